Background: an optimization exercise with open tools, aiming at small area, a short achievable clock period and few clock cycles per item. Do not read the settings as production practice.
RTL that was checked went through simulation tests only; none was proved equivalent to the original.
Runs are listed by start time; runs that overlapped did not see each other's results, and the first one shown may already differ from the original design.
Not every run is shown, and edits may drop behaviour that the tests do not exercise.
The RTL of runs 3 to 11 was laid out without a check of its function.
No activity file was given, so power comes from the tool's default toggle rates.

==> flow/design.v <==
module rle_enc (
    input  wire         clk,
    input  wire         rst,
    input  wire         in_valid,
    output wire         in_ready,
    input  wire [7:0]   in_data,
    input  wire         in_last,
    input  wire [5:0]   unit_size,
    output wire         out_valid,
    input  wire         out_ready,
    output wire [9:0]   out_count,
    output wire [5:0]   out_len,
    output wire [255:0] out_unit,
    output wire         out_last
);
    localparam CHUNK = 1000;
    reg          in_stream;      
    reg  [5:0]   u;              
    reg  [9:0]   chunk_pos;      
    reg  [255:0] str;
    reg  [5:0]   str_len;
    reg          str_full;       
    reg          str_end;        
    reg          str_last;       
    reg  [255:0] cur;
    reg  [5:0]   cur_len;
    reg  [9:0]   cnt;
    reg          cur_valid;
    reg          flush;          
    reg          flush_last;     
    reg          o_valid;
    reg  [9:0]   o_count;
    reg  [5:0]   o_len;
    reg  [255:0] o_unit;
    reg          o_last;
    wire out_free = !o_valid || out_ready;
    assign in_ready  = !str_full && !flush;
    assign out_valid = o_valid;
    assign out_count = o_count;
    assign out_len   = o_len;
    assign out_unit  = o_unit;
    assign out_last  = o_last;
    wire       accept   = in_valid && in_ready;
    wire [5:0] u_now    = in_stream ? u : unit_size;
    wire       byte_end = (str_len + 6'd1 == u_now);
    wire       chk_end  = (chunk_pos == CHUNK - 1) || in_last;
    reg [255:0] len_mask;
    integer k;
    always @(*) begin
        for (k = 0; k < 32; k = k + 1)
            len_mask[8*k +: 8] = (k < str_len) ? 8'hff : 8'h00;
    end
    wire match = cur_valid && (cur_len == str_len) &&
                 (((cur ^ str) & len_mask) == 256'd0);
    always @(posedge clk) begin
        if (rst) begin
            in_stream <= 1'b0;
            u         <= 6'd0;
            chunk_pos <= 10'd0;
            str       <= 256'd0;
            str_len   <= 6'd0;
            str_full  <= 1'b0;
            str_end   <= 1'b0;
            str_last  <= 1'b0;
            cur       <= 256'd0;
            cur_len   <= 6'd0;
            cnt       <= 10'd0;
            cur_valid <= 1'b0;
            flush     <= 1'b0;
            flush_last<= 1'b0;
            o_valid   <= 1'b0;
            o_count   <= 10'd0;
            o_len     <= 6'd0;
            o_unit    <= 256'd0;
            o_last    <= 1'b0;
        end else begin
            if (o_valid && out_ready)
                o_valid <= 1'b0;
            if (flush) begin
                if (out_free) begin
                    o_valid    <= 1'b1;
                    o_count    <= cnt;
                    o_len      <= cur_len;
                    o_unit     <= cur;
                    o_last     <= flush_last;
                    cur_valid  <= 1'b0;
                    flush      <= 1'b0;
                end
            end else if (str_full) begin
                if (match) begin
                    cnt        <= cnt + 10'd1;
                    str_full   <= 1'b0;
                    str_len    <= 6'd0;
                    flush      <= str_end;
                    flush_last <= str_last;
                end else if (!cur_valid || out_free) begin
                    if (cur_valid) begin
                        o_valid <= 1'b1;
                        o_count <= cnt;
                        o_len   <= cur_len;
                        o_unit  <= cur;
                        o_last  <= 1'b0;
                    end
                    cur        <= str;
                    cur_len    <= str_len;
                    cnt        <= 10'd1;
                    cur_valid  <= 1'b1;
                    str_full   <= 1'b0;
                    str_len    <= 6'd0;
                    flush      <= str_end;
                    flush_last <= str_last;
                end
            end else if (accept) begin
                str[8*str_len +: 8] <= in_data;
                if (!in_stream) begin
                    in_stream <= 1'b1;
                    u         <= unit_size;
                end
                if (in_last) begin
                    in_stream <= 1'b0;
                    chunk_pos <= 10'd0;
                end else if (chunk_pos == CHUNK - 1) begin
                    chunk_pos <= 10'd0;
                end else begin
                    chunk_pos <= chunk_pos + 10'd1;
                end
                str_len <= str_len + 6'd1;
                if (byte_end || chk_end) begin
                    str_full <= 1'b1;
                    str_end  <= chk_end;
                    str_last <= in_last;
                end
            end
        end
    end
endmodule
==> flow/run.sh <==
#!/bin/bash
# synth_recipe.tcl (not shown) runs the flow's synth.tcl, then flattens the netlist and writes it again
# the make line also repeats each setting of config.mk as NAME=value (left out here)
make -C /OpenROAD-flow-scripts/flow DESIGN_CONFIG=/design/flow/config.mk WORK_HOME=/design/flow/orfs CLKGATE_MAP_FILE= SYNTH_SCRIPT=/design/flow/synth_recipe.tcl finish
==> flow/config.mk <==
export PLATFORM = sky130hd
export DESIGN_NAME = rle_enc
export DESIGN_NICKNAME = rle_enc
export VERILOG_FILES = /design/flow/design.v
export SDC_FILE = /design/flow/constraint.sdc
export NUM_CORES = 4
export LEC_CHECK = 0
export CAP_MARGIN = 20
export CORE_MARGIN = 2
export CORE_UTILIZATION = 40
export SLEW_MARGIN = 20
==> flow/constraint.sdc <==
create_clock -name core_clock -period 5.0 [get_ports {clk}]
set_input_delay 1.0000 -clock core_clock [delete_from_list [all_inputs] [get_ports {clk}]]
set_output_delay 1.0000 -clock core_clock [all_outputs]
set_load 0.01 [all_outputs]
==> impl_results.md, run 1 <==
- Status: finished clean
- Post-Syn Nets: 4128
- Skew final: 0.0291 ns
- Setup bufs post-CTS: 0
- Fill count: between 8000 and 9000
- # hold bufs at CTS: 0
- FMAX: 233 MHz
- Routability congestion estimate: just under 0.9
- CP startpoint kind: register
- TritonCTS buffer count: approximately 90
- Compound-Gate Fraction of Synth Area: between 10 and 15%
- DRT Wirelength: ~110000 µm
- Yosys synthesis warning count: 1
- Drt first pass iters: 6
- Chip width: 301 µm
- Remaining DRCs: 0
- Die area: approximately 91000 µm²
- CTS clock-pin slew for the worst setup and hold paths: around 0.060 ns
- CTS tree: done
- GRT overflow: 0
- Fraction of the mapped netlist area in adder cells: 0.177%
- First-pass GRT wire length: roughly 160000 µm
- Worst Slack Setup Final: ~0.72 ns
- Post-synthesis register bit count: roughly 830
- Crit end category: register
- Seq. cell area: 16600 µm²
- Hold WS: between 0.4 and 0.5 ns
- Synth area leaders: dfxtp_1 (47%), mux2i_1 (11%), nand2_1 (8.2%), a21oi_1 (6.3%), nand3_1 (5.7%)
- Req. time, crit path: between 5 and 6 ns
- FP Rows: 108
- Tcrit/Tclk final: 85.7%
- Crit Path Class: reg2reg
- Sequential area share after synthesis: 47.1%
- Root buffer cell: clkbuf_16
- Unique masters post-synth: 60
- Worst slew margin: between 20 and 30%
- Arrival @ worst endpoint: roughly 4.9 ns
- Fin. max-slew vios: 0
- Largest area contributor in the netlist: dfxtp_1
- DR vias: 29200
- Simple-Gate Fraction of Synth Area: between 15 and 20%
- FFs w/ async S/R, synth: 0%
- Unrepaired setup endpoints after global routing: no
- Synth Flop Type: dfxtp_1
- Antenna violations before repair: 6
- Clock tree buffer depth: 3
- Share of layout cells above drive strength 1: under 10%
- Final-report setup violation count: 0
- Maximum vdd drop: 0.270 mV
- Avg Synthesized Cell Area: around 8.6 µm²
- Mux cell area share after synthesis: between 10 and 15%
- Power density cells: between 300 and 400 nW/µm²
- Minimum clock period: 4.28 ns
- Footprint of the multi-input gates: 17100 µm²
- Num ports: between 200 and 300
- Max-capacitance violation count: 0
- P&R area growth vs syn: 18.7%
- Crit path max fanout: between 90 and 100
- Post-synth EDFFs: 0
- Worst Tran Pin Value: around 1.1 ns
- Die height: 301 µm
- XOR/XNOR Fraction of Synth Area: 7.04%
- H-Tree Depth: 3
- Antenna Violating Nets Remaining: 0
- Iter 0 DRT Violations: 2600
- Final Hold Vio Count: 0
- Port-buffer cells: between 200 and 300
- Final Net Count: 4229
- Core box area: 87200 µm²
- Hold Path Class: reg2reg
- Largest net degree at the start of global routing: ~170
- WL/cell: 19.6 µm
- Resize count post-CTS: 0
- Vias in the first global route: approximately 27000
- Post-Syn Area: about 35000 µm²
- Setup slack at placement: 0.983 ns
- TNS Setup: 0 ns
- Clock sinks: 831
- Largest family of logic cells by synthesized area: simple AND/OR/NAND/NOR gates
- Post-synth top area share: ~47%
- Post-Synthesis Cells: 4104
- HPWL after DPL: about 65000 µm
- Drt via density: approximately 5.4
- Lkg Pwr: around 14 nW
- Worst-Skew Late Latency: 0.66 ns
- GRT Util Overall: a little under a quarter
- Effective utilization at floorplan: between 40 and 50%
## power by group
group / internal, mW / total (mW) / switching [mW]
sequential: 6.63 / 6.65 / 0.0174
combinational: 0.118 / 0.585 / 0.467
clock: 4.24 / 7.10 / 2.86
## flip-flops by register name, indices dropped and copies added (netlist names)
signal and flops:
chunk_pos 10, cnt 10, cur 256, cur_len 6, cur_valid 1, flush 1, flush_last 1, in_stream 1
o_count 10, o_last 1, o_len 6, o_unit 256, o_valid 1, str 256, str_end 1, str_full 1
str_last 1, str_len 6, u 6
## layout by cell type (no fill, tap or decap), drive strengths merged, types with 2 or more instances in the layout
cell / instances
o21ai: 292
o31ai: 9
a2bb2oi: 2
nor2: 162
or3: 5
bufinv: 7
o22ai: 6
clkinv: 20
o21a: 2
and3: 5
nor4: 41
ha: 5
buf: 62
nand4: 40
nor2b: 5
or4: 5
a22oi: 8
a22o: 2
mux2i: 392
xor2: 142
o31a: 2
inv: 15
clkbuf: 140
dfxtp: 831
and2: 2
nand2b: 4
nand2: 767
xnor2: 142
a31oi: 5
a311oi: 3
clkdlybuf4s50: 284
nand4b: 3
a21oi: 447
clkinvlp: 2
nor3: 9
o32ai: 2
nand3: 399
and4: 5
## synthesized netlist by cell type (6+ instances only)
master	n
dfxtp_1	831
nand2_1	767
a21oi_1	447
nand3_1	399
mux2i_1	392
clkbuf_1	232
o21ai_0	227
nor2_1	156
xnor2_1	142
xor2_1	142
o21ai_1	65
buf_6	38
nand4_1	38
nor4_1	37
buf_2	31
buf_1	27
buf_4	10
inv_1	10
a22oi_1	8
o31ai_1	7
o22ai_1	6
## path summary, 6_finish.rpt
check | start | end | slack (ns) | depth (start not counted)
hold reg to reg | o_unit[221]$_SDFFE_PP0P_ | o_unit[221]$_SDFFE_PP0P_ | 0.45 | 2
hold / removal | o_unit[221]$_SDFFE_PP0P_ | o_unit[221]$_SDFFE_PP0P_ | 0.45 | 2
setup / recovery | str_len[2]$_SDFFE_PP0P_ | o_unit[101]$_SDFFE_PP0P_ | 0.72 | 10
setup reg to reg | str_len[2]$_SDFFE_PP0P_ | o_unit[101]$_SDFFE_PP0P_ | 0.72 | 10
## worst max-delay path, cell delays in order, from the launching register on
cell and delay (ns):
dfxtp_1 0.99, nand2_1 0.28, o21ai_0 0.35, o21ai_0 0.27, and4_1 0.30, nand4_4 0.14
nor3_4 0.09, o31ai_4 0.44, buf_12 0.32, buf_16 0.44, mux2i_1 0.27
## layer usage
metal  part of all wire [%]  vias to the layer above  GRT usage (%)  routed length [µm]
li1                       -                    14200              -                   -
met1                     47                    14000           32.9               50300
met2                     44                      817           34.4               47100
met3                    6.5                      156           4.19                6890
met4                    2.2                       10           6.42                2340
met5                  0.059                        -              0                  63
## stage by stage
stage               power, mW  instance area, µm²  util, %  std cells
floorplan                7.19               35300        -       4104
global placement         7.37               38600     44.3       5264
detailed placement       7.37               38700     44.4       5264
CTS                      14.5               41900     48.0       5436
global route             14.8               41900     48.1       5438
finish                   14.3               41900     48.1       5439
## cells by family after synthesis
logic type / after synthesis
buf+inv: 351
simple gates: 1454
compound gates: 787
fa+ha+maj: 5
xor+xnor: 284
mux: 392
flops: 831
## layout make-up
| class | count | share of cell area (%) |
|---|---|---|
| Sequential cell | 831 | 39.7 |
| Inverter | 12 | 0.125 |
| Clock inverter | 32 | 0.982 |
| Multi-Input combinational cell | 2922 | 40.8 |
| Clock buffer | 140 | 6.68 |
| Timing Repair Buffer | 346 | 8.31 |
| Antenna cell | 1 | 0.00597 |
| Tap cell | 1155 | 3.45 |
Testbench counts, summed over its fixed seeds: cycles 226,031, bytes 184,078.
==> run 2: changes to the inputs <==
==> flow/design.v (replaced) <==
module rle_enc (
    input  wire         clk,
    input  wire         rst,
    input  wire         in_valid,
    output wire         in_ready,
    input  wire [7:0]   in_data,
    input  wire         in_last,
    input  wire [5:0]   unit_size,
    output wire         out_valid,
    input  wire         out_ready,
    output wire [9:0]   out_count,
    output wire [5:0]   out_len,
    output wire [255:0] out_unit,
    output wire         out_last
);
    localparam CHUNK = 1000;
    reg  [7:0]   cur [0:31];
    reg  [4:0]   pos;            
    reg  [9:0]   chunk_pos;      
    reg          m;              
    reg  [9:0]   cnt;            
    reg          u1;             
    reg  [7:0]   in_r;
    reg  [4:0]   p_r;
    reg          v_r;
    reg          fin_r;          
    reg          last_r;         
    reg          o_valid;
    reg  [9:0]   o_count;
    reg  [5:0]   o_len;
    reg          o_last;
    assign in_ready  = !o_valid;
    assign out_valid = o_valid;
    assign out_count = o_count;
    assign out_len   = o_len;
    assign out_last  = o_last;
    genvar g;
    generate
        for (g = 0; g < 32; g = g + 1) begin : g_unit
            assign out_unit[8*g +: 8] = cur[g];
        end
    endgenerate
    wire       accept = in_valid && !o_valid;
    wire [7:0] exp_b  = u1 ? in_r : cur[pos];
    wire       eq     = (in_data == exp_b);
    wire       full   = ({1'b0, pos} + 6'd1 == unit_size);
    wire       ce     = (chunk_pos == CHUNK - 1) || in_last;
    wire       s_end  = full || ce;
    wire       close  = m && (!eq || (ce && !full));
    wire       wr     = v_r && !o_valid;
    always @(posedge clk) begin
        if (wr)
            cur[p_r] <= in_r;
        if (accept) begin
            in_r   <= in_data;
            p_r    <= pos;
            fin_r  <= ce;
            last_r <= in_last;
            u1     <= (unit_size == 6'd1);
        end
        if (accept && s_end)
            cnt <= (m && !close) ? cnt + 10'd1 : 10'd1;
        if (accept && close) begin
            o_count <= cnt;
            o_len   <= unit_size;
            o_last  <= 1'b0;
        end else if (wr && fin_r) begin
            o_count <= cnt;
            o_len   <= {1'b0, p_r} + 6'd1;
            o_last  <= last_r;
        end
    end
    always @(posedge clk) begin
        if (rst) begin
            pos       <= 5'd0;
            chunk_pos <= 10'd0;
            m         <= 1'b0;
            v_r       <= 1'b0;
            o_valid   <= 1'b0;
        end else begin
            if (o_valid && out_ready)
                o_valid <= 1'b0;
            if (wr)
                v_r <= 1'b0;
            if ((accept && close) || (wr && fin_r))
                o_valid <= 1'b1;
            if (accept) begin
                v_r       <= 1'b1;
                pos       <= s_end ? 5'd0 : pos + 5'd1;
                chunk_pos <= ce ? 10'd0 : chunk_pos + 10'd1;
                if (s_end)
                    m <= !ce;
                else if (close)
                    m <= 1'b0;
            end
        end
    end
endmodule
==> run 2 against run 1 <==
Global-route usage is essentially flat. Routed wire length shrank 63%. Register-to-register slack gained 0.06 ns. First-iteration DRC count shrank 68%. Sequential share of layout area grew 15 points. Sequential cell count shrank 509. Area after synthesis shrank 63%. Clock skew shrank 0.0088 ns. Critical endpoint is now o_count[8]$_DFFE_PP_.
==> impl_results.md, run 2 <==
- Arrival @ worst endpoint: roughly 4.4 ns
- Post-synthesis register bit count: around 320
- Max-capacitance violation count: 0
- Post-synth top area share: 69.0%
- HPWL after DPL: about 28000 µm
- Iter 0 DRT Violations: a little over 800
- CP startpoint kind: register
- Hold Crit Start: v_r$_SDFFE_PP0P_
- DR vias: 8154
- Synth cell count leaders: edfxtp_1 (298), nor2_1 (64), mux4_2 (53)
- CTS clock-pin slew for the worst setup and hold paths: around 0.06 ns
- Num ports: 294
- H-Tree Depth: 1
- Antenna Violating Nets Remaining: 0
- Yosys synthesis warning count: 1
- Fill count: 2521
- Post-Syn Area: ~13000 µm²
- Drt via density: 5.55
- Crit path max fanout: 26
- Chip width: between 150 and 200 µm
- Worst-Skew Late Latency: between 0.5 and 0.6 ns
- Setup slack at placement: around 0.73 ns
- Crit path cell chain: buf_4 -> mux2_2 -> o22ai_1 -> o21ai_0 -> nand4_1 -> xnor2_1 -> nor4_2 -> a41o_1 -> a21o_1 -> nand2_1
- Worst slew margin: 28.6%
- Antenna violations before repair: 0
- Most frequent cell after synthesis: edfxtp_1
- Reg2reg path depth: 10
- Fin. max-slew vios: 0
- Resize count post-CTS: 0
- Cell family with most CP delay: compound AO/OA/AOI/OAI gates
- Max incr delay on CP: around 0.75 ns
- Hold Path Class: reg2reg
- Die height: 184 µm
- Largest area contributor in the netlist: edfxtp_1
- Drt first pass iters: 6
- Final Net Count: between 1000 and 1500
- Most frequent cells in the layout: edfxtp_1 (298), clkdlybuf4s50_1 (293), nor2_1 (64), mux4_2 (53)
- Share of layout cells above drive strength 1: approximately an eighth
- FMAX: between 200 and 250 MHz
- Remaining DRCs: 0
- Reg-to-Reg End: o_count[8]$_DFFE_PP_
- Leading cell type in the layout, fill and taps excluded: edfxtp_1
- Worst Slack Setup Final: between 0.7 and 0.8 ns
- TNS Setup: 0 ns
- Avg Synthesized Cell Area: approximately 18 µm²
- TritonCTS buffer count: 31
- Req. time, crit path: roughly 5.2 ns
- Synth Flop Type: edfxtp_1
- DRT Wirelength: a little under 40000 µm
- Clock tree buffer depth: 3
- Unrepaired setup endpoints after global routing: no
- Core box area: 31700 µm²
- WL/cell: 26.9 µm
- Crit-path slowest cell: dfxtp_4
- Reg with most FFs: cur
- Tcrit/Tclk final: 84.5%
- Hold depth: 2
- Crit end category: register
- Root buffer cell: clkbuf_16
- Die area: between 30000 and 40000 µm²
- Max reg flops: 256
- First-pass GRT wire length: between 50000 and 60000 µm
- Worst Tran Pin Value: approximately 1.1 ns
- Lkg Pwr: 5.60 nW
- Final Hold Vio Count: 0
- Post-Synthesis Cells: 730
- Vias in the first global route: about 8000
- P&R area growth vs syn: 34.0%
- Sequential area share after synthesis: approximately 73%
- Crit Path Class: reg2reg
- Final-report setup violation count: 0
- Routability congestion estimate: between 0.8 and 0.9
- Power density cells: 322 nW/µm²
- CTS tree: done
- FFs w/ async S/R, synth: 0%
- Synth area leaders: edfxtp_1 (69%), mux4_2 (9.2%), dfxtp_1 (3.7%), mux2i_1 (2.5%), nor2_1 (1.9%)
- Clock sinks: 322
- Minimum clock period: about 4.2 ns
- Unique masters post-synth: 50
- Port-buffer cells: between 200 and 300
- Effective utilization at floorplan: between 40% and 50%
- Post-Syn Nets: around 760
- Setup slack, reg-to-reg: 0.77 ns
- GRT Util Overall: between 20% and 30%
- Seq. cell area: about 9400 µm²
- GRT overflow: 0
- # diodes: 0
- Skew final: approximately 0.02 ns
- Hold path endpoint: v_r$_SDFFE_PP0P_
- Status: finished clean
- Buffers & Inverters on Critical Path: 1
- FP Rows: 65
- Setup bufs post-CTS: 0
- Largest net degree at the start of global routing: 39
- # hold bufs at CTS: 0
- Maximum vdd drop: 0.296 mV
- Footprint of the multi-input gates: roughly 3300 µm²
- Post-synth EDFFs: approximately 300
[run 2: area by class of cell]
class	count	share of cell area (%)
repair buffers	307	17.6
clock buffers	33	4.51
well taps	402	2.90
flip-flops and latches	322	54.3
multi-input cells	371	19.2
inverters	10	0.216
clock inverters	24	1.25
[run 2: how the worst max path moves through the flow]
stage / from / endpoint / cells past startpoint
final: register / o_count[8]$_DFFE_PP_ / 10
after global routing: register / o_count[1]$_DFFE_PP_ / 10
after CTS: register / o_count[9]$_DFFE_PP_ / 10
after floorplan: register / o_count[0]$_DFFE_PP_ / 10
after global placement: register / o_count[7]$_DFFE_PP_ / 10
after detailed placement: register / o_count[8]$_DFFE_PP_ / 10
[run 2: power breakdown]
part,internal (mW),total [mW],switching [mW]
clock network,1.33,2.32,0.988
registers,2.98,3.02,0.0420
logic,0.114,0.256,0.142
[run 2: logic make-up (layout without fill, tap and decap cells)]
group | Yosys count | after routing | synth area share (%)
AOI/OAI and AO/OA | 60 | 60 | 3.14
xor gates and xnor gates | 36 | 36 | 2.43
adders and majority gates | 7 | 7 | 0.676
buffers and inverters | 37 | 374 | 1.56
DFF | 322 | 322 | 72.7
muxes | 107 | 107 | 13.6
and+or+nand+nor | 161 | 161 | 5.89
[run 2: stage by stage]
| stage | hold WS (ns) | area (µm²) | util, % | cells | power (mW) |
|---|---|---|---|---|---|
| floorplan | 0.441 | 13000 | - | 730 | 3.21 |
| global placement | 0.448 | 16300 | 51.5 | 1409 | 3.32 |
| detailed placement | 0.455 | 16300 | 51.5 | 1409 | 3.33 |
| CTS | 0.465 | 17300 | 54.6 | 1466 | 5.63 |
| global route | 0.501 | 17400 | 54.8 | 1469 | 5.75 |
| finish | 0.462 | 17400 | 54.8 | 1469 | 5.59 |
[run 2: tightest hold or removal path: stages, from the launching register on]
cell and delay (ns):
dfxtp_1 0.31, nand2_1 0.06, a21oi_1 0.05
[run 2: metal layers]
layer	track usage, %	up-vias	share of wire, %
met5	0	-	0
met4	4.96	0	1.8
met3	4.26	48	7.9
met2	38.2	414	48
met1	31.0	4195	42
li1	-	3497	-
Testbench counts for the RTL of run 2, summed over its fixed seeds: cycles 186,589, bytes 184,078.
==> run 3: changes to the inputs <==
--- a/flow/design.v
+++ b/flow/design.v
@@ -17,9 +17,10 @@
     reg  [7:0]   cur [0:31];
     reg  [4:0]   pos;            
     reg  [9:0]   chunk_pos;      
+    reg          cl;             
     reg          m;              
     reg  [9:0]   cnt;            
-    reg          u1;             
+    reg  [7:0]   exp_r;          
     reg  [7:0]   in_r;
     reg  [4:0]   p_r;
     reg          v_r;
@@ -41,13 +42,16 @@
         end
     endgenerate
     wire       accept = in_valid && !o_valid;
-    wire [7:0] exp_b  = u1 ? in_r : cur[pos];
-    wire       eq     = (in_data == exp_b);
+    wire       eq     = (in_data == exp_r);
     wire       full   = ({1'b0, pos} + 6'd1 == unit_size);
-    wire       ce     = (chunk_pos == CHUNK - 1) || in_last;
+    wire       ce     = cl || in_last;
     wire       s_end  = full || ce;
     wire       close  = m && (!eq || (ce && !full));
     wire       wr     = v_r && !o_valid;
+    wire [4:0] pos1   = pos + 5'd1;
+    wire [7:0] exp_a  = (p_r == pos1) ? in_r : cur[pos1];
+    wire [7:0] exp_0  = (pos == 5'd0) ? in_data :
+                        (p_r == 5'd0) ? in_r : cur[0];
     always @(posedge clk) begin
         if (wr)
             cur[p_r] <= in_r;
@@ -56,24 +60,21 @@
             p_r    <= pos;
             fin_r  <= ce;
             last_r <= in_last;
-            u1     <= (unit_size == 6'd1);
+            exp_r  <= s_end ? exp_0 : exp_a;
+            if (s_end)
+                cnt <= (m && !close) ? cnt + 10'd1 : 10'd1;
         end
-        if (accept && s_end)
-            cnt <= (m && !close) ? cnt + 10'd1 : 10'd1;
-        if (accept && close) begin
+        if (!o_valid) begin
             o_count <= cnt;
-            o_len   <= unit_size;
-            o_last  <= 1'b0;
-        end else if (wr && fin_r) begin
-            o_count <= cnt;
-            o_len   <= {1'b0, p_r} + 6'd1;
-            o_last  <= last_r;
+            o_len   <= (v_r && fin_r) ? {1'b0, p_r} + 6'd1 : unit_size;
+            o_last  <= v_r && fin_r && last_r;
         end
     end
     always @(posedge clk) begin
         if (rst) begin
             pos       <= 5'd0;
             chunk_pos <= 10'd0;
+            cl        <= 1'b0;
             m         <= 1'b0;
             v_r       <= 1'b0;
             o_valid   <= 1'b0;
@@ -86,8 +87,9 @@
                 o_valid <= 1'b1;
             if (accept) begin
                 v_r       <= 1'b1;
-                pos       <= s_end ? 5'd0 : pos + 5'd1;
+                pos       <= s_end ? 5'd0 : pos1;
                 chunk_pos <= ce ? 10'd0 : chunk_pos + 10'd1;
+                cl        <= !ce && (chunk_pos == CHUNK - 2);
                 if (s_end)
                     m <= !ce;
                 else if (close)
==> run 3 against run 2 <==
Still clean on timing, DRC and antenna. Total power is 3.8% higher. Design area rose by 3.3%. Routed wire length rose by 2.8%. Via count grew 5.5%. Final cell count up 7.5%. Global-route usage increased by 0.083 points. Sequential share of layout area decreased by 1.0 points. Register-to-register slack gained 0.53 ns. First-iteration DRC count down 9.3%. Combinational power up 41%. Non-clock buffer count unchanged. Largest power group unchanged.
==> impl_results.md, run 3 <==
- Resize count post-CTS: 0
- Crit end category: register
- FFs w/ async S/R, synth: 0%
- Worst Tran Pin Value: roughly 1.1 ns
- CTS clock-pin slew for the worst setup and hold paths: 0.06 ns
- Arrival @ worst endpoint: between 3 and 4 ns
- Effective utilization at floorplan: 40.3%
- Lkg Pwr: about 5.9 nW
- Tcrit/Tclk final: 74.0%
- Max reg flops: 256
- Power density cells: ~320 nW/µm²
- H-Tree Depth: 2
- Yosys synthesis warning count: 1
- Antenna Violating Nets Remaining: 0
- Worst slew margin: between 20% and 30%
- Footprint of the multi-input gates: ~3700 µm²
- Synth cell count leaders: edfxtp_1 (306), nor2_1 (80), nand2_1 (69)
- Fin. max-slew vios: 0
- Remaining DRCs: 0
- Post-Syn Area: 13400 µm²
- Reg2reg path depth: 9
- First-pass GRT wire length: around 59000 µm
- Iter 0 DRT Violations: 748
- Die height: 187 µm
- FMAX: about 270 MHz
- # hold bufs at CTS: 0
- CP startpoint kind: register
- Final Net Count: 1133
- Status: finished clean
- Hold depth: 0
- Vias in the first global route: ~8700
- DRT Wirelength: just over 40000 µm
- Crit path cell chain: buf_4 -> inv_2 -> ha_4 -> buf_12 -> mux4_2 -> mux2i_1 -> a222oi_1 -> nand3_1 -> a31oi_1
- Worst-Skew Late Latency: ~0.52 ns
- Fill count: 2700
- Worst Slack Setup Final: 1.30 ns
- Cell family with most CP delay: buffers and inverters
- Synth Flop Type: edfxtp_1
- DR vias: between 8000 and 9000
- Req. time, crit path: 5.20 ns
- WL/cell: 25.7 µm
- Most frequent cell after synthesis: edfxtp_1
- Clock sinks: around 330
- Final Non-Filler Cells: between 1500 and 2000
- Largest net degree at the start of global routing: 67
- Maximum vdd drop: about 0.2 mV
- Setup slack, reg-to-reg: about 1.3 ns
- Setup slack at placement: ~1.3 ns
- P&R area growth vs syn: 33.7%
- Hold Path Class: reg2reg
- Chip width: 187 µm
- Skew final: ~0.025 ns
- Post-synthesis register bit count: 325
- Post-Syn Nets: between 800 and 900
- Port-buffer cells: a little under 300
- Seq. cell area: around 9600 µm²
- Root buffer cell: clkbuf_16
- Clock tree buffer depth: 3
- Hold path endpoint: o_count[9]$_DFFE_PN_
- # diodes: 0
- FF-to-FF Start: pos[0]$_SDFFE_PP0P_
- CP startpoint: pos[0]$_SDFFE_PP0P_
- Final Hold Vio Count: 0
- Max-capacitance violation count: 0
- Placed Cells: 1515
- Routability congestion estimate: 0.818
- CTS tree: done
- Setup bufs post-CTS: 0
- Largest area contributor in the netlist: edfxtp_1
- Max incr delay on CP: around 0.63 ns
- Drt first pass iters: 6
- GRT Util Overall: between 20 and 25%
- Crit Path Class: reg2reg
- Unrepaired setup endpoints after global routing: no
- TritonCTS buffer count: 35
- Buffers & Inverters on Critical Path: 3
- Final-report setup violation count: 0
- Num ports: between 200 and 300
- Reg with most FFs: cur
- Post-Synthesis Cells: ~800
- Share of layout cells above drive strength 1: about 12%
- Crit path max fanout: 66
- Antenna violations before repair: 0
- Post-synth EDFFs: between 300 and 400
- Avg Synthesized Cell Area: between 15 and 20 µm²
- TNS Setup: 0 ns
- FP Rows: 67
- HPWL after DPL: 28000 µm
- Reg-to-Reg End: exp_r[0]$_DFFE_PP_
- Core box area: about 33000 µm²
- Sequential area share after synthesis: a little under three quarters
- Crit-path slowest cell: mux4_2
- Minimum clock period: between 3 and 4 ns
- GRT overflow: 0
- Die area: ~35000 µm²
- Drt via density: 5.45
- Leading cell type in the layout, fill and taps excluded: edfxtp_1
- Final design utilization: 53.9%
- Hold Crit Start: cnt[9]$_SDFFCE_PN0P_
- Unique masters post-synth: 50
- Synth area leaders: edfxtp_1 (68%), mux4_2 (11%), dfxtp_1 (2.8%), nor2_1 (2.2%), nand2_1 (1.9%)
- Most frequent cells in the layout: edfxtp_1 (306), clkdlybuf4s50_1 (293), nor2_1 (80), nand2_1 (69), mux4_2 (64)
- Total power: 5.81 mW
- Post-synth top area share: 68.4%
run 3: changes by cell type in the layout (fill, tap and decap cells not counted), sizes merged, moves of 9 or more:
| cell | previous run | this run |
|---|---|---|
| nand3 | 19 | 37 |
| mux4 | 53 | 64 |
| nand2 | 33 | 69 |
| clkbuf | 33 | 45 |
| mux2 | 21 | 2 |
| a31oi | 1 | 20 |
| mux2i | 33 | 24 |
| a22oi | 14 | 0 |
| nor2 | 64 | 80 |
run 3: worst max-delay path by stage:
stage | slack (ns) | to | depth (start not counted)
after global routing | 1.08 | cnt[8]$_SDFFCE_PN0P_ | 8
after global placement | 1.30 | cnt[8]$_SDFFCE_PN0P_ | 6
after CTS | 1.27 | exp_r[0]$_DFFE_PP_ | 9
final | 1.30 | exp_r[0]$_DFFE_PP_ | 9
after detailed placement | 1.26 | cnt[8]$_SDFFCE_PN0P_ | 6
after floorplan | 1.47 | cnt[0]$_SDFFCE_PN1P_ | 12
run 3: kinds of logic (layout without fill, tap and decap cells):
family / count (synthesis) / count (layout) / synth area share [%]
compound gates: 57 / 57 / 2.93
xor+xnor: 39 / 39 / 2.70
fa+ha+maj: 9 / 9 / 0.839
buf+inv: 47 / 381 / 1.71
flops: 325 / 325 / 71.3
mux: 90 / 90 / 12.7
simple gates: 230 / 230 / 7.87
run 3: final cells by class:
class / count / area share [%]
Tap cell: 448 / 3.12
Timing Repair Buffer: 307 / 17.0
Clock inverter: 18 / 0.551
Multi-Input combinational cell: 425 / 20.4
Clock buffer: 45 / 5.32
Inverter: 11 / 0.230
Sequential cell: 325 / 53.3
run 3: per-stage QoR:
| stage | hold WS (ns) | instance area, µm² |
|---|---|---|
| 5_1_grt | 0.493 | 17900 |
| 6_report | 0.480 | 17900 |
| 4_1_cts | 0.481 | 17900 |
| 3_5_place_dp | 0.466 | 16900 |
| 3_3_place_gp | 0.456 | 16900 |
| 2_1_floorplan | 0.403 | 13400 |
run 3: power by group:
part | internal (mW) | total (mW) | switching (mW)
Sequential | 3.02 | 3.06 | 0.0338
Combinational | 0.155 | 0.362 | 0.207
Clock | 1.35 | 2.39 | 1.04
run 3: metal layers:
layer  share of wire, %  up-vias  GRT usage (%)  wire [µm]
met5                  0        -              0          0
met3                8.9       72           5.53       3610
li1                   -     3738              -          -
met4                2.8        0           6.72       1160
met1                 39     4371           30.5      16000
met2                 49      423           37.3      19800
==> run 4: changes to the inputs <==
==> flow/flow/run.sh (new file) <==
#!/bin/bash
# Standard ORFS layout, with the ports buffered by sky130_fd_sc_hd__buf_1
# instead of the default buffer that buffer_ports picks.
set -euo pipefail
echo 'export BUFFER_PORTS_ARGS = -buffer_cell sky130_fd_sc_hd__buf_1' >> config.mk
bash standard.sh > standard.log 2>&1
==> flow/standard.sh (new file) <==
#!/bin/bash
# synth_recipe.tcl (not shown) runs the flow's synth.tcl, then flattens the netlist and writes it again
# the make line also repeats each setting of config.mk as NAME=value (left out here)
make -C /OpenROAD-flow-scripts/flow DESIGN_CONFIG=/design/flow/config.mk WORK_HOME=/design/flow/orfs CLKGATE_MAP_FILE= SYNTH_SCRIPT=/design/flow/synth_recipe.tcl "${@:-finish}"
--- a/flow/config.mk
+++ b/flow/config.mk
@@ -8,4 +8,6 @@
 export CAP_MARGIN = 20
 export CORE_MARGIN = 2
 export CORE_UTILIZATION = 40
+export CTS_BUF_LIST = sky130_fd_sc_hd__clkbuf_4 sky130_fd_sc_hd__clkbuf_8
 export SLEW_MARGIN = 20
+export BUFFER_PORTS_ARGS = -buffer_cell sky130_fd_sc_hd__buf_1
removed: flow/run.sh
==> run 4 against run 3 <==
Still clean on timing, DRC and antenna. Design area down 10%. Combinational power down about 10%. Sequential cell count unchanged. Routed wire length down 1.1%. Final cell count up 2.2%. Register-to-register slack worse by 0.11 ns. Critical path type unchanged. Largest power group unchanged.
==> impl_results.md, run 4 <==
- Iter 0 DRT Violations: just under 900
- Synth cell count leaders: edfxtp_1 (306), nor2_1 (80), nand2_1 (69)
- Crit-path slowest cell: nor2_1
- Post-synthesis register bit count: 325
- Status: finished clean
- Synth area leaders: edfxtp_1 (68%), mux4_2 (11%), dfxtp_1 (2.8%), nor2_1 (2.2%), nand2_1 (1.9%)
- Antenna violations before repair: 0
- Largest area contributor in the netlist: edfxtp_1
- Most frequent cell after synthesis: edfxtp_1
- Effective utilization at floorplan: about two fifths
- Max-capacitance violation count: 0
- Fill count: 2964
- Port-buffer cells: 293
- Drt first pass iters: 6
- Post-Syn Nets: about 830
- Minimum clock period: 3.80 ns
- Reg2reg path depth: 7
- Reg-to-Reg End: cnt[8]$_SDFFCE_PN0P_
- Setup slack, reg-to-reg: around 1.2 ns
- Vias in the first global route: 8387
- GRT overflow: 0
- Leading cell type in the layout, fill and taps excluded: edfxtp_1
- GRT Util Overall: between 20 and 25%
- Final Non-Filler Cells: between 1500 and 2000
- Post-Synthesis Cells: approximately 800
- Sequential area share after synthesis: 71.3%
- Post-synth top area share: 68.4%
- Num ports: just under 300
- Chip width: between 150 and 200 µm
- Critical path depth: 7
- HPWL after DPL: approximately 28000 µm
- Tcrit/Tclk final: 76.1%
- Unrepaired setup endpoints after global routing: no
- Placed Cells: 1515
- Internal power: 4.43 mW
- H-Tree Depth: 2
- FFs w/ async S/R, synth: 0%
- Req. time, crit path: ~5.2 ns
- Remaining DRCs: 0
- Crit path cell chain: inv_2 -> ha_4 -> xor2_1 -> a311o_1 -> nor4_2 -> a21oi_2 -> nor2_1
- DRT Wirelength: ~40000 µm
- FMAX: roughly 260 MHz
- Reg with most FFs: cur
- CTS tree: done
- Avg Synthesized Cell Area: between 15 and 20 µm²
- Max reg flops: ~260
- Most frequent cells in the layout: edfxtp_1 (306), buf_1 (293), nor2_1 (80), nand2_1 (69), mux4_2 (64)
- Worst slew margin: 30.7%
- Post-Syn Area: between 10000 and 15000 µm²
- Largest net degree at the start of global routing: 50
- Hold depth: 0
- Antenna Violating Nets Remaining: 0
- # diodes: 0
- DR vias: 8767
- Die height: about 190 µm
- Yosys synthesis warning count: 1
- Clock tree buffer depth: 3
- Worst Tran Pin Value: between 1 and 1.5 ns
- Root buffer cell: clkbuf_8
- Crit path max fanout: 25
- Skew final: 0.0438 ns
- Max incr delay on CP: 0.75 ns
- CP startpoint: pos[0]$_SDFFE_PP0P_
- TNS Setup: 0 ns
- Crit Path Class: reg2reg
- Routability congestion estimate: 0.890
- FP Rows: 67
- Hold Path Class: reg2reg
- CP Capture Point: cnt[8]$_SDFFCE_PN0P_
- P&R area growth vs syn: 20.2%
- Maximum vdd drop: 0.185 mV
- TritonCTS buffer count: 53
- Clock Power Share: roughly two fifths
- Flop pwr share: a little over half
- Arrival @ worst endpoint: 3.99 ns
- Core box area: between 30000 and 40000 µm²
- Drt via density: 5.43
- CP startpoint kind: register
- Final Hold Vio Count: 0
- Clock sinks: 325
- NetSw: about 1.3 mW
- Share of layout cells above drive strength 1: ~15%
- Synth Flop Type: edfxtp_1
- Resize count post-CTS: 0
- Gate power share: roughly 5.6%
- Buffers & Inverters on Critical Path: 1
- Worst-Skew Late Latency: 0.60 ns
- Switch share: approximately 23%
- Die area: 35100 µm²
- CTS clock-pin slew for the worst setup and hold paths: around 0.07 ns
- # hold bufs at CTS: 0
- Crit end category: register
- FF-to-FF Start: pos[0]$_SDFFE_PP0P_
- WL/cell: around 25 µm
- Fin. max-slew vios: 0
- Post-synth EDFFs: approximately 310
- Unique masters post-synth: 50
- Cell family with most CP delay: simple AND/OR/NAND/NOR gates
- Final Net Count: approximately 1200
- Power density cells: about 360 nW/µm²
- First-pass GRT wire length: roughly 58000 µm
- Final-report setup violation count: 0
- Lkg Pwr: approximately 5.2 nW
- Setup bufs post-CTS: 0
==> run 4: worst min-delay path by stage <==
stage                              start                   endpoint  slack (ns)
6_report            cnt[9]$_SDFFCE_PN0P_       o_count[9]$_DFFE_PN_        0.49
5_1_grt             cnt[9]$_SDFFCE_PN0P_       o_count[9]$_DFFE_PN_        0.50
4_1_cts        chunk_pos[9]$_SDFFE_PP0P_  chunk_pos[9]$_SDFFE_PP0P_        0.49
3_5_place_dp        cnt[9]$_SDFFCE_PN0P_       o_count[9]$_DFFE_PN_        0.46
3_3_place_gp        cnt[9]$_SDFFCE_PN0P_       o_count[9]$_DFFE_PN_        0.46
2_1_floorplan        pos[3]$_SDFFE_PP0P_           p_r[3]$_DFFE_PP_        0.40
==> run 4: cell families after synthesis <==
logic type	after synthesis	synth area share, %
AOI/OAI and AO/OA	57	2.93
xor gates and xnor gates	39	2.70
adders and majority gates	9	0.839
buffers and inverters	47	1.71
DFF	325	71.3
muxes	90	12.7
and+or+nand+nor	230	7.87
==> run 4: metrics by stage <==
| step | hold slack, ns | util, % | setup slack (ns) | power (mW) | instance area, µm² |
|---|---|---|---|---|---|
| final | 0.485 | 48.5 | 1.20 | 5.76 | 16100 |
| after global routing | 0.497 | 48.5 | 0.868 | 5.94 | 16100 |
| after CTS | 0.490 | 48.4 | 1.12 | 5.79 | 16100 |
| after detailed placement | 0.463 | 45.2 | 1.14 | 3.44 | 15000 |
| after global placement | 0.457 | 45.1 | 1.21 | 3.44 | 15000 |
| after floorplan | 0.403 | - | 1.47 | 3.32 | 13400 |
==> run 4: final cells by class <==
type / instances / area (µm²) / area share (%)
Tap cell: 448 / 561 / 3.47
Multi-Input combinational cell: 425 / 3670 / 22.7
Sequential cell: 325 / 9570 / 59.3
Clock buffer: 62 / 803 / 4.98
Timing Repair Buffer: 307 / 1210 / 7.51
Inverter: 11 / 41.3 / 0.256
Clock inverter: 36 / 283 / 1.75
==> run 4: power groups by stage <==
stage	Clock [mW]	Combinational [mW]	Sequential, mW
finish	2.38	0.324	3.06
global placement	0	0.318	3.12
detailed placement	0	0.322	3.12
floorplan	0	0.199	3.12
global route	2.53	0.350	3.06
CTS	2.41	0.323	3.06
==> run 4: layer usage <==
metal / vias to the layer above / share of wire, % / global-route usage [%] / wire length, µm
met5: - / 0 / 0 / 0
met4: 0 / 1.9 / 5.53 / 758
met3: 50 / 8.3 / 4.88 / 3310
met1: 4495 / 41 / 30.5 / 16300
li1: 3791 / - / - / -
met2: 431 / 49 / 36.8 / 19700
==> run 5: changes to the inputs <==
--- a/flow/design.v
+++ b/flow/design.v
@@ -16,6 +16,8 @@
     localparam CHUNK = 1000;
     reg  [7:0]   cur [0:31];
     reg  [4:0]   pos;            
+    reg          ns;             
+    reg          full_r;         
     reg  [9:0]   chunk_pos;      
     reg          cl;             
     reg          m;              
@@ -27,10 +29,11 @@
     reg          fin_r;          
     reg          last_r;         
     reg          o_valid;
+    reg          rdy;            
     reg  [9:0]   o_count;
     reg  [5:0]   o_len;
     reg          o_last;
-    assign in_ready  = !o_valid;
+    assign in_ready  = rdy;
     assign out_valid = o_valid;
     assign out_count = o_count;
     assign out_len   = o_len;
@@ -41,26 +44,39 @@
             assign out_unit[8*g +: 8] = cur[g];
         end
     endgenerate
+    wire       u1     = (unit_size == 6'd1);
     wire       accept = in_valid && !o_valid;
     wire       eq     = (in_data == exp_r);
-    wire       full   = ({1'b0, pos} + 6'd1 == unit_size);
+    wire       full   = ns ? u1 : full_r;
     wire       ce     = cl || in_last;
     wire       s_end  = full || ce;
     wire       close  = m && (!eq || (ce && !full));
     wire       wr     = v_r && !o_valid;
-    wire [4:0] pos1   = pos + 5'd1;
-    wire [7:0] exp_a  = (p_r == pos1) ? in_r : cur[pos1];
+    wire       o_set  = (accept && close) || (wr && fin_r);
+    wire       o_nxt  = o_set || (o_valid && !out_ready);
+    wire [31:0] pdec = 32'd1 << pos;
+    reg  [7:0]  cur_a;
+    integer k;
+    always @(*) begin
+        cur_a = 8'd0;
+        for (k = 0; k < 31; k = k + 1)
+            cur_a = cur_a | (cur[k + 1] & {8{pdec[k]}});
+    end
+    wire [7:0] exp_a  = (pos == 5'd0 && p_r == 5'd1) ? in_r : cur_a;
     wire [7:0] exp_0  = (pos == 5'd0) ? in_data :
                         (p_r == 5'd0) ? in_r : cur[0];
     always @(posedge clk) begin
         if (wr)
             cur[p_r] <= in_r;
-        if (accept) begin
+        if (!o_valid) begin
             in_r   <= in_data;
             p_r    <= pos;
             fin_r  <= ce;
             last_r <= in_last;
+        end
+        if (accept) begin
             exp_r  <= s_end ? exp_0 : exp_a;
+            full_r <= s_end ? u1 : ({1'b0, pos} + 6'd2 == unit_size);
             if (s_end)
                 cnt <= (m && !close) ? cnt + 10'd1 : 10'd1;
         end
@@ -73,21 +89,22 @@
     always @(posedge clk) begin
         if (rst) begin
             pos       <= 5'd0;
+            ns        <= 1'b1;
             chunk_pos <= 10'd0;
             cl        <= 1'b0;
             m         <= 1'b0;
             v_r       <= 1'b0;
             o_valid   <= 1'b0;
+            rdy       <= 1'b1;
         end else begin
-            if (o_valid && out_ready)
-                o_valid <= 1'b0;
+            o_valid <= o_nxt;
+            rdy     <= !o_nxt;
             if (wr)
                 v_r <= 1'b0;
-            if ((accept && close) || (wr && fin_r))
-                o_valid <= 1'b1;
             if (accept) begin
                 v_r       <= 1'b1;
-                pos       <= s_end ? 5'd0 : pos1;
+                pos       <= s_end ? 5'd0 : pos + 5'd1;
+                ns        <= in_last;
                 chunk_pos <= ce ? 10'd0 : chunk_pos + 10'd1;
                 cl        <= !ce && (chunk_pos == CHUNK - 2);
                 if (s_end)
--- a/flow/config.mk
+++ b/flow/config.mk
@@ -9,5 +9,6 @@
 export CORE_MARGIN = 2
 export CORE_UTILIZATION = 40
 export CTS_BUF_LIST = sky130_fd_sc_hd__clkbuf_4 sky130_fd_sc_hd__clkbuf_8
+export SETUP_SLACK_MARGIN = 2.2
 export SLEW_MARGIN = 20
 export BUFFER_PORTS_ARGS = -buffer_cell sky130_fd_sc_hd__buf_1
==> run 5 against run 4 <==
Total power up 0.76%. Largest power group unchanged. Synthesized cell count up 19%. Largest cell class unchanged. Clock skew up 0.0063 ns. Sequential cell count up 3. Clock power up 3%. Area after synthesis up 1.4%. Register-to-register slack better by 1.1 ns. Sequential power about the same. Routed wire length up 28%. Sequential share of layout area down 0.42 points. Still clean. Final cell count up 9.0%. Worst hold slack worse by 0.0019 ns.
==> impl_results.md, run 5 <==
- P&R area growth vs syn: 20.3%
- Antenna violations before repair: 0
- Synth cell count leaders: edfxtp_1 (307), nor2_1 (73), nand2_1 (67)
- HPWL after DPL: roughly 36000 µm
- Unique masters post-synth: between 50 and 60
- Avg Synthesized Cell Area: roughly 14 µm²
- Synth area leaders: edfxtp_1 (68%), dfxtp_1 (3.1%), mux2i_1 (2.4%), nor2_1 (2.0%), nand2_1 (1.8%)
- CP startpoint: pos[1]$_SDFFE_PP0P_
- Met3 Use GR: under 10%
- Final Hold Vio Count: 0
- FP Rows: between 60 and 70
- Crit path max fanout: 18
- Clock Power Share: 42.0%
- Clock sinks: approximately 330
- Cell family with most CP delay: simple AND/OR/NAND/NOR gates
- Crit end category: register
- Effective utilization at floorplan: 40.6%
- Most frequent cells in the layout: edfxtp_1 (307), buf_1 (293), nand2_1 (66), nor2_1 (66), clkbuf_8 (58)
- Crit Path Class: reg2reg
- Maximum vdd drop: 0.182 mV
- Iter 0 DRT Violations: around 1700
- Largest area contributor in the netlist: edfxtp_1
- Total power: 5.81 mW
- CTS clock-pin slew for the worst setup and hold paths: around 0.06 ns
- GRT Util Overall: between 20% and 30%
- NetSw: 1.31 mW
- Met2 Resource Use GR: between 40 and 50%
- Reg-to-Reg End: exp_r[3]$_DFFE_PP_
- Switch share: roughly 23%
- DRT Wirelength: between 50000 and 60000 µm
- Unrepaired setup endpoints after global routing: no
- Post-synth EDFFs: 307
- Worst-Skew Late Latency: 0.61 ns
- Arrival @ worst endpoint: roughly 3.0 ns
- Gate power share: about 4.7%
- Core box area: roughly 34000 µm²
- First-pass GRT wire length: just over 70000 µm
- Chip width: 189 µm
- WL/cell: roughly 29 µm
- Skew final: 0.0501 ns
- Post-Syn Nets: 982
- H-Tree Depth: 2
- Drt first pass iters: 6
- Antenna Violating Nets Remaining: 0
- Minimum clock period: approximately 2.7 ns
- Crit-path slowest cell: dfxtp_1
- CP Capture Point: exp_r[3]$_DFFE_PP_
- Routability congestion estimate: 1.02
- Post-Syn Area: 13600 µm²
- Crit path cell chain: inv_1 -> ha_1 -> buf_4 -> and4bb_2 -> a22oi_1 -> nand3_1 -> nor4_1 -> and3_1 -> o22ai_1
- Top Usage Layer GRT: met2
- Die height: approximately 190 µm
- Lkg Pwr: between 5 and 6 nW
- Remaining DRCs: 0
- Vias in the first global route: just over 10000
- Worst slew margin: a little over a fifth
- Max incr delay on CP: between 0.4 and 0.5 ns
- Root buffer cell: clkbuf_8
- Sequential area share after synthesis: between 70% and 80%
- Req. time, crit path: ~5.3 ns
- Worst Tran Pin Value: between 1 and 1.5 ns
- Hold Path Class: reg2reg
- Setup slack, reg-to-reg: 2.26 ns
- GR Layer Usage met1: about two fifths
- Max reg flops: 256
- Final Net Count: 1303
- Reg2reg path depth: 9
- Num ports: a little under 300
- Port-buffer cells: about 290
- CTS tree: done
- Tcrit/Tclk final: between 50% and 60%
- Yosys synthesis warning count: 1
- Buffers & Inverters on Critical Path: 2
- Synth Flop Type: edfxtp_1
- FFs w/ async S/R, synth: 0%
- Setup slack at placement: 1.81 ns
- Clock tree buffer depth: 3
- Share of layout cells above drive strength 1: 11.7%
- Leading cell type in the layout, fill and taps excluded: edfxtp_1
- Internal power: approximately 4.5 mW
- Worst Slack Setup Final: 2.26 ns
- Reg with most FFs: cur
- Power density cells: about 350 nW/µm²
- TNS Setup: 0 ns
- Largest net degree at the start of global routing: 40
- CP startpoint kind: register
- # hold bufs at CTS: 0
- Status: finished clean
- Flop pwr share: 53.3%
- Critical path depth: 9
- Drt via density: 6.02
- Die area: roughly 36000 µm²
- GRT overflow: 0
- FF-to-FF Start: pos[1]$_SDFFE_PP0P_
- DR vias: around 11000
- Post-synth top area share: between 60% and 70%
- Post-Synthesis Cells: roughly 950
- # diodes: 0
- Most frequent cell after synthesis: edfxtp_1
- TritonCTS buffer count: between 50 and 60
- FMAX: approximately 360 MHz
- Post-synthesis register bit count: approximately 330
- Fin. max-slew vios: 0
- Final-report setup violation count: 0
- Max-capacitance violation count: 0
## run 5: cell types whose count changed after synthesis, sizes merged, moves of 13 or more
cell / previous run / this run
o21ai: 6 / 43
o22ai: 0 / 16
nor2b: 2 / 15
mux4: 64 / 1
a22oi: 0 / 26
clkbuf: 12 / 25
a22o: 1 / 18
mux2: 2 / 25
nand3: 37 / 50
a31oi: 20 / 3
## run 5: how the worst min path moves through the flow
stage | startpoint | end | slack [ns] | cells past startpoint
after floorplan | cnt[9]$_SDFFCE_PN0P_ | o_count[9]$_DFFE_PN_ | 0.45 | 0
after global placement | cl$_SDFFE_PP0P_ | cl$_SDFFE_PP0P_ | 0.47 | 2
after detailed placement | v_r$_SDFFE_PP0P_ | v_r$_SDFFE_PP0P_ | 0.48 | 2
after CTS | v_r$_SDFFE_PP0P_ | v_r$_SDFFE_PP0P_ | 0.49 | 2
after global routing | ns$_SDFFE_PP1P_ | ns$_SDFFE_PP1P_ | 0.53 | 2
final | v_r$_SDFFE_PP0P_ | v_r$_SDFFE_PP0P_ | 0.48 | 2
## run 5: through the flow
stage | hold WS (ns) | cell area [µm²] | instances | utilization (%)
finish | 0.483 | 16400 | 1760 | 48.9
global route | 0.532 | 16400 | 1760 | 48.9
CTS | 0.489 | 16400 | 1760 | 48.8
detailed placement | 0.482 | 15200 | 1661 | 45.4
global placement | 0.470 | 15200 | 1660 | 45.3
floorplan | 0.448 | 13600 | 949 | -
## run 5: area by class of cell
| type | instances | area (µm²) |
|---|---|---|
| multi-input cells | 557 | 3700 |
| flip-flops and latches | 328 | 9650 |
| clock inverters | 21 | 176 |
| well taps | 448 | 561 |
| inverters | 11 | 47.5 |
| fillers | 3029 | 17100 |
| repair buffers | 319 | 1320 |
| clock buffers | 76 | 933 |
## run 5: tightest hold or removal path, stage by stage (launching register included)
cell and delay, ns:
dfxtp_1 0.32, nand2_1 0.06, a21oi_1 0.05
## run 5: repair_timing
| action | 4_1_cts | 5_1_grt |
|---|---|---|
| setup buffers | 2 | 0 |
| resized for setup | 5 | 8 |
| endpoints found under the setup margin | 20 | 18 |
| pin swaps | 1 | 0 |
## run 5: power by group through the flow
stage               registers (mW)  logic (mW)  clock network, mW
CTS                           3.09       0.269               2.46
finish                        3.09       0.274               2.44
detailed placement            3.15       0.265                  0
floorplan                     3.17       0.126                  0
global placement              3.15       0.258                  0
global route                  3.10       0.293               2.58
## run 5: kinds of logic (layout without fill, tap and decap cells)
group           Yosys count  count (layout)  share of synthesized area (%)
compound gates          183             183                           9.44
xor+xnor                 31              31                           1.99
simple gates            270             270                           9.52
buf+inv                  64             427                           2.34
flops                   328             328                           70.8
mux                      59              59                           4.66
fa+ha+maj                14              14                           1.29
## run 5: routing by layer
metal,up-vias,wire (µm)
li1,4339,-
met1,5247,19800
met2,877,22900
met3,140,6690
met4,0,1910
met5,-,0
==> run 6: changes to the inputs <==
--- a/flow/config.mk
+++ b/flow/config.mk
@@ -5,6 +5,7 @@
 export SDC_FILE = /design/flow/constraint.sdc
 export NUM_CORES = 4
 export LEC_CHECK = 0
+export ABC_CLOCK_PERIOD_IN_PS = 2500
 export CAP_MARGIN = 20
 export CORE_MARGIN = 2
 export CORE_UTILIZATION = 40
==> run 6 against run 5 <==
Clock-buffer cell count is the same. Non-clock buffer count is the same. Critical path type unchanged. Critical endpoint unchanged. Sequential cell count is the same. Sequential power is essentially flat. Worst hold slack is the same. Via count is the same. Total power is the same. Largest cell class unchanged. Worst setup slack is the same. Global-route usage is the same. Die area is the same. Highest routed layer unchanged.
==> impl_results.md, run 6 <==
- Status: finished clean
- Maximum vdd drop: around 0.18 mV
- Die area: about 36000 µm²
- Worst slew margin: between 20% and 30%
- Largest family of logic cells by synthesized area: simple AND/OR/NAND/NOR gates
- Reg with most FFs: cur
- FFs w/ async S/R, synth: 0%
- Unique masters post-synth: between 50 and 60
- Fraction of the mapped netlist area in adder cells: between 1 and 1.5%
- Crit path cell chain: inv_1 -> ha_1 -> buf_4 -> and4bb_2 -> a22oi_1 -> nand3_1 -> nor4_1 -> and3_1 -> o22ai_1
- FMAX: roughly 360 MHz
- Crit end category: register
- Unrepaired setup endpoints after global routing: no
- DR vias: between 10000 and 15000
- Power density cells: around 350 nW/µm²
- Buffers & Inverters on Critical Path: 2
- Minimum clock period: ~2.7 ns
- TritonCTS buffer count: 53
- P&R area growth vs syn: 20.3%
- Clock tree buffer depth: 3
- Mux cell area share after synthesis: 4.66%
- Drt first pass iters: 6
- Simple-Gate Fraction of Synth Area: about a tenth
- GR Layer Usage met1: around two fifths
- Num ports: 294
- Met2 Resource Use GR: a little over two fifths
- TNS Setup: 0 ns
- Root buffer cell: clkbuf_8
- Synth cell count leaders: edfxtp_1 (307), nor2_1 (73), nand2_1 (67)
- Req. time, crit path: roughly 5.3 ns
- Core box area: 33500 µm²
- First-pass GRT wire length: just over 70000 µm
- # diodes: 0
- Port-buffer cells: 293
- Drt via density: roughly 6
- H-Tree Depth: 2
- Final-report setup violation count: 0
- Arrival @ worst endpoint: just over 3 ns
- Post-synth EDFFs: between 300 and 400
- Leading cell type in the layout, fill and taps excluded: edfxtp_1
- Effective utilization at floorplan: approximately two fifths
- Vias in the first global route: roughly 10000
- Synth Flop Type: edfxtp_1
- Max-capacitance violation count: 0
- GRT Util Overall: 27.9%
- Crit Path Class: reg2reg
- Max reg flops: between 200 and 300
- Worst Slack Setup Final: roughly 2.3 ns
- Setup slack at placement: about 1.8 ns
- Iter 0 DRT Violations: 1663
- Chip width: 189 µm
- Share of layout cells above drive strength 1: a little under an eighth
- Final Net Count: around 1300
- Post-Synthesis Cells: 949
- Post-synthesis register bit count: 328
- Hold Path Class: reg2reg
- Cell family with most CP delay: simple AND/OR/NAND/NOR gates
- Most frequent cell after synthesis: edfxtp_1
- Tcrit/Tclk final: a little over half
- Antenna violations before repair: 0
- Post-synth top area share: between 60% and 70%
- Post-Syn Area: approximately 14000 µm²
- Crit-path slowest cell: dfxtp_1
- WL/cell: 29.1 µm
- Compound-Gate Fraction of Synth Area: 9.44%
- Clock sinks: between 300 and 400
- CTS clock-pin slew for the worst setup and hold paths: about 0.060 ns
- Final design utilization: 48.9%
- XOR/XNOR Fraction of Synth Area: roughly 2%
- Remaining DRCs: 0
- Synth area leaders: edfxtp_1 (68%), dfxtp_1 (3.1%), mux2i_1 (2.4%), nor2_1 (2.0%), nand2_1 (1.8%)
- Post-Syn Nets: between 900 and 1000
- Final Hold Vio Count: 0
- Antenna Violating Nets Remaining: 0
- Worst Tran Pin Value: 1.17 ns
- Lkg Pwr: ~5.2 nW
- Die height: between 150 and 200 µm
- Avg Synthesized Cell Area: ~14 µm²
- DRT Wirelength: ~51000 µm
- FP Rows: 67
- Most frequent cells in the layout: edfxtp_1 (307), buf_1 (293), nand2_1 (66), nor2_1 (66), clkbuf_8 (58)
- Met3 Use GR: 8.18%
- HPWL after DPL: ~36000 µm
- Yosys synthesis warning count: 1
- Crit path max fanout: 18
- Top Usage Layer GRT: met2
- GRT overflow: 0
- Max incr delay on CP: 0.44 ns
- CTS tree: done
- Largest area contributor in the netlist: edfxtp_1
- Largest net degree at the start of global routing: 40
- Fin. max-slew vios: 0
- CP startpoint kind: register
- Worst-Skew Late Latency: 0.61 ns
- Sequential area share after synthesis: approximately 71%
- Routability congestion estimate: ~1
- Skew final: 0.0501 ns
==> run 6: layout make-up <==
type | count | area, µm²
fill | 3029 | 17100
sequential | 328 | 9650
multi-input combinational | 557 | 3700
timing repair buffer | 319 | 1320
clock buffer | 76 | 933
tap | 448 | 561
clock inverter | 21 | 176
inverter | 11 | 47.5
==> run 6: worst paths after layout <==
kind	slack, ns	end	cells after the start	startpoint
max	2.26	exp_r[3]$_DFFE_PP_	9	pos[1]$_SDFFE_PP0P_
min	0.48	v_r$_SDFFE_PP0P_	2	v_r$_SDFFE_PP0P_
max reg2reg	2.26	exp_r[3]$_DFFE_PP_	9	pos[1]$_SDFFE_PP0P_
min reg2reg	0.48	v_r$_SDFFE_PP0P_	2	v_r$_SDFFE_PP0P_
==> run 6: cell families (layout without fill, tap and decap cells) <==
family,Yosys count,count (layout)
XOR/XNOR,31,31
adder cells (fa/ha/maj),14,14
buffers and inverters,64,427
flip-flops,328,328
AO/OA/AOI/OAI,183,183
multiplexers,59,59
AND/OR/NAND/NOR,270,270
==> run 6: worst register-to-register path, cell delays in order (launching register included) <==
cell,delay [ns]
dfxtp_1,0.44
inv_1,0.14
ha_1,0.21
buf_4,0.21
and4bb_2,0.36
a22oi_1,0.37
nand3_1,0.14
nor4_1,0.22
and3_1,0.25
o22ai_1,0.10
==> run 6: layer usage <==
metal,share of wire [%],routed length (µm)
met3,13,6690
met4,3.7,1910
met2,45,22900
met5,0,0
met1,39,19800
==> run 6: metrics by stage <==
step	power, mW	hold WS, ns	std cells	area (µm²)
floorplan	3.30	0.448	949	13600
global placement	3.41	0.470	1660	15200
detailed placement	3.42	0.482	1661	15200
CTS	5.82	0.489	1760	16400
global route	5.97	0.532	1760	16400
finish	5.81	0.483	1760	16400
==> run 6: what timing repair did <==
item,4_1_cts,5_1_grt
setup buffers,2,0
hold buffers,0,0
pin swaps,1,0
resized for setup,5,8
setup endpoints to repair,20,18
==> run 6: where the power goes <==
part / leakage (nW) / switching, mW / internal (mW)
Clock: 0.579 / 1.08 / 1.35
Combinational: 1.64 / 0.197 / 0.0771
Sequential: 3.00 / 0.0321 / 3.06
Total: 5.22 / 1.31 / 4.49
==> run 7: changes to the inputs <==
==> flow/config.mk (replaced) <==
export PLATFORM = sky130hd
export DESIGN_NAME = rle_enc
export DESIGN_NICKNAME = rle_enc
export VERILOG_FILES = /design/flow/design.v
export SDC_FILE = /design/flow/constraint.sdc
export NUM_CORES = 4
export LEC_CHECK = 0
export CAP_MARGIN = 20
export CORE_MARGIN = 2
export CORE_UTILIZATION = 40
export CTS_BUF_LIST = sky130_fd_sc_hd__clkbuf_4 sky130_fd_sc_hd__clkbuf_8
export SETUP_SLACK_MARGIN = 2.6
export SLEW_MARGIN = 20
export BUFFER_PORTS_ARGS = -buffer_cell sky130_fd_sc_hd__buf_1
==> run 7 against run 6 <==
Largest cell class unchanged. Non-clock buffer count up 12. Still clean. Highest routed layer unchanged. Design area rose by 2.7%. Sequential cell count is the same. First-iteration DRC count shrank 35%.
==> impl_results.md, run 7 <==
- Status: finished clean
- DR vias: roughly 10000
- Reg with most FFs: cur
- Worst Tran Pin Value: 1.01 ns
- Hold Path Class: reg2reg
- Effective utilization at floorplan: about two fifths
- FFs w/ async S/R, synth: 0%
- Final design utilization: between 50% and 60%
- Yosys synthesis warning count: 1
- Chip width: ~190 µm
- Remaining DRCs: 0
- Arrival @ worst endpoint: 2.85 ns
- Post-synth top area share: roughly 68%
- GRT overflow: 0
- Post-Syn Nets: 982
- P&R area growth vs syn: 23.6%
- Post-Syn Area: approximately 14000 µm²
- Share of layout cells above drive strength 1: ~17%
- Synth Flop Type: edfxtp_1
- Sequential area share after synthesis: roughly 70%
- Req. time, crit path: between 5 and 6 ns
- First-pass GRT wire length: 71600 µm
- TNS Setup: 0 ns
- Leading cell type in the layout, fill and taps excluded: edfxtp_1
- Power density cells: ~350 nW/µm²
- Synth area leaders: edfxtp_1 (68%), dfxtp_1 (3.1%), mux2i_1 (2.4%), nor2_1 (2.0%), nand2_1 (1.8%)
- Post-synthesis register bit count: 328
- Worst slew margin: about a third
- CTS tree: done
- Port-buffer cells: between 200 and 300
- Clock sinks: approximately 330
- HPWL after DPL: roughly 36000 µm
- TritonCTS buffer count: between 50 and 60
- Unique masters post-synth: between 50 and 60
- FMAX: slightly below 400 MHz
- Drt via density: around 5.9
- Avg Synthesized Cell Area: between 10 and 15 µm²
- Most frequent cell after synthesis: edfxtp_1
- Hold WS: a little under 0.5 ns
- Unrepaired setup endpoints after global routing: yes
- Routability congestion estimate: about 0.98
- Die height: about 190 µm
- Crit Path Class: reg2reg
- Synth cell count leaders: edfxtp_1 (307), nor2_1 (73), nand2_1 (67)
- Tcrit/Tclk final: between 50% and 60%
- Core box area: 33500 µm²
- WL/cell: around 29 µm
- Worst-Skew Late Latency: around 0.62 ns
- Antenna Violating Nets Remaining: 0
- GRT Util Overall: 28.3%
- # diodes: 0
- Num ports: 294
- H-Tree Depth: 2
- Largest net degree at the start of global routing: 35
- Final Hold Vio Count: 0
- Max reg flops: ~260
- Die area: roughly 36000 µm²
- Crit end category: register
- Fill count: around 3000
- Minimum clock period: 2.52 ns
- Final Net Count: 1316
- Crit path max fanout: 15
- Post-Synthesis Cells: about 950
- Iter 0 DRT Violations: between 1000 and 1500
- Final-report setup violation count: 0
- Drt first pass iters: 6
- # hold bufs at CTS: 0
- CP startpoint kind: register
- Root buffer cell: clkbuf_8
- Antenna violations before repair: 0
- Setup slack, reg-to-reg: around 2.5 ns
- Largest area contributor in the netlist: edfxtp_1
- Most frequent cells in the layout: edfxtp_1 (307), buf_1 (293), nand2_1 (64), clkbuf_8 (53), nor2_1 (52)
- Lkg Pwr: 5.37 nW
- Skew final: roughly 0.033 ns
- FP Rows: 67
- CTS clock-pin slew for the worst setup and hold paths: 0.07 ns
- Max-capacitance violation count: 0
- Post-synth EDFFs: between 300 and 400
- Clock tree buffer depth: 3
- DRT Wirelength: between 50000 and 60000 µm
- Vias in the first global route: 9850
- Maximum vdd drop: 0.157 mV
- Fin. max-slew vios: 0
## run 7: changes by cell type in the layout (fill, tap and decap cells not counted), moves of 4 or more
cell | previous run | this run
clkinv_2 | 2 | 12
a22oi_1 | 24 | 18
nor2_2 | 6 | 19
buf_6 | 0 | 6
a22oi_2 | 2 | 8
nor2_1 | 66 | 52
buf_4 | 24 | 28
nor2b_1 | 15 | 10
clkbuf_8 | 58 | 53
clkbuf_4 | 18 | 13
## run 7: kinds of logic after synthesis
group | share of synthesized area [%]
AOI/OAI and AO/OA | 9.44
xor gates and xnor gates | 1.99
adders and majority gates | 1.29
buffers and inverters | 2.34
DFF | 70.8
muxes | 4.66
and+or+nand+nor | 9.52
## run 7: worst paths after layout
kind | to | cells past startpoint | startpoint
hold / removal | o_count[9]$_DFFE_PN_ | 0 | cnt[9]$_SDFFCE_PN0P_
setup / recovery | exp_r[2]$_DFFE_PP_ | 9 | pos[0]$_SDFFE_PP0P_
setup reg to reg | exp_r[2]$_DFFE_PP_ | 9 | pos[0]$_SDFFE_PP0P_
hold reg to reg | o_count[9]$_DFFE_PN_ | 0 | cnt[9]$_SDFFCE_PN0P_
## run 7: layout make-up
class / instances / area (µm²) / area share [%]
clock buffers: 66 / 827 / 4.91
clock inverters: 32 / 285 / 1.69
inverters: 11 / 47.5 / 0.282
multi-input cells: 557 / 3990 / 23.7
flip-flops and latches: 328 / 9660 / 57.4
well taps: 448 / 561 / 3.33
repair buffers: 331 / 1460 / 8.66
repair inverters: 1 / 5.00 / 0.0297
## run 7: timing repair
action,4_1_cts,5_1_grt
setup buffers,10,4
setup endpoints to repair,115,106
resized for setup,57,41
cloned,1,0
pin swaps,5,13
## run 7: metal layers
metal / vias up / track usage, % / wire length [µm] / share of wire, %
met5: - / 0 / 0 / 0
met4: 0 / 8.29 / 1510 / 2.9
met3: 99 / 6.07 / 5460 / 11
met2: 720 / 43.4 / 23400 / 45
met1: 5214 / 40.7 / 21400 / 41
li1: 4371 / - / - / -
## run 7: metrics by stage
step	worst slack (ns)	instance area [µm²]	power [mW]	std cells
final	2.48	16800	5.85	1774
after global routing	2.40	16800	6.01	1774
after CTS	2.46	16600	5.86	1770
after detailed placement	1.81	15200	3.42	1661
after global placement	1.85	15200	3.42	1661
after floorplan	2.60	13700	3.30	949
## run 7: where the power goes
part / internal [mW] / leakage, nW / switching [mW]
Sequential: 3.06 / 3.00 / 0.0303
Clock: 1.36 / 0.582 / 1.11
Combinational: 0.0862 / 1.79 / 0.206
## run 7: critical path: stages (launching register included)
cell       delay [ns]
dfxtp_4          0.39
inv_1            0.12
ha_4             0.23
buf_6            0.17
nor2b_4          0.17
a22oi_2          0.19
o211ai_1         0.22
a2111oi_2        0.33
nor4b_4          0.30
o22ai_1          0.12
==> run 8: changes to the inputs <==
--- a/flow/config.mk
+++ b/flow/config.mk
@@ -9,6 +9,6 @@
 export CORE_MARGIN = 2
 export CORE_UTILIZATION = 40
 export CTS_BUF_LIST = sky130_fd_sc_hd__clkbuf_4 sky130_fd_sc_hd__clkbuf_8
-export SETUP_SLACK_MARGIN = 2.6
+export SETUP_SLACK_MARGIN = 3.0
 export SLEW_MARGIN = 20
 export BUFFER_PORTS_ARGS = -buffer_cell sky130_fd_sc_hd__buf_1
==> run 8 against run 7 <==
Largest power group unchanged. Largest cell class unchanged. Clock power down 6%. Still clean on timing, DRC and antenna. Clock skew fell by 0.0063 ns. First-iteration DRC count is 38% higher.
==> impl_results.md, run 8 <==
- Die height: ~190 µm
- Simple-Gate Fraction of Synth Area: a little under a tenth
- # hold bufs at CTS: 0
- Unrepaired setup endpoints after global routing: yes
- Fin. max-slew vios: 0
- Remaining DRCs: 0
- Arrival @ worst endpoint: roughly 2.8 ns
- GRT overflow: 0
- Final-report setup violation count: 0
- Unique masters post-synth: 57
- Skew final: 0.0271 ns
- DRT Wirelength: 55800 µm
- Max reg flops: roughly 260
- Crit end category: register
- Most frequent cell after synthesis: edfxtp_1
- TNS Setup: 0 ns
- Clock tree buffer depth: 3
- Minimum clock period: 2.46 ns
- Placed cell areas: between 15000 and 20000 µm²
- Lkg Pwr: ~7.4 nW
- H-Tree Depth: 2
- Fraction of the mapped netlist area in adder cells: around 1.3%
- Final instance area: approximately 20000 µm²
- Largest net degree at the start of global routing: 35
- Antenna Violating Nets Remaining: 0
- XOR/XNOR Fraction of Synth Area: around 2%
- Maximum vdd drop: 0.196 mV
- Crit-path slowest cell: dfxtp_4
- Routability congestion estimate: approximately 0.99
- Req. time, crit path: ~5.3 ns
- Crit Path Class: reg2reg
- DR vias: 11800
- Final Hold Vio Count: 0
- CTS tree: done
- First-pass GRT wire length: 76300 µm
- TritonCTS buffer count: between 50 and 60
- P&R area growth vs syn: 43.6%
- Port-buffer cells: between 200 and 300
- Synth area leaders: edfxtp_1 (68%), dfxtp_1 (3.1%), mux2i_1 (2.4%), nor2_1 (2.0%), nand2_1 (1.8%)
- Synth Flop Type: edfxtp_1
- Largest family of logic cells by synthesized area: simple AND/OR/NAND/NOR gates
- Drt first pass iters: 6
- Chip width: 189 µm
- Mux cell area share after synthesis: about 4.7%
- FMAX: 406 MHz
- HPWL after DPL: around 37000 µm
- Post-Syn Area: 13600 µm²
- FF-to-FF Start: pos[1]$_SDFFE_PP0P_
- Reg-to-Reg End: exp_r[3]$_DFFE_PP_
- Final Non-Filler Cells: 2033
- Reg2reg path depth: 8
- Most frequent cells in the layout: edfxtp_1 (307), buf_4 (274), clkbuf_2 (194), buf_1 (82), clkbuf_8 (57)
- Worst slew margin: 34.0%
- Buffers & Inverters on Critical Path: 1
- Synth cell count leaders: edfxtp_1 (307), nor2_1 (73), nand2_1 (67)
- Clock sinks: approximately 330
- Compound-Gate Fraction of Synth Area: 9.44%
- Crit path cell chain: inv_1 -> ha_4 -> and4bb_4 -> a22oi_2 -> nand3_2 -> nor4_4 -> and3_4 -> o22ai_1
- GRT Util Overall: a little under a third
- Drt via density: 5.78
- Post-synthesis register bit count: about 330
- Setup slack, reg-to-reg: ~2.5 ns
- Final Net Count: about 1600
- Leading cell type in the layout, fill and taps excluded: edfxtp_1
- Worst-Skew Late Latency: about 0.60 ns
- Vias in the first global route: approximately 11000
- Critical path depth: 8
- Post-synth EDFFs: slightly above 300
- Largest area contributor in the netlist: edfxtp_1
- Post-Synthesis Cells: between 900 and 1000
- Worst Tran Pin Value: just under 1 ns
- Avg Synthesized Cell Area: around 14 µm²
- WL/cell: approximately 27 µm
- Sequential area share after synthesis: 70.8%
- FP Rows: 67
- Hold WS: 0.484 ns
- Effective utilization at floorplan: around two fifths
- Num ports: about 290
- Die area: 35500 µm²
- Hold Path Class: reg2reg
- Status: finished clean
- Share of layout cells above drive strength 1: a little under half
- CTS clock-pin slew for the worst setup and hold paths: approximately 0.06 ns
- CP Capture Point: exp_r[3]$_DFFE_PP_
- Crit path max fanout: 6
- Tcrit/Tclk final: 49.2%
- Post-Syn Nets: a little under 1000
- FFs w/ async S/R, synth: 0%
- Cell family with most CP delay: simple AND/OR/NAND/NOR gates
- Max incr delay on CP: about 0.39 ns
- Yosys synthesis warning count: 1
- Root buffer cell: clkbuf_8
- Placed Cells: approximately 1700
- Power density cells: around 290 nW/µm²
- Antenna violations before repair: 1
- CP startpoint: pos[1]$_SDFFE_PP0P_
- CP startpoint kind: register
- Max-capacitance violation count: 0
- Post-synth top area share: 67.7%
- Iter 0 DRT Violations: 1497
- Reg with most FFs: cur
- Core box area: 33500 µm²
==> run 8: cell count changes in the layout (fill, tap and decap cells not counted), moves of 8 or more <==
cell	previous run	this run
buf_1	293	82
buf_2	0	11
buf_4	28	274
clkbuf_2	0	194
nand2_1	64	56
nor2_1	52	41
nor2_2	19	3
nor2_4	2	29
==> run 8: worst min path at each step <==
| stage | startpoint | depth (start not counted) | end |
|---|---|---|---|
| after floorplan | cnt[9]$_SDFFCE_PN0P_ | 0 | o_count[9]$_DFFE_PN_ |
| after global placement | v_r$_SDFFE_PP0P_ | 2 | v_r$_SDFFE_PP0P_ |
| after detailed placement | cnt[9]$_SDFFCE_PN0P_ | 0 | o_count[9]$_DFFE_PN_ |
| after CTS | cnt[9]$_SDFFCE_PN0P_ | 0 | o_count[9]$_DFFE_PN_ |
| after global routing | cnt[9]$_SDFFCE_PN0P_ | 0 | o_count[9]$_DFFE_PN_ |
| final | cnt[9]$_SDFFCE_PN0P_ | 0 | o_count[9]$_DFFE_PN_ |
==> run 8: kinds of logic (layout without fill, tap and decap cells) <==
kind of cell | after synthesis | after routing
multiplexers | 59 | 59
AND/OR/NAND/NOR | 270 | 270
adder cells (fa/ha/maj) | 14 | 14
other | 0 | 1
AO/OA/AOI/OAI | 183 | 183
XOR/XNOR | 31 | 31
flip-flops | 328 | 328
buffers and inverters | 64 | 699
==> run 8: what timing repair did <==
item                       in CTS  in global routing
resized for setup             149                237
setup buffers                 189                 80
setup endpoints to repair     558                430
pin swaps                      17                 26
gates cloned                    5                  2
==> run 8: per-stage QoR <==
step	power, mW	worst slack (ns)	util (%)
2_1_floorplan	3.30	2.60	-
3_3_place_gp	3.42	1.66	45.4
3_5_place_dp	3.43	1.60	45.5
4_1_cts	5.75	2.65	55.0
5_1_grt	5.91	2.56	58.3
6_report	5.76	2.54	58.3
==> run 8: final cells by class <==
type	instances	area, µm²
timing repair inverter	1	5.00
tap	448	561
sequential	328	9660
clock inverter	25	158
fill	2746	14000
antenna	1	2.50
multi-input combinational	557	4280
clock buffer	70	882
inverter	11	57.6
timing repair buffer	592	3960
==> run 8: routing by layer <==
layer / track usage, % / part of all wire (%)
met5: 0 / 0
met1: 42.4 / 40
met3: 7.80 / 12
met4: 10.5 / 4.0
met2: 45.3 / 44
==> run 8: power by group <==
part | switching (mW) | internal, mW | total [mW]
Clock | 1.10 | 1.21 | 2.31
Combinational | 0.228 | 0.125 | 0.353
Sequential | 0.0378 | 3.06 | 3.10
Total | 1.37 | 4.39 | 5.76
==> run 9: changes to the inputs <==
==> flow/flow/run.sh (replaced) <==
#!/bin/bash
# Standard ORFS layout (standard.sh), with two changes made through
# config.mk: the ports are buffered by sky130_fd_sc_hd__buf_1 instead of the
# default buffer that buffer_ports picks, and clock tree synthesis runs
# with the arguments in flow/cts_args.txt (larger sink clusters, no dummy
# loads). Each tool's output is in standard.log.
set -euo pipefail
echo 'export BUFFER_PORTS_ARGS = -buffer_cell sky130_fd_sc_hd__buf_1' >> config.mk
if [[ -s flow/cts_args.txt ]]; then
  echo "export CTS_ARGS = $(cat flow/cts_args.txt)" >> config.mk
fi
bash standard.sh > standard.log 2>&1
==> flow/flow/cts_args.txt (new file) <==
-sink_clustering_enable -repair_clock_nets -dont_use_dummy_load -sink_clustering_size 20 -sink_clustering_max_diameter 60 -buf_list "sky130_fd_sc_hd__clkbuf_8 sky130_fd_sc_hd__clkbuf_16"
==> flow/config.mk (replaced) <==
export PLATFORM = sky130hd
export DESIGN_NAME = rle_enc
export DESIGN_NICKNAME = rle_enc
export VERILOG_FILES = /design/flow/design.v
export SDC_FILE = /design/flow/constraint.sdc
export NUM_CORES = 4
export LEC_CHECK = 0
export CAP_MARGIN = 20
export CORE_MARGIN = 2
export CORE_UTILIZATION = 60
export SETUP_SLACK_MARGIN = 2.6
export SLEW_MARGIN = 20
export BUFFER_PORTS_ARGS = -buffer_cell sky130_fd_sc_hd__buf_1
export CTS_ARGS = -sink_clustering_enable -repair_clock_nets -dont_use_dummy_load -sink_clustering_size 20 -sink_clustering_max_diameter 60 -buf_list "sky130_fd_sc_hd__clkbuf_8 sky130_fd_sc_hd__clkbuf_16"
==> run 9 against run 8 <==
Die area decreased by 33%. Total power decreased by 13%. Non-clock buffer count decreased by 251. Worst setup slack got worse by 0.019 ns. Synthesized cell count unchanged. Global-route usage increased by 8.3 points. Sequential cell count unchanged. Utilization increased by 14 points. Register-to-register slack got worse by 0.02 ns. Sequential share of layout area increased by 10 points. Highest routed layer unchanged. First-iteration DRC count increased by 0.53%. Still clean. Worst hold slack about the same.
==> impl_results.md, run 9 <==
- Status: finished clean
- Lkg Pwr: 5.15 nW
- Die area: between 20000 and 25000 µm²
- # hold bufs at CTS: 0
- Antenna violations before repair: 2
- Skew final: ~0.040 ns
- Port-buffer cells: 293
- Hold Path Class: reg2reg
- Reg with most FFs: cur
- DRT Wirelength: about 47000 µm
- Req. time, crit path: about 5.3 ns
- Arrival @ worst endpoint: between 2 and 3 ns
- Maximum vdd drop: between 0.2 and 0.3 mV
- Hold depth: 0
- FP Rows: 55
- Unique masters post-synth: 57
- GRT Util Overall: 38.4%
- Clock tree buffer depth: 3
- FMAX: just over 400 MHz
- H-Tree Depth: 1
- Effective utilization at floorplan: about three fifths
- Max reg flops: about 260
- Chip width: roughly 150 µm
- Drt first pass iters: 6
- TNS Setup: 0 ns
- Power density cells: 310 nW/µm²
- Most frequent cell after synthesis: edfxtp_1
- Avg Synthesized Cell Area: around 14 µm²
- Antenna Violating Nets Remaining: 0
- Final instance area: approximately 16000 µm²
- Leading cell type in the layout, fill and taps excluded: edfxtp_1
- Post-Syn Area: 13600 µm²
- Reg-to-Reg End: exp_r[4]$_DFFE_PP_
- Post-synth EDFFs: 307
- DR vias: approximately 10000
- Unrepaired setup endpoints after global routing: yes
- Reg2reg path depth: 7
- Sequential area share after synthesis: a little over two thirds
- Worst slew margin: slightly below 30%
- Setup slack, reg-to-reg: 2.52 ns
- Crit path max fanout: 20
- Hold path endpoint: o_count[9]$_DFFE_PN_
- Routability congestion estimate: approximately 1.0
- Max-capacitance violation count: 0
- GRT overflow: 0
- HPWL after DPL: between 30000 and 40000 µm
- Drt via density: ~6.7
- Post-Synthesis Cells: ~950
- Crit end category: register
- Remaining DRCs: 0
- Synth Flop Type: edfxtp_1
- Largest net degree at the start of global routing: 39
- Final Net Count: ~1300
- Placed cell areas: about 15000 µm²
- CTS tree: done
- Vias in the first global route: between 9000 and 10000
- Post-synth top area share: 67.7%
- Yosys synthesis warning count: 1
- Tcrit/Tclk final: about half
- WL/cell: approximately 31 µm
- Worst Tran Pin Value: 1.06 ns
- Hold Crit Start: cnt[9]$_SDFFCE_PN0P_
- Synth area leaders: edfxtp_1 (68%), dfxtp_1 (3.1%), mux2i_1 (2.4%), nor2_1 (2.0%), nand2_1 (1.8%)
- Num ports: about 290
- Die height: between 150 and 200 µm
- Synth cell count leaders: edfxtp_1 (307), nor2_1 (73), nand2_1 (67)
- Worst-Skew Late Latency: around 0.54 ns
- Fin. max-slew vios: 0
- Iter 0 DRT Violations: 1505
- Root buffer cell: clkbuf_16
- Post-Syn Nets: 982
- Minimum clock period: around 2.5 ns
- Final Hold Vio Count: 0
- P&R area growth vs syn: 18.6%
- Crit Path Class: reg2reg
- Total power: 5.02 mW
- Most frequent cells in the layout: edfxtp_1 (307), buf_1 (293), nand2_1 (64), nor2_1 (59), nand3_1 (48)
- First-pass GRT wire length: about 66000 µm
- TritonCTS buffer count: 22
- Core box area: roughly 22000 µm²
- CP startpoint kind: register
- Post-synthesis register bit count: about 330
- Final-report setup violation count: 0
- CTS clock-pin slew for the worst setup and hold paths: around 0.08 ns
- Share of layout cells above drive strength 1: 12.5%
- Clock sinks: approximately 330
- FFs w/ async S/R, synth: 0%
- FF-to-FF Start: pos[3]$_SDFFE_PP0P_
- Largest area contributor in the netlist: edfxtp_1
==> run 9: cell counts after synthesis <==
Identical to the previous run, type by type.
==> run 9: power breakdown <==
part | total, mW | switching (mW) | internal [mW] | leakage (nW)
sequential | 3.09 | 0.0352 | 3.06 | 3.00
clock | 1.63 | 0.853 | 0.779 | 0.271
combinational | 0.294 | 0.204 | 0.0900 | 1.87
==> run 9: cell families after synthesis <==
kind of cell / count (synthesis) / share of synthesized area (%)
flops: 328 / 70.8
xor+xnor: 31 / 1.99
fa+ha+maj: 14 / 1.29
mux: 59 / 4.66
buf+inv: 64 / 2.34
simple gates: 270 / 9.52
compound gates: 183 / 9.44
==> run 9: cell type report <==
class                           count  area (µm²)
Antenna cell                        1        2.50
Clock buffer                       22         551
Fill cell                        1591        6270
Inverter                           11        51.3
Multi-Input combinational cell    557        3960
Sequential cell                   328        9660
Tap cell                          285         357
Timing Repair Buffer              341        1580
Timing Repair inverter              1        5.00
==> run 9: per-layer routing <==
metal	vias up	global-route usage [%]	part of all wire (%)
li1	4281	-	-
met1	5020	55.6	38
met2	950	57.7	44
met3	131	9.39	13
met4	0	13.4	4.0
met5	-	0	0
==> run 9: per-stage QoR <==
step / cells / utilization, % / setup WS (ns) / hold slack [ns]
after floorplan: 949 / - / 2.60 / 0.448
after global placement: 1498 / 66.9 / 2.00 / 0.469
after detailed placement: 1499 / 67.0 / 1.84 / 0.477
after CTS: 1536 / 71.1 / 2.53 / 0.490
after global routing: 1545 / 72.0 / 2.44 / 0.505
final: 1546 / 72.0 / 2.52 / 0.484
==> run 9: worst max-delay path by stage <==
stage / start / to / depth (start not counted)
after floorplan: unit_size[4] / cnt[0]$_SDFFCE_PN1P_ / 6
after global placement: pos[2]$_SDFFE_PP0P_ / exp_r[6]$_DFFE_PP_ / 7
after detailed placement: pos[2]$_SDFFE_PP0P_ / exp_r[6]$_DFFE_PP_ / 7
after CTS: pos[3]$_SDFFE_PP0P_ / exp_r[2]$_DFFE_PP_ / 8
after global routing: pos[3]$_SDFFE_PP0P_ / exp_r[4]$_DFFE_PP_ / 7
final: pos[3]$_SDFFE_PP0P_ / exp_r[4]$_DFFE_PP_ / 7
==> run 9: repair_timing <==
item,in CTS,in global routing
pin swaps,13,9
setup buffers,14,5
cloned,1,1
endpoints found under the setup margin,42,70
gates resized for setup,50,32
==> run 9: worst max-delay path, stage by stage, from the launching register on <==
cell and delay, ns:
dfxtp_2 0.40, buf_4 0.33, mux2i_1 0.43, o22ai_1 0.16
a22oi_1 0.25, nand4_1 0.20, nor4_4 0.31, o22ai_1 0.13
==> run 10: changes to the inputs <==
--- a/flow/design.v
+++ b/flow/design.v
@@ -56,7 +56,7 @@
     wire       o_nxt  = o_set || (o_valid && !out_ready);
     wire [31:0] pdec = 32'd1 << pos;
     reg  [7:0]  cur_a;
-    integer k;
+    integer k, j;
     always @(*) begin
         cur_a = 8'd0;
         for (k = 0; k < 31; k = k + 1)
@@ -66,8 +66,9 @@
     wire [7:0] exp_0  = (pos == 5'd0) ? in_data :
                         (p_r == 5'd0) ? in_r : cur[0];
     always @(posedge clk) begin
-        if (wr)
-            cur[p_r] <= in_r;
+        for (j = 0; j < 32; j = j + 1)
+            if (wr && p_r == j)
+                cur[j] <= in_r;
         if (!o_valid) begin
             in_r   <= in_data;
             p_r    <= pos;
==> run 10 against run 9 <==
Combinational power is 3% higher. Still clean on timing, DRC and antenna. First-iteration DRC count is 10% higher. Sequential share of layout area is 0.99 points lower. Largest cell class unchanged. Critical path type unchanged. Critical endpoint is now exp_r[0]$_DFFE_PP_. Largest power group unchanged.
==> impl_results.md, run 10 <==
- Leading cell type in the layout, fill and taps excluded: edfxtp_1
- Port-buffer cells: 293
- Drt first pass iters: 7
- Lkg Pwr: between 5 and 6 nW
- Max incr delay on CP: roughly 0.46 ns
- Arrival @ worst endpoint: between 2 and 3 ns
- Synth area leaders: edfxtp_1 (67%), dfxtp_1 (3.1%), nand3_1 (2.3%), mux2i_1 (2.1%), mux2_2 (1.5%)
- # hold bufs at CTS: 0
- H-Tree Depth: 1
- Clock Power Share: between 30% and 40%
- FMAX: between 300 and 400 MHz
- Die area: 24000 µm²
- Clock sinks: ~330
- Iter 0 DRT Violations: about 1700
- Post-Synthesis Cells: about 940
- Crit Path Class: reg2reg
- Max reg flops: 256
- Skew final: around 0.040 ns
- Worst slew margin: approximately 36%
- Post-synth top area share: 67.3%
- Antenna violations before repair: 1
- Switch share: around 22%
- Max-capacitance violation count: 0
- TNS Setup: 0 ns
- Final Hold Vio Count: 0
- Power density cells: a little over 300 nW/µm²
- Synth cell count leaders: edfxtp_1 (307), nand3_1 (62), nor2_1 (54)
- Setup slack, reg-to-reg: 2.49 ns
- Largest family of logic cells by synthesized area: simple AND/OR/NAND/NOR gates
- Most frequent cell after synthesis: edfxtp_1
- XOR/XNOR Fraction of Synth Area: between 1.5 and 2%
- TritonCTS buffer count: 23
- Wire length on met3: between 7000 and 8000 µm
- Compound-Gate Fraction of Synth Area: between 8 and 9%
- Crit path max fanout: 8
- CTS tree: done
- Root buffer cell: clkbuf_16
- Remaining DRCs: 0
- Tcrit/Tclk final: about half
- Simple-Gate Fraction of Synth Area: between 10% and 20%
- WL/cell: roughly 31 µm
- Die height: between 150 and 200 µm
- NetSw: ~1.1 mW
- Core box area: 22500 µm²
- Reg2reg path depth: 9
- First-pass GRT wire length: ~67000 µm
- Flop pwr share: roughly three fifths
- Final Net Count: ~1300
- CP startpoint kind: register
- FFs w/ async S/R, synth: 0%
- Post-synthesis register bit count: 328
- FP Rows: 55
- # diodes: 0
- Hold Path Class: reg2reg
- Worst-Skew Late Latency: between 0.5 and 0.6 ns
- Chip width: ~160 µm
- Post-synth EDFFs: between 300 and 400
- Avg Synthesized Cell Area: around 15 µm²
- Minimum clock period: roughly 2.5 ns
- Total power: 5.07 mW
- Hold depth: 0
- Share of layout cells above drive strength 1: between 10 and 15%
- Most frequent cells in the layout: edfxtp_1 (307), buf_1 (293), nand3_1 (62), buf_4 (52), nor2_1 (47)
- Vias in the first global route: between 9000 and 10000
- Hold path endpoint: o_count[9]$_DFFE_PN_
- Fraction of the mapped netlist area in adder cells: 1.46%
- Cell family with most CP delay: compound AO/OA/AOI/OAI gates
- Fin. max-slew vios: 0
- CTS clock-pin slew for the worst setup and hold paths: around 0.080 ns
- Top sig layer: met4
- Buffers & Inverters on Critical Path: 2
- Largest net degree at the start of global routing: 35
- Hold Crit Start: cnt[9]$_SDFFCE_PN0P_
- P&R area growth vs syn: 20.1%
- Yosys synthesis warning count: 2
- GRT overflow: 0
- Mux cell area share after synthesis: 4.51%
- Sequential area share after synthesis: 70.4%
- DRT Wirelength: between 40000 and 50000 µm
- Synth Flop Type: edfxtp_1
- Effective utilization at floorplan: between 60 and 70%
- Reg with most FFs: cur
- Internal power: about 4.0 mW
- Maximum vdd drop: between 0.2 and 0.3 mV
- Post-Syn Area: 13700 µm²
- Routability congestion estimate: 1.02
- Largest area contributor in the netlist: edfxtp_1
- DR vias: roughly 11000
- Reg-to-Reg End: exp_r[0]$_DFFE_PP_
- Status: finished clean
- Unique masters post-synth: 67
- Clock tree buffer depth: 3
- Antenna Violating Nets Remaining: 0
- GRT Util Overall: approximately two fifths
- HPWL after DPL: between 30000 and 40000 µm
- Worst Tran Pin Value: 0.964 ns
- Drt via density: roughly 6.8
- Final-report setup violation count: 0
- Gate power share: about 6.0%
- Crit path cell chain: ha_4 -> ha_4 -> buf_12 -> buf_12 -> a22o_4 -> a221oi_2 -> o211ai_1 -> a2111o_1 -> o21a_1
- WL met2: 20800 µm
- Unrepaired setup endpoints after global routing: yes
- Crit end category: register
- Post-Syn Nets: 978
- Num ports: just under 300
- FF-to-FF Start: pos[0]$_SDFFE_PP0P_
- Req. time, crit path: between 5 and 6 ns
- Hold WS: just under 0.5 ns
- Crit-path slowest cell: a2111o_1
- Wl on met1: roughly 18000 µm
==> run 10: through the flow <==
stage               instance area (µm²)  cells  setup slack [ns]  utilization, %
global placement                  15200   1495              1.79            67.4
detailed placement                15200   1496              1.69            67.4
floorplan                         13800    943              2.59               -
global route                      16400   1556              2.49            73.1
CTS                               16100   1540              2.51            71.6
finish                            16400   1556              2.49            73.1
==> run 10: cell type report <==
type / count / area, µm²
Timing Repair Buffer: 359 / 1700
Fill cell: 1526 / 6060
Multi-Input combinational cell: 547 / 4080
Clock buffer: 23 / 576
Timing Repair inverter: 1 / 7.51
Sequential cell: 328 / 9660
Tap cell: 285 / 357
Inverter: 13 / 60.1
==> run 10: logic make-up (layout without fill, tap and decap cells) <==
logic type | Yosys count | count (layout)
and+or+nand+nor | 279 | 280
muxes | 53 | 53
AOI/OAI and AO/OA | 167 | 167
buffers and inverters | 69 | 396
adders and majority gates | 16 | 16
xor gates and xnor gates | 31 | 31
DFF | 328 | 328
==> run 10: worst max-delay path by stage <==
stage                              from                    to  slack (ns)  depth (start not counted)
finish              pos[0]$_SDFFE_PP0P_    exp_r[0]$_DFFE_PP_        2.49                          9
global route        pos[0]$_SDFFE_PP0P_    exp_r[0]$_DFFE_PP_        2.49                          9
CTS                    v_r$_SDFFE_PP0P_  cur[22][2]$_DFFE_PP_        2.51                          4
detailed placement  pos[0]$_SDFFE_PP0P_    exp_r[0]$_DFFE_PP_        1.69                          7
global placement    pos[0]$_SDFFE_PP0P_    exp_r[0]$_DFFE_PP_        1.79                          7
floorplan                  unit_size[4]  cnt[0]$_SDFFCE_PN1P_        2.59                          6
==> run 10: per-layer routing <==
layer	GRT usage (%)	vias up
li1	-	4318
met1	56.6	5109
met2	57.7	1049
met3	10.4	164
met4	16.9	0
met5	0	-
==> run 10: what timing repair did <==
item | in CTS | in global routing
gates cloned | 2 | 0
pin swaps | 6 | 18
hold endpoints to repair | 0 | 0
setup buffers | 19 | 16
gates resized for setup | 44 | 46
setup endpoints to repair | 45 | 88
==> run 10: worst register-to-register path: cells and delay by family, from the launching register on <==
kind / cells / cell delay [ns]
AOI/OAI and AO/OA: 5 / 1.27
adders and majority gates: 2 / 0.37
buffers and inverters: 2 / 0.27
DFF: 1 / 0.36
==> run 10: power groups by stage <==
stage	clock, mW	sequential, mW	combinational [mW]
final	1.68	3.09	0.304
after global routing	1.75	3.09	0.321
after CTS	1.67	3.09	0.280
after detailed placement	0	3.15	0.268
after global placement	0	3.15	0.266
after floorplan	0	3.17	0.132
==> run 11: changes to the inputs <==
--- a/flow/config.mk
+++ b/flow/config.mk
@@ -8,7 +8,7 @@
 export CAP_MARGIN = 20
 export CORE_MARGIN = 2
 export CORE_UTILIZATION = 60
-export SETUP_SLACK_MARGIN = 2.6
+export SETUP_SLACK_MARGIN = 2.9
 export SLEW_MARGIN = 20
 export BUFFER_PORTS_ARGS = -buffer_cell sky130_fd_sc_hd__buf_1
 export CTS_ARGS = -sink_clustering_enable -repair_clock_nets -dont_use_dummy_load -sink_clustering_size 20 -sink_clustering_max_diameter 60 -buf_list "sky130_fd_sc_hd__clkbuf_8 sky130_fd_sc_hd__clkbuf_16"
==> run 11 against run 10 <==
Still clean on timing, DRC and antenna. First-iteration DRC count up 30%. Maximum frequency rose by 2.6%. Register-to-register slack better by 0.06 ns. Worst hold slack better by 0.0057 ns. Global-route usage grew 2.0 points. Final cell count grew 16%. Combinational power rose by 25%. Non-clock buffer count grew 245. Total power up 1.9%. Area after synthesis stayed put. Sequential share of layout area decreased by 7.6 points. Clock skew rose by 0.0045 ns. Largest cell class unchanged. Highest routed layer unchanged.
==> impl_results.md, run 11 <==
- Sequential area share after synthesis: between 70% and 80%
- Remaining DRCs: 0
- Fin. max-slew vios: 0
- Hold depth: 0
- TNS Setup: 0 ns
- Worst-Skew Late Latency: 0.55 ns
- Post-Synthesis Cells: around 940
- CP startpoint kind: register
- Final Hold Vio Count: 0
- DR vias: about 12000
- Synth cell count leaders: edfxtp_1 (307), nand3_1 (62), nor2_1 (54)
- Max incr delay on CP: 0.47 ns
- Arrival @ worst endpoint: approximately 2.7 ns
- Unique masters post-synth: 67
- Synth area leaders: edfxtp_1 (67%), dfxtp_1 (3.1%), nand3_1 (2.3%), mux2i_1 (2.1%), mux2_2 (1.5%)
- Final-report setup violation count: 0
- Status: finished clean
- Chip width: about 160 µm
- Die area: 24000 µm²
- Final design utilization: a little over four fifths
- Crit path cell chain: buf_4 -> nor2_2 -> buf_4 -> a22o_1 -> a221oi_2 -> o211ai_1 -> a2111o_1 -> o21a_1
- Port-buffer cells: around 300
- Crit end category: register
- Unrepaired setup endpoints after global routing: yes
- Skew final: 0.0449 ns
- Clock tree buffer depth: 3
- Vias in the first global route: about 11000
- FP Rows: 55
- Synth Flop Type: edfxtp_1
- Hold path endpoint: o_count[9]$_DFFE_PN_
- Hold Crit Start: cnt[9]$_SDFFCE_PN0P_
- TritonCTS buffer count: 23
- Most frequent cells in the layout: edfxtp_1 (307), buf_4 (285), buf_1 (159), clkbuf_2 (133), nand3_1 (62)
- Setup slack, reg-to-reg: about 2.6 ns
- FF-to-FF Start: pos[2]$_SDFFE_PP0P_
- Largest net degree at the start of global routing: 35
- Critical path depth: 8
- Effective utilization at floorplan: between 60 and 70%
- Buffers & Inverters on Critical Path: 2
- Most frequent cell after synthesis: edfxtp_1
- Req. time, crit path: approximately 5.3 ns
- Antenna violations before repair: 0
- DRT Wirelength: ~54000 µm
- # diodes: 0
- Core box area: 22500 µm²
- Avg Synthesized Cell Area: ~15 µm²
- Num ports: about 290
- Crit-path slowest cell: dfxtp_4
- Crit Path Class: reg2reg
- Reg-to-Reg End: exp_r[0]$_DFFE_PP_
- Die height: between 150 and 200 µm
- Maximum vdd drop: ~0.25 mV
- Reg with most FFs: cur
- CP dominant cell by count: buf_4
- # hold bufs at CTS: 0
- Root buffer cell: clkbuf_16
- Tcrit/Tclk final: between 40% and 50%
- First-pass GRT wire length: 71100 µm
- Worst Tran Pin Value: a little under 1 ns
- Post-Syn Area: 13700 µm²
- Hold Path Class: reg2reg
- Max-capacitance violation count: 0
- CTS clock-pin slew for the worst setup and hold paths: 0.08 ns
- Cell family with most CP delay: compound AO/OA/AOI/OAI gates
- Worst slew margin: a little over a third
- FFs w/ async S/R, synth: 0%
- Routability congestion estimate: 1.06
- Post-Syn Nets: between 900 and 1000
- HPWL after DPL: between 30000 and 40000 µm
- Largest area contributor in the netlist: edfxtp_1
- Drt via density: approximately 6.8
- Clock sinks: roughly 330
- Reg2reg path depth: 8
- CTS tree: done
- P&R area growth vs syn: 38.0%
- Drt first pass iters: 10
- Yosys synthesis warning count: 2
- Crit path max fanout: 9
- WL/cell: ~30 µm
- Iter 0 DRT Violations: 2154
- Post-synthesis register bit count: about 330
- Lkg Pwr: ~7 nW
- Share of layout cells above drive strength 1: approximately two fifths
- GRT overflow: 0
- FMAX: ~400 MHz
- Power density cells: 273 nW/µm²
- GRT Util Overall: around two fifths
- Post-synth top area share: about two thirds
- Final Net Count: between 1500 and 2000
- Leading cell type in the layout, fill and taps excluded: edfxtp_1
- Max reg flops: roughly 260
- Minimum clock period: about 2.4 ns
- Fill count: 1168
- Antenna Violating Nets Remaining: 0
- H-Tree Depth: 1
- Post-synth EDFFs: 307
-- run 11: cell counts after synthesis --
Identical to the previous run, type by type.
-- run 11: what timing repair did --
action | 4_1_cts | 5_1_grt
setup buffers | 165 | 118
gates cloned | 3 | 1
pin swaps | 15 | 16
setup endpoints to repair | 409 | 407
resized for setup | 116 | 191
-- run 11: cell type report --
cell class                 instances  area (µm²)  area share, %
sequential                       328        9660           51.1
multi-input combinational        546        4360           23.1
timing repair buffer             604        3870           20.5
clock buffer                      23         576           3.05
tap                              285         357           1.89
inverter                          13        65.1          0.344
timing repair inverter             1        5.00         0.0265
-- run 11: metal layers --
layer / part of all wire [%] / wire length [µm] / track usage (%)
met1: 35 / 18600 / 59.2
met2: 43 / 23300 / 60.4
met3: 16 / 8600 / 11.6
met4: 6.1 / 3300 / 17.7
met5: 0 / 0 / 0
-- run 11: cells by family (layout without fill, tap and decap cells) --
| logic type | after synthesis | count (layout) | synth area share (%) |
|---|---|---|---|
| compound gates | 167 | 167 | 8.80 |
| xor+xnor | 31 | 31 | 1.98 |
| fa+ha+maj | 16 | 16 | 1.46 |
| buf+inv | 69 | 641 | 2.35 |
| flops | 328 | 328 | 70.4 |
| mux | 53 | 53 | 4.51 |
| simple gates | 279 | 279 | 10.5 |
-- run 11: per-stage QoR --
stage	cell area [µm²]	setup slack [ns]	power, mW	cells	hold slack, ns
after detailed placement	15200	1.96	3.42	1490	0.476
after global routing	18900	2.51	5.25	1800	0.510
after CTS	17500	2.62	5.07	1681	0.496
after floorplan	13800	2.59	3.30	943	0.403
after global placement	15200	2.05	3.42	1489	0.466
final	18900	2.55	5.16	1800	0.495
-- run 11: report_power, final --
group / internal (mW) / switching (mW) / total [mW]
sequential: 3.06 / 0.0298 / 3.09
clock: 0.813 / 0.885 / 1.70
combinational: 0.139 / 0.241 / 0.380
-- run 11: worst max-delay path by stage --
stage	start	end	slack, ns
final	pos[2]$_SDFFE_PP0P_	exp_r[0]$_DFFE_PP_	2.55
after global routing	pos[3]$_SDFFE_PP0P_	exp_r[2]$_DFFE_PP_	2.51
after CTS	pos[4]$_SDFFE_PP0P_	exp_r[7]$_DFFE_PP_	2.62
after detailed placement	pos[0]$_SDFFE_PP0P_	exp_r[1]$_DFFE_PP_	1.96
after global placement	pos[0]$_SDFFE_PP0P_	exp_r[1]$_DFFE_PP_	2.05
after floorplan	unit_size[4]	cnt[0]$_SDFFCE_PN1P_	2.59
==> run 12: changes to the inputs <==
--- a/flow/design.v
+++ b/flow/design.v
@@ -15,27 +15,29 @@
 );
     localparam CHUNK = 1000;
     reg  [7:0]   cur [0:31];
-    reg  [4:0]   pos;            
+    reg  [3:0]   ph;             
+    reg  [7:0]   pl;             
     reg          ns;             
     reg          full_r;         
     reg  [9:0]   chunk_pos;      
     reg          cl;             
     reg          m;              
     reg  [9:0]   cnt;            
+    reg          rs;             
     reg  [7:0]   exp_r;          
     reg  [7:0]   in_r;
     reg  [4:0]   p_r;
     reg          v_r;
+    reg          wr;             
     reg          fin_r;          
     reg          last_r;         
     reg          o_valid;
     reg          rdy;            
-    reg  [9:0]   o_count;
     reg  [5:0]   o_len;
     reg          o_last;
     assign in_ready  = rdy;
     assign out_valid = o_valid;
-    assign out_count = o_count;
+    assign out_count = cnt;
     assign out_len   = o_len;
     assign out_last  = o_last;
     genvar g;
@@ -51,19 +53,26 @@
     wire       ce     = cl || in_last;
     wire       s_end  = full || ce;
     wire       close  = m && (!eq || (ce && !full));
-    wire       wr     = v_r && !o_valid;
-    wire       o_set  = (accept && close) || (wr && fin_r);
+    wire       a_set  = accept && close;     
+    wire       b_set  = wr && fin_r;         
+    wire       o_set  = a_set || b_set;
+    wire [9:0] base   = rs ? 10'd1 : cnt;
     wire       o_nxt  = o_set || (o_valid && !out_ready);
-    wire [31:0] pdec = 32'd1 << pos;
+    wire       v_nxt  = accept || (v_r && !wr);
+    wire       pos0   = ph[0] && pl[0];
+    wire [4:0] pos    = {ph[2] | ph[3], ph[1] | ph[3],
+                         pl[4] | pl[5] | pl[6] | pl[7],
+                         pl[2] | pl[3] | pl[6] | pl[7],
+                         pl[1] | pl[3] | pl[5] | pl[7]};
     reg  [7:0]  cur_a;
     integer k, j;
     always @(*) begin
         cur_a = 8'd0;
         for (k = 0; k < 31; k = k + 1)
-            cur_a = cur_a | (cur[k + 1] & {8{pdec[k]}});
+            cur_a = cur_a | (cur[k + 1] & {8{ph[k / 8] & pl[k % 8]}});
     end
-    wire [7:0] exp_a  = (pos == 5'd0 && p_r == 5'd1) ? in_r : cur_a;
-    wire [7:0] exp_0  = (pos == 5'd0) ? in_data :
+    wire [7:0] exp_a  = (pos0 && p_r == 5'd1) ? in_r : cur_a;
+    wire [7:0] exp_0  = pos0 ? in_data :
                         (p_r == 5'd0) ? in_r : cur[0];
     always @(posedge clk) begin
         for (j = 0; j < 32; j = j + 1)
@@ -78,18 +87,25 @@
         if (accept) begin
             exp_r  <= s_end ? exp_0 : exp_a;
             full_r <= s_end ? u1 : ({1'b0, pos} + 6'd2 == unit_size);
-            if (s_end)
-                cnt <= (m && !close) ? cnt + 10'd1 : 10'd1;
         end
+        if (o_set)
+            cnt <= base;
+        else if (accept && s_end)
+            cnt <= m ? base + 10'd1 : 10'd1;
+        if (accept && s_end)
+            rs <= o_set;
+        else if (o_set)
+            rs <= 1'b0;
         if (!o_valid) begin
-            o_count <= cnt;
             o_len   <= (v_r && fin_r) ? {1'b0, p_r} + 6'd1 : unit_size;
             o_last  <= v_r && fin_r && last_r;
         end
     end
     always @(posedge clk) begin
         if (rst) begin
-            pos       <= 5'd0;
+            ph        <= 4'd1;
+            pl        <= 8'd1;
+            wr        <= 1'b0;
             ns        <= 1'b1;
             chunk_pos <= 10'd0;
             cl        <= 1'b0;
@@ -100,11 +116,17 @@
         end else begin
             o_valid <= o_nxt;
             rdy     <= !o_nxt;
-            if (wr)
-                v_r <= 1'b0;
+            v_r     <= v_nxt;
+            wr      <= v_nxt && !o_nxt;
             if (accept) begin
-                v_r       <= 1'b1;
-                pos       <= s_end ? 5'd0 : pos + 5'd1;
+                if (s_end) begin
+                    ph <= 4'd1;
+                    pl <= 8'd1;
+                end else begin
+                    pl <= {pl[6:0], pl[7]};
+                    if (pl[7])
+                        ph <= {ph[2:0], ph[3]};
+                end
                 ns        <= in_last;
                 chunk_pos <= ce ? 10'd0 : chunk_pos + 10'd1;
                 cl        <= !ce && (chunk_pos == CHUNK - 2);
--- a/flow/config.mk
+++ b/flow/config.mk
@@ -8,7 +8,7 @@
 export CAP_MARGIN = 20
 export CORE_MARGIN = 2
 export CORE_UTILIZATION = 60
-export SETUP_SLACK_MARGIN = 2.9
+export SETUP_SLACK_MARGIN = 2.5
 export SLEW_MARGIN = 20
 export BUFFER_PORTS_ARGS = -buffer_cell sky130_fd_sc_hd__buf_1
 export CTS_ARGS = -sink_clustering_enable -repair_clock_nets -dont_use_dummy_load -sink_clustering_size 20 -sink_clustering_max_diameter 60 -buf_list "sky130_fd_sc_hd__clkbuf_8 sky130_fd_sc_hd__clkbuf_16"
==> run 12 against run 11 <==
Final cell count fell by 18%. Critical endpoint unchanged. Register-to-register slack got worse by 0.02 ns. Still clean. Largest cell class unchanged. Clock power barely moved. Sequential cell count fell by 1. Worst hold slack improved by 0.0035 ns.
==> impl_results.md, run 12 <==
- Status: finished clean
- FMAX: between 400 and 500 MHz
- Drt first pass iters: 5
- Synth area leaders: edfxtp_1 (68%), dfxtp_1 (4.4%), a22oi_1 (3.3%), a22o_1 (3.2%), and2_1 (1.6%)
- Tcrit/Tclk final: 49.4%
- Antenna violations before repair: 0
- Clock sinks: about 330
- Final instance area: roughly 15000 µm²
- Leading cell type in the layout, fill and taps excluded: edfxtp_1
- Most frequent cells in the layout: edfxtp_1 (298), buf_1 (293), a22oi_1 (58), a22o_1 (49), nand2_1 (48)
- Effective utilization at floorplan: about three fifths
- Post-Synthesis Cells: between 900 and 1000
- Largest net degree at the start of global routing: 35
- DR vias: between 9000 and 10000
- Drt via density: 6.65
- Root buffer cell: clkbuf_16
- TritonCTS buffer count: 23
- Switch share: between 20% and 30%
- Routability congestion estimate: between 0.9 and 1
- Antenna Violating Nets Remaining: 0
- Final Hold Vio Count: 0
- CTS clock-pin slew for the worst setup and hold paths: 0.08 ns
- Final-report setup violation count: 0
- Internal power: around 4.0 mW
- Max reg flops: 256
- Crit end category: register
- Lkg Pwr: approximately 5 nW
- Total power: around 5.2 mW
- Unique masters post-synth: 57
- P&R area growth vs syn: 16.0%
- CTS tree: done
- DRT Wirelength: about 43000 µm
- Post-Syn Nets: 942
- Fin. max-slew vios: 0
- Crit path max fanout: 28
- Clock tree buffer depth: 3
- Post-synth top area share: around two thirds
- Maximum vdd drop: ~0.26 mV
- Worst-Skew Late Latency: around 0.54 ns
- GRT Util Overall: 36.1%
- FP Rows: 54
- Final design utilization: between 70% and 80%
- Top flop regs: cur x256, chunk_pos x10, cnt x10
- Yosys synthesis warning count: 2
- HPWL after DPL: slightly below 30000 µm
- Post-synth EDFFs: 298
- Placed Cells: around 1500
- Skew final: 0.0415 ns
- Setup slack at placement: 1.51 ns
- Minimum clock period: roughly 2.5 ns
- Avg Synthesized Cell Area: 14.5 µm²
- Remaining DRCs: 0
- Iter 0 DRT Violations: around 1400
- Chip width: 153 µm
- Req. time, crit path: 5.26 ns
- Die height: roughly 150 µm
- Num ports: approximately 290
- H-Tree Depth: 1
- Synth cell count leaders: edfxtp_1 (298), a22oi_1 (58), a22o_1 (49), clkbuf_1 (49), nand2_1 (48)
- Power density cells: approximately 340 nW/µm²
- Share of layout cells above drive strength 1: 6.73%
- Reg with most FFs: cur
- Worst slew margin: between 20% and 30%
- CP startpoint kind: register
- # diodes: 0
- Hold WS: approximately 0.5 ns
- FFs w/ async S/R, synth: 0%
- Vias in the first global route: 9379
- Port-buffer cells: 293
- Worst Tran Pin Value: 1.09 ns
- Post-Syn Area: between 10000 and 15000 µm²
- Post-synthesis register bit count: 327
- Worst Slack Setup Final: roughly 2.5 ns
- GRT overflow: 0
- Placed cell areas: 14700 µm²
- Die area: around 23000 µm²
- Unrepaired setup endpoints after global routing: no
- Crit Path Class: reg2reg
- Sequential area share after synthesis: 72.0%
- Hold Path Class: reg2reg
- TNS Setup: 0 ns
- Arrival @ worst endpoint: between 2 and 3 ns
- Final Net Count: 1235
- NetSw: about 1.2 mW
- Most frequent cell after synthesis: edfxtp_1
- Gate power share: under 10%
- Clock Power Share: between 30% and 40%
- Largest area contributor in the netlist: edfxtp_1
- Synth Flop Type: edfxtp_1
- Core box area: 21800 µm²
- WL/cell: between 20 and 30 µm
- Final Non-Filler Cells: around 1500
- Max-capacitance violation count: 0
- First-pass GRT wire length: approximately 62000 µm
- Flop pwr share: 59.9%
## run 12: area by class of cell
class,instances,area (µm²)
fillers,1578,6390
repair buffers,324,1340
inverters,21,78.8
clock buffers,23,576
well taps,280,350
multi-input cells,509,3480
flip-flops and latches,327,9530
## run 12: layer usage
layer | GRT usage [%] | part of all wire, %
met4 | 12.3 | 3.8
met2 | 57.5 | 48
met5 | 0 | 0
met3 | 9.36 | 12
met1 | 49.1 | 36
## run 12: timing repair
| item | 4_1_cts | 5_1_grt |
|---|---|---|
| hold buffers | 0 | 0 |
| setup buffers | 3 | 2 |
| pin swaps | 1 | 4 |
| gates cloned | 0 | 0 |
| setup endpoints to repair | 31 | 11 |
| resized for setup | 6 | 8 |
## run 12: worst paths after layout
path	from	end	slack, ns	depth (start not counted)
min	chunk_pos[9]$_SDFFE_PP0P_	chunk_pos[9]$_SDFFE_PP0P_	0.50	2
max reg2reg	pl[5]$_SDFFE_PP0P_	exp_r[0]$_DFFE_PP_	2.53	6
min reg2reg	chunk_pos[9]$_SDFFE_PP0P_	chunk_pos[9]$_SDFFE_PP0P_	0.50	2
max	pl[5]$_SDFFE_PP0P_	exp_r[0]$_DFFE_PP_	2.53	6
## run 12: cell families after synthesis
family	share of synthesized area, %
flops	72.0
compound gates	13.6
simple gates	8.79
buf+inv	2.25
xor+xnor	1.52
mux	0.945
fa+ha+maj	0.945
## run 12: power by group through the flow
stage | Clock [mW] | Combinational [mW] | Sequential [mW]
floorplan | 0 | 0.209 | 3.21
global placement | 0 | 0.387 | 3.19
detailed placement | 0 | 0.393 | 3.19
CTS | 1.68 | 0.400 | 3.13
global route | 1.77 | 0.444 | 3.13
finish | 1.68 | 0.415 | 3.12
## run 12: worst max-delay path, cell delays in order, from the launching register on
cell and delay [ns]:
dfxtp_1 0.44, buf_4 0.34, a222oi_1 0.32, nand3_1 0.16, a211o_1 0.39, a211oi_1 0.37, o22ai_1 0.15
Testbench counts for the RTL of run 12, summed over its fixed seeds: cycles 186,589, bytes 184,078.
==> run 13: changes to the inputs <==
--- a/flow/config.mk
+++ b/flow/config.mk
@@ -8,7 +8,7 @@
 export CAP_MARGIN = 20
 export CORE_MARGIN = 2
 export CORE_UTILIZATION = 60
-export SETUP_SLACK_MARGIN = 2.5
+export SETUP_SLACK_MARGIN = 2.8
 export SLEW_MARGIN = 20
 export BUFFER_PORTS_ARGS = -buffer_cell sky130_fd_sc_hd__buf_1
 export CTS_ARGS = -sink_clustering_enable -repair_clock_nets -dont_use_dummy_load -sink_clustering_size 20 -sink_clustering_max_diameter 60 -buf_list "sky130_fd_sc_hd__clkbuf_8 sky130_fd_sc_hd__clkbuf_16"
==> run 13 against run 12 <==
Still clean on timing, DRC and antenna. Design area grew 4.8%. Sequential share of layout area shrank 2.7 points. First-iteration DRC count shrank 2.5%. Routed wire length grew 4.5%. Area after synthesis is the same. Sequential power is essentially flat. Critical path depth shrank 1. Clock skew grew 0.0081 ns. Non-clock buffer count grew 36. Worst setup slack gained 0.12 ns. Final cell count grew 2.6%. Largest power group unchanged.
==> impl_results.md, run 13 <==
- Hold depth: 2
- Reg with most FFs: cur
- Most frequent cells in the layout: edfxtp_1 (298), buf_1 (282), a22oi_1 (57), buf_4 (53), a22o_1 (49)
- TritonCTS buffer count: 25
- Post-Syn Area: about 13000 µm²
- CP dominant cell by count: a222oi_1
- Drt via density: 6.73
- Synth area leaders: edfxtp_1 (68%), dfxtp_1 (4.4%), a22oi_1 (3.3%), a22o_1 (3.2%), and2_1 (1.6%)
- Max reg flops: 256
- Port-buffer cells: about 290
- Unrepaired setup endpoints after global routing: yes
- Final Net Count: around 1300
- Antenna violations before repair: 1
- Vias in the first global route: just under 10000
- Yosys synthesis warning count: 2
- First-pass GRT wire length: 64600 µm
- Routability congestion estimate: slightly below 0.9
- Hold Path Class: reg2reg
- Post-Syn Nets: approximately 940
- Die height: roughly 150 µm
- FFs w/ async S/R, synth: 0%
- Reg2reg path depth: 5
- FMAX: approximately 430 MHz
- Effective utilization at floorplan: about three fifths
- CTS clock-pin slew for the worst setup and hold paths: about 0.08 ns
- Crit path cell chain: a222oi_1 -> nand2_1 -> a222oi_1 -> nor3b_2 -> o22ai_1
- HPWL after DPL: ~30000 µm
- Clock sinks: 327
- Remaining DRCs: 0
- WL/cell: slightly below 30 µm
- CP startpoint kind: register
- Lkg Pwr: 5.42 nW
- GRT overflow: 0
- Largest net degree at the start of global routing: 35
- Iter 0 DRT Violations: 1380
- Buffers & Inverters on Critical Path: 0
- CTS tree: done
- Max incr delay on CP: 0.67 ns
- Worst Tran Pin Value: ~1.1 ns
- TNS Setup: 0 ns
- Chip width: roughly 150 µm
- Final-report setup violation count: 0
- Post-synth top area share: about two thirds
- Fin. max-slew vios: 0
- # diodes: 0
- P&R area growth vs syn: 21.6%
- Total power: 5.38 mW
- Largest area contributor in the netlist: edfxtp_1
- Share of layout cells above drive strength 1: 14.0%
- Synth Flop Type: edfxtp_1
- Drt first pass iters: 6
- Arrival @ worst endpoint: around 2.6 ns
- Status: finished clean
- Crit-path slowest cell: a222oi_1
- FF-to-FF Start: cur[2][1]$_DFFE_PP_
- Crit Path Class: reg2reg
- Root buffer cell: clkbuf_16
- Max-capacitance violation count: 0
- Worst slew margin: 29.0%
- Setup slack, reg-to-reg: around 2.7 ns
- Top flop regs: cur x256, chunk_pos x10, cnt x10
- Skew final: roughly 0.050 ns
- Hold path endpoint: chunk_pos[9]$_SDFFE_PP0P_
- Maximum vdd drop: around 0.24 mV
- Post-synthesis register bit count: between 300 and 400
- Final Hold Vio Count: 0
- GRT Util Overall: between 30% and 40%
- Cell family with most CP delay: compound AO/OA/AOI/OAI gates
- Sequential area share after synthesis: 72.0%
- DR vias: 10200
- Minimum clock period: around 2.3 ns
- Most frequent cell after synthesis: edfxtp_1
- DRT Wirelength: roughly 45000 µm
- Synth cell count leaders: edfxtp_1 (298), a22oi_1 (58), a22o_1 (49), clkbuf_1 (49), nand2_1 (48)
- Crit path max fanout: 2
- Leading cell type in the layout, fill and taps excluded: edfxtp_1
- # hold bufs at CTS: 0
- Reg-to-Reg End: exp_r[1]$_DFFE_PP_
- Core box area: 21800 µm²
- H-Tree Depth: 1
- Avg Synthesized Cell Area: approximately 15 µm²
- Final design utilization: roughly 74%
- Clock tree buffer depth: 3
- Num ports: 294
- Crit end category: register
- FP Rows: 54
- Hold Crit Start: chunk_pos[9]$_SDFFE_PP0P_
- Req. time, crit path: ~5.3 ns
- Tcrit/Tclk final: a little under half
- Unique masters post-synth: 57
- Power density cells: approximately 330 nW/µm²
- Worst-Skew Late Latency: between 0.5 and 0.6 ns
- Post-Synthesis Cells: a little over 900
- Post-synth EDFFs: between 200 and 300
- Die area: about 23000 µm²
- Antenna Violating Nets Remaining: 0
==> run 13: repair_timing <==
item                                    in CTS  in global routing
gates resized for setup                     57                 64
endpoints found under the setup margin      42                101
pin swaps                                   21                 27
setup buffers                               22                 17
gates cloned                                 1                  0
==> run 13: metal layers <==
layer  GRT usage (%)  up-vias  wire length [µm]
met5               0        -                13
met4            14.4        2              2100
met3            10.3      134              5770
met2            59.6      797             21300
met1            50.2     5068             16100
li1                -     4245                 -
==> run 13: cell families after synthesis <==
group,after synthesis,synth area share (%)
mux,12,0.945
compound gates,242,13.6
fa+ha+maj,10,0.945
simple gates,222,8.79
flops,327,72.0
buf+inv,77,2.25
xor+xnor,23,1.52
==> run 13: layout make-up <==
cell class / count / area, µm²
multi-input cells: 509 / 3700
inverters: 21 / 78.8
repair buffers: 360 / 1790
flip-flops and latches: 327 / 9560
clock buffers: 25 / 626
fillers: 1485 / 5650
well taps: 280 / 350
==> run 13: worst max path at each step <==
| stage | startpoint | endpoint | slack [ns] | depth (start not counted) |
|---|---|---|---|---|
| after floorplan | unit_size[1] | cnt[7]$_DFFE_PP_ | 2.27 | 5 |
| after CTS | unit_size[3] | cnt[7]$_DFFE_PP_ | 2.70 | 7 |
| after global placement | unit_size[1] | cnt[7]$_DFFE_PP_ | 1.53 | 6 |
| final | cur[2][1]$_DFFE_PP_ | exp_r[1]$_DFFE_PP_ | 2.65 | 5 |
| after detailed placement | unit_size[1] | cnt[7]$_DFFE_PP_ | 1.51 | 6 |
| after global routing | in_data[3] | cnt[7]$_DFFE_PP_ | 2.65 | 7 |
==> run 13: worst reg2reg max path: stages, from the launching register on <==
cell      delay, ns
edfxtp_1       0.40
a222oi_1       0.43
nand2_1        0.23
a222oi_1       0.67
nor3b_2        0.28
o22ai_1        0.09
==> run 13: through the flow <==
stage          hold slack [ns]  std cells  cell area (µm²)  setup slack (ns)
2_1_floorplan            0.458        913            13300              2.27
3_3_place_gp             0.476       1456            14700              1.53
3_5_place_dp             0.488       1456            14700              1.51
4_1_cts                  0.496       1504            15700              2.70
5_1_grt                  0.523       1522            16100              2.65
6_report                 0.496       1522            16100              2.65
==> run 13: where the power goes <==
group	leakage, nW	internal (mW)	switching (mW)
Combinational	2.13	0.180	0.308
Sequential	2.98	3.07	0.0582
Clock	0.308	0.880	0.885
==> run 14: changes to the inputs <==
==> flow/flow/cts_args.txt (replaced) <==
-sink_clustering_enable -repair_clock_nets -dont_use_dummy_load -sink_clustering_size 16 -sink_clustering_max_diameter 50 -buf_list "sky130_fd_sc_hd__clkbuf_8"
==> flow/config.mk (replaced) <==
export PLATFORM = sky130hd
export DESIGN_NAME = rle_enc
export DESIGN_NICKNAME = rle_enc
export VERILOG_FILES = /design/flow/design.v
export SDC_FILE = /design/flow/constraint.sdc
export NUM_CORES = 4
export LEC_CHECK = 0
export CAP_MARGIN = 20
export CORE_MARGIN = 2
export CORE_UTILIZATION = 70
export SETUP_SLACK_MARGIN = 2.8
export SLEW_MARGIN = 20
export BUFFER_PORTS_ARGS = -buffer_cell sky130_fd_sc_hd__buf_1
export CTS_ARGS = -sink_clustering_enable -repair_clock_nets -dont_use_dummy_load -sink_clustering_size 16 -sink_clustering_max_diameter 50 -buf_list "sky130_fd_sc_hd__clkbuf_8"
==> run 14 against run 13 <==
Utilization is 13 points higher. Area after synthesis unchanged. Worst setup slack worse by 0.016 ns. Critical path depth is 1 higher. Clock power down 24%. Clock skew increased by 0.012 ns. Largest power group unchanged.
==> impl_results.md, run 14 <==
- Clock tree buffer depth: 3
- Max-capacitance violation count: 0
- Drt via density: 7.16
- Routability congestion estimate: 0.950
- Compound-Gate Fraction of Synth Area: between 10% and 20%
- Antenna Violating Nets Remaining: 0
- Largest area contributor in the netlist: edfxtp_1
- Sequential area share after synthesis: 72.0%
- Status: finished clean
- Synth area leaders: edfxtp_1 (68%), dfxtp_1 (4.4%), a22oi_1 (3.3%), a22o_1 (3.2%), and2_1 (1.6%)
- FP Rows: 50
- Skew final: about 0.062 ns
- Leading cell type in the layout, fill and taps excluded: edfxtp_1
- TritonCTS buffer count: 29
- TNS Setup: 0 ns
- Max incr delay on CP: 0.60 ns
- Lkg Pwr: 5.61 nW
- Cell family with most CP delay: compound AO/OA/AOI/OAI gates
- Crit path max fanout: 4
- Synth Flop Type: edfxtp_1
- P&R area growth vs syn: 21.8%
- First-pass GRT wire length: approximately 60000 µm
- Reg with most FFs: cur
- CP dominant cell by count: a222oi_1
- Crit path cell chain: buf_8 -> a222oi_1 -> nand2_1 -> a222oi_1 -> nor3b_2 -> o22ai_1
- Crit end category: register
- Unique masters post-synth: 57
- Max reg flops: ~260
- Worst Tran Pin Value: approximately 1.0 ns
- Post-Synthesis Cells: between 900 and 1000
- CTS clock-pin slew for the worst setup and hold paths: 0.09 ns
- Avg Synthesized Cell Area: around 15 µm²
- Root buffer cell: clkbuf_8
- Fraction of the mapped netlist area in adder cells: 0.945%
- Worst slew margin: 30.9%
- Remaining DRCs: 0
- Die area: around 20000 µm²
- Fin. max-slew vios: 0
- Final-report setup violation count: 0
- WL/cell: about 30 µm
- FFs w/ async S/R, synth: 0%
- DR vias: around 11000
- Crit Path Class: reg2reg
- Mux cell area share after synthesis: less than 1%
- Fill count: 911
- Largest net degree at the start of global routing: 35
- Core box area: between 15000 and 20000 µm²
- Yosys synthesis warning count: 2
- Power density cells: 308 nW/µm²
- Arrival @ worst endpoint: 2.66 ns
- Top flop regs: cur x256, chunk_pos x10, cnt x10
- Largest family of logic cells by synthesized area: compound AO/OA/AOI/OAI gates
- Clock sinks: between 300 and 400
- Post-Syn Area: 13200 µm²
- Hold WS: ~0.5 ns
- Post-Syn Nets: between 900 and 1000
- Effective utilization at floorplan: a little under three quarters
- GRT Util Overall: between 40% and 50%
- XOR/XNOR Fraction of Synth Area: between 1.5 and 2%
- Vias in the first global route: 9730
- Buffers & Inverters on Critical Path: 1
- Crit-path slowest cell: a222oi_1
- DRT Wirelength: approximately 45000 µm
- FMAX: around 420 MHz
- HPWL after DPL: roughly 29000 µm
- Final Net Count: between 1000 and 1500
- Minimum clock period: between 2 and 2.5 ns
- Final design utilization: between 80% and 90%
- Post-synthesis register bit count: approximately 330
- CP startpoint kind: register
- Simple-Gate Fraction of Synth Area: under 10%
- Post-synth top area share: between 60% and 70%
- Synth cell count leaders: edfxtp_1 (298), a22oi_1 (58), a22o_1 (49), clkbuf_1 (49), nand2_1 (48)
- Maximum vdd drop: 0.253 mV
- Die height: ~140 µm
- Iter 0 DRT Violations: approximately 1800
- Hold Path Class: reg2reg
- Post-synth EDFFs: approximately 300
- Port-buffer cells: roughly 290
- Worst-Skew Late Latency: approximately 0.61 ns
- CTS tree: done
- GRT overflow: 0
- Antenna violations before repair: 0
- Chip width: about 140 µm
- Share of layout cells above drive strength 1: between 10% and 20%
- H-Tree Depth: 1
- Req. time, crit path: approximately 5.3 ns
- Most frequent cells in the layout: edfxtp_1 (298), buf_1 (237), buf_4 (85), a22oi_1 (56), a22o_1 (49)
- Final Hold Vio Count: 0
- Drt first pass iters: 8
- Tcrit/Tclk final: roughly 47%
- Most frequent cell after synthesis: edfxtp_1
- Unrepaired setup endpoints after global routing: yes
- Num ports: about 300
run 14: cell counts after synthesis:
Identical to the previous run, type by type.
run 14: area by class of cell:
class / count / area [µm²] / area share [%]
Clock buffer: 29 / 399 / 2.47
Multi-Input combinational cell: 510 / 3690 / 22.9
Sequential cell: 327 / 9550 / 59.2
Antenna cell: 1 / 2.50 / 0.0155
Tap cell: 234 / 293 / 1.81
Timing Repair Buffer: 393 / 2120 / 13.2
Inverter: 21 / 78.8 / 0.489
run 14: power by group:
group          switching (mW)  total [mW]  internal, mW
registers              0.0652        3.14          3.07
clock network           0.828        1.34         0.515
logic                   0.300       0.483         0.183
total                    1.19        4.97          3.77
run 14: metal layers:
metal	vias to the layer above	routed length (µm)	track usage (%)
li1	4326	-	-
met1	5178	14600	56.6
met2	1125	20800	65.0
met3	217	6850	11.8
met4	0	2900	19.9
met5	-	0	0
run 14: final timing paths:
check / startpoint / endpoint / slack [ns] / cells after the start
setup / recovery: pl[4]$_SDFFE_PP0P_ / exp_r[1]$_DFFE_PP_ / 2.63 / 6
setup reg to reg: pl[4]$_SDFFE_PP0P_ / exp_r[1]$_DFFE_PP_ / 2.63 / 6
hold / removal: chunk_pos[9]$_SDFFE_PP0P_ / chunk_pos[9]$_SDFFE_PP0P_ / 0.49 / 2
hold reg to reg: chunk_pos[9]$_SDFFE_PP0P_ / chunk_pos[9]$_SDFFE_PP0P_ / 0.49 / 2
run 14: stage by stage:
step	total power, mW	area, µm²	cells	worst slack (ns)
after floorplan	3.42	13300	913	2.27
after detailed placement	3.58	14700	1413	1.67
after global routing	5.05	16100	1514	2.68
after CTS	4.86	15400	1463	2.75
final	4.97	16100	1515	2.63
after global placement	3.57	14700	1412	1.74
run 14: worst reg2reg max path: cells and delay by family, from the launching register on:
family,cells,cell delay [ns]
flops,1,0.40
compound gates,3,1.07
simple gates,2,0.48
buf+inv,1,0.15
run 14: kinds of logic after synthesis:
kind of cell / count (synthesis)
buf+inv: 77
flops: 327
xor+xnor: 23
simple gates: 222
compound gates: 242
fa+ha+maj: 10
mux: 12
run 14: timing repair:
action / 4_1_cts / 5_1_grt
cloned: 1 / 1
setup buffers: 20 / 48
hold buffers: 0 / 0
gates resized for setup: 54 / 122
pin swaps: 18 / 23
setup endpoints to repair: 40 / 129
==> run 15: changes to the inputs <==
--- a/flow/design.v
+++ b/flow/design.v
@@ -14,6 +14,8 @@
     output wire         out_last
 );
     localparam CHUNK = 1000;
+    localparam [9:0] LF_0   = 10'd1;       
+    localparam [9:0] LF_998 = 10'd1003;    
     reg  [7:0]   cur [0:31];
     reg  [3:0]   ph;             
     reg  [7:0]   pl;             
@@ -107,7 +109,7 @@
             pl        <= 8'd1;
             wr        <= 1'b0;
             ns        <= 1'b1;
-            chunk_pos <= 10'd0;
+            chunk_pos <= LF_0;
             cl        <= 1'b0;
             m         <= 1'b0;
             v_r       <= 1'b0;
@@ -128,8 +130,9 @@
                         ph <= {ph[2:0], ph[3]};
                 end
                 ns        <= in_last;
-                chunk_pos <= ce ? 10'd0 : chunk_pos + 10'd1;
-                cl        <= !ce && (chunk_pos == CHUNK - 2);
+                chunk_pos <= ce ? LF_0 :
+                             {chunk_pos[8:0], chunk_pos[9] ^ chunk_pos[6]};
+                cl        <= !ce && (chunk_pos == LF_998);
                 if (s_end)
                     m <= !ce;
                 else if (close)
==> flow/config.mk (replaced) <==
export PLATFORM = sky130hd
export DESIGN_NAME = rle_enc
export DESIGN_NICKNAME = rle_enc
export VERILOG_FILES = /design/flow/design.v
export SDC_FILE = /design/flow/constraint.sdc
export NUM_CORES = 4
export LEC_CHECK = 0
export CAP_MARGIN = 0
export CORE_MARGIN = 2
export CORE_UTILIZATION = 60
export SETUP_SLACK_MARGIN = 2.8
export SLEW_MARGIN = 0
export BUFFER_PORTS_ARGS = -buffer_cell sky130_fd_sc_hd__buf_1
export CTS_ARGS = -sink_clustering_enable -repair_clock_nets -dont_use_dummy_load -sink_clustering_size 16 -sink_clustering_max_diameter 50 -buf_list "sky130_fd_sc_hd__clkbuf_8"
==> run 15 against run 14 <==
Clock-buffer cell count up 5. Largest power group unchanged. Utilization down 14 points. Sequential cell count unchanged. Critical endpoint is now cnt[3]$_DFFE_PP_. Still clean.
==> impl_results.md, run 15 <==
- Status: finished clean
- Num ports: between 200 and 300
- # diodes: 0
- DRT Wirelength: between 40000 and 50000 µm
- HPWL after DPL: ~30000 µm
- Final Hold Vio Count: 0
- Unique masters post-synth: 65
- Post-synthesis register bit count: about 330
- Worst Slack Setup Final: about 2.8 ns
- Largest net degree at the start of global routing: 35
- Sequential area share after synthesis: around 73%
- Chip width: ~150 µm
- Most frequent cells in the layout: edfxtp_1 (298), buf_1 (282), a22oi_1 (100), nor2_1 (35), nand2_1 (35)
- Final Net Count: approximately 1200
- Tcrit/Tclk final: 44.9%
- Share of layout cells above drive strength 1: between 10% and 20%
- Effective utilization at floorplan: between 60% and 70%
- Lkg Pwr: 5.04 nW
- Remaining DRCs: 0
- Setup slack at placement: 1.74 ns
- Unrepaired setup endpoints after global routing: yes
- Req. time, crit path: 5.26 ns
- Worst slew margin: 14.8%
- CTS tree: done
- Post-Syn Nets: just over 900
- First-pass GRT wire length: around 64000 µm
- Synth Flop Type: edfxtp_1
- DR vias: approximately 10000
- Post-Synthesis Cells: approximately 900
- Core box area: roughly 22000 µm²
- Post-synth EDFFs: roughly 300
- Clock Power Share: ~30%
- Drt first pass iters: 5
- Die area: between 20000 and 25000 µm²
- P&R area growth vs syn: 19.3%
- FMAX: roughly 450 MHz
- Worst Tran Pin Value: between 1 and 1.5 ns
- Iter 0 DRT Violations: 1412
- NetSw: 1.16 mW
- Max reg flops: 256
- Maximum vdd drop: roughly 0.25 mV
- Crit path max fanout: 5
- Largest area contributor in the netlist: edfxtp_1
- Drt via density: roughly 6.7
- Final-report setup violation count: 0
- Synth cell count leaders: edfxtp_1 (298), a22oi_1 (102), nor2_1 (54)
- Post-Syn Area: 13100 µm²
- Crit Path Class: in2reg
- Gate power share: under 10%
- FFs w/ async S/R, synth: 0%
- Crit end category: register
- Minimum clock period: approximately 2.2 ns
- FP Rows: 54
- Post-synth top area share: between 60% and 70%
- Yosys synthesis warning count: 2
- Leading cell type in the layout, fill and taps excluded: edfxtp_1
- Final design utilization: 72.4%
- TritonCTS buffer count: 34
- Avg Synthesized Cell Area: 14.7 µm²
- CP startpoint kind: input pin
- Die height: roughly 150 µm
- Vias in the first global route: roughly 9700
- Port-buffer cells: ~290
- Reg with most FFs: cur
- Arrival @ worst endpoint: 2.50 ns
- Flop pwr share: between 60% and 70%
- Clock tree buffer depth: 3
- Fin. max-slew vios: 0
- Root buffer cell: clkbuf_8
- Max-capacitance violation count: 0
- Power density cells: about 320 nW/µm²
- Top flop regs: cur x256, chunk_pos x10, cnt x10
- GRT Util Overall: approximately 38%
- Most frequent cell after synthesis: edfxtp_1
- CTS clock-pin slew for the worst setup and hold paths: ~0.070 ns
- GRT overflow: 0
- Hold WS: 0.485 ns
- Skew final: around 0.068 ns
- Antenna Violating Nets Remaining: 0
- TNS Setup: 0 ns
- Worst-Skew Late Latency: roughly 0.56 ns
- Routability congestion estimate: 0.903
- WL/cell: 29.8 µm
- Switch share: about a quarter
- Synth area leaders: edfxtp_1 (68%), a22oi_1 (5.8%), dfxtp_1 (4.4%), nor2_1 (1.5%), a21oi_1 (1.1%)
- H-Tree Depth: 2
- Hold Path Class: reg2reg
- Clock sinks: ~330
- Internal power: roughly 3.8 mW
- Antenna violations before repair: 0
-- run 15: cell types whose count changed in the layout (fill, tap and decap cells not counted), moves of 7 or more --
cell,previous run,this run
clkbuf_2,39,5
buf_4,85,28
a22oi_1,56,100
a22o_1,49,14
nand4_1,18,8
and2_1,26,15
buf_1,237,282
nor2_2,2,18
nand3_1,30,22
o22ai_1,9,19
a31oi_1,0,7
nand2_1,48,35
a222oi_1,19,10
-- run 15: through the flow --
stage               instances  power, mW  cell area (µm²)
finish                   1491       4.97            15700
detailed placement       1436       3.48            14500
global route             1491       5.08            15700
floorplan                 894       3.35            13200
global placement         1436       3.48            14500
CTS                      1485       4.93            15400
-- run 15: what timing repair did --
action / 4_1_cts / 5_1_grt
gates cloned: 3 / 0
pin swaps: 12 / 16
setup endpoints to repair: 121 / 90
hold buffers: 0 / 0
gates resized for setup: 78 / 52
setup buffers: 12 / 6
-- run 15: area by class of cell --
class                           instances  area [µm²]
Clock buffer                           34         468
Multi-Input combinational cell        492        3660
Fill cell                            1544        5970
Timing Repair Buffer                  335        1540
Tap cell                              280         350
Sequential cell                       327        9540
Inverter                               23         105
-- run 15: metal layers --
metal	GRT usage (%)	up-vias	share of wire, %
met4	19.4	0	5.2
met5	0	-	0
li1	-	4155	-
met3	9.47	130	13
met1	51.5	4938	36
met2	57.9	788	46
-- run 15: cells by family after synthesis --
family                   Yosys count  synth area share, %
XOR/XNOR                          16                 1.07
AND/OR/NAND/NOR                  208                 8.39
adder cells (fa/ha/maj)            8                0.763
AO/OA/AOI/OAI                    247                 13.6
multiplexers                      12                0.944
buffers and inverters             76                 2.62
flip-flops                       327                 72.7
-- run 15: worst paths after layout --
kind,from,to,slack [ns],depth (start not counted)
max,unit_size[1],cnt[3]$_DFFE_PP_,2.76,7
min,chunk_pos[1]$_SDFFE_PP0P_,chunk_pos[1]$_SDFFE_PP0P_,0.48,2
max reg2reg,p_r[0]$_DFFE_PN_,exp_r[7]$_DFFE_PP_,2.76,6
min reg2reg,chunk_pos[1]$_SDFFE_PP0P_,chunk_pos[1]$_SDFFE_PP0P_,0.48,2
-- run 15: worst max-delay path, stage by stage --
cell      delay, ns
buf_8          0.10
nor4b_4        0.36
a211oi_2       0.16
o41ai_4        0.33
buf_6          0.19
nand4_1        0.08
mux2_2         0.28
-- run 15: power groups by stage --
stage / clock network, mW / registers (mW) / logic (mW)
3_5_place_dp: 0 / 3.17 / 0.309
6_report: 1.48 / 3.12 / 0.373
5_1_grt: 1.56 / 3.12 / 0.395
4_1_cts: 1.47 / 3.11 / 0.348
3_3_place_gp: 0 / 3.17 / 0.305
2_1_floorplan: 0 / 3.17 / 0.178
Testbench counts for the RTL of run 15, summed over its fixed seeds: cycles 186,589, bytes 184,078.
==> run 16: changes to the inputs <==
--- a/flow/config.mk
+++ b/flow/config.mk
@@ -7,8 +7,8 @@
 export LEC_CHECK = 0
 export CAP_MARGIN = 0
 export CORE_MARGIN = 2
-export CORE_UTILIZATION = 60
-export SETUP_SLACK_MARGIN = 2.8
+export CORE_UTILIZATION = 50
+export SETUP_SLACK_MARGIN = 3.0
 export SLEW_MARGIN = 0
 export BUFFER_PORTS_ARGS = -buffer_cell sky130_fd_sc_hd__buf_1
 export CTS_ARGS = -sink_clustering_enable -repair_clock_nets -dont_use_dummy_load -sink_clustering_size 16 -sink_clustering_max_diameter 50 -buf_list "sky130_fd_sc_hd__clkbuf_8"
==> run 16 against run 15 <==
Non-clock buffer count increased by 208. Global-route usage decreased by 3.3 points. Utilization decreased by 2.0 points. Maximum frequency decreased by 1.5%. Critical path depth increased by 1. Die area increased by 19%. Clock skew decreased by 0.031 ns. Synthesized cell count unchanged. Sequential cell count unchanged. Design area increased by 16%. Sequential share of layout area decreased by 8.5 points. Worst setup slack got worse by 0.035 ns.
==> impl_results.md, run 16 <==
- Post-Syn Area: ~13000 µm²
- Most frequent cell after synthesis: edfxtp_1
- Tcrit/Tclk final: approximately 46%
- Maximum vdd drop: between 0.15 and 0.2 mV
- Status: finished clean
- FP Rows: ~60
- Routability congestion estimate: slightly below 0.9
- Switch share: between 20% and 30%
- Post-synthesis register bit count: 327
- Final Net Count: 1447
- DRT Wirelength: between 50000 and 60000 µm
- Num ports: 294
- Final Non-Filler Cells: 1753
- Post-synth EDFFs: 298
- Drt via density: roughly 6.3
- P&R area growth vs syn: 39.0%
- Fill count: ~1800
- Final Hold Vio Count: 0
- Remaining DRCs: 0
- Final-report setup violation count: 0
- Worst slew margin: between 15 and 20%
- CTS clock-pin slew for the worst setup and hold paths: around 0.080 ns
- Most frequent cells in the layout: edfxtp_1 (298), buf_4 (213), clkbuf_2 (175), a22oi_1 (97), buf_1 (67)
- Largest net degree at the start of global routing: 35
- # diodes: 0
- Worst Tran Pin Value: between 1 and 1.5 ns
- Chip width: 166 µm
- Total power: ~5.1 mW
- Arrival @ worst endpoint: 2.57 ns
- Worst-Skew Late Latency: approximately 0.56 ns
- Flop pwr share: 61.0%
- Internal power: a little under 4 mW
- Reg with most FFs: cur
- Final design utilization: 70.4%
- Gate power share: approximately a tenth
- Avg Synthesized Cell Area: 14.7 µm²
- Skew final: 0.0367 ns
- Post-Syn Nets: slightly above 900
- Clock sinks: ~330
- Iter 0 DRT Violations: approximately 1500
- Antenna Violating Nets Remaining: 0
- Synth area leaders: edfxtp_1 (68%), a22oi_1 (5.8%), dfxtp_1 (4.4%), nor2_1 (1.5%), a21oi_1 (1.1%)
- Post-synth top area share: between 60% and 70%
- Top flop regs: cur x256, chunk_pos x10, cnt x10
- Hold depth: 2
- Unrepaired setup endpoints after global routing: yes
- WL/cell: about 29 µm
- Yosys synthesis warning count: 2
- DR vias: approximately 11000
- Lkg Pwr: between 6 and 7 nW
- CP startpoint kind: input pin
- Clock tree buffer depth: 3
- H-Tree Depth: 2
- Setup slack, reg-to-reg: 2.81 ns
- Core box area: ~26000 µm²
- Crit Path Class: in2reg
- Drt first pass iters: 8
- Crit path max fanout: 4
- Crit end category: register
- Vias in the first global route: just over 10000
- Antenna violations before repair: 0
- Synth cell count leaders: edfxtp_1 (298), a22oi_1 (102), nor2_1 (54)
- Share of layout cells above drive strength 1: between 40% and 50%
- Sequential area share after synthesis: 72.7%
- TNS Setup: 0 ns
- Placed Cells: about 1500
- Req. time, crit path: approximately 5.3 ns
- Die area: around 28000 µm²
- NetSw: 1.23 mW
- TritonCTS buffer count: 34
- Largest area contributor in the netlist: edfxtp_1
- Port-buffer cells: 293
- Hold WS: between 0.4 and 0.5 ns
- Synth Flop Type: edfxtp_1
- Unique masters post-synth: 65
- Minimum clock period: between 2 and 2.5 ns
- Hold Path Class: reg2reg
- Leading cell type in the layout, fill and taps excluded: edfxtp_1
- GRT overflow: 0
- CTS tree: done
- Root buffer cell: clkbuf_8
- FMAX: ~440 MHz
- Post-Synthesis Cells: between 800 and 900
- Power density cells: between 200 and 300 nW/µm²
- First-pass GRT wire length: between 60000 and 70000 µm
- # hold bufs at CTS: 0
- Die height: roughly 170 µm
- Max-capacitance violation count: 0
- HPWL after DPL: 31700 µm
- Max reg flops: 256
- FFs w/ async S/R, synth: 0%
- GRT Util Overall: between 30% and 40%
- Effective utilization at floorplan: 50.6%
- Fin. max-slew vios: 0
- Reg2reg path depth: 6
- Clock Power Share: 29.6%
-- run 16: cell count changes in the layout (fill, tap and decap cells not counted), sizes merged --
cell      change
buf          +36
clkbuf      +171
bufbuf        +1
o21ai         -1
clkinvlp      +1
inv           -1
-- run 16: repair_timing --
action                     4_1_cts  5_1_grt
setup endpoints to repair      524      460
pin swaps                       34       31
setup buffers                  143       76
gates resized for setup        207      297
gates cloned                     5        0
-- run 16: logic make-up after synthesis --
family / synth area share (%)
buf+inv: 2.62
xor+xnor: 1.07
mux: 0.944
simple gates: 8.39
flops: 72.7
compound gates: 13.6
fa+ha+maj: 0.763
-- run 16: cell type report --
cell class / count / area (µm²) / share of cell area (%)
clock buffer: 34 / 468 / 2.57
timing repair buffer: 543 / 3750 / 20.6
sequential: 327 / 9560 / 52.4
inverter: 23 / 106 / 0.583
tap: 335 / 419 / 2.30
multi-input combinational: 491 / 3930 / 21.6
-- run 16: metal layers --
| metal | vias to the layer above | wire (µm) | global-route usage (%) | part of all wire (%) |
|---|---|---|---|---|
| li1 | 4581 | - | - | - |
| met5 | - | 0 | 0 | 0 |
| met1 | 5462 | 18600 | 46.1 | 37 |
| met3 | 140 | 5600 | 8.08 | 11 |
| met2 | 812 | 23500 | 55.2 | 47 |
| met4 | 0 | 2490 | 15.1 | 5.0 |
-- run 16: final timing paths --
check                                            endpoint                       from
worst min-delay path            chunk_pos[1]$_SDFFE_PP0P_  chunk_pos[1]$_SDFFE_PP0P_
worst max-delay path                     cnt[9]$_DFFE_PP_               unit_size[2]
worst min register to register  chunk_pos[1]$_SDFFE_PP0P_  chunk_pos[1]$_SDFFE_PP0P_
worst max register to register         exp_r[0]$_DFFE_PP_           p_r[0]$_DFFE_PN_
-- run 16: through the flow --
stage / worst slack, ns / instance area [µm²]
2_1_floorplan: 2.55 / 13200
3_3_place_gp: 1.79 / 14600
3_5_place_dp: 1.70 / 14600
4_1_cts: 2.74 / 17000
5_1_grt: 2.67 / 18200
6_report: 2.72 / 18200
-- run 16: critical path: stages --
cell and delay (ns):
buf_8 0.10, nor4b_4 0.36, a211oi_2 0.14, o41ai_4 0.36, buf_6 0.18, buf_6 0.11
a311oi_2 0.08, a41o_1 0.23
-- run 16: power by group through the flow --
stage,clock (mW),sequential [mW],combinational [mW]
after floorplan,0,3.17,0.178
after global routing,1.59,3.11,0.503
after global placement,0,3.17,0.319
final,1.50,3.10,0.478
after detailed placement,0,3.17,0.322
after CTS,1.49,3.10,0.421
==> run 17: changes to the inputs <==
--- a/flow/config.mk
+++ b/flow/config.mk
@@ -7,8 +7,8 @@
 export LEC_CHECK = 0
 export CAP_MARGIN = 0
 export CORE_MARGIN = 2
-export CORE_UTILIZATION = 50
-export SETUP_SLACK_MARGIN = 3.0
+export CORE_UTILIZATION = 40
+export SETUP_SLACK_MARGIN = 2.9
 export SLEW_MARGIN = 0
 export BUFFER_PORTS_ARGS = -buffer_cell sky130_fd_sc_hd__buf_1
 export CTS_ARGS = -sink_clustering_enable -repair_clock_nets -dont_use_dummy_load -sink_clustering_size 16 -sink_clustering_max_diameter 50 -buf_list "sky130_fd_sc_hd__clkbuf_8"
==> run 17 against run 16 <==
Still clean. Register-to-register slack got worse by 0.02 ns. Clock-buffer cell count did not move. First-iteration DRC count fell by 17%. Via count rose by 0.23%. Worst hold slack lost 0.011 ns. Non-clock buffer count is 4 lower. Worst setup slack better by 0.0076 ns. Utilization decreased by 14 points. Sequential power about the same. Sequential cell count did not move. Clock power barely moved. Maximum frequency rose by 0.33%. Critical endpoint is now cnt[3]$_DFFE_PP_.
==> impl_results.md, run 17 <==
- Status: finished clean
- Port-buffer cells: a little under 300
- Seq. cell area: between 9000 and 10000 µm²
- DRT Wirelength: around 53000 µm
- Lkg Pwr: slightly below 7 nW
- Avg Synthesized Cell Area: 14.7 µm²
- Worst-Skew Late Latency: 0.58 ns
- Max-capacitance violation count: 0
- Simple-Gate Fraction of Synth Area: 8.39%
- Setup slack, reg-to-reg: about 2.8 ns
- Largest family of logic cells by synthesized area: compound AO/OA/AOI/OAI gates
- # diodes: 0
- Unrepaired setup endpoints after global routing: yes
- Fill count: 2666
- TritonCTS buffer count: 34
- Placed cell areas: about 15000 µm²
- Sequential area share after synthesis: between 70% and 80%
- Skew final: 0.0820 ns
- Post-Syn Nets: ~900
- CP startpoint kind: input pin
- Largest area contributor in the netlist: edfxtp_1
- Max reg flops: around 260
- P&R area growth vs syn: 39.7%
- Switch share: ~24%
- Met2 Resource Use GR: about 46%
- Post-synth EDFFs: around 300
- Vias in the first global route: roughly 10000
- Crit Path Class: in2reg
- Hold Path Class: reg2reg
- Crit path cell chain: buf_8 -> nor4b_4 -> a211oi_2 -> o41ai_4 -> buf_6 -> nand4_1 -> mux2_4
- Flop pwr share: about three fifths
- Antenna Violating Nets Remaining: 0
- Worst Tran Pin Value: roughly 1.2 ns
- Die area: approximately 34000 µm²
- Crit-path slowest cell: o41ai_4
- Final Hold Vio Count: 0
- Clock tree buffer depth: 3
- H-Tree Depth: 2
- Req. time, crit path: between 5 and 6 ns
- FP Rows: 66
- Synth area leaders: edfxtp_1 (68%), a22oi_1 (5.8%), dfxtp_1 (4.4%), nor2_1 (1.5%), a21oi_1 (1.1%)
- Drt via density: between 5 and 6
- Power density cells: between 200 and 300 nW/µm²
- Met3 Use GR: 10.0%
- # hold bufs at CTS: 0
- Post-Synthesis Cells: roughly 890
- Tcrit/Tclk final: 45.4%
- Arrival @ worst endpoint: ~2.6 ns
- Chip width: 185 µm
- Final Net Count: 1445
- CTS tree: done
- Worst slew margin: a little under a fifth
- Footprint of the multi-input gates: between 3000 and 4000 µm²
- Clock Power Share: 29.9%
- Fin. max-slew vios: 0
- Share of layout cells above drive strength 1: between 40 and 50%
- Most frequent cells in the layout: edfxtp_1 (298), buf_4 (221), clkbuf_2 (133), a22oi_1 (93), buf_6 (67)
- GRT Util Overall: between 20 and 30%
- GR Layer Usage met1: 38.6%
- Maximum vdd drop: approximately 0.21 mV
- Drt first pass iters: 6
- Max incr delay on CP: ~0.40 ns
- Yosys synthesis warning count: 2
- Clock sinks: approximately 330
- Final-report setup violation count: 0
- Top flop regs: cur x256, chunk_pos x10, cnt x10
- First-pass GRT wire length: ~70000 µm
- Top Usage Layer GRT: met2
- XOR/XNOR Fraction of Synth Area: under 10%
- Post-synthesis register bit count: around 330
- WL/cell: approximately 29 µm
- Compound-Gate Fraction of Synth Area: between 10% and 20%
- Internal power: ~3.8 mW
- Mux cell area share after synthesis: 0.944%
- FFs w/ async S/R, synth: 0%
- Post-Syn Area: approximately 13000 µm²
- Num ports: roughly 290
- Worst Slack Setup Final: 2.73 ns
- Crit end category: register
- Antenna violations before repair: 0
- Fraction of the mapped netlist area in adder cells: less than 1%
- Iter 0 DRT Violations: 1273
- Hold WS: 0.465 ns
- Die height: approximately 190 µm
- Post-synth top area share: 68.2%
- Core box area: 32500 µm²
- Remaining DRCs: 0
- Routability congestion estimate: between 0.9 and 1
- Largest net degree at the start of global routing: 35
- Setup slack at placement: 1.68 ns
- Most frequent cell after synthesis: edfxtp_1
- Gate power share: under 10%
- CTS clock-pin slew for the worst setup and hold paths: ~0.080 ns
- DR vias: 11000
- Unique masters post-synth: 65
- TNS Setup: 0 ns
- GRT overflow: 0
- HPWL after DPL: ~34000 µm
- NetSw: between 1 and 1.5 mW
- Crit path max fanout: 4
- Leading cell type in the layout, fill and taps excluded: edfxtp_1
- Root buffer cell: clkbuf_8
- Minimum clock period: approximately 2.3 ns
- Synth cell count leaders: edfxtp_1 (298), a22oi_1 (102), nor2_1 (54)
- FMAX: approximately 440 MHz
- Synth Flop Type: edfxtp_1
- Final instance area: ~18000 µm²
- Total power: approximately 5 mW
- Reg with most FFs: cur
- Effective utilization at floorplan: between 40% and 50%
-- run 17: cell counts after synthesis --
No cell type changed its count.
-- run 17: per-layer routing --
| metal | wire length [µm] | share of wire, % |
|---|---|---|
| met1 | 19800 | 37 |
| met2 | 23900 | 45 |
| met3 | 6830 | 13 |
| met4 | 2540 | 4.8 |
| met5 | 0 | 0 |
-- run 17: through the flow --
step / cells / util, %
6_report: 1858 / 56.5
5_1_grt: 1858 / 56.5
4_1_cts: 1778 / 52.6
3_5_place_dp: 1605 / 45.6
3_3_place_gp: 1605 / 45.6
2_1_floorplan: 894 / -
-- run 17: timing repair --
item	CTS	global route
cloned	4	2
setup buffers	135	78
endpoints found under the setup margin	346	425
resized for setup	229	288
pin swaps	29	28
-- run 17: power groups by stage --
stage / combinational (mW) / sequential, mW / clock [mW]
2_1_floorplan: 0.178 / 3.17 / 0
3_3_place_gp: 0.324 / 3.17 / 0
3_5_place_dp: 0.327 / 3.17 / 0
4_1_cts: 0.381 / 3.10 / 1.50
5_1_grt: 0.454 / 3.11 / 1.60
6_report: 0.426 / 3.10 / 1.51
-- run 17: worst paths after layout --
check,start,endpoint,depth (start not counted)
setup / recovery,unit_size[3],cnt[3]$_DFFE_PP_,7
hold / removal,cl$_SDFFE_PP0P_,cl$_SDFFE_PP0P_,2
setup reg to reg,ph[1]$_SDFFE_PP0P_,exp_r[6]$_DFFE_PP_,6
hold reg to reg,cl$_SDFFE_PP0P_,cl$_SDFFE_PP0P_,2
-- run 17: cell type report --
cell class	instances	area share [%]
inverters	23	0.553
clock buffers	34	2.55
well taps	442	3.02
flip-flops and latches	327	52.2
multi-input cells	493	20.8
repair buffers	539	20.9
-- run 17: logic make-up after synthesis --
family,after synthesis
AO/OA/AOI/OAI,247
XOR/XNOR,16
adder cells (fa/ha/maj),8
multiplexers,12
AND/OR/NAND/NOR,208
buffers and inverters,76
flip-flops,327
-- run 17: worst max-delay path: cells and delay by family --
| kind | cells | cell delay (ns) |
|---|---|---|
| AOI/OAI and AO/OA | 2 | 0.56 |
| and+or+nand+nor | 2 | 0.43 |
| muxes | 1 | 0.31 |
| buffers and inverters | 2 | 0.29 |
==> run 18: changes to the inputs <==
--- a/flow/config.mk
+++ b/flow/config.mk
@@ -7,8 +7,8 @@
 export LEC_CHECK = 0
 export CAP_MARGIN = 0
 export CORE_MARGIN = 2
-export CORE_UTILIZATION = 40
-export SETUP_SLACK_MARGIN = 2.9
+export CORE_UTILIZATION = 50
+export SETUP_SLACK_MARGIN = 2.8
 export SLEW_MARGIN = 0
 export BUFFER_PORTS_ARGS = -buffer_cell sky130_fd_sc_hd__buf_1
 export CTS_ARGS = -sink_clustering_enable -repair_clock_nets -dont_use_dummy_load -sink_clustering_size 16 -sink_clustering_max_diameter 50 -buf_list "sky130_fd_sc_hd__clkbuf_8"
==> run 18 against run 17 <==
Sequential share of layout area is 8.6 points higher. Synthesized cell count did not move. Non-clock buffer count decreased by 198. Routed wire length shrank 12%. First-iteration DRC count down 1.3%. Combinational power down 11%. Final cell count fell by 16%. Clock skew decreased by 0.043 ns. Total power fell by 1.4%. Via count fell by 9.8%. Utilization rose by 4.1 points. Clock power is essentially flat. Largest power group unchanged.
==> impl_results.md, run 18 <==
- Synth area leaders: edfxtp_1 (68%), a22oi_1 (5.8%), dfxtp_1 (4.4%), nor2_1 (1.5%), a21oi_1 (1.1%)
- Drt via density: about 6.4
- Largest net degree at the start of global routing: 36
- Worst slew margin: 16.5%
- Vias in the first global route: 9546
- Setup slack, reg-to-reg: around 2.8 ns
- Switch share: 23.6%
- DR vias: around 9900
- Status: finished clean
- Yosys synthesis warning count: 2
- GRT overflow: 0
- Internal power: approximately 3.8 mW
- TNS Setup: 0 ns
- NetSw: between 1 and 1.5 mW
- Sequential area share after synthesis: between 70 and 80%
- Crit path cell chain: buf_1
- Most frequent cell after synthesis: edfxtp_1
- CTS clock-pin slew for the worst setup and hold paths: ~0.10 ns
- CP startpoint kind: register
- Die height: 166 µm
- CP startpoint: cur[2][2]$_DFFE_PP_
- Max incr delay on CP: roughly 0.49 ns
- Chip width: approximately 170 µm
- Clock Power Share: 29.9%
- Clock tree buffer depth: 3
- Unique masters post-synth: 65
- Num ports: slightly below 300
- Wire length on met3: ~5100 µm
- H-Tree Depth: 2
- Top flop regs: cur x256, chunk_pos x10, cnt x10
- FFs w/ async S/R, synth: 0%
- Crit path max fanout: 2
- P&R area growth vs syn: 19.7%
- Port-buffer cells: about 290
- # diodes: 0
- Maximum vdd drop: roughly 0.21 mV
- Power density cells: between 300 and 400 nW/µm²
- Post-Synthesis Cells: 894
- Buffers & Inverters on Critical Path: 1
- Gate power share: roughly 7.7%
- Die area: about 28000 µm²
- WL/cell: a little over 30 µm
- Lkg Pwr: a little over 5 nW
- Wl on met1: about 18000 µm
- Hold Path Class: reg2reg
- Hold Crit Start: chunk_pos[1]$_SDFFE_PP0P_
- Req. time, crit path: ~4 ns
- Hold path endpoint: chunk_pos[1]$_SDFFE_PP0P_
- Drt first pass iters: 6
- WL met2: ~22000 µm
- Crit Path Class: reg2out
- Reg with most FFs: cur
- Final-report setup violation count: 0
- FF-to-FF Start: ph[0]$_SDFFE_PP1P_
- GRT Util Overall: between 30% and 40%
- Crit-path slowest cell: edfxtp_1
- Flop pwr share: between 60% and 70%
- Root buffer cell: clkbuf_8
- Worst Tran Pin Value: between 1 and 1.5 ns
- Largest area contributor in the netlist: edfxtp_1
- First-pass GRT wire length: around 66000 µm
- Iter 0 DRT Violations: between 1000 and 1500
- TritonCTS buffer count: 34
- Routability congestion estimate: 0.890
- Effective utilization at floorplan: between 50% and 60%
- Avg Synthesized Cell Area: between 10 and 15 µm²
- Post-synth EDFFs: between 200 and 300
- Minimum clock period: about 2.2 ns
- Arrival @ worst endpoint: 1.22 ns
- Most frequent cells in the layout: edfxtp_1 (298), buf_1 (281), a22oi_1 (96), nor2_1 (40), buf_4 (38)
- Max reg flops: 256
- Hold depth: 2
- Skew final: slightly below 0.04 ns
- Fin. max-slew vios: 0
- Hold WS: roughly 0.48 ns
- Final Hold Vio Count: 0
- HPWL after DPL: ~31000 µm
- Unrepaired setup endpoints after global routing: yes
- FP Rows: 59
- Reg-to-Reg End: exp_r[1]$_DFFE_PP_
- Crit end category: output port
- CTS tree: done
- DRT Wirelength: roughly 47000 µm
- Tcrit/Tclk final: ~44%
- Share of layout cells above drive strength 1: around 15%
- Reg2reg path depth: 5
- Post-synthesis register bit count: ~330
- FMAX: 451 MHz
- Fill count: 2134
- Top sig layer: met4
- Clock sinks: between 300 and 400
- Antenna violations before repair: 0
- Antenna Violating Nets Remaining: 0
- Cell family with most CP delay: flip-flops
- Leading cell type in the layout, fill and taps excluded: edfxtp_1
- Max-capacitance violation count: 0
- Synth Flop Type: edfxtp_1
- Post-Syn Area: around 13000 µm²
- Post-synth top area share: 68.2%
- Core box area: between 20000 and 30000 µm²
- Worst-Skew Late Latency: ~0.55 ns
- Synth cell count leaders: edfxtp_1 (298), a22oi_1 (102), nor2_1 (54)
- Final Net Count: roughly 1200
- Post-Syn Nets: a little over 900
- Remaining DRCs: 0
## run 18: logic make-up (layout without fill, tap and decap cells)
kind of cell | after synthesis | after routing | synth area share (%)
AOI/OAI and AO/OA | 247 | 247 | 13.6
xor gates and xnor gates | 16 | 16 | 1.07
adders and majority gates | 8 | 8 | 0.763
buffers and inverters | 76 | 398 | 2.62
DFF | 327 | 327 | 72.7
muxes | 12 | 12 | 0.944
and+or+nand+nor | 208 | 209 | 8.39
## run 18: through the flow
stage                     setup slack, ns  power (mW)  cell area, µm²  utilization (%)  instances
after floorplan                      2.55        3.35           13200                -        894
after global placement               1.77        3.49           14700             56.5       1497
after detailed placement             1.69        3.49           14700             56.5       1497
after CTS                            2.70        4.94           15400             59.4       1540
after global routing                 2.76        5.09           15700             60.6       1552
final                                2.78        4.96           15700             60.6       1552
## run 18: routing by layer
layer | global-route usage (%) | vias up
met5 | 0 | -
met4 | 13.3 | 0
met3 | 8.56 | 107
met2 | 52.0 | 668
met1 | 43.8 | 4994
li1 | - | 4171
## run 18: power by group through the flow
| stage | sequential (mW) | clock [mW] | combinational, mW |
|---|---|---|---|
| 2_1_floorplan | 3.17 | 0 | 0.178 |
| 3_3_place_gp | 3.16 | 0 | 0.328 |
| 3_5_place_dp | 3.16 | 0 | 0.330 |
| 4_1_cts | 3.10 | 1.49 | 0.353 |
| 5_1_grt | 3.10 | 1.58 | 0.406 |
| 6_report | 3.10 | 1.48 | 0.381 |
## run 18: area by class of cell
| class | count | area [µm²] | area share, % |
|---|---|---|---|
| inverter | 23 | 111 | 0.709 |
| timing repair buffer | 341 | 1530 | 9.76 |
| tap | 335 | 419 | 2.67 |
| sequential | 327 | 9540 | 60.8 |
| multi-input combinational | 492 | 3630 | 23.1 |
| clock buffer | 34 | 468 | 2.98 |
## run 18: what timing repair did
item / CTS / global route
hold buffers: 0 / 0
setup endpoints to repair: 104 / 132
cloned: 2 / 1
setup buffers: 7 / 11
resized for setup: 48 / 65
pin swaps: 9 / 12
## run 18: worst max-delay path by stage
stage	end	cells past startpoint
4_1_cts	cur[17][5]$_DFFE_PP_	3
3_5_place_dp	cnt[3]$_DFFE_PP_	8
2_1_floorplan	cnt[0]$_DFFE_PP_	5
3_3_place_gp	cnt[3]$_DFFE_PP_	8
6_report	out_unit[18]	1
5_1_grt	cnt[3]$_DFFE_PP_	7
==> run 19: changes to the inputs <==
==> flow/flow/cts_args.txt (replaced) <==
-sink_clustering_enable -repair_clock_nets -dont_use_dummy_load -sink_clustering_size 16 -sink_clustering_max_diameter 50 -buf_list "sky130_fd_sc_hd__clkbuf_8" -root_buf sky130_fd_sc_hd__clkbuf_16
--- a/flow/config.mk
+++ b/flow/config.mk
@@ -11,4 +11,4 @@
 export SETUP_SLACK_MARGIN = 2.8
 export SLEW_MARGIN = 0
 export BUFFER_PORTS_ARGS = -buffer_cell sky130_fd_sc_hd__buf_1
-export CTS_ARGS = -sink_clustering_enable -repair_clock_nets -dont_use_dummy_load -sink_clustering_size 16 -sink_clustering_max_diameter 50 -buf_list "sky130_fd_sc_hd__clkbuf_8"
+export CTS_ARGS = -sink_clustering_enable -repair_clock_nets -dont_use_dummy_load -sink_clustering_size 16 -sink_clustering_max_diameter 50 -buf_list "sky130_fd_sc_hd__clkbuf_8" -root_buf sky130_fd_sc_hd__clkbuf_16
==> run 19 against run 18 <==
Final cell count increased by 0.32%. Sequential share of layout area decreased by 0.54 points. First-iteration DRC count decreased by 0.80%. Sequential cell count unchanged. Routed wire length increased by 0.36%. Synthesized cell count unchanged. Critical path type is now in2reg. Largest power group unchanged.
==> impl_results.md, run 19 <==
- Crit end category: register
- Gate power share: around 7.7%
- XOR/XNOR Fraction of Synth Area: roughly 1.1%
- Post-synth top area share: around two thirds
- Worst-Skew Late Latency: 0.51 ns
- Internal power: about 4 mW
- Core box area: 25900 µm²
- Post-synth EDFFs: roughly 300
- Maximum vdd drop: 0.206 mV
- Final-report setup violation count: 0
- Final Net Count: 1251
- GRT overflow: 0
- Max reg flops: 256
- Effective utilization at floorplan: 50.6%
- Port-buffer cells: around 300
- Compound-Gate Fraction of Synth Area: between 10% and 20%
- Post-synthesis register bit count: ~330
- Vias in the first global route: about 9600
- Flop pwr share: about three fifths
- Crit path max fanout: 5
- Avg Synthesized Cell Area: ~15 µm²
- Most frequent cells in the layout: edfxtp_1 (298), buf_1 (282), a22oi_1 (95), nor2_1 (41), buf_4 (40)
- NetSw: ~1.2 mW
- Post-Syn Nets: 921
- Hold path endpoint: chunk_pos[1]$_SDFFE_PP0P_
- Clock Power Share: roughly 31%
- Reg with most FFs: cur
- Final instance area: between 15000 and 20000 µm²
- H-Tree Depth: 2
- CTS tree: done
- # diodes: 0
- DRT Wirelength: about 47000 µm
- Clock tree buffer depth: 3
- Arrival @ worst endpoint: around 2.5 ns
- FMAX: 444 MHz
- Req. time, crit path: approximately 5.3 ns
- Die height: ~170 µm
- WL/cell: ~30 µm
- Final Hold Vio Count: 0
- Largest net degree at the start of global routing: 36
- Synth area leaders: edfxtp_1 (68%), a22oi_1 (5.8%), dfxtp_1 (4.4%), nor2_1 (1.5%), a21oi_1 (1.1%)
- Unique masters post-synth: between 60 and 70
- Skew final: a little over 0.04 ns
- Simple-Gate Fraction of Synth Area: between 8 and 9%
- Largest area contributor in the netlist: edfxtp_1
- Share of layout cells above drive strength 1: between 15 and 20%
- Crit Path Class: in2reg
- Max-capacitance violation count: 0
- Clock sinks: about 330
- Reg2reg path depth: 3
- FF-to-FF Start: p_r[3]$_DFFE_PN_
- Hold depth: 2
- Power density cells: ~320 nW/µm²
- Leading cell type in the layout, fill and taps excluded: edfxtp_1
- Post-Syn Area: between 10000 and 15000 µm²
- CTS clock-pin slew for the worst setup and hold paths: 0.08 ns
- Fraction of the mapped netlist area in adder cells: less than 1%
- Final design utilization: 61.2%
- TNS Setup: 0 ns
- Iter 0 DRT Violations: approximately 1200
- Max incr delay on CP: about 0.37 ns
- Synth Flop Type: edfxtp_1
- Remaining DRCs: 0
- Drt via density: roughly 6.5
- DR vias: between 10000 and 15000
- Placed cell areas: 14700 µm²
- HPWL after DPL: 31300 µm
- First-pass GRT wire length: roughly 66000 µm
- Status: finished clean
- Crit path cell chain: buf_8 -> nor4b_4 -> a211oi_2 -> o41ai_4 -> buf_6 -> nand4_1 -> mux2_2
- Worst Tran Pin Value: about 1.3 ns
- Tcrit/Tclk final: 45.1%
- Top flop regs: cur x256, chunk_pos x10, cnt x10
- CP startpoint: unit_size[3]
- FFs w/ async S/R, synth: 0%
- TritonCTS buffer count: 34
- Mux cell area share after synthesis: less than 1%
- Post-Synthesis Cells: about 900
- Fin. max-slew vios: 0
- # hold bufs at CTS: 0
- Antenna Violating Nets Remaining: 0
- Largest family of logic cells by synthesized area: compound AO/OA/AOI/OAI gates
- Routability congestion estimate: 0.890
- Antenna violations before repair: 0
- CP startpoint kind: input pin
- Root buffer cell: clkbuf_16
- Hold Crit Start: chunk_pos[1]$_SDFFE_PP0P_
- Drt first pass iters: 6
- Switch share: around a quarter
- Die area: between 20000 and 30000 µm²
- FP Rows: between 50 and 60
- Setup slack, reg-to-reg: between 2 and 3 ns
- Most frequent cell after synthesis: edfxtp_1
- Chip width: approximately 170 µm
- Hold Path Class: reg2reg
- P&R area growth vs syn: 20.9%
- Reg-to-Reg End: cur[23][5]$_DFFE_PP_
- Num ports: approximately 290
- Synth cell count leaders: edfxtp_1 (298), a22oi_1 (102), nor2_1 (54)
- Worst slew margin: between 10% and 20%
- Unrepaired setup endpoints after global routing: yes
- Crit-path slowest cell: nor4b_4
- Sequential area share after synthesis: approximately 73%
- Minimum clock period: 2.25 ns
- Lkg Pwr: just over 5 nW
- GRT Util Overall: about a third
- Yosys synthesis warning count: 2
run 19: layout make-up:
class	instances	area (µm²)
timing repair buffer	346	1610
timing repair inverter	1	5.00
fill	2126	10100
tap	335	419
inverter	23	111
clock buffer	34	524
multi-input combinational	491	3630
sequential	327	9550
run 19: how the worst max path moves through the flow:
stage and end:
3_5_place_dp cnt[3]$_DFFE_PP_, 6_report cnt[3]$_DFFE_PP_, 3_3_place_gp cnt[3]$_DFFE_PP_, 5_1_grt cnt[3]$_DFFE_PP_, 2_1_floorplan cnt[0]$_DFFE_PP_, 4_1_cts cur[17][2]$_DFFE_PP_
run 19: power by group through the flow:
stage	clock, mW	combinational (mW)	sequential (mW)
6_report	1.58	0.393	3.10
5_1_grt	1.68	0.418	3.10
4_1_cts	1.59	0.364	3.10
3_5_place_dp	0	0.330	3.16
3_3_place_gp	0	0.328	3.16
2_1_floorplan	0	0.178	3.17
run 19: metal layers:
layer / part of all wire (%) / global-route usage (%)
met3: 11 / 8.32
met2: 46 / 51.6
met1: 38 / 44.0
met4: 4.9 / 14.1
met5: 0 / 0
run 19: critical path, delay by kind of cell:
family          cells  cell delay [ns]
buf+inv             2             0.29
mux                 1             0.28
compound gates      2             0.46
simple gates        2             0.46
run 19: cell families after synthesis:
family | count (synthesis)
AND/OR/NAND/NOR | 208
AO/OA/AOI/OAI | 247
adder cells (fa/ha/maj) | 8
XOR/XNOR | 16
flip-flops | 327
buffers and inverters | 76
multiplexers | 12
run 19: timing repair:
action | CTS | global route
endpoints found under the setup margin | 106 | 113
resized for setup | 59 | 56
endpoints found under the hold margin | 0 | 0
cloned | 2 | 2
pin swaps | 10 | 24
setup buffers | 8 | 14
run 19: stage by stage:
step | std cells | power (mW) | hold WS, ns | worst slack, ns
final | 1557 | 5.08 | 0.485 | 2.75
after floorplan | 894 | 3.35 | 0.432 | 2.55
after global placement | 1497 | 3.49 | 0.443 | 1.77
after global routing | 1557 | 5.20 | 0.509 | 2.67
after CTS | 1541 | 5.05 | 0.470 | 2.69
after detailed placement | 1497 | 3.49 | 0.451 | 1.69
==> run 20: changes to the inputs <==
==> flow/flow/cts_args.txt (replaced) <==
-sink_clustering_enable -repair_clock_nets -dont_use_dummy_load -sink_clustering_size 24 -sink_clustering_max_diameter 60 -buf_list "sky130_fd_sc_hd__clkbuf_16"
--- a/flow/config.mk
+++ b/flow/config.mk
@@ -11,4 +11,4 @@
 export SETUP_SLACK_MARGIN = 2.8
 export SLEW_MARGIN = 0
 export BUFFER_PORTS_ARGS = -buffer_cell sky130_fd_sc_hd__buf_1
-export CTS_ARGS = -sink_clustering_enable -repair_clock_nets -dont_use_dummy_load -sink_clustering_size 16 -sink_clustering_max_diameter 50 -buf_list "sky130_fd_sc_hd__clkbuf_8" -root_buf sky130_fd_sc_hd__clkbuf_16
+export CTS_ARGS = -sink_clustering_enable -repair_clock_nets -dont_use_dummy_load -sink_clustering_size 24 -sink_clustering_max_diameter 60 -buf_list "sky130_fd_sc_hd__clkbuf_16"
==> run 20 against run 19 <==
Still clean on timing, DRC and antenna. Clock skew grew 0.0097 ns. Routed wire length is essentially flat. Sequential cell count is the same. Worst hold slack worse by 0.00058 ns. Area after synthesis unchanged. Global-route usage shrank 0.089 points. Non-clock buffer count rose by 1. Critical path depth shrank 2. Via count shrank 1.1%. Sequential share of layout area fell by 0.62 points. Critical path type is now reg2reg. Critical endpoint is now exp_r[1]$_DFFE_PP_.
==> impl_results.md, run 20 <==
- Effective utilization at floorplan: between 50% and 60%
- Die height: 166 µm
- Routability congestion estimate: 0.890
- Synth Flop Type: edfxtp_1
- NetSw: between 1 and 1.5 mW
- Largest net degree at the start of global routing: 36
- Sequential area share after synthesis: between 70% and 80%
- HPWL after DPL: 31300 µm
- Placed Cells: between 1000 and 1500
- Top flop regs: cur x256, chunk_pos x10, cnt x10
- Max reg flops: ~260
- Clock sinks: approximately 330
- Met3 Use GR: under 10%
- Total power: 5.34 mW
- Synth cell count leaders: edfxtp_1 (298), a22oi_1 (102), nor2_1 (54)
- Vias in the first global route: 9549
- Final Hold Vio Count: 0
- Met2 Resource Use GR: 51.7%
- Arrival @ worst endpoint: approximately 2.6 ns
- Max-capacitance violation count: 0
- FMAX: approximately 440 MHz
- Avg Synthesized Cell Area: 14.7 µm²
- Post-synthesis register bit count: 327
- Crit end category: register
- H-Tree Depth: 1
- Final Non-Filler Cells: 1550
- # diodes: 0
- Port-buffer cells: 293
- Fill count: between 2000 and 2500
- Iter 0 DRT Violations: 1437
- Crit path max fanout: 35
- WL/cell: about 30 µm
- Num ports: between 200 and 300
- Lkg Pwr: 5.17 nW
- CTS clock-pin slew for the worst setup and hold paths: around 0.07 ns
- Max incr delay on CP: about 0.7 ns
- Hold Path Class: reg2reg
- Synth area leaders: edfxtp_1 (68%), a22oi_1 (5.8%), dfxtp_1 (4.4%), nor2_1 (1.5%), a21oi_1 (1.1%)
- Reg with most FFs: cur
- DRT Wirelength: between 40000 and 50000 µm
- CP startpoint kind: register
- Crit-path slowest cell: a222oi_1
- Top Usage Layer GRT: met2
- Req. time, crit path: roughly 5.3 ns
- Largest area contributor in the netlist: edfxtp_1
- Fin. max-slew vios: 0
- Crit path cell chain: buf_6 -> a222oi_1 -> o221ai_1 -> nor4_2 -> o22ai_1
- FFs w/ async S/R, synth: 0%
- TritonCTS buffer count: 27
- GRT Util Overall: about a third
- Cell family with most CP delay: compound AO/OA/AOI/OAI gates
- Post-Synthesis Cells: around 890
- Core box area: 25900 µm²
- Die area: 27500 µm²
- Final-report setup violation count: 0
- TNS Setup: 0 ns
- Most frequent cell after synthesis: edfxtp_1
- Skew final: 0.0509 ns
- Antenna Violating Nets Remaining: 0
- Clock Power Share: between 30% and 40%
- Clock tree buffer depth: 3
- Post-Syn Area: about 13000 µm²
- Unique masters post-synth: 65
- Worst-Skew Late Latency: 0.57 ns
- Power density cells: approximately 330 nW/µm²
- Most frequent cells in the layout: edfxtp_1 (298), buf_1 (280), a22oi_1 (96), nor2_1 (40), buf_4 (36)
- Setup slack at placement: around 1.7 ns
- Share of layout cells above drive strength 1: ~15%
- Drt first pass iters: 5
- Yosys synthesis warning count: 2
- Post-Syn Nets: approximately 900
- Flop pwr share: 58.1%
- Gate power share: ~7.2%
- Buffers & Inverters on Critical Path: 1
- P&R area growth vs syn: 22.1%
- Worst slew margin: ~16%
- Post-synth EDFFs: 298
- Minimum clock period: ~2.3 ns
- Worst Tran Pin Value: 1.27 ns
- GRT overflow: 0
- Post-synth top area share: 68.2%
- Unrepaired setup endpoints after global routing: yes
- Drt via density: ~6.4
- First-pass GRT wire length: around 66000 µm
- FP Rows: 59
- Worst Slack Setup Final: 2.73 ns
- Switch share: about 22%
- DR vias: between 9000 and 10000
- GR Layer Usage met1: 43.8%
- Chip width: around 170 µm
- Tcrit/Tclk final: 45.4%
- Antenna violations before repair: 1
- Internal power: just over 4 mW
- # hold bufs at CTS: 0
- Maximum vdd drop: around 0.24 mV
- Status: finished clean
- Leading cell type in the layout, fill and taps excluded: edfxtp_1
- Root buffer cell: clkbuf_16
- Crit Path Class: reg2reg
- Remaining DRCs: 0
- Final Net Count: between 1000 and 1500
- CTS tree: done
## run 20: changes by cell type in the layout (fill, tap and decap cells not counted), moves of 3 or more
cell	change
clkbuf_8	-29
buf_6	+3
buf_4	-4
buf_12	+3
clkbuf_16	+22
## run 20: metrics by stage
stage / util [%] / hold WS (ns) / instance area, µm²
2_1_floorplan: - / 0.432 / 13200
3_3_place_gp: 56.5 / 0.443 / 14700
3_5_place_dp: 56.5 / 0.451 / 14700
4_1_cts: 60.6 / 0.458 / 15700
5_1_grt: 61.8 / 0.506 / 16000
6_report: 61.8 / 0.484 / 16000
## run 20: worst paths after layout
kind	startpoint	end	slack, ns	cells past startpoint
setup reg to reg	ph[0]$_SDFFE_PP1P_	exp_r[1]$_DFFE_PP_	2.73	5
setup / recovery	ph[0]$_SDFFE_PP1P_	exp_r[1]$_DFFE_PP_	2.73	5
hold reg to reg	chunk_pos[1]$_SDFFE_PP0P_	chunk_pos[1]$_SDFFE_PP0P_	0.48	2
hold / removal	chunk_pos[1]$_SDFFE_PP0P_	chunk_pos[1]$_SDFFE_PP0P_	0.48	2
## run 20: routing by layer
metal | vias up | share of wire (%)
met5 | - | 0.023
met4 | 2 | 4.8
met2 | 659 | 46
met1 | 4990 | 38
met3 | 122 | 11
li1 | 4176 | -
## run 20: worst reg2reg max path: cells and delay by family (launching register included)
family                 cells  cell delay (ns)
AOI/OAI and AO/OA          3             1.21
buffers and inverters      1             0.21
DFF                        1             0.31
and+or+nand+nor            1             0.28
## run 20: layout make-up
class / instances / area, µm² / area share [%]
flip-flops and latches: 327 / 9550 / 59.6
multi-input cells: 491 / 3600 / 22.5
repair buffers: 347 / 1660 / 10.4
clock buffers: 27 / 676 / 4.22
well taps: 335 / 419 / 2.62
inverters: 23 / 109 / 0.680
## run 20: cell families after synthesis
kind of cell,after synthesis,share of synthesized area (%)
and+or+nand+nor,208,8.39
DFF,327,72.7
xor gates and xnor gates,16,1.07
buffers and inverters,76,2.62
adders and majority gates,8,0.763
AOI/OAI and AO/OA,247,13.6
muxes,12,0.944
## run 20: timing repair
action	in CTS	in global routing
cloned	2	1
setup buffers	11	12
pin swaps	6	18
setup endpoints to repair	106	103
resized for setup	56	62
## run 20: power groups by stage
stage	registers, mW	logic (mW)	clock network (mW)
3_5_place_dp	3.16	0.330	0
3_3_place_gp	3.16	0.328	0
6_report	3.10	0.387	1.85
2_1_floorplan	3.17	0.178	0
4_1_cts	3.10	0.367	1.85
5_1_grt	3.11	0.412	1.96
==> run 21: changes to the inputs <==
==> flow/flow/cts_args.txt (replaced) <==
-sink_clustering_enable -repair_clock_nets -dont_use_dummy_load -sink_clustering_size 16 -sink_clustering_max_diameter 50 -buf_list "sky130_fd_sc_hd__clkbuf_8"
==> flow/config.mk (replaced) <==
export PLATFORM = sky130hd
export DESIGN_NAME = rle_enc
export DESIGN_NICKNAME = rle_enc
export VERILOG_FILES = /design/flow/design.v
export SDC_FILE = /design/flow/constraint.sdc
export NUM_CORES = 4
export LEC_CHECK = 0
export CAP_MARGIN = 0
export CORE_MARGIN = 2
export CORE_UTILIZATION = 55
export SETUP_SLACK_MARGIN = 2.8
export SLEW_MARGIN = 0
export BUFFER_PORTS_ARGS = -buffer_cell sky130_fd_sc_hd__buf_1
export CTS_ARGS = -sink_clustering_enable -repair_clock_nets -dont_use_dummy_load -sink_clustering_size 16 -sink_clustering_max_diameter 50 -buf_list "sky130_fd_sc_hd__clkbuf_8"
==> run 21 against run 20 <==
First-iteration DRC count down 0.49%. Combinational power increased by 3%. Non-clock buffer count is 84 higher. Sequential power about the same. Worst hold slack got worse by 0.0049 ns. Design area is 3.7% higher. Sequential share of layout area fell by 2.1 points. Critical path depth shrank 4.
==> impl_results.md, run 21 <==
- Status: finished clean
- CTS tree: done
- GRT overflow: 0
- Synth Flop Type: edfxtp_1
- FMAX: between 400 and 500 MHz
- Minimum clock period: about 2.3 ns
- Power density cells: 295 nW/µm²
- Crit Path Class: reg2out
- NetSw: around 1.2 mW
- Antenna violations before repair: 0
- Buffers & Inverters on Critical Path: 1
- Remaining DRCs: 0
- Lkg Pwr: 5.85 nW
- Sequential area share after synthesis: 72.7%
- FFs w/ async S/R, synth: 0%
- Gate power share: 8.2%
- Fill count: 1744
- Crit end category: output port
- Final instance area: approximately 17000 µm²
- Clock tree buffer depth: 3
- P&R area growth vs syn: 26.6%
- Clock Power Share: 28.6%
- Worst Tran Pin Value: between 1 and 1.5 ns
- HPWL after DPL: between 30000 and 40000 µm
- Most frequent cells in the layout: edfxtp_1 (298), buf_1 (164), buf_4 (127), a22oi_1 (99), clkbuf_2 (96)
- Maximum vdd drop: about 0.21 mV
- TritonCTS buffer count: 31
- Crit path cell chain: clkbuf_2
- Internal power: around 3.7 mW
- DR vias: about 10000
- Clock sinks: about 330
- Crit-path slowest cell: edfxtp_1
- Avg Synthesized Cell Area: between 10 and 15 µm²
- Req. time, crit path: approximately 4 ns
- Post-Syn Area: between 10000 and 15000 µm²
- Top flop regs: cur x256, chunk_pos x10, cnt x10
- Synth cell count leaders: edfxtp_1 (298), a22oi_1 (102), nor2_1 (54)
- Largest net degree at the start of global routing: 35
- Placed cell areas: ~15000 µm²
- Setup slack at placement: roughly 1.7 ns
- Final Net Count: approximately 1300
- Most frequent cell after synthesis: edfxtp_1
- Worst-Skew Late Latency: 0.64 ns
- Max-capacitance violation count: 0
- Die height: 158 µm
- Cell family with most CP delay: flip-flops
- Final Hold Vio Count: 0
- Total power: a little under 5 mW
- Unique masters post-synth: 65
- First-pass GRT wire length: 63600 µm
- Worst slew margin: between 10% and 20%
- GRT Util Overall: approximately 36%
- DRT Wirelength: roughly 47000 µm
- Vias in the first global route: 9505
- Core box area: between 20000 and 25000 µm²
- Post-Syn Nets: between 900 and 1000
- Die area: 25100 µm²
- Synth area leaders: edfxtp_1 (68%), a22oi_1 (5.8%), dfxtp_1 (4.4%), nor2_1 (1.5%), a21oi_1 (1.1%)
- Antenna Violating Nets Remaining: 0
- Post-synth EDFFs: about 300
- Hold Path Class: reg2reg
- Reg with most FFs: cur
- Crit path max fanout: 2
- Post-Synthesis Cells: between 800 and 900
- H-Tree Depth: 1
- Final design utilization: a little over two thirds
- Max incr delay on CP: 0.49 ns
- Port-buffer cells: roughly 290
- Post-synthesis register bit count: roughly 330
- Tcrit/Tclk final: 45.8%
- Largest area contributor in the netlist: edfxtp_1
- Drt first pass iters: 6
- Max reg flops: ~260
- Yosys synthesis warning count: 2
- TNS Setup: 0 ns
- Final Non-Filler Cells: roughly 1600
- Routability congestion estimate: approximately 0.92
- Iter 0 DRT Violations: about 1400
- # diodes: 0
- Fin. max-slew vios: 0
- Chip width: 158 µm
- Drt via density: between 6 and 7
- Final-report setup violation count: 0
- CP startpoint kind: register
- Unrepaired setup endpoints after global routing: yes
- WL/cell: ~29 µm
- Switch share: around a quarter
- CTS clock-pin slew for the worst setup and hold paths: about 0.1 ns
- Post-synth top area share: 68.2%
- Effective utilization at floorplan: between 50% and 60%
- Root buffer cell: clkbuf_8
- Share of layout cells above drive strength 1: 29.4%
- Leading cell type in the layout, fill and taps excluded: edfxtp_1
- FP Rows: 56
- Num ports: a little under 300
- Hold WS: around 0.48 ns
- # hold bufs at CTS: 0
- Skew final: 0.0710 ns
- Arrival @ worst endpoint: between 1 and 1.5 ns
- Placed Cells: around 1500
- Flop pwr share: 63.3%
- Worst Slack Setup Final: roughly 2.7 ns
-- run 21: final cells by class --
class / count / area (µm²) / area share (%)
clock buffer: 31 / 427 / 2.57
inverter: 23 / 106 / 0.641
multi-input combinational: 492 / 3600 / 21.7
sequential: 327 / 9540 / 57.5
tap: 319 / 399 / 2.40
timing repair buffer: 431 / 2520 / 15.2
-- run 21: cells by family after synthesis --
kind of cell	share of synthesized area [%]
mux	0.944
xor+xnor	1.07
flops	72.7
simple gates	8.39
compound gates	13.6
buf+inv	2.62
fa+ha+maj	0.763
-- run 21: repair_timing --
item,CTS,global route
pin swaps,8,20
cloned,1,1
setup buffers,46,66
setup endpoints to repair,221,276
gates resized for setup,94,172
-- run 21: per-layer routing --
layer  up-vias  routed length (µm)  global-route usage, %
li1       4340                   -                      -
met1      5127               16900                   47.3
met2       809               22300                   57.8
met3       133                5690                   9.15
met4         0                2010                   14.3
met5         -                   0                      0
-- run 21: power by group through the flow --
stage	registers (mW)	clock network (mW)	logic (mW)
after global placement	3.16	0	0.326
after global routing	3.10	1.49	0.425
after floorplan	3.17	0	0.178
after detailed placement	3.16	0	0.332
after CTS	3.09	1.40	0.362
final	3.10	1.40	0.399
-- run 21: worst paths after layout --
path | start | endpoint | slack [ns] | depth (start not counted)
worst max-delay path | cur[3][4]$_DFFE_PP_ | out_unit[28] | 2.71 | 1
worst min-delay path | cl$_SDFFE_PP0P_ | cl$_SDFFE_PP0P_ | 0.48 | 2
worst max register to register | pl[5]$_SDFFE_PP0P_ | full_r$_DFFE_PP_ | 2.72 | 8
worst min register to register | cl$_SDFFE_PP0P_ | cl$_SDFFE_PP0P_ | 0.48 | 2
==> run 22: changes to the inputs <==
--- a/flow/config.mk
+++ b/flow/config.mk
@@ -7,8 +7,8 @@
 export LEC_CHECK = 0
 export CAP_MARGIN = 0
 export CORE_MARGIN = 2
-export CORE_UTILIZATION = 55
-export SETUP_SLACK_MARGIN = 2.8
+export CORE_UTILIZATION = 50
+export SETUP_SLACK_MARGIN = 2.7
 export SLEW_MARGIN = 0
 export BUFFER_PORTS_ARGS = -buffer_cell sky130_fd_sc_hd__buf_1
 export CTS_ARGS = -sink_clustering_enable -repair_clock_nets -dont_use_dummy_load -sink_clustering_size 16 -sink_clustering_max_diameter 50 -buf_list "sky130_fd_sc_hd__clkbuf_8"
==> run 22 against run 21 <==
Clock skew down 0.0054 ns. Still clean on timing, DRC and antenna. Clock-buffer cell count up 4. Final cell count down 4.8%. Utilization down 11 points. Sequential cell count unchanged. Clock power up 6%. Worst setup slack worse by 0.060 ns. Sequential share of layout area up 4.0 points. Routed wire length down 1.0%. Maximum frequency down 2.6%. Non-clock buffer count down 97.
==> impl_results.md, run 22 <==
- Root buffer cell: clkbuf_8
- Seq. cell area: between 9000 and 10000 µm²
- Skew final: around 0.066 ns
- Share of layout cells above drive strength 1: about an eighth
- Chip width: between 150 and 200 µm
- Unique masters post-synth: 65
- TNS Setup: 0 ns
- Clock Power Share: 30.1%
- # diodes: 0
- Maximum vdd drop: between 0.15 and 0.2 mV
- Avg Synthesized Cell Area: around 15 µm²
- Final Hold Vio Count: 0
- Remaining DRCs: 0
- HPWL after DPL: 31100 µm
- First-pass GRT wire length: around 65000 µm
- Post-Syn Nets: 921
- CTS clock-pin slew for the worst setup and hold paths: around 0.060 ns
- Footprint of the multi-input gates: 3510 µm²
- Final Net Count: 1239
- Yosys synthesis warning count: 2
- Iter 0 DRT Violations: 1132
- Internal power: around 3.8 mW
- Max reg flops: 256
- Synth cell count leaders: edfxtp_1 (298), a22oi_1 (102), nor2_1 (54)
- Core box area: 25900 µm²
- Synth Flop Type: edfxtp_1
- Worst-Skew Late Latency: between 0.5 and 0.6 ns
- Minimum clock period: between 2 and 2.5 ns
- Status: finished clean
- DR vias: 9824
- Lkg Pwr: slightly below 5 nW
- Post-synth top area share: 68.2%
- Placed cell areas: 14700 µm²
- Worst slew margin: about a fifth
- Largest area contributor in the netlist: edfxtp_1
- Top flop regs: cur x256, chunk_pos x10, cnt x10
- Die height: between 150 and 200 µm
- FMAX: 426 MHz
- Crit Path Class: in2reg
- TritonCTS buffer count: 35
- Gate power share: 7.5%
- Crit path max fanout: 5
- Die area: 27500 µm²
- Port-buffer cells: 293
- Switch share: between 20% and 30%
- Post-synthesis register bit count: approximately 330
- Synth area leaders: edfxtp_1 (68%), a22oi_1 (5.8%), dfxtp_1 (4.4%), nor2_1 (1.5%), a21oi_1 (1.1%)
- Power density cells: ~320 nW/µm²
- FFs w/ async S/R, synth: 0%
- Largest net degree at the start of global routing: 36
- Tcrit/Tclk final: between 40% and 50%
- P&R area growth vs syn: 18.3%
- Post-Synthesis Cells: slightly below 900
- GRT overflow: 0
- H-Tree Depth: 2
- Num ports: slightly below 300
- CTS tree: done
- Arrival @ worst endpoint: 2.62 ns
- Clock tree buffer depth: 3
- Leading cell type in the layout, fill and taps excluded: edfxtp_1
- WL/cell: about 30 µm
- # hold bufs at CTS: 0
- CP startpoint kind: input pin
- Antenna violations before repair: 0
- NetSw: ~1.2 mW
- Unrepaired setup endpoints after global routing: yes
- DRT Wirelength: around 46000 µm
- Final-report setup violation count: 0
- Fin. max-slew vios: 0
- Worst Tran Pin Value: 1.21 ns
- Drt via density: between 6 and 7
- Fill count: 2136
- Most frequent cell after synthesis: edfxtp_1
- Most frequent cells in the layout: edfxtp_1 (298), buf_1 (290), a22oi_1 (101), nor2_1 (43)
- Reg with most FFs: cur
- Routability congestion estimate: between 0.8 and 0.9
- Hold Path Class: reg2reg
- Effective utilization at floorplan: 50.6%
- Sequential area share after synthesis: 72.7%
- Antenna Violating Nets Remaining: 0
- Post-synth EDFFs: roughly 300
- Final instance area: about 16000 µm²
- Drt first pass iters: 6
- Vias in the first global route: 9432
- Crit end category: register
- Max-capacitance violation count: 0
- Req. time, crit path: ~5.3 ns
- Post-Syn Area: about 13000 µm²
- Clock sinks: approximately 330
- GRT Util Overall: between 30% and 40%
- Flop pwr share: between 60% and 70%
- FP Rows: between 50 and 60
run 22: cell count changes in the layout (fill, tap and decap cells not counted), moves of 6 or more:
cell / change
buf_2: -6
and2_2: -7
buf_4: -92
and2_1: +7
buf_6: -27
nor2_2: -6
clkbuf_2: -95
nor2_1: +6
buf_1: +126
run 22: critical path, stage by stage:
cell and delay, ns:
buf_1 0.15, nor4b_4 0.34, a211oi_2 0.16, o41ai_4 0.38
buf_6 0.18, nand4_1 0.10, mux2_4 0.31
run 22: path summary, 6_finish.rpt:
check / slack [ns] / cells after the start / start / endpoint
setup / recovery: 2.65 / 7 / unit_size[0] / cnt[3]$_DFFE_PP_
setup reg to reg: 2.71 / 6 / p_r[0]$_DFFE_PN_ / exp_r[3]$_DFFE_PP_
hold / removal: 0.47 / 2 / cl$_SDFFE_PP0P_ / cl$_SDFFE_PP0P_
hold reg to reg: 0.47 / 2 / cl$_SDFFE_PP0P_ / cl$_SDFFE_PP0P_
run 22: what timing repair did:
| action | CTS | global route |
|---|---|---|
| pin swaps | 2 | 10 |
| setup buffers | 5 | 6 |
| hold endpoints to repair | 0 | 0 |
| endpoints found under the setup margin | 40 | 64 |
| gates resized for setup | 29 | 46 |
| cloned | 2 | 0 |
run 22: kinds of logic (layout without fill, tap and decap cells):
group	Yosys count	after routing	synth area share (%)
compound gates	247	247	13.6
xor+xnor	16	16	1.07
fa+ha+maj	8	8	0.763
buf+inv	76	392	2.62
flops	327	327	72.7
mux	12	12	0.944
simple gates	208	208	8.39
run 22: metrics by stage:
step                hold WS [ns]  util [%]  cells  worst slack (ns)  total power [mW]
finish                     0.468      59.9   1545              2.65              4.96
global route               0.508      59.9   1545              2.56              5.09
CTS                        0.458      59.1   1539              2.62              4.95
detailed placement         0.449      56.5   1497              1.73              3.49
global placement           0.442      56.5   1497              1.77              3.49
floorplan                  0.432         -    894              2.55              3.35
run 22: layout make-up:
| cell class | instances | share of cell area (%) |
|---|---|---|
| Timing Repair Buffer | 334 | 9.32 |
| Sequential cell | 327 | 61.5 |
| Multi-Input combinational cell | 491 | 22.6 |
| Inverter | 23 | 0.718 |
| Clock buffer | 35 | 3.10 |
| Tap cell | 335 | 2.70 |
run 22: power groups by stage:
stage / clock, mW / sequential (mW) / combinational (mW)
after floorplan: 0 / 3.17 / 0.178
after global placement: 0 / 3.16 / 0.329
after detailed placement: 0 / 3.16 / 0.332
after CTS: 1.50 / 3.10 / 0.348
after global routing: 1.60 / 3.10 / 0.397
final: 1.49 / 3.10 / 0.373
run 22: per-layer routing:
| layer | vias to the layer above | wire, µm | GRT usage [%] |
|---|---|---|---|
| li1 | 4145 | - | - |
| met1 | 4894 | 17900 | 43.8 |
| met2 | 666 | 21500 | 51.3 |
| met3 | 119 | 4920 | 7.82 |
| met4 | 0 | 2040 | 14.0 |
| met5 | - | 0 | 0 |
==> run 23: changes to the inputs <==
==> flow/flow/cts_args.txt (replaced) <==
-sink_clustering_enable -repair_clock_nets -dont_use_dummy_load -sink_clustering_size 16 -sink_clustering_max_diameter 50 -buf_list "sky130_fd_sc_hd__clkbuf_8" -sink_clustering_levels 1
==> flow/config.mk (replaced) <==
export PLATFORM = sky130hd
export DESIGN_NAME = rle_enc
export DESIGN_NICKNAME = rle_enc
export VERILOG_FILES = /design/flow/design.v
export SDC_FILE = /design/flow/constraint.sdc
export NUM_CORES = 4
export LEC_CHECK = 0
export CAP_MARGIN = 0
export CORE_MARGIN = 2
export CORE_UTILIZATION = 50
export SETUP_SLACK_MARGIN = 2.8
export SLEW_MARGIN = 0
export BUFFER_PORTS_ARGS = -buffer_cell sky130_fd_sc_hd__buf_1
export CTS_ARGS = -sink_clustering_enable -repair_clock_nets -dont_use_dummy_load -sink_clustering_size 16 -sink_clustering_max_diameter 50 -buf_list "sky130_fd_sc_hd__clkbuf_8" -sink_clustering_levels 1
==> run 23 against run 22 <==
Highest routed layer unchanged. Worst hold slack better by 0.017 ns. Still clean on timing, DRC and antenna. Register-to-register slack better by 0.10 ns. Critical path depth down 6.
==> impl_results.md, run 23 <==
- Met3 Use GR: under 10%
- CP startpoint: cur[2][2]$_DFFE_PP_
- Most frequent cell after synthesis: edfxtp_1
- Routability congestion estimate: roughly 0.89
- Setup slack at placement: about 1.7 ns
- Crit end category: output port
- Effective utilization at floorplan: approximately half
- Post-synthesis register bit count: roughly 330
- Internal power: about 3.8 mW
- # hold bufs at CTS: 0
- FP Rows: a little under 60
- FFs w/ async S/R, synth: 0%
- Final Hold Vio Count: 0
- Clock tree buffer depth: 3
- Post-synth EDFFs: 298
- Post-Synthesis Cells: just under 900
- TNS Setup: 0 ns
- Max reg flops: about 260
- Port-buffer cells: 293
- Top flop regs: cur x256, chunk_pos x10, cnt x10
- DRT Wirelength: 46900 µm
- Crit Path Class: reg2out
- Post-Syn Area: roughly 13000 µm²
- Crit path max fanout: 2
- H-Tree Depth: 2
- Top Usage Layer GRT: met2
- Buffers & Inverters on Critical Path: 1
- GRT Util Overall: between 30% and 40%
- Minimum clock period: 2.22 ns
- Clock sinks: ~330
- Chip width: about 170 µm
- Gate power share: roughly 7.7%
- Crit-path slowest cell: edfxtp_1
- Final instance area: between 15000 and 20000 µm²
- Final Net Count: between 1000 and 1500
- Max-capacitance violation count: 0
- Final design utilization: 60.6%
- WL/cell: just over 30 µm
- Hold WS: just under 0.5 ns
- Share of layout cells above drive strength 1: roughly 15%
- Antenna violations before repair: 0
- Synth Flop Type: edfxtp_1
- Remaining DRCs: 0
- Crit path cell chain: buf_1
- Worst Slack Setup Final: ~2.8 ns
- FMAX: roughly 450 MHz
- Largest net degree at the start of global routing: 36
- Drt first pass iters: 6
- Core box area: 25900 µm²
- Hold Path Class: reg2reg
- Largest area contributor in the netlist: edfxtp_1
- # diodes: 0
- TritonCTS buffer count: 34
- Worst Tran Pin Value: around 1.3 ns
- Iter 0 DRT Violations: roughly 1300
- Req. time, crit path: about 4.0 ns
- FF-to-FF Start: ph[0]$_SDFFE_PP1P_
- Drt via density: between 6 and 7
- CTS clock-pin slew for the worst setup and hold paths: ~0.1 ns
- Cell family with most CP delay: flip-flops
- Die area: approximately 28000 µm²
- Final-report setup violation count: 0
- Sequential area share after synthesis: 72.7%
- Switch share: about a quarter
- Post-synth top area share: between 60% and 70%
- DR vias: between 9000 and 10000
- Yosys synthesis warning count: 2
- HPWL after DPL: about 31000 µm
- Clock Power Share: 29.9%
- GRT overflow: 0
- Arrival @ worst endpoint: 1.22 ns
- Post-Syn Nets: just over 900
- First-pass GRT wire length: 65900 µm
- Status: finished clean
- Most frequent cells in the layout: edfxtp_1 (298), buf_1 (281), a22oi_1 (96), nor2_1 (40), buf_4 (38)
- Hold Crit Start: chunk_pos[1]$_SDFFE_PP0P_
- Flop pwr share: 62.4%
- Placed cell areas: around 15000 µm²
- Synth area leaders: edfxtp_1 (68%), a22oi_1 (5.8%), dfxtp_1 (4.4%), nor2_1 (1.5%), a21oi_1 (1.1%)
- Met2 Resource Use GR: about half
- CP startpoint kind: register
- Num ports: ~300
- Fin. max-slew vios: 0
- Leading cell type in the layout, fill and taps excluded: edfxtp_1
- Worst slew margin: between 10% and 20%
- Avg Synthesized Cell Area: around 15 µm²
- Max incr delay on CP: ~0.5 ns
- Worst-Skew Late Latency: around 0.55 ns
- Root buffer cell: clkbuf_8
- Unrepaired setup endpoints after global routing: yes
- Lkg Pwr: around 5 nW
- Tcrit/Tclk final: between 40% and 50%
- Die height: about 170 µm
- Antenna Violating Nets Remaining: 0
- Maximum vdd drop: ~0.21 mV
- Unique masters post-synth: 65
- Power density cells: 316 nW/µm²
- Skew final: just under 0.04 ns
- CTS tree: done
- P&R area growth vs syn: 19.7%
- NetSw: 1.17 mW
- GR Layer Usage met1: between 40% and 50%
- Synth cell count leaders: edfxtp_1 (298), a22oi_1 (102), nor2_1 (54)
- Reg with most FFs: cur
- Vias in the first global route: 9546
==> run 23: cell count changes in the layout (fill, tap and decap cells not counted), moves of 2 or more <==
cell,previous run,this run
a22oi_1,101,96
a22oi_2,1,6
and2_1,18,12
and2_2,0,6
buf_1,290,281
buf_4,35,38
buf_6,8,10
buf_8,0,2
clkbuf_2,1,9
nand2_4,0,2
nor2_1,43,40
nor2_2,11,14
nor3_1,11,9
==> run 23: path summary, 6_finish.rpt <==
path | to | slack, ns | cells past startpoint
hold reg to reg | chunk_pos[1]$_SDFFE_PP0P_ | 0.48 | 2
setup / recovery | out_unit[18] | 2.78 | 1
hold / removal | chunk_pos[1]$_SDFFE_PP0P_ | 0.48 | 2
setup reg to reg | exp_r[1]$_DFFE_PP_ | 2.81 | 5
==> run 23: kinds of logic (layout without fill, tap and decap cells) <==
group / after synthesis / in the layout / synth area share (%)
flops: 327 / 327 / 72.7
compound gates: 247 / 247 / 13.6
simple gates: 208 / 209 / 8.39
buf+inv: 76 / 398 / 2.62
xor+xnor: 16 / 16 / 1.07
mux: 12 / 12 / 0.944
fa+ha+maj: 8 / 8 / 0.763
==> run 23: routing by layer <==
metal  vias up  part of all wire, %
li1       4171                    -
met1      4994                   38
met2       668                   47
met3       107                   11
met4         0                  4.2
met5         -                    0
==> run 23: timing repair <==
| action | CTS | global route |
|---|---|---|
| setup buffers | 7 | 11 |
| gates resized for setup | 48 | 65 |
| cloned | 2 | 1 |
| setup endpoints to repair | 104 | 132 |
| hold endpoints to repair | 0 | 0 |
| pin swaps | 9 | 12 |
==> run 23: final cells by class <==
class	count	area, µm²
Multi-Input combinational cell	492	3630
Clock buffer	34	468
Tap cell	335	419
Fill cell	2134	10200
Timing Repair Buffer	341	1530
Inverter	23	111
Sequential cell	327	9540
==> run 23: through the flow <==
step | total power, mW | cells
after floorplan | 3.35 | 894
after global placement | 3.49 | 1497
after detailed placement | 3.49 | 1497
after CTS | 4.94 | 1540
after global routing | 5.09 | 1552
final | 4.96 | 1552
==> run 23: worst min-delay path: cells and delay by family, from the launching register on <==
family	cells	cell delay (ns)
AO/OA/AOI/OAI	1	0.05
AND/OR/NAND/NOR	1	0.06
flip-flops	1	0.33
==> run 23: power by group through the flow <==
stage          logic [mW]  registers, mW  clock network [mW]
4_1_cts             0.353           3.10                1.49
3_3_place_gp        0.328           3.16                   0
6_report            0.381           3.10                1.48
5_1_grt             0.406           3.10                1.58
2_1_floorplan       0.178           3.17                   0
3_5_place_dp        0.330           3.16                   0
==> run 24: changes to the inputs <==
==> flow/run.sh (new file) <==
#!/bin/bash
# synth_recipe.tcl (not shown) runs the flow's synth.tcl, then flattens the netlist and writes it again
# the make line also repeats each setting of config.mk as NAME=value (left out here)
make -C /OpenROAD-flow-scripts/flow DESIGN_CONFIG=/design/flow/config.mk WORK_HOME=/design/flow/orfs CLKGATE_MAP_FILE= SYNTH_SCRIPT=/design/flow/synth_recipe.tcl finish
==> flow/config.mk (replaced) <==
export PLATFORM = sky130hd
export DESIGN_NAME = rle_enc
export DESIGN_NICKNAME = rle_enc
export VERILOG_FILES = /design/flow/design.v
export SDC_FILE = /design/flow/constraint.sdc
export NUM_CORES = 4
export LEC_CHECK = 0
export CAP_MARGIN = 0
export CORE_MARGIN = 2
export CORE_UTILIZATION = 50
export CTS_BUF_LIST = sky130_fd_sc_hd__clkbuf_8
export CTS_CLUSTER_DIAMETER = 50
export CTS_CLUSTER_SIZE = 16
export SETUP_SLACK_MARGIN = 2.8
export SLEW_MARGIN = 0
removed: flow/flow/run.sh
removed: flow/flow/cts_args.txt
removed: flow/standard.sh
==> run 24 against run 23 <==
Clock power increased by about 30%. Worst setup slack got worse by 0.061 ns. Global-route usage grew 2.0 points. Clock-buffer cell count shrank 3. Worst hold slack improved by 0.0025 ns. Maximum frequency decreased by 2.7%. Synthesized cell count unchanged. Largest cell class unchanged.
==> impl_results.md, run 24 <==
- Unrepaired setup endpoints after global routing: yes
- Worst Tran Pin Value: between 1 and 1.5 ns
- Fin. max-slew vios: 0
- Port-buffer cells: 293
- Die area: around 28000 µm²
- Drt first pass iters: 7
- DRT Wirelength: about 50000 µm
- Antenna Violating Nets Remaining: 0
- Leading cell type in the layout, fill and taps excluded: edfxtp_1
- H-Tree Depth: 1
- WL/cell: 28.9 µm
- Hold depth: 2
- CP startpoint: cur[29][4]$_DFFE_PP_
- First-pass GRT wire length: approximately 70000 µm
- Final Non-Filler Cells: roughly 1700
- Sequential area share after synthesis: 72.7%
- Mux cell area share after synthesis: less than 1%
- Compound-Gate Fraction of Synth Area: 13.6%
- Synth area leaders: edfxtp_1 (68%), a22oi_1 (5.8%), dfxtp_1 (4.4%), nor2_1 (1.5%), a21oi_1 (1.1%)
- TritonCTS buffer count: 31
- Max incr delay on CP: between 0.4 and 0.5 ns
- CTS tree: done
- TNS Setup: 0 ns
- Final-report setup violation count: 0
- FFs w/ async S/R, synth: 0%
- Post-Syn Area: roughly 13000 µm²
- Hold Crit Start: chunk_pos[1]$_SDFFE_PP0P_
- Post-synth EDFFs: 298
- Skew final: roughly 0.018 ns
- Worst slew margin: about a fifth
- Crit path max fanout: 2
- Worst Slack Setup Final: 2.72 ns
- Most frequent cell after synthesis: edfxtp_1
- Core box area: 25900 µm²
- Synth Flop Type: edfxtp_1
- Setup slack at placement: 1.37 ns
- Unique masters post-synth: 65
- # diodes: 0
- Post-Synthesis Cells: approximately 890
- Worst-Skew Late Latency: 0.62 ns
- Cell family with most CP delay: flip-flops
- Post-synth top area share: 68.2%
- Minimum clock period: roughly 2.3 ns
- Arrival @ worst endpoint: about 1.3 ns
- Root buffer cell: clkbuf_8
- Reg2reg path depth: 7
- Reg-to-Reg End: full_r$_DFFE_PP_
- Maximum vdd drop: 0.222 mV
- Setup slack, reg-to-reg: 2.79 ns
- Post-synthesis register bit count: ~330
- Largest net degree at the start of global routing: 36
- Synth cell count leaders: edfxtp_1 (298), a22oi_1 (102), nor2_1 (54)
- Tcrit/Tclk final: between 40% and 50%
- Hold WS: 0.488 ns
- Fraction of the mapped netlist area in adder cells: less than 1%
- FMAX: ~440 MHz
- CP startpoint kind: register
- Final Net Count: around 1400
- Crit Path Class: reg2out
- Largest family of logic cells by synthesized area: compound AO/OA/AOI/OAI gates
- Antenna violations before repair: 0
- FP Rows: roughly 60
- Num ports: about 290
- Die height: between 150 and 200 µm
- Final Hold Vio Count: 0
- Drt via density: between 6 and 7
- Reg with most FFs: cur
- Share of layout cells above drive strength 1: a little under half
- FF-to-FF Start: pl[5]$_SDFFE_PP0P_
- Crit-path slowest cell: edfxtp_1
- Chip width: about 170 µm
- P&R area growth vs syn: 35.6%
- Clock sinks: about 330
- Crit path cell chain: buf_2
- Effective utilization at floorplan: 50.6%
- Simple-Gate Fraction of Synth Area: under 10%
- Avg Synthesized Cell Area: between 10 and 15 µm²
- GRT Util Overall: between 30% and 40%
- Remaining DRCs: 0
- Yosys synthesis warning count: 2
- CTS clock-pin slew for the worst setup and hold paths: around 0.090 ns
- Max-capacitance violation count: 0
- Lkg Pwr: between 6 and 7 nW
- Routability congestion estimate: slightly above 0.9
- Crit end category: output port
- Iter 0 DRT Violations: 1328
- Hold Path Class: reg2reg
- Most frequent cells in the layout: edfxtp_1 (298), buf_2 (244), buf_4 (203), a22oi_1 (99), buf_6 (40)
- HPWL after DPL: roughly 33000 µm
- Req. time, crit path: approximately 4.0 ns
- XOR/XNOR Fraction of Synth Area: under 10%
- Placed Cells: around 1500
- Max reg flops: between 200 and 300
- Clock tree buffer depth: 3
- Post-Syn Nets: 921
- Total power: between 5 and 6 mW
- DR vias: approximately 11000
- Vias in the first global route: around 10000
- Status: finished clean
- Largest area contributor in the netlist: edfxtp_1
- GRT overflow: 0
- Power density cells: between 300 and 400 nW/µm²
- Top flop regs: cur x256, chunk_pos x10, cnt x10
- Buffers & Inverters on Critical Path: 1
- Hold path endpoint: chunk_pos[1]$_SDFFE_PP0P_
-- run 24: changes by cell type in the layout (fill, tap and decap cells not counted), sizes merged, moves of 3 or more --
| cell | previous run | this run |
|---|---|---|
| clkinv | 2 | 13 |
| bufinv | 0 | 6 |
| clkinvlp | 5 | 8 |
| inv | 16 | 20 |
| buf | 332 | 488 |
-- run 24: worst max-delay path by stage --
| stage | end | slack, ns | cells after the start |
|---|---|---|---|
| after floorplan | cnt[0]$_DFFE_PP_ | 2.55 | 5 |
| after global placement | cnt[3]$_DFFE_PP_ | 1.41 | 8 |
| after detailed placement | cnt[3]$_DFFE_PP_ | 1.37 | 8 |
| after CTS | out_unit[244] | 2.73 | 1 |
| after global routing | full_r$_DFFE_PP_ | 2.70 | 7 |
| final | out_unit[236] | 2.72 | 1 |
-- run 24: routing by layer --
layer | routed length (µm) | track usage, % | part of all wire [%]
met1 | 18600 | 46.2 | 37
met2 | 23700 | 56.4 | 47
met3 | 5690 | 7.70 | 11
met4 | 2190 | 13.7 | 4.4
met5 | 0 | 0 | 0
-- run 24: cells by family after synthesis --
kind of cell | Yosys count
AO/OA/AOI/OAI | 247
AND/OR/NAND/NOR | 208
adder cells (fa/ha/maj) | 8
multiplexers | 12
buffers and inverters | 76
XOR/XNOR | 16
flip-flops | 327
-- run 24: power by group --
| part | switching (mW) | leakage [nW] | internal, mW |
|---|---|---|---|
| combinational | 0.259 | 3.45 | 0.155 |
| sequential | 0.0479 | 2.98 | 3.05 |
| clock | 1.01 | 0.360 | 0.923 |
| total | 1.32 | 6.79 | 4.13 |
-- run 24: timing repair --
action                     4_1_cts  5_1_grt
pin swaps                       26       25
setup endpoints to repair      390      345
setup buffers                  117       66
hold buffers                     0        0
gates cloned                     2        0
gates resized for setup       1219       87
-- run 24: area by class of cell --
cell class	instances	area, µm²
flip-flops and latches	327	9550
fillers	1947	8130
multi-input cells	492	3640
repair buffers	503	3320
clock buffers	31	427
well taps	335	419
clock inverters	24	322
inverters	23	106
-- run 24: through the flow --
step	utilization, %	area (µm²)
detailed placement	63.6	16500
floorplan	-	13200
finish	68.6	17800
global route	68.6	17800
global placement	63.6	16500
CTS	65.8	17100
==> run 25: changes to the inputs <==
==> flow/flow/run.sh (new file) <==
#!/bin/bash
# Standard ORFS layout (standard.sh), with two changes made through
# config.mk: the ports are buffered by sky130_fd_sc_hd__buf_1 instead of the
# default buffer that buffer_ports picks, and clock tree synthesis runs
# with the arguments in flow/cts_args.txt (larger sink clusters, no dummy
# loads). Each tool's output is in standard.log.
set -euo pipefail
echo 'export BUFFER_PORTS_ARGS = -buffer_cell sky130_fd_sc_hd__buf_1' >> config.mk
if [[ -s flow/cts_args.txt ]]; then
  echo "export CTS_ARGS = $(cat flow/cts_args.txt)" >> config.mk
fi
bash standard.sh > standard.log 2>&1
==> flow/flow/cts_args.txt (new file) <==
-sink_clustering_enable -repair_clock_nets -dont_use_dummy_load -sink_clustering_size 16 -sink_clustering_max_diameter 50 -buf_list "sky130_fd_sc_hd__clkbuf_8"
==> flow/standard.sh (new file) <==
#!/bin/bash
# synth_recipe.tcl (not shown) runs the flow's synth.tcl, then flattens the netlist and writes it again
# the make line also repeats each setting of config.mk as NAME=value (left out here)
make -C /OpenROAD-flow-scripts/flow DESIGN_CONFIG=/design/flow/config.mk WORK_HOME=/design/flow/orfs CLKGATE_MAP_FILE= SYNTH_SCRIPT=/design/flow/synth_recipe.tcl "${@:-finish}"
--- a/flow/config.mk
+++ b/flow/config.mk
@@ -8,8 +8,7 @@
 export CAP_MARGIN = 0
 export CORE_MARGIN = 2
 export CORE_UTILIZATION = 50
-export CTS_BUF_LIST = sky130_fd_sc_hd__clkbuf_8
-export CTS_CLUSTER_DIAMETER = 50
-export CTS_CLUSTER_SIZE = 16
-export SETUP_SLACK_MARGIN = 2.8
+export SETUP_SLACK_MARGIN = 2.85
 export SLEW_MARGIN = 0
+export BUFFER_PORTS_ARGS = -buffer_cell sky130_fd_sc_hd__buf_1
+export CTS_ARGS = -sink_clustering_enable -repair_clock_nets -dont_use_dummy_load -sink_clustering_size 16 -sink_clustering_max_diameter 50 -buf_list "sky130_fd_sc_hd__clkbuf_8"
removed: flow/run.sh
==> run 25 against run 24 <==
Combinational power hardly changed. Design area is 8.2% lower. Worst setup slack got worse by 0.0057 ns. First-iteration DRC count is 5.5% lower. Final cell count shrank 7.8%. Synthesized cell count did not move. Non-clock buffer count is 115 lower. Total power decreased by 8.3%. Clock power is 23% lower. Utilization decreased by 5.6 points. Clock skew rose by 0.020 ns.
==> impl_results.md, run 25 <==
- NetSw: around 1.2 mW
- Fill count: approximately 2100
- Final Net Count: between 1000 and 1500
- Largest area contributor in the netlist: edfxtp_1
- Final-report setup violation count: 0
- Remaining DRCs: 0
- CTS tree: done
- Max reg flops: 256
- Post-Syn Area: 13100 µm²
- Final Hold Vio Count: 0
- Port-buffer cells: a little under 300
- Clock tree buffer depth: 3
- DR vias: between 10000 and 15000
- Hold Path Class: reg2reg
- First-pass GRT wire length: 66200 µm
- TNS Setup: 0 ns
- Crit path max fanout: 6
- FFs w/ async S/R, synth: 0%
- Seq. cell area: 9540 µm²
- Unrepaired setup endpoints after global routing: yes
- Sequential area share after synthesis: between 70 and 80%
- Crit end category: register
- GRT overflow: 0
- Footprint of the multi-input gates: between 3000 and 4000 µm²
- FMAX: approximately 440 MHz
- Max-capacitance violation count: 0
- DRT Wirelength: 47400 µm
- Avg Synthesized Cell Area: roughly 15 µm²
- Core box area: roughly 26000 µm²
- Skew final: 0.0382 ns
- Antenna Violating Nets Remaining: 0
- Post-synth EDFFs: around 300
- GRT Util Overall: approximately a third
- Post-synth top area share: between 60% and 70%
- Fin. max-slew vios: 0
- HPWL after DPL: approximately 31000 µm
- Internal power: between 3 and 4 mW
- Drt first pass iters: 5
- CP startpoint kind: input pin
- Vias in the first global route: just under 10000
- Status: finished clean
- Die area: around 28000 µm²
- Crit-path slowest cell: o41ai_4
- H-Tree Depth: 2
- Power density cells: 306 nW/µm²
- Worst Tran Pin Value: ~1.3 ns
- Reg with most FFs: cur
- Largest net degree at the start of global routing: 36
- Top flop regs: cur x256, chunk_pos x10, cnt x10
- Num ports: 294
- CP dominant cell by count: buf_8
- P&R area growth vs syn: 24.4%
- Yosys synthesis warning count: 2
- Chip width: roughly 170 µm
- Share of layout cells above drive strength 1: 22.2%
- Worst slew margin: roughly 15%
- Clock Power Share: 29.7%
- Crit path cell chain: buf_8 -> nor4b_4 -> a211oi_2 -> o41ai_4 -> buf_4 -> buf_8 -> a31o_4 -> a21oi_2
- Effective utilization at floorplan: 50.6%
- TritonCTS buffer count: 34
- Post-Syn Nets: approximately 900
- Req. time, crit path: 5.25 ns
- CTS clock-pin slew for the worst setup and hold paths: approximately 0.07 ns
- Synth area leaders: edfxtp_1 (68%), a22oi_1 (5.8%), dfxtp_1 (4.4%), nor2_1 (1.5%), a21oi_1 (1.1%)
- Synth cell count leaders: edfxtp_1 (298), a22oi_1 (102), nor2_1 (54)
- WL/cell: 29.6 µm
- # hold bufs at CTS: 0
- Post-synthesis register bit count: ~330
- Final instance area: 16300 µm²
- Post-Synthesis Cells: 894
- Minimum clock period: ~2.3 ns
- Synth Flop Type: edfxtp_1
- Most frequent cells in the layout: edfxtp_1 (298), buf_1 (243), a22oi_1 (95), buf_4 (77), nor2_1 (36)
- Switch share: approximately a quarter
- Arrival @ worst endpoint: roughly 2.5 ns
- Clock sinks: about 330
- Flop pwr share: between 60% and 70%
- Die height: about 170 µm
- Routability congestion estimate: 0.890
- Gate power share: between 8 and 9%
- Worst-Skew Late Latency: roughly 0.55 ns
- Max incr delay on CP: between 0.3 and 0.4 ns
- Tcrit/Tclk final: 45.7%
- FP Rows: slightly below 60
- Iter 0 DRT Violations: around 1300
- Lkg Pwr: 5.43 nW
- Maximum vdd drop: 0.202 mV
- Placed cell areas: around 15000 µm²
- Unique masters post-synth: 65
- Root buffer cell: clkbuf_8
- Crit Path Class: in2reg
- Drt via density: 6.35
- Most frequent cell after synthesis: edfxtp_1
- Antenna violations before repair: 0
- Leading cell type in the layout, fill and taps excluded: edfxtp_1
-- run 25: changes by cell type in the layout (fill, tap and decap cells not counted), moves of 3 or more --
cell / delta
buf_2: -241
buf_8: +5
a22oi_2: +4
a22oi_1: -4
buf_4: -126
clkinvlp_4: -4
clkbuf_2: +25
clkbuf_8: +3
dfxtp_1: +3
clkinv_1: -3
buf_1: +243
clkinv_4: -6
bufinv_16: -6
buf_6: -19
-- run 25: final cells by class --
| cell class | instances | share of cell area, % |
|---|---|---|
| Multi-Input combinational cell | 492 | 22.7 |
| Sequential cell | 327 | 58.5 |
| Timing Repair Buffer | 388 | 12.7 |
| Clock buffer | 34 | 2.87 |
| Inverter | 23 | 0.682 |
| Tap cell | 335 | 2.57 |
| Antenna cell | 1 | 0.0153 |
-- run 25: logic make-up (layout without fill, tap and decap cells) --
| family | Yosys count | after routing | synth area share, % |
|---|---|---|---|
| and+or+nand+nor | 208 | 208 | 8.39 |
| adders and majority gates | 8 | 8 | 0.763 |
| AOI/OAI and AO/OA | 247 | 248 | 13.6 |
| buffers and inverters | 76 | 445 | 2.62 |
| muxes | 12 | 12 | 0.944 |
| other | 0 | 1 | 0 |
| xor gates and xnor gates | 16 | 16 | 1.07 |
| DFF | 327 | 327 | 72.7 |
-- run 25: final timing paths --
| kind | startpoint | to | slack, ns | cells after the start |
|---|---|---|---|---|
| setup / recovery | unit_size[1] | cnt[7]$_DFFE_PP_ | 2.72 | 8 |
| hold reg to reg | chunk_pos[1]$_SDFFE_PP0P_ | chunk_pos[1]$_SDFFE_PP0P_ | 0.49 | 2 |
| hold / removal | chunk_pos[1]$_SDFFE_PP0P_ | chunk_pos[1]$_SDFFE_PP0P_ | 0.49 | 2 |
| setup reg to reg | o_valid$_SDFF_PP0_ | cnt[7]$_DFFE_PP_ | 2.83 | 10 |
-- run 25: through the flow --
| step | hold slack (ns) | instances | power (mW) | util [%] | setup WS, ns |
|---|---|---|---|---|---|
| 2_1_floorplan | 0.432 | 894 | 3.35 | - | 2.55 |
| 3_3_place_gp | 0.443 | 1497 | 3.49 | 56.5 | 1.77 |
| 3_5_place_dp | 0.451 | 1497 | 3.49 | 56.5 | 1.69 |
| 4_1_cts | 0.459 | 1559 | 4.95 | 60.3 | 2.70 |
| 5_1_grt | 0.507 | 1599 | 5.12 | 63.0 | 2.68 |
| 6_report | 0.493 | 1600 | 4.99 | 63.0 | 2.72 |
-- run 25: repair_timing --
action	in CTS	in global routing
setup buffers	26	38
setup endpoints to repair	164	226
endpoints found under the hold margin	0	0
resized for setup	78	122
gates cloned	2	2
pin swaps	14	20
-- run 25: routing by layer --
layer	wire length [µm]	vias to the layer above	GRT usage, %
met5	0	-	0
met4	2380	0	14.2
met3	5110	131	8.37
met2	22000	663	51.8
met1	17900	5099	44.2
li1	-	4273	-
-- run 25: power groups by stage --
stage / logic (mW) / clock network (mW) / registers [mW]
final: 0.414 / 1.48 / 3.10
after global routing: 0.438 / 1.58 / 3.10
after CTS: 0.368 / 1.49 / 3.10
after detailed placement: 0.330 / 0 / 3.16
after global placement: 0.328 / 0 / 3.16
after floorplan: 0.178 / 0 / 3.17
-- run 25: worst max-delay path: cells and delay by family --
family / cells / cell delay, ns
buffers and inverters: 3 / 0.44
AOI/OAI and AO/OA: 4 / 0.73
and+or+nand+nor: 1 / 0.36

afterwards: timing with drivers on the ports:
Ports are ideal in the flow. The routed layouts listed here were re-timed in OpenROAD. Step 1, drivers: a clkbuf_16 drives clk and a buf_2 each remaining input, both assumed. Step 2 adds t to the input delays and takes it off the output delays; t is the mean of the earliest and latest rising clock arrival at the registers after step 1. Input paths then give back, and output paths get back, about the clock's delay inside the block. a / b / c = no drivers / after step 1 / after step 2; a / b = the first two.
| run | t (ns) | setup slack, ns | pins driven straight from the clock port |
|---|---|---|---|
| run 1 | 0.712 | 0.717 / 0.717 / 0.717 | 1 |
| run 2 | 0.607 | 0.773 / 0.773 / 0.773 | 1 |
| run 3 | 0.565 | 1.301 / 1.301 / 1.219 | 1 |
| run 4 | 0.630 | 1.196 / 1.196 / 1.196 | 1 |
| run 5 | 0.627 | 2.260 / 2.260 / 1.818 | 1 |
| run 6 | 0.627 | 2.260 / 2.260 / 1.818 | 1 |
| run 7 | 0.657 | 2.483 / 2.483 / 2.257 | 1 |
| run 8 | 0.631 | 2.540 / 2.540 / 2.494 | 1 |
| run 9 | 0.567 | 2.521 / 2.521 / 2.187 | 1 |
| run 10 | 0.569 | 2.489 / 2.489 / 2.186 | 1 |
| run 11 | 0.581 | 2.554 / 2.554 / 2.300 | 1 |
| run 12 | 0.572 | 2.531 / 2.531 / 2.031 | 1 |
| run 13 | 0.566 | 2.651 / 2.651 / 2.174 | 1 |
| run 14 | 0.622 | 2.635 / 2.635 / 2.150 | 1 |
| run 15 | 0.577 | 2.756 / 2.761 / 2.184 | 1 |
| run 16 | 0.583 | 2.721 / 2.724 / 2.141 | 1 |
| run 17 | 0.584 | 2.729 / 2.735 / 2.151 | 1 |
| run 18 | 0.576 | 2.784 / 2.736 / 2.259 | 1 |
| run 19 | 0.532 | 2.746 / 2.752 / 2.221 | 1 |
| run 20 | 0.590 | 2.732 / 2.732 / 2.265 | 1 |
| run 21 | 0.651 | 2.712 / 2.662 / 2.197 | 1 |
| run 22 | 0.572 | 2.652 / 2.670 / 2.098 | 1 |
| run 23 | 0.576 | 2.784 / 2.736 / 2.259 | 1 |
| run 24 | 0.657 | 2.723 / 2.674 / 2.227 | 1 |
| run 25 | 0.577 | 2.717 / 2.724 / 2.148 | 1 |
After both steps setup and hold are still met in every run listed. For run 16, which loses most, drivers alone change the setup slack by +0.003 ns; drivers and shift together by -0.580 ns.
